This design comes from an exercise in tuning for a short achievable clock period and few clock cycles on the open sky130 flow, not from production work. RTL that was checked went through simulation tests only; none was proved equivalent to the original. The runs stand in the order in which they began. Some may have run side by side, so a run need not build on the results above it, and the first need not be the original design. Some runs may be left out. An edit can pass the tests and still lose a function that they never use. For runs 2 to 4 and 7, only the layout was checked, not whether the RTL still works. Power and IR drop assume default switching activity.

### flow/run.sh
#!/bin/bash
# synth_recipe.tcl (not shown) runs the flow's synth.tcl, then flattens the netlist and writes it again
# the make line also repeats each setting of config.mk as NAME=value (left out here)
make -C /OpenROAD-flow-scripts/flow DESIGN_CONFIG=/design/flow/config.mk WORK_HOME=/design/flow/orfs CLKGATE_MAP_FILE= SYNTH_SCRIPT=/design/flow/synth_recipe.tcl finish
### flow/config.mk
export PLATFORM = sky130hd
export DESIGN_NAME = nr_power
export DESIGN_NICKNAME = nr_power
export VERILOG_FILES = /design/flow/design.v
export SDC_FILE = /design/flow/constraint.sdc
export NUM_CORES = 4
export LEC_CHECK = 0
export CAP_MARGIN = 20
export CORE_MARGIN = 2
export CORE_UTILIZATION = 40
export PLACE_DENSITY = 0.6
export SLEW_MARGIN = 20
### flow/constraint.sdc
create_clock -name core_clock -period 28.0 [get_ports {clk}]
set_input_delay 5.6000 -clock core_clock [delete_from_list [all_inputs] [get_ports {clk}]]
set_output_delay 5.6000 -clock core_clock [all_outputs]
set_load 0.01 [all_outputs]
### flow/design.v
module nr_power (
    input  wire        clk,
    input  wire        rst,         
    input  wire        start,       
    input  wire [21:0] len,         
    output wire        idle,
    input  wire        in_valid,
    input  wire [31:0] in_data,     
    output wire        in_ready,
    output reg         done,        
    output reg  [31:0] result       
);
    localparam [2:0] S_IDLE = 3'd0,
                     S_ACC  = 3'd1,
                     S_DINI = 3'd2,
                     S_DIV  = 3'd3,
                     S_RND  = 3'd4;
    reg  [2:0]  state;
    reg  [21:0] cnt;           
    reg                acc_zero;
    reg                acc_inf;
    reg                acc_nan;
    reg  signed [11:0] acc_exp;
    reg         [52:0] acc_sig;
    reg         [52:0] div_sig;
    reg         [4:0]  div_k;
    reg         [54:0] rem;
    reg         [55:0] quo;
    reg         [5:0]  dcnt;
    reg  signed [11:0] q_exp;
    assign idle     = (state == S_IDLE);
    assign in_ready = (state == S_ACC);
    reg [4:0] len_k;
    integer i;
    always @(*) begin
        len_k = 5'd0;
        for (i = 0; i < 22; i = i + 1)
            if (len[i]) len_k = i[4:0];
    end
    wire [52:0] len_sig = {31'd0, len} << (6'd52 - {1'b0, len_k});
    wire [7:0]  x_e = in_data[30:23];
    wire [22:0] x_f = in_data[22:0];
    wire        x_nan  = (x_e == 8'hFF) && (x_f != 23'd0);
    wire        x_inf  = (x_e == 8'hFF) && (x_f == 23'd0);
    wire        x_zero = (x_e == 8'h00) && (x_f == 23'd0);
    wire [23:0] x_m    = {(x_e != 8'h00), x_f};
    wire signed [11:0] x_ex = (x_e == 8'h00) ? -12'sd126
                                             : $signed({4'd0, x_e}) - 12'sd127;
    wire [47:0] sq_p = x_m * x_m;
    reg [5:0] sq_lz;
    always @(*) begin
        sq_lz = 6'd0;
        for (i = 0; i < 48; i = i + 1)
            if (sq_p[i]) sq_lz = 6'd47 - i[5:0];
    end
    wire [47:0] sq_pn  = sq_p << sq_lz;
    wire [52:0] sq_sig = {sq_pn, 5'd0};
    wire signed [11:0] sq_exp = (x_ex <<< 1) + 12'sd1 - $signed({6'd0, sq_lz});
    wire        acc_big  = (acc_exp >= sq_exp);
    wire [52:0] big_sig  = acc_big ? acc_sig : sq_sig;
    wire [52:0] sml_sig  = acc_big ? sq_sig  : acc_sig;
    wire signed [11:0] big_exp = acc_big ? acc_exp : sq_exp;
    wire signed [11:0] dexp    = acc_big ? (acc_exp - sq_exp) : (sq_exp - acc_exp);
    wire [11:0] dsh = dexp;
    wire [55:0] sml_ext = {sml_sig, 3'd0};
    wire [55:0] sml_shr = (dsh >= 12'd56) ? 56'd0 : (sml_ext >> dsh);
    wire [55:0] sml_lost_mask = (dsh >= 12'd56) ? {56{1'b1}} : ~({56{1'b1}} << dsh);
    wire        sml_sticky = |(sml_ext & sml_lost_mask);
    wire [56:0] add_sum = {1'b0, big_sig, 3'd0} + {1'b0, sml_shr};
    wire [55:0] add_n   = add_sum[56] ? add_sum[56:1] : add_sum[55:0];
    wire        add_st  = add_sum[56] ? (add_sum[0] | sml_sticky) : sml_sticky;
    wire signed [11:0] add_e = add_sum[56] ? big_exp + 12'sd1 : big_exp;
    wire        add_g   = add_n[2];
    wire        add_r   = add_n[1] | add_n[0] | add_st;
    wire        add_up  = add_g & (add_r | add_n[3]);
    wire [53:0] add_rs  = {1'b0, add_n[55:3]} + {53'd0, add_up};
    wire [52:0] add_sig = add_rs[53] ? add_rs[53:1] : add_rs[52:0];
    wire signed [11:0] add_exp = add_rs[53] ? add_e + 12'sd1 : add_e;
    wire        q_sticky = (rem != 55'd0);
    wire        q_hi     = quo[55];
    wire [52:0] q_sig0   = q_hi ? quo[55:3] : quo[54:2];
    wire        q_g      = q_hi ? quo[2] : quo[1];
    wire        q_r      = q_hi ? (quo[1] | quo[0] | q_sticky) : (quo[0] | q_sticky);
    wire        q_up     = q_g & (q_r | q_sig0[0]);
    wire [53:0] q_rs     = {1'b0, q_sig0} + {53'd0, q_up};
    wire signed [11:0] q_e0 = q_hi ? q_exp : q_exp - 12'sd1;
    wire [52:0] d_sig    = q_rs[53] ? q_rs[53:1] : q_rs[52:0];
    wire signed [11:0] d_exp = q_rs[53] ? q_e0 + 12'sd1 : q_e0;
    wire        f_ovf   = (d_exp > 12'sd127);
    wire        f_norm  = (d_exp >= -12'sd126);
    wire [11:0] f_bexp  = d_exp + 12'sd127;
    wire signed [11:0] f_shs = -d_exp - 12'sd97;
    wire [11:0] f_sh    = f_shs;
    wire        f_far   = (f_sh > 12'd60);
    wire [52:0] f_sub_q = d_sig >> f_sh;
    wire [52:0] f_sub_gm = 53'd1 << (f_sh - 12'd1);
    wire [52:0] f_sub_rm = f_sub_gm - 53'd1;
    wire        f_sub_g  = |(d_sig & f_sub_gm);
    wire        f_sub_r  = |(d_sig & f_sub_rm);
    reg  [30:0] f_enc;
    reg         f_g, f_r;
    always @(*) begin
        if (f_norm) begin
            f_enc = {f_bexp[7:0], d_sig[51:29]};
            f_g   = d_sig[28];
            f_r   = |d_sig[27:0];
        end else if (f_far) begin
            f_enc = 31'd0;
            f_g   = 1'b0;
            f_r   = 1'b1;
        end else begin
            f_enc = {8'd0, f_sub_q[22:0]};
            f_g   = f_sub_g;
            f_r   = f_sub_r;
        end
    end
    wire        f_up  = f_g & (f_r | f_enc[0]);
    wire [30:0] f_res = f_enc + {30'd0, f_up};
    wire [55:0] rem_sub = {1'b0, rem} - {3'd0, div_sig};
    wire        rem_ge  = !rem_sub[55];
    always @(posedge clk) begin
        if (rst) begin
            state    <= S_IDLE;
            done     <= 1'b0;
            result   <= 32'd0;
            cnt      <= 22'd0;
            acc_zero <= 1'b1;
            acc_inf  <= 1'b0;
            acc_nan  <= 1'b0;
            acc_exp  <= 12'sd0;
            acc_sig  <= 53'd0;
            div_sig  <= 53'd0;
            div_k    <= 5'd0;
            rem      <= 55'd0;
            quo      <= 56'd0;
            dcnt     <= 6'd0;
            q_exp    <= 12'sd0;
        end else begin
            done <= 1'b0;
            case (state)
                S_IDLE: begin
                    if (start) begin
                        cnt      <= len;
                        div_sig  <= len_sig;
                        div_k    <= len_k;
                        acc_zero <= 1'b1;
                        acc_inf  <= 1'b0;
                        acc_nan  <= 1'b0;
                        acc_exp  <= 12'sd0;
                        acc_sig  <= 53'd0;
                        if (len == 22'd0) begin
                            result <= 32'd0;
                            done   <= 1'b1;
                        end else begin
                            state <= S_ACC;
                        end
                    end
                end
                S_ACC: begin
                    if (in_valid) begin
                        cnt <= cnt - 22'd1;
                        if (x_nan)
                            acc_nan <= 1'b1;
                        else if (x_inf)
                            acc_inf <= 1'b1;
                        else if (!x_zero) begin
                            acc_zero <= 1'b0;
                            if (acc_zero) begin
                                acc_sig <= sq_sig;
                                acc_exp <= sq_exp;
                            end else begin
                                acc_sig <= add_sig;
                                acc_exp <= add_exp;
                            end
                        end
                        if (cnt == 22'd1)
                            state <= S_DINI;
                    end
                end
                S_DINI: begin
                    if (acc_nan) begin
                        result <= 32'h7FC00000;
                        done   <= 1'b1;
                        state  <= S_IDLE;
                    end else if (acc_inf) begin
                        result <= 32'h7F800000;
                        done   <= 1'b1;
                        state  <= S_IDLE;
                    end else if (acc_zero) begin
                        result <= 32'h00000000;
                        done   <= 1'b1;
                        state  <= S_IDLE;
                    end else begin
                        rem   <= {2'd0, acc_sig};
                        quo   <= 56'd0;
                        dcnt  <= 6'd55;
                        q_exp <= acc_exp - $signed({7'd0, div_k});
                        state <= S_DIV;
                    end
                end
                S_DIV: begin
                    quo <= {quo[54:0], rem_ge};
                    rem <= rem_ge ? {rem_sub[53:0], 1'b0} : {rem[53:0], 1'b0};
                    dcnt <= dcnt - 6'd1;
                    if (dcnt == 6'd0)
                        state <= S_RND;
                end
                S_RND: begin
                    result <= f_ovf ? 32'h7F800000 : {1'b0, f_res};
                    done   <= 1'b1;
                    state  <= S_IDLE;
                end
                default: state <= S_IDLE;
            endcase
        end
    end
endmodule
==> flow_summary_export.csv, run 1 <==
group,metric,value,unit
status,status,"no timing/DRC/antenna violations",
die,core_region_area,0.156,mm2
synth,async_flop_share,0,%
timing,finalSetupTns,0,ns
worst_setup_path,critical_path_required,28.41,ns
clocking,clock_latency,0.57,ns
hold_path,worst_hold_path_type,"reg2reg",
worst_setup_path,arrival,27.51,ns
drt,ant_nets,0,
drt,first_pass_iters,7,
timing,maxSlewViolCount,0,
worst_setup_path,path_max_fanout,39,
synth,ys_ff_latch,312,
synth,syn_area_per_cell,7.15,um2
cells_and_area,final_nets,10100,
drt,via_count,71100,
clocking,cts_tree,"done",
synth,synth_top_cell_area_share,13.7,%
timing,tightest_slew,1.24,ns
clocking,htreeDepth,2,
timing,fin_ws,0.901,ns
timing,finalHoldViolations,0,
clocking,clkSinkCount,312,
timing,setup_violations,0,
synth,synth_cell_types,139,
timing,max_freq,36.9,MHz
synth,syn_area,0.0629,mm2
drt,drt_iter0_markers,8548,
die,die_h,401,um
timing,period_needed,27.10,ns
synth,yosysTopAreaCell,"fa_1",
synth,ys_seq_area_share,9.93,%
clocking,clkTransAtPathRegs,0.06,ns
drt,post_drt_wl_per_cell,25.5,um
timing,post-route-period-util,96.8,%
placed_design,routabilityCongestion,1.09,
worst_setup_path,endpoint_kind,"flop",
cells_and_area,register_area,0.00625,mm2
cells_and_area,layout-drive-gt1-share,14.2,%
die,dieArea,0.160,mm2
global_routing,overflow,0,
clocking,clk_path_buf_depth,3,
synth,syn_inst,8796,
synth,synth_flop_cell,"dfxtp_1",
die,ios,93,
drt,wirelength,291000,um
worst_setup_path,slowest_delay,0.69,ns
placed_design,dp_slack,-0.188,ns
placed_design,numPortBuffers,90,
worst_setup_path,critPathSlowestCell,"clkdlybuf4s50_1",
worst_setup_path,critical_path.most_common_cell,"buf_4",
drt,drc,0,
global_routing,grt_use_total,34.8,%
job,drv_cap,0,
worst_setup_path,timing.setup.critical_path_class,"in2reg",
die,fp-row-count,145,
drt,vias_per_cell,6.23,
cells_and_area,nFillCells,15900,
cells_and_area,area_delta_synth_final,16.7,%
global_routing,grt_pass1_vias,67400,
die,dieWidth,401,um
worst_setup_path,start_kind,"primary input",
global_routing,grt_pass1_wl,432000,um
synth,synth_area_leaders,"fa_1, dfxtp_1, ha_1, nand2_1, a21oi_1",
placed_design,dpl.hpwl,231000,um
global_routing,grt_max_degree,93,
die,start_util,40.3,%
synth,synthesis.nets,9623,
clocking,numCtsBuffers,37,
cells_and_area,final_cells,11400,
global_routing,antenna_found_initial,8,
synth,ys_warn_count,1,
timing,relSlewSlack,16.4,%
cells_and_area,final_common_cell,"nand2_1",
cells_and_area,multi_input_area,0.0522,mm2
synth,synth_edf_count,0,
timing,clock_skew,0.0252,ns
cells_and_area,layout_common_cells,"nand2_1, buf_4, nor2_1, inv_1, a21oi_1",
placed_design,dp.cells,11300,
clocking,cts_root_buf,"clkbuf_16",
[area by class of cell]
type	instances	area share (%)
multi-input combinational	7192	71.1
timing repair buffer	1045	11.4
sequential	312	8.51
inverter	727	3.72
tap	2058	3.51
clock buffer	48	1.40
clock inverter	20	0.344
antenna	5	0.0170
[cells by family (layout without fill, tap and decap cells)]
group / count (synthesis) / count (layout) / share of synthesized area (%)
xor gates and xnor gates: 354 / 354 / 4.96
adders and majority gates: 771 / 771 / 20.5
other: 1 / 6 / 0.00596
muxes: 265 / 265 / 4.54
and+or+nand+nor: 3273 / 3273 / 25.2
AOI/OAI and AO/OA: 2528 / 2528 / 27.0
buffers and inverters: 1292 / 1840 / 7.98
DFF: 312 / 312 / 9.93
[synthesized netlist by cell type (all sizes together), types with 29 or more instances]
library cell	count
mux2	62
o311ai	31
o31ai	67
o21ai	527
ha	338
a21o	75
a221oi	42
and2	286
a21boi	42
or2	42
nor2b	54
clkbuf	426
o211ai	90
buf	138
and3	66
a211oi	163
nor2	830
a21oi	633
o21a	42
xor2	126
xnor2	228
o22ai	101
nor4	102
o21bai	37
dfxtp	312
inv	724
a32oi	42
nand2	947
mux2i	193
nand3	347
or3	60
nand4	101
a22oi	97
nand2b	68
a2111oi	29
fa	431
nor3	261
a211o	37
a311oi	54
or4	31
a31oi	118
[routing by layer]
layer	vias up	GRT usage (%)	wire (um)
met2	3662	51.8	122000
met3	757	7.09	28400
li1	32500	-	-
met5	-	0	51
met4	6	19.2	19200
met1	34200	46.9	122000
[sequential cells by signal, indices dropped and copies added, names as in the netlist, 12 cells and up]
register,flops
quo,56
rem,55
acc_sig,53
div_sig,53
result,31
cnt,22
acc_exp,12
q_exp,12
[final timing paths]
kind / startpoint / end / slack (ns) / depth (start not counted)
max reg2reg: acc_exp[0] / acc_exp[10] / 14.98 / 57
max: in_data[0] / acc_exp[10] / 0.90 / 91
min reg2reg: result[18] / result[18] / 0.45 / 2
min: result[18] / result[18] / 0.45 / 2
[critical path, delay by kind of cell]
family / cells / cell delay, ns
buffers and inverters: 22 / 4.15
XOR/XNOR: 3 / 0.46
multiplexers: 1 / 0.33
AO/OA/AOI/OAI: 29 / 6.88
adder cells (fa/ha/maj): 14 / 5.65
AND/OR/NAND/NOR: 22 / 4.32
[stage by stage]
step	util [%]	area [um2]	hold slack, ns
after floorplan	-	63000	0.430
after global placement	46.0	71900	0.438
after detailed placement	46.0	71900	0.441
after CTS	46.8	73100	0.453
after global routing	47.0	73400	0.483
final	47.0	73400	0.450
[what timing repair did]
action	4_1_cts	5_1_grt
gates resized for setup	0	42
hold buffers	0	0
setup buffers	0	4
endpoints found under the setup margin	0	65
Testbench counts, summed over its fixed seeds: cycles 70,786.
Power of run 1 is left out: the tool's default activity adds up to more than one toggle a clock period on the data nets, which glitch-free logic cannot reach.
==> run 2: changes to the inputs <==
==> flow/design.v (replaced) <==
module nr_power (
    input  wire        clk,
    input  wire        rst,         
    input  wire        start,       
    input  wire [21:0] len,         
    output wire        idle,
    input  wire        in_valid,
    input  wire [31:0] in_data,     
    output wire        in_ready,
    output reg         done,        
    output reg  [31:0] result       
);
    integer i;
    reg         idle_r;
    reg         acc_r;
    reg  [21:0] len_r;
    reg  [2:0]  infl;              
    assign idle = idle_r;
    wire accept = start & idle_r;
    wire [2:0] infl_n = infl + {2'd0, acc_r} - {2'd0, done};
    always @(posedge clk) begin
        len_r <= len;
        if (rst) begin
            acc_r  <= 1'b0;
            infl   <= 3'd0;
            idle_r <= 1'b1;
        end else begin
            acc_r  <= accept;
            infl   <= infl_n;
            idle_r <= (infl_n <= 3'd2) | ((infl_n == 3'd3) & ~accept);
        end
    end
    reg [4:0] len_k;
    always @(*) begin
        len_k = 5'd0;
        for (i = 0; i < 22; i = i + 1)
            if (len_r[i]) len_k = i[4:0];
    end
    wire [21:0] len_nn = len_r << (5'd21 - len_k);
    reg [21:0] cb_len [0:3];
    reg        cb_nz  [0:3];
    reg [21:0] cb_nn  [0:3];
    reg [4:0]  cb_k   [0:3];
    reg [2:0]  wr_ptr, fd_ptr, dv_ptr;
    always @(posedge clk) begin
        if (acc_r) begin
            cb_len[wr_ptr[1:0]] <= len_r;
            cb_nz [wr_ptr[1:0]] <= |len_r;
            cb_nn [wr_ptr[1:0]] <= len_nn;
            cb_k  [wr_ptr[1:0]] <= len_k;
        end
    end
    reg         in_ready_r;
    reg  [21:0] cur_rem;           
    assign in_ready = in_ready_r;
    wire        hd_v   = (wr_ptr != fd_ptr);
    wire        hd_nz  = cb_nz[fd_ptr[1:0]];
    wire [21:0] hd_len = cb_len[fd_ptr[1:0]];
    wire        rem1   = (cur_rem == 22'd1);
    wire        take   = in_valid & in_ready_r;
    wire        pop    = hd_v & (~in_ready_r | (take & rem1 & hd_nz));
    reg         p0_v, p0_end;
    reg  [31:0] p0_d;
    always @(posedge clk) begin
        p0_d <= in_data;
        if (rst) begin
            wr_ptr     <= 3'd0;
            fd_ptr     <= 3'd0;
            in_ready_r <= 1'b0;
            cur_rem    <= 22'd0;
            p0_v       <= 1'b0;
            p0_end     <= 1'b0;
        end else begin
            if (acc_r) wr_ptr <= wr_ptr + 3'd1;
            p0_v   <= take;
            p0_end <= (take & rem1) | (pop & ~hd_nz);
            if (pop) begin
                fd_ptr     <= fd_ptr + 3'd1;
                cur_rem    <= hd_len;
                in_ready_r <= hd_nz;
            end else if (take) begin
                cur_rem    <= cur_rem - 22'd1;
                in_ready_r <= ~rem1;
            end
        end
    end
    wire [7:0]  x_e = p0_d[30:23];
    wire [22:0] x_f = p0_d[22:0];
    wire        x_nan  = (x_e == 8'hFF) && (x_f != 23'd0);
    wire        x_inf  = (x_e == 8'hFF) && (x_f == 23'd0);
    wire        x_zero = (x_e == 8'h00) && (x_f == 23'd0);
    wire [23:0] x_m    = {(x_e != 8'h00), x_f};
    reg [4:0] x_lz;
    always @(*) begin
        x_lz = 5'd0;
        for (i = 0; i < 24; i = i + 1)
            if (x_m[i]) x_lz = 5'd23 - i[4:0];
    end
    reg         p1_v, p1_end, p1_add, p1_nan, p1_inf;
    reg  [23:0] p1_m;
    reg  signed [10:0] p1_ex;      
    always @(posedge clk) begin
        p1_m  <= x_m << x_lz;
        p1_ex <= (x_e == 8'h00) ? (-11'sd126 - $signed({6'd0, x_lz}))
                                : ($signed({3'd0, x_e}) - 11'sd127);
        if (rst) begin
            p1_v <= 1'b0; p1_end <= 1'b0; p1_add <= 1'b0;
            p1_nan <= 1'b0; p1_inf <= 1'b0;
        end else begin
            p1_v   <= p0_v;
            p1_end <= p0_end;
            p1_add <= p0_v & ~x_nan & ~x_inf & ~x_zero;
            p1_nan <= p0_v & x_nan;
            p1_inf <= p0_v & x_inf;
        end
    end
    wire [11:0] m_h = p1_m[23:12];
    wire [11:0] m_l = p1_m[11:0];
    reg  [23:0] p2_hh, p2_hl, p2_ll;
    reg  signed [10:0] p2_ex;
    reg         p2_end, p2_add, p2_nan, p2_inf;
    always @(posedge clk) begin
        p2_hh <= m_h * m_h;
        p2_hl <= m_h * m_l;
        p2_ll <= m_l * m_l;
        p2_ex <= p1_ex;
        if (rst) begin
            p2_end <= 1'b0; p2_add <= 1'b0; p2_nan <= 1'b0; p2_inf <= 1'b0;
        end else begin
            p2_end <= p1_end; p2_add <= p1_add; p2_nan <= p1_nan; p2_inf <= p1_inf;
        end
    end
    reg  [47:0] p3_p;
    reg  signed [10:0] p3_ex;
    reg         p3_end, p3_add, p3_nan, p3_inf;
    always @(posedge clk) begin
        p3_p  <= {p2_hh, 24'd0} + {11'd0, p2_hl, 13'd0} + {24'd0, p2_ll};
        p3_ex <= p2_ex;
        if (rst) begin
            p3_end <= 1'b0; p3_add <= 1'b0; p3_nan <= 1'b0; p3_inf <= 1'b0;
        end else begin
            p3_end <= p2_end; p3_add <= p2_add; p3_nan <= p2_nan; p3_inf <= p2_inf;
        end
    end
    reg  [52:0] s_sig;
    reg  signed [10:0] s_exp;
    reg         s_end, s_add, s_nan, s_inf;
    always @(posedge clk) begin
        s_sig <= p3_p[47] ? {p3_p, 5'd0} : {p3_p[46:0], 6'd0};
        s_exp <= p3_p[47] ? ((p3_ex <<< 1) + 11'sd1) : (p3_ex <<< 1);
        if (rst) begin
            s_end <= 1'b0; s_add <= 1'b0; s_nan <= 1'b0; s_inf <= 1'b0;
        end else begin
            s_end <= p3_end; s_add <= p3_add; s_nan <= p3_nan; s_inf <= p3_inf;
        end
    end
    reg  [52:0] a_sig;             
    reg  signed [10:0] a_exp;
    reg         a_z, a_nan, a_inf;
    wire signed [11:0] d_as = {a_exp[10], a_exp} - {s_exp[10], s_exp};
    wire signed [11:0] d_sa = {s_exp[10], s_exp} - {a_exp[10], a_exp};
    wire        a_ge = ~a_z & ~d_as[11];
    wire [55:0] s_ext = {s_sig, 3'd0};
    wire [55:0] a_ext = {a_sig, 3'd0};
    wire [10:0] sh_s  = d_as[10:0];
    wire [10:0] sh_a  = d_sa[10:0];
    wire        far_s = (sh_s >= 11'd56);
    wire        far_a = (sh_a >= 11'd56);
    wire [55:0] s_shr = far_s ? 56'd0 : (s_ext >> sh_s[5:0]);
    wire [55:0] a_shr = far_a ? 56'd0 : (a_ext >> sh_a[5:0]);
    wire [55:0] s_msk = far_s ? {56{1'b1}} : ~({56{1'b1}} << sh_s[5:0]);
    wire [55:0] a_msk = far_a ? {56{1'b1}} : ~({56{1'b1}} << sh_a[5:0]);
    wire        s_st  = |(s_ext & s_msk);
    wire        a_st  = |(a_ext & a_msk);
    wire [52:0] big_sig = a_ge ? a_sig : s_sig;
    wire [55:0] sml     = a_ge ? s_shr : a_shr;
    wire        sml_st  = a_ge ? s_st  : a_st;
    wire signed [10:0] big_exp  = a_ge ? a_exp : s_exp;
    wire [53:0] h0 = {1'b0, big_sig} + {1'b0, sml[55:3]};
    wire [54:0] h1 = {2'b0, big_sig} + {2'b0, sml[55:3]} + 55'd1;
    wire [54:0] h2 = {2'b0, big_sig} + {2'b0, sml[55:3]} + 55'd2;
    wire        up_c = h0[0] & ((|sml[2:0]) | sml_st | h0[1]);
    wire        up_n = sml[2] & (sml[1] | sml[0] | sml_st | h0[0]);
    reg  [52:0] sum_sig;
    reg  signed [10:0] sum_exp;
    always @(*) begin
        if (h0[53]) begin
            if (up_c) begin
                sum_sig = h2[54] ? {1'b1, 52'd0} : h2[53:1];
                sum_exp = h2[54] ? big_exp + 11'sd2 : big_exp + 11'sd1;
            end else begin
                sum_sig = h0[53:1];
                sum_exp = big_exp + 11'sd1;
            end
        end else begin
            if (up_n) begin
                sum_sig = h1[53] ? {1'b1, 52'd0} : h1[52:0];
                sum_exp = h1[53] ? big_exp + 11'sd1 : big_exp;
            end else begin
                sum_sig = h0[52:0];
                sum_exp = big_exp;
            end
        end
    end
    wire [52:0] n_sig = s_add ? sum_sig : a_sig;
    wire signed [10:0] n_exp = s_add ? sum_exp : a_exp;
    wire        n_z   = a_z & ~s_add;
    wire        n_nan = a_nan | s_nan;
    wire        n_inf = a_inf | s_inf;
    reg         o_v;
    reg  [52:0] o_sig;
    reg  signed [10:0] o_exp;
    reg         o_z, o_nan, o_inf;
    always @(posedge clk) begin
        o_sig <= n_sig;
        o_exp <= n_exp;
        o_z   <= n_z;
        o_nan <= n_nan;
        o_inf <= n_inf;
        if (rst) begin
            o_v   <= 1'b0;
            a_sig <= 53'd0;
            a_exp <= 11'sd0;
            a_z   <= 1'b1;
            a_nan <= 1'b0;
            a_inf <= 1'b0;
        end else begin
            o_v <= s_end;
            if (s_end) begin
                a_sig <= 53'd0;
                a_exp <= 11'sd0;
                a_z   <= 1'b1;
                a_nan <= 1'b0;
                a_inf <= 1'b0;
            end else begin
                a_sig <= n_sig;
                a_exp <= n_exp;
                a_z   <= n_z;
                a_nan <= n_nan;
                a_inf <= n_inf;
            end
        end
    end
    reg  [52:0] q_sig [0:3];
    reg  signed [10:0] q_exp [0:3];
    reg  [1:0]  q_cls [0:3];       
    reg  [2:0]  qw_ptr, qr_ptr;
    always @(posedge clk) begin
        if (o_v) begin
            q_sig[qw_ptr[1:0]] <= o_sig;
            q_exp[qw_ptr[1:0]] <= o_exp;
            q_cls[qw_ptr[1:0]] <= o_nan ? 2'd3 : o_inf ? 2'd2 : o_z ? 2'd1 : 2'd0;
        end
    end
    reg         dv_busy;
    reg  [3:0]  dv_cnt;
    reg  [21:0] dv_r;              
    reg  [31:0] dv_lo;             
    reg  [55:0] dv_q;
    reg  [21:0] dv_nn;
    reg  signed [10:0] dv_e;       
    reg         dv_fin;            
    reg         sp_v;
    reg  [31:0] sp_res;
    wire        q_ne   = (qw_ptr != qr_ptr);
    wire [1:0]  qh_cls = q_cls[qr_ptr[1:0]];
    wire        dv_pop = q_ne & ~dv_busy;
    reg  [21:0] st_r [0:4];
    reg  [22:0] st_r2 [0:3];
    reg  [22:0] st_t  [0:3];
    reg  [3:0]  st_q;
    always @(*) begin
        st_r[0] = dv_r;
        for (i = 0; i < 4; i = i + 1) begin
            st_r2[i]    = {st_r[i], dv_lo[31 - i]};
            st_t[i]     = st_r2[i] - {1'b0, dv_nn};
            st_q[3 - i] = ~st_t[i][22];
            st_r[i + 1] = st_t[i][22] ? st_r2[i][21:0] : st_t[i][21:0];
        end
    end
    wire [52:0] qh_sig = q_sig[qr_ptr[1:0]];
    always @(posedge clk) begin
        if (rst) begin
            qw_ptr  <= 3'd0;
            qr_ptr  <= 3'd0;
            dv_ptr  <= 3'd0;
            dv_busy <= 1'b0;
            dv_fin  <= 1'b0;
            sp_v    <= 1'b0;
        end else begin
            if (o_v) qw_ptr <= qw_ptr + 3'd1;
            dv_fin <= 1'b0;
            sp_v   <= 1'b0;
            if (dv_pop) begin
                qr_ptr <= qr_ptr + 3'd1;
                dv_ptr <= dv_ptr + 3'd1;
                if (qh_cls != 2'd0) begin
                    sp_v   <= 1'b1;
                    sp_res <= (qh_cls == 2'd3) ? 32'h7FC00000 :
                              (qh_cls == 2'd2) ? 32'h7F800000 : 32'h00000000;
                end else begin
                    dv_busy <= 1'b1;
                    dv_cnt  <= 4'd13;
                    dv_r    <= {1'b0, qh_sig[52:32]};
                    dv_lo   <= qh_sig[31:0];
                    dv_nn   <= cb_nn[dv_ptr[1:0]];
                    dv_e    <= q_exp[qr_ptr[1:0]] - $signed({6'd0, cb_k[dv_ptr[1:0]]});
                end
            end else if (dv_busy) begin
                dv_r  <= st_r[4];
                dv_lo <= {dv_lo[27:0], 4'd0};
                dv_q  <= {dv_q[51:0], st_q};
                dv_cnt <= dv_cnt - 4'd1;
                if (dv_cnt == 4'd0) begin
                    dv_busy <= 1'b0;
                    dv_fin  <= 1'b1;
                end
            end
        end
    end
    wire        q_sticky = (dv_r != 22'd0);
    wire        q_hi     = dv_q[55];
    wire [52:0] q_sig0   = q_hi ? dv_q[55:3] : dv_q[54:2];
    wire        q_g      = q_hi ? dv_q[2] : dv_q[1];
    wire        q_rr     = q_hi ? (dv_q[1] | dv_q[0] | q_sticky) : (dv_q[0] | q_sticky);
    wire        q_up     = q_g & (q_rr | q_sig0[0]);
    wire [53:0] q_rs     = {1'b0, q_sig0} + {53'd0, q_up};
    wire signed [11:0] q_e0 = q_hi ? {dv_e[10], dv_e} : {dv_e[10], dv_e} - 12'sd1;
    reg         r1_v;
    reg  [52:0] r1_sig;
    reg  signed [11:0] r1_exp;
    always @(posedge clk) begin
        r1_sig <= q_rs[53] ? q_rs[53:1] : q_rs[52:0];
        r1_exp <= q_rs[53] ? q_e0 + 12'sd1 : q_e0;
        r1_v   <= rst ? 1'b0 : dv_fin;
    end
    wire        f_ovf   = (r1_exp > 12'sd127);
    wire        f_norm  = (r1_exp >= -12'sd126);
    wire [11:0] f_bexp  = r1_exp + 12'sd127;
    wire signed [11:0] f_shs = -r1_exp - 12'sd97;
    wire [11:0] f_sh    = f_shs;
    wire        f_far   = (f_sh > 12'd60);
    wire [52:0] f_sub_q = r1_sig >> f_sh;
    wire [52:0] f_sub_gm = 53'd1 << (f_sh - 12'd1);
    wire [52:0] f_sub_rm = f_sub_gm - 53'd1;
    wire        f_sub_g  = |(r1_sig & f_sub_gm);
    wire        f_sub_r  = |(r1_sig & f_sub_rm);
    reg  [30:0] f_enc;
    reg         f_g, f_r;
    always @(*) begin
        if (f_norm) begin
            f_enc = {f_bexp[7:0], r1_sig[51:29]};
            f_g   = r1_sig[28];
            f_r   = |r1_sig[27:0];
        end else if (f_far) begin
            f_enc = 31'd0;
            f_g   = 1'b0;
            f_r   = 1'b1;
        end else begin
            f_enc = {8'd0, f_sub_q[22:0]};
            f_g   = f_sub_g;
            f_r   = f_sub_r;
        end
    end
    reg         r2_v, r2_ovf, r2_up;
    reg  [30:0] r2_enc;
    always @(posedge clk) begin
        r2_enc <= f_enc;
        r2_up  <= f_g & (f_r | f_enc[0]);
        r2_ovf <= f_ovf;
        r2_v   <= rst ? 1'b0 : r1_v;
    end
    reg         sp2_v, sp3_v;
    reg  [31:0] sp2_res, sp3_res;
    always @(posedge clk) begin
        sp2_res <= sp_res;
        sp3_res <= sp2_res;
        sp2_v   <= rst ? 1'b0 : sp_v;
        sp3_v   <= rst ? 1'b0 : sp2_v;
    end
    always @(posedge clk) begin
        if (rst) begin
            done   <= 1'b0;
            result <= 32'd0;
        end else begin
            done <= r2_v | sp3_v;
            if (r2_v)
                result <= r2_ovf ? 32'h7F800000 : {1'b0, r2_enc + {30'd0, r2_up}};
            else if (sp3_v)
                result <= sp3_res;
        end
    end
endmodule
==> flow_summary_export.csv, run 2 <==
group,metric,value,unit
clocking,htreeDepth,4,
synth,syn_area,0.0841,mm2
placed_design,numPortBuffers,90,
worst_setup_path,slowest_delay,0.75,ns
drt,drt_iter0_markers,6004,
drt,wirelength,253000,um
die,dieArea,0.214,mm2
clocking,cts_tree,"done",
timing,post-route-period-util,65.2,%
clocking,postCtsSetupRepairBufs,0,
global_routing,antenna_found_initial,4,
drt,first_pass_iters,7,
power_and_ir_drop,p_leak,36.2,nW
worst_setup_path,endpoint_kind,"flop",
drt,wl_met3,17800,um
cells_and_area,final_nets,9263,
clocking,clock_latency,0.79,ns
synth,synth_area_leaders,"edfxtp_1, dfxtp_1, mux4_2, fa_1, ha_1",
global_routing,overflow,0,
worst_setup_path,worst-r2r-setup-slack,9.76,ns
timing,clock_skew,0.0414,ns
synth,synth_flop_cell,"dfxtp_1",
timing,tightest_slew,1.12,ns
worst_setup_path,start_kind,"flop",
synth,ys_ff_latch,1234,
drt,via_count,66600,
synth,ys_warn_count,4,
worst_setup_path,critical_path_required,28.64,ns
synth,async_flop_share,0,%
global_routing,grt_max_degree,77,
worst_setup_path,cp_top_family,"compound AO/OA/AOI/OAI gates",
drt,vias_per_cell,5.81,
timing,finalSetupTns,0,ns
synth,synth_top_cell_area_share,21.9,%
power_and_ir_drop,pwr-share-seq,31.0,%
timing,rsz0062_at_grt,"false",
clocking,post_cts_resized,0,
cells_and_area,area_delta_synth_final,10.1,%
drt,drc,0,
die,ios,93,
timing,relSlewSlack,24.4,%
drt,ant_nets,0,
hold_path,worst_hold_path_type,"reg2reg",
placed_design,dpl.hpwl,188000,um
die,fp-row-count,168,
power_and_ir_drop,vdd_ir_drop_max,0.0667,mV
timing,setup_violations,0,
global_routing,grt_use_total,23.1,%
drt,post_drt_wl_per_cell,22.1,um
power_and_ir_drop,internal_power,4.56,mW
cells_and_area,largest_reg_flops,212,
die,die_h,462,um
power_and_ir_drop,switching_share,38.9,%
worst_setup_path,critPathSlowestCell,"or3_1",
timing,maxSlewViolCount,0,
power_and_ir_drop,power.share.combinational,44.8,%
drt,m1WireLength,110000,um
placed_design,routabilityCongestion,1.07,
clocking,clkSinkCount,1234,
timing,finalHoldViolations,0,
worst_setup_path,arrival,18.89,ns
power_and_ir_drop,p_clk_share,24.2,%
synth,yosysTopAreaCell,"edfxtp_1",
die,start_util,40.2,%
drt,wl_met2,115000,um
synth,synth_edf_count,613,
status,status,"no timing/DRC/antenna violations",
synth,ys_seq_area_share,36.7,%
clocking,clkTransAtPathRegs,0.07,ns
synth,netlist_top_cells_count,"nand2_1, nor2_1, dfxtp_1",
synth,syn_area_per_cell,9.72,um2
global_routing,grt_pass1_wl,391000,um
cells_and_area,layout_common_cells,"nand2_1, nor2_1, edfxtp_1, dfxtp_1, inv_1",
worst_setup_path,path_max_fanout,33,
job,drv_cap,0,
die,core_region_area,0.209,mm2
global_routing,grt_pass1_vias,64900,
synth,synth_cell_types,114,
worst_setup_path,timing.setup.critical_path_class,"reg2reg",
synth,synth.most_common_cell,"nand2_1",
timing,period_needed,18.24,ns
drt,top_layer,"met5",
clocking,cts_root_buf,"clkbuf_16",
synth,syn_inst,8650,
worst_setup_path,crit_buf_inv,5,
clocking,clk_path_buf_depth,3,
clocking,holdBufCountCts,0,
cells_and_area,layout-drive-gt1-share,10.0,%
cells_and_area,final_common_cell,"nand2_1",
timing,whs,0.321,ns
die,dieWidth,462,um
timing,max_freq,54.8,MHz
power_and_ir_drop,switching_power,2.90,mW
clocking,numCtsBuffers,132,
synth,synthesis.nets,9375,
power_and_ir_drop,power_density,80.6,mW/mm2
[run 2: cell types whose count changed after synthesis, moves of 63 or more]
cell / previous run / this run
xnor2_1: 228 / 295
nand3_1: 345 / 177
xor2_1: 125 / 196
nand2_1: 946 / 1032
clkbuf_1: 424 / 353
dfxtp_1: 312 / 621
o21ai_0: 484 / 352
ha_1: 338 / 401
inv_1: 720 / 539
nor2_1: 822 / 664
edfxtp_1: 0 / 613
mux4_2: 10 / 261
fa_1: 431 / 266
a21oi_1: 628 / 414
[run 2: kinds of logic (layout without fill, tap and decap cells)]
logic type,after synthesis,in the layout,share of synthesized area (%)
flip-flops,1234,1234,36.7
AO/OA/AOI/OAI,1717,1717,13.6
AND/OR/NAND/NOR,2902,2902,16.2
XOR/XNOR,493,493,5.15
buffers and inverters,1016,1015,4.62
multiplexers,620,620,11.4
adder cells (fa/ha/maj),667,667,12.3
other,1,3,0.00446
[run 2: metrics by stage]
stage,cells,util [%],power (mW),area [um2],setup slack [ns]
final,11500,44.2,7.47,92600,9.76
after global routing,11500,44.2,7.99,92600,8.24
after CTS,11500,44.2,7.48,92600,10.04
after detailed placement,11200,42.0,5.63,87900,10.14
after global placement,11200,42.0,5.59,87900,10.46
after floorplan,8650,-,4.81,84100,13.45
[run 2: worst reg2reg max path, delay by kind of cell, from the launching register on]
kind | cells | cell delay (ns)
simple gates | 12 | 2.83
flops | 1 | 0.49
mux | 3 | 1.24
compound gates | 36 | 9.90
fa+ha+maj | 4 | 1.73
xor+xnor | 2 | 0.59
buf+inv | 5 | 1.34
[run 2: routing by layer]
layer  GRT usage (%)  vias up
met2            36.8     2483
met5               0        -
met4            8.97        2
met3            3.91      568
li1                -    30900
met1            31.3    32700
[run 2: layout make-up]
class,instances,area (um2)
diodes,2,5.00
clock buffers,185,3840
clock inverters,60,798
fillers,19900,117000
inverters,543,2040
multi-input cells,6400,49600
flip-flops and latches,1234,30900
well taps,2805,3510
repair buffers,227,1930
[run 2: power groups by stage]
stage	combinational [mW]	sequential, mW	clock, mW
6_report	3.34	2.31	1.81
5_1_grt	3.74	2.33	1.92
4_1_cts	3.31	2.31	1.85
3_5_place_dp	3.29	2.35	0
3_3_place_gp	3.25	2.34	0
2_1_floorplan	2.56	2.25	0
[run 2: worst paths after layout]
| kind | from | end | cells past startpoint |
|---|---|---|---|
| min | p2_ll[7] | p3_p[7] | 0 |
| min reg2reg | p2_ll[7] | p3_p[7] | 0 |
| max | dv_nn[1] | dv_r[2] | 62 |
| max reg2reg | dv_nn[1] | dv_r[2] | 62 |
==> run 3: changes to the inputs <==
==> flow/design.v (replaced) <==
module nr_power (
    input  wire        clk,
    input  wire        rst,         
    input  wire        start,       
    input  wire [21:0] len,         
    output wire        idle,
    input  wire        in_valid,
    input  wire [31:0] in_data,     
    output wire        in_ready,
    output reg         done,        
    output reg  [31:0] result       
);
    integer i;
    reg         idle_r;
    reg         acc_r;
    reg  [21:0] len_r;
    reg  [2:0]  infl;              
    assign idle = idle_r;
    wire accept = start & idle_r;
    wire [2:0] infl_n = infl + {2'd0, acc_r} - {2'd0, done};
    always @(posedge clk) begin
        len_r <= len;
        if (rst) begin
            acc_r  <= 1'b0;
            infl   <= 3'd0;
            idle_r <= 1'b1;
        end else begin
            acc_r  <= accept;
            infl   <= infl_n;
            idle_r <= (infl_n <= 3'd2) | ((infl_n == 3'd3) & ~accept);
        end
    end
    reg [4:0] len_k;
    always @(*) begin
        len_k = 5'd0;
        for (i = 0; i < 22; i = i + 1)
            if (len_r[i]) len_k = i[4:0];
    end
    wire [21:0] len_nn = len_r << (5'd21 - len_k);
    reg [21:0] cb_len [0:3];
    reg        cb_nz  [0:3];
    reg [21:0] cb_nn  [0:3];
    reg [4:0]  cb_k   [0:3];
    reg [2:0]  wr_ptr, fd_ptr, dv_ptr;
    always @(posedge clk) begin
        if (acc_r) begin
            cb_len[wr_ptr[1:0]] <= len_r;
            cb_nz [wr_ptr[1:0]] <= |len_r;
            cb_nn [wr_ptr[1:0]] <= len_nn;
            cb_k  [wr_ptr[1:0]] <= len_k;
        end
    end
    wire        hold;              
    wire        slow_nx;           
    reg         in_ready_r;
    reg         feed_act;          
    reg  [21:0] cur_rem;           
    assign in_ready = in_ready_r;
    wire        hd_v   = (wr_ptr != fd_ptr);
    wire        hd_nz  = cb_nz[fd_ptr[1:0]];
    wire [21:0] hd_len = cb_len[fd_ptr[1:0]];
    wire        rem1   = (cur_rem == 22'd1);
    wire        take   = in_valid & in_ready_r;
    wire        pop    = hd_v & ~hold & (~feed_act | (take & rem1 & hd_nz));
    wire        act_n  = pop ? hd_nz : (take ? ~rem1 : feed_act);
    reg         p0_v, p0_end;
    reg  [31:0] p0_d;
    always @(posedge clk) begin
        if (~hold) p0_d <= in_data;
        if (rst) begin
            wr_ptr     <= 3'd0;
            fd_ptr     <= 3'd0;
            in_ready_r <= 1'b0;
            feed_act   <= 1'b0;
            cur_rem    <= 22'd0;
            p0_v       <= 1'b0;
            p0_end     <= 1'b0;
        end else begin
            if (acc_r) wr_ptr <= wr_ptr + 3'd1;
            feed_act   <= act_n;
            in_ready_r <= act_n & ~slow_nx;
            if (~hold) begin
                p0_v   <= take;
                p0_end <= (take & rem1) | (pop & ~hd_nz);
            end
            if (pop) begin
                fd_ptr  <= fd_ptr + 3'd1;
                cur_rem <= hd_len;
            end else if (take) begin
                cur_rem <= cur_rem - 22'd1;
            end
        end
    end
    wire [7:0]  x_e = p0_d[30:23];
    wire [22:0] x_f = p0_d[22:0];
    wire        x_nan  = (x_e == 8'hFF) && (x_f != 23'd0);
    wire        x_inf  = (x_e == 8'hFF) && (x_f == 23'd0);
    wire        x_zero = (x_e == 8'h00) && (x_f == 23'd0);
    wire [23:0] x_m    = {(x_e != 8'h00), x_f};
    reg [4:0] x_lz;
    always @(*) begin
        x_lz = 5'd0;
        for (i = 0; i < 24; i = i + 1)
            if (x_m[i]) x_lz = 5'd23 - i[4:0];
    end
    reg         p1_end, p1_add, p1_nan, p1_inf;
    reg  [23:0] p1_m;
    reg  [4:0]  p1_lz;
    reg  signed [10:0] p1_ex;      
    always @(posedge clk) begin
        if (~hold) begin
            p1_m  <= x_m;
            p1_lz <= x_lz;
            p1_ex <= (x_e == 8'h00) ? -11'sd126 : ($signed({3'd0, x_e}) - 11'sd127);
        end
        if (rst) begin
            p1_end <= 1'b0; p1_add <= 1'b0; p1_nan <= 1'b0; p1_inf <= 1'b0;
        end else if (~hold) begin
            p1_end <= p0_end;
            p1_add <= p0_v & ~x_nan & ~x_inf & ~x_zero;
            p1_nan <= p0_v & x_nan;
            p1_inf <= p0_v & x_inf;
        end
    end
    reg         p2_end, p2_add, p2_nan, p2_inf;
    reg  [23:0] p2_m;
    reg  signed [10:0] p2_ex;      
    always @(posedge clk) begin
        if (~hold) begin
            p2_m  <= p1_m << p1_lz;
            p2_ex <= p1_ex - $signed({6'd0, p1_lz});
        end
        if (rst) begin
            p2_end <= 1'b0; p2_add <= 1'b0; p2_nan <= 1'b0; p2_inf <= 1'b0;
        end else if (~hold) begin
            p2_end <= p1_end; p2_add <= p1_add; p2_nan <= p1_nan; p2_inf <= p1_inf;
        end
    end
    wire [7:0] m_a = p2_m[23:16];
    wire [7:0] m_b = p2_m[15:8];
    wire [7:0] m_c = p2_m[7:0];
    reg  [15:0] p3_aa, p3_ab, p3_bb, p3_ac, p3_bc, p3_cc;
    reg  signed [10:0] p3_ex;
    reg         p3_end, p3_add, p3_nan, p3_inf;
    always @(posedge clk) begin
        if (~hold) begin
            p3_aa <= m_a * m_a;
            p3_ab <= m_a * m_b;
            p3_bb <= m_b * m_b;
            p3_ac <= m_a * m_c;
            p3_bc <= m_b * m_c;
            p3_cc <= m_c * m_c;
            p3_ex <= p2_ex;
        end
        if (rst) begin
            p3_end <= 1'b0; p3_add <= 1'b0; p3_nan <= 1'b0; p3_inf <= 1'b0;
        end else if (~hold) begin
            p3_end <= p2_end; p3_add <= p2_add; p3_nan <= p2_nan; p3_inf <= p2_inf;
        end
    end
    wire [47:0] t1 = {p3_aa, 32'd0};
    wire [47:0] t2 = {7'd0, p3_ab, 25'd0};
    wire [47:0] t3 = {16'd0, p3_bb, 16'd0};
    wire [47:0] t4 = {15'd0, p3_ac, 17'd0};
    wire [47:0] t5 = {23'd0, p3_bc, 9'd0};
    wire [47:0] t6 = {32'd0, p3_cc};
    wire [47:0] cs1_s = t1 ^ t2 ^ t3;
    wire [47:0] cs1_c = ((t1 & t2) | (t1 & t3) | (t2 & t3)) << 1;
    wire [47:0] cs2_s = t4 ^ t5 ^ t6;
    wire [47:0] cs2_c = ((t4 & t5) | (t4 & t6) | (t5 & t6)) << 1;
    wire [47:0] cs3_s = cs1_s ^ cs1_c ^ cs2_s;
    wire [47:0] cs3_c = ((cs1_s & cs1_c) | (cs1_s & cs2_s) | (cs1_c & cs2_s)) << 1;
    wire [47:0] cs4_s = cs3_s ^ cs3_c ^ cs2_c;
    wire [47:0] cs4_c = ((cs3_s & cs3_c) | (cs3_s & cs2_c) | (cs3_c & cs2_c)) << 1;
    reg  [47:0] p4_s, p4_c;
    reg  signed [10:0] p4_ex;
    reg         p4_end, p4_add, p4_nan, p4_inf;
    always @(posedge clk) begin
        if (~hold) begin
            p4_s  <= cs4_s;
            p4_c  <= cs4_c;
            p4_ex <= p3_ex;
        end
        if (rst) begin
            p4_end <= 1'b0; p4_add <= 1'b0; p4_nan <= 1'b0; p4_inf <= 1'b0;
        end else if (~hold) begin
            p4_end <= p3_end; p4_add <= p3_add; p4_nan <= p3_nan; p4_inf <= p3_inf;
        end
    end
    reg  [47:0] p5_p;
    reg  signed [10:0] p5_ex;
    reg         p5_end, p5_add, p5_nan, p5_inf;
    always @(posedge clk) begin
        if (~hold) begin
            p5_p  <= p4_s + p4_c;
            p5_ex <= p4_ex;
        end
        if (rst) begin
            p5_end <= 1'b0; p5_add <= 1'b0; p5_nan <= 1'b0; p5_inf <= 1'b0;
        end else if (~hold) begin
            p5_end <= p4_end; p5_add <= p4_add; p5_nan <= p4_nan; p5_inf <= p4_inf;
        end
    end
    reg  [52:0] n_sig;
    reg  signed [10:0] n_exp;
    reg         n_end, n_add, n_nan, n_inf;
    always @(posedge clk) begin
        if (~hold) begin
            n_sig <= p5_p[47] ? {p5_p, 5'd0} : {p5_p[46:0], 6'd0};
            n_exp <= p5_p[47] ? ((p5_ex <<< 1) + 11'sd1) : (p5_ex <<< 1);
        end
        if (rst) begin
            n_end <= 1'b0; n_add <= 1'b0; n_nan <= 1'b0; n_inf <= 1'b0;
        end else if (~hold) begin
            n_end <= p5_end; n_add <= p5_add; n_nan <= p5_nan; n_inf <= p5_inf;
        end
    end
    reg  [52:0] a_sig;
    reg  signed [10:0] a_exp;
    reg         a_z, a_nan, a_inf;
    reg         q_add, q_end, q_nan, q_inf;
    reg         q_slow;            
    reg  [52:0] q_sm;
    reg         q_g, q_r;
    reg  [52:0] q_nsig;            
    reg  signed [10:0] q_nexp;
    reg  [10:0] q_m;               
    assign hold = q_slow;
    wire        c0  = a_sig[0] & q_sm[0];
    wire        h0  = a_sig[0] ^ q_sm[0];
    wire [52:0] u0  = {1'b0, a_sig[52:1]} + {1'b0, q_sm[52:1]};
    wire [52:0] u1  = {1'b0, a_sig[52:1]} + {1'b0, q_sm[52:1]} + 53'd1;
    wire        hc  = c0 ? u1[52] : u0[52];           
    wire        h1  = c0 ? u1[0] : u0[0];
    wire        up_c = h0 & (q_g | q_r | h1);         
    wire        up_n = q_g & (q_r | h0);              
    wire        use1 = hc ? (c0 | up_c) : (c0 | (up_n & h0));
    wire [52:0] us  = use1 ? u1 : u0;
    wire        cy  = us[52];                         
    wire [52:0] sum_sig = hc ? us : {us[52] | us[51], us[50:0], h0 ^ up_n};
    wire        a_z_after = q_end | (a_z & ~q_add);
    wire        add_c = q_add & cy;
    wire signed [11:0] x0 = {a_exp[10], a_exp} - {n_exp[10], n_exp};
    wire        x0_neg = x0[11];
    wire [10:0] x0_u  = x0[10:0];
    wire        x_far = (x0_u >= 11'd56);
    wire [55:0] n_ext = {n_sig, 3'd0};
    wire [55:0] al0   = x_far ? 56'd0 : (n_ext >> x0_u[5:0]);
    wire [55:0] msk0  = x_far ? {56{1'b1}} : ~({56{1'b1}} << x0_u[5:0]);
    wire        st0   = |(n_ext & msk0);
    wire [55:0] al1   = {1'b0, al0[55:1]};
    wire        st1   = st0 | al0[0];
    assign slow_nx = ~hold & n_add & ~a_z_after & x0_neg;
    wire [10:0] m0 = {n_exp} - {a_exp};
    wire [10:0] m1 = m0 - 11'd1;
    wire [55:0] a_ext  = {a_sig, 3'd0};
    wire        m_far  = (q_m >= 11'd56);
    wire [55:0] a_al   = m_far ? 56'd0 : (a_ext >> q_m[5:0]);
    wire [55:0] a_msk  = m_far ? {56{1'b1}} : ~({56{1'b1}} << q_m[5:0]);
    wire        a_st   = |(a_ext & a_msk);
    reg         o_v;
    reg  [52:0] o_sig;
    reg  signed [10:0] o_exp;
    reg         o_z, o_nan, o_inf;
    always @(posedge clk) begin
        o_sig <= q_add ? sum_sig : a_sig;
        o_exp <= add_c ? a_exp + 11'sd1 : a_exp;
        o_z   <= a_z & ~q_add;
        o_nan <= a_nan | q_nan;
        o_inf <= a_inf | q_inf;
        if (rst) begin
            o_v    <= 1'b0;
            a_sig  <= 53'd0;
            a_exp  <= 11'sd0;
            a_z    <= 1'b1;
            a_nan  <= 1'b0;
            a_inf  <= 1'b0;
            q_add  <= 1'b0;
            q_end  <= 1'b0;
            q_nan  <= 1'b0;
            q_inf  <= 1'b0;
            q_slow <= 1'b0;
        end else if (hold) begin
            o_v    <= 1'b0;
            a_sig  <= q_nsig;
            a_exp  <= q_nexp;
            q_sm   <= a_al[55:3];
            q_g    <= a_al[2];
            q_r    <= a_al[1] | a_al[0] | a_st;
            q_slow <= 1'b0;
        end else begin
            o_v <= q_end;
            a_z   <= a_z_after;
            a_nan <= ~q_end & (a_nan | q_nan);
            a_inf <= ~q_end & (a_inf | q_inf);
            if (a_z_after) begin
                a_sig <= 53'd0;
                a_exp <= n_exp;
            end else begin
                if (q_add) a_sig <= sum_sig;
                a_exp <= add_c ? a_exp + 11'sd1 : a_exp;
            end
            q_add  <= n_add;
            q_end  <= n_end;
            q_nan  <= n_nan;
            q_inf  <= n_inf;
            q_slow <= slow_nx;
            q_nsig <= n_sig;
            q_nexp <= n_exp;
            q_m    <= add_c ? m1 : m0;
            if (a_z_after) begin
                q_sm <= n_sig;
                q_g  <= 1'b0;
                q_r  <= 1'b0;
            end else if (add_c) begin
                q_sm <= al1[55:3];
                q_g  <= al1[2];
                q_r  <= al1[1] | al1[0] | st1;
            end else begin
                q_sm <= al0[55:3];
                q_g  <= al0[2];
                q_r  <= al0[1] | al0[0] | st0;
            end
        end
    end
    reg  [52:0] qs_sig [0:3];
    reg  signed [10:0] qs_exp [0:3];
    reg  [1:0]  qs_cls [0:3];      
    reg  [2:0]  qw_ptr, qr_ptr;
    always @(posedge clk) begin
        if (o_v) begin
            qs_sig[qw_ptr[1:0]] <= o_sig;
            qs_exp[qw_ptr[1:0]] <= o_exp;
            qs_cls[qw_ptr[1:0]] <= o_nan ? 2'd3 : o_inf ? 2'd2 : o_z ? 2'd1 : 2'd0;
        end
    end
    reg         dv_busy;
    reg  [4:0]  dv_cnt;
    reg  [21:0] dv_r;              
    reg  [56:0] dv_lo;             
    reg  [56:0] dv_q;
    reg  [24:0] dv_m1, dv_m2, dv_m3, dv_m4, dv_m5, dv_m6, dv_m7;
    reg  signed [10:0] dv_e;       
    reg         dv_fin;            
    reg         dv_sp;             
    reg  [31:0] dv_spres;
    wire        q_ne   = (qw_ptr != qr_ptr);
    wire [1:0]  qh_cls = qs_cls[qr_ptr[1:0]];
    wire [52:0] qh_sig = qs_sig[qr_ptr[1:0]];
    wire signed [10:0] qh_exp = qs_exp[qr_ptr[1:0]];
    wire [21:0] dh_nn  = cb_nn[dv_ptr[1:0]];
    wire [4:0]  dh_k   = cb_k[dv_ptr[1:0]];
    wire        dv_pop = q_ne & ~dv_busy;
    wire [24:0] rx = {dv_r, dv_lo[56:54]};
    wire [25:0] t1d = {1'b0, rx} - {1'b0, dv_m1};
    wire [25:0] t2d = {1'b0, rx} - {1'b0, dv_m2};
    wire [25:0] t3d = {1'b0, rx} - {1'b0, dv_m3};
    wire [25:0] t4d = {1'b0, rx} - {1'b0, dv_m4};
    wire [25:0] t5d = {1'b0, rx} - {1'b0, dv_m5};
    wire [25:0] t6d = {1'b0, rx} - {1'b0, dv_m6};
    wire [25:0] t7d = {1'b0, rx} - {1'b0, dv_m7};
    wire        g1 = ~t1d[25], g2 = ~t2d[25], g3 = ~t3d[25], g4 = ~t4d[25];
    wire        g5 = ~t5d[25], g6 = ~t6d[25], g7 = ~t7d[25];
    reg  [2:0]  st_q;
    reg  [21:0] st_r;
    always @(*) begin
        st_q = 3'd0;
        st_r = rx[21:0];
        if (g7)      begin st_q = 3'd7; st_r = t7d[21:0]; end
        else if (g6) begin st_q = 3'd6; st_r = t6d[21:0]; end
        else if (g5) begin st_q = 3'd5; st_r = t5d[21:0]; end
        else if (g4) begin st_q = 3'd4; st_r = t4d[21:0]; end
        else if (g3) begin st_q = 3'd3; st_r = t3d[21:0]; end
        else if (g2) begin st_q = 3'd2; st_r = t2d[21:0]; end
        else if (g1) begin st_q = 3'd1; st_r = t1d[21:0]; end
    end
    wire [24:0] nn1 = {3'd0, dh_nn};
    wire [24:0] nn2 = {2'd0, dh_nn, 1'b0};
    wire [24:0] nn4 = {1'd0, dh_nn, 2'b0};
    wire [24:0] nn8 = {dh_nn, 3'b0};
    always @(posedge clk) begin
        if (rst) begin
            qw_ptr  <= 3'd0;
            qr_ptr  <= 3'd0;
            dv_ptr  <= 3'd0;
            dv_busy <= 1'b0;
            dv_fin  <= 1'b0;
        end else begin
            if (o_v) qw_ptr <= qw_ptr + 3'd1;
            dv_fin <= 1'b0;
            if (dv_pop) begin
                qr_ptr <= qr_ptr + 3'd1;
                dv_ptr <= dv_ptr + 3'd1;
                dv_sp  <= (qh_cls != 2'd0);
                dv_spres <= (qh_cls == 2'd3) ? 32'h7FC00000 :
                            (qh_cls == 2'd2) ? 32'h7F800000 : 32'h00000000;
                if (qh_cls != 2'd0) begin
                    dv_fin <= 1'b1;
                end else begin
                    dv_busy <= 1'b1;
                    dv_cnt  <= 5'd18;
                    dv_r    <= {1'b0, qh_sig[52:32]};
                    dv_lo   <= {qh_sig[31:0], 25'd0};
                    dv_m1   <= nn1;
                    dv_m2   <= nn2;
                    dv_m3   <= nn1 + nn2;
                    dv_m4   <= nn4;
                    dv_m5   <= nn4 + nn1;
                    dv_m6   <= nn4 + nn2;
                    dv_m7   <= nn8 - nn1;
                    dv_e    <= qh_exp - $signed({6'd0, dh_k});
                end
            end else if (dv_busy) begin
                dv_r   <= st_r;
                dv_lo  <= {dv_lo[53:0], 3'd0};
                dv_q   <= {dv_q[53:0], st_q};
                dv_cnt <= dv_cnt - 5'd1;
                if (dv_cnt == 5'd0) begin
                    dv_busy <= 1'b0;
                    dv_fin  <= 1'b1;
                end
            end
        end
    end
    wire [55:0] qq       = dv_q[56:1];
    wire        q_sticky = dv_q[0] | (dv_r != 22'd0);
    wire        q_hi     = qq[55];
    wire [52:0] q_sig0   = q_hi ? qq[55:3] : qq[54:2];
    wire        q_gd     = q_hi ? qq[2] : qq[1];
    wire        q_rr     = q_hi ? (qq[1] | qq[0] | q_sticky) : (qq[0] | q_sticky);
    wire        q_up     = q_gd & (q_rr | q_sig0[0]);
    reg         r1_v, r1_sp, r1_up;
    reg  [31:0] r1_spres;
    reg  [52:0] r1_sig0;
    reg  signed [11:0] r1_e0;
    always @(posedge clk) begin
        r1_sig0  <= q_sig0;
        r1_up    <= q_up;
        r1_e0    <= q_hi ? {dv_e[10], dv_e} : {dv_e[10], dv_e} - 12'sd1;
        r1_sp    <= dv_sp;
        r1_spres <= dv_spres;
        r1_v     <= rst ? 1'b0 : dv_fin;
    end
    wire [53:0] q_rs = {1'b0, r1_sig0} + {53'd0, r1_up};
    reg         r2_v, r2_sp;
    reg  [31:0] r2_spres;
    reg  [52:0] r2_sig;
    reg  signed [11:0] r2_exp;
    always @(posedge clk) begin
        r2_sig   <= q_rs[53] ? q_rs[53:1] : q_rs[52:0];
        r2_exp   <= q_rs[53] ? r1_e0 + 12'sd1 : r1_e0;
        r2_sp    <= r1_sp;
        r2_spres <= r1_spres;
        r2_v     <= rst ? 1'b0 : r1_v;
    end
    wire signed [11:0] f_shs = -r2_exp - 12'sd97;
    reg         r3_v, r3_sp, r3_ovf, r3_norm, r3_far;
    reg  [31:0] r3_spres;
    reg  [52:0] r3_sig;
    reg  [7:0]  r3_bexp;
    reg  [11:0] r3_sh;
    always @(posedge clk) begin
        r3_sig   <= r2_sig;
        r3_ovf   <= (r2_exp > 12'sd127);
        r3_norm  <= (r2_exp >= -12'sd126);
        r3_bexp  <= r2_exp[7:0] + 8'd127;
        r3_sh    <= f_shs;
        r3_far   <= (f_shs > 12'sd60);
        r3_sp    <= r2_sp;
        r3_spres <= r2_spres;
        r3_v     <= rst ? 1'b0 : r2_v;
    end
    wire [52:0] f_sub_q  = r3_sig >> r3_sh;
    wire [52:0] f_sub_gm = 53'd1 << (r3_sh - 12'd1);
    wire [52:0] f_sub_rm = f_sub_gm - 53'd1;
    wire        f_sub_g  = |(r3_sig & f_sub_gm);
    wire        f_sub_r  = |(r3_sig & f_sub_rm);
    reg  [30:0] f_enc;
    reg         f_g, f_r;
    always @(*) begin
        if (r3_norm) begin
            f_enc = {r3_bexp, r3_sig[51:29]};
            f_g   = r3_sig[28];
            f_r   = |r3_sig[27:0];
        end else if (r3_far) begin
            f_enc = 31'd0;
            f_g   = 1'b0;
            f_r   = 1'b1;
        end else begin
            f_enc = {8'd0, f_sub_q[22:0]};
            f_g   = f_sub_g;
            f_r   = f_sub_r;
        end
    end
    reg         r4_v, r4_sp, r4_ovf, r4_up;
    reg  [31:0] r4_spres;
    reg  [30:0] r4_enc;
    always @(posedge clk) begin
        r4_enc   <= f_enc;
        r4_up    <= f_g & (f_r | f_enc[0]);
        r4_ovf   <= r3_ovf;
        r4_sp    <= r3_sp;
        r4_spres <= r3_spres;
        r4_v     <= rst ? 1'b0 : r3_v;
    end
    always @(posedge clk) begin
        if (rst) begin
            done   <= 1'b0;
            result <= 32'd0;
        end else begin
            done <= r4_v;
            if (r4_v)
                result <= r4_sp  ? r4_spres :
                          r4_ovf ? 32'h7F800000 : {1'b0, r4_enc + {30'd0, r4_up}};
        end
    end
endmodule
==> flow_summary_export.csv, run 3 <==
group,metric,value,unit
timing,fin_ws,20.07,ns
placed_design,routabilityCongestion,0.953,
clocking,postCtsSetupRepairBufs,0,
drt,vias_per_cell,5.66,
worst_setup_path,endpoint_kind,"flop",
worst_setup_path,start_kind,"primary input",
drt,via_count,77500,
synth,synth_flop_cell,"edfxtp_1",
global_routing,antenna_found_initial,7,
worst_setup_path,critical_path.most_common_cell,"nand2_1",
die,dieArea,0.268,mm2
timing,relSlewSlack,22.3,%
worst_setup_path,path_max_fanout,48,
cells_and_area,area_delta_synth_final,10.7,%
clocking,clkTransAtPathRegs,0.06,ns
clocking,clkSinkCount,1747,
synth,async_flop_share,0,%
synth,synth_simple_gate_area_share,12.7,%
timing,finalHoldViolations,0,
worst_setup_path,arrival,8.75,ns
global_routing,grt_use_total,22.5,%
die,start_util,40.2,%
cells_and_area,fin_area,0.117,mm2
synth,ys_warn_count,1,
clocking,cts_tree,"done",
status,status,"no timing/DRC/antenna violations",
synth,ys_seq_area_share,44.7,%
timing,maxSlewViolCount,0,
die,ios,93,
worst_setup_path,slowest_delay,0.62,ns
clocking,numCtsBuffers,199,
timing,period_needed,7.93,ns
cells_and_area,nFillCells,24600,
synth,synth.most_common_cell,"edfxtp_1",
global_routing,overflow,0,
synth,synth_cell_types,103,
synth,yosys-mux-area-fraction,9.14,%
global_routing,grt_max_degree,88,
synth,synthesis.nets,11000,
clocking,cts_root_buf,"clkbuf_16",
drt,ant_nets,0,
placed_design,dp.cells,13300,
timing,setup_violations,0,
job,drv_cap,0,
placed_design,dp_slack,19.15,ns
synth,synth_xor_xnor_area_share,4.83,%
drt,post_drt_wl_per_cell,22.6,um
power_and_ir_drop,fin_total_pwr,9.43,mW
synth,yosysTopAreaCell,"edfxtp_1",
synth,yosys.area_share.adder,11.6,%
cells_and_area,final_cells,13700,
placed_design,dpl.hpwl,226000,um
cells_and_area,final_nets,10900,
power_and_ir_drop,power_density,80.7,mW/mm2
placed_design,numPortBuffers,90,
die,dieWidth,518,um
timing,clock_skew,0.125,ns
worst_setup_path,crit_buf_inv,4,
worst_setup_path,timing.setup.critical_path_class,"in2reg",
synth,netlist_top_cells_count,"edfxtp_1, nand2_1, nor2_1",
global_routing,grt_pass1_wl,471000,um
worst_setup_path,critPathSlowestCell,"or4_1",
worst_setup_path,cp_top_family,"simple AND/OR/NAND/NOR gates",
drt,first_pass_iters,8,
timing,tightest_slew,1.16,ns
cells_and_area,layout-drive-gt1-share,9.07,%
cells_and_area,final_common_cell,"edfxtp_1",
synth,synth_comb_area_leader,"compound AO/OA/AOI/OAI gates",
cells_and_area,layout_common_cells,"edfxtp_1, nand2_1, nor2_1, ha_1, inv_1",
die,core_region_area,0.263,mm2
timing,rsz0062_at_grt,"false",
clocking,htreeDepth,4,
synth,ys_ff_latch,1747,
timing,max_freq,126,MHz
clocking,clock_latency,0.91,ns
placed_design,dpl_cell_area,0.110,mm2
synth,syn_inst,10100,
worst_setup_path,path_cells,"clkdlybuf4s50_1 -> and2_1 -> nand4b_1 -> or4_1 -> inv_1 -> nand2_1 -> nand2_1 -> o311ai_2 -> buf_4 -> inv_1 -> nand2_1 -> a21oi_1 -> and2_1",
timing,post-route-period-util,28.3,%
synth,synth_compound_area_share,13.0,%
worst_setup_path,critical_path_required,28.82,ns
global_routing,grt_pass1_vias,77200,
synth,synth_edf_count,1221,
hold_path,worst_hold_path_type,"reg2reg",
synth,syn_area,0.106,mm2
clocking,holdBufCountCts,0,
die,die_h,518,um
power_and_ir_drop,vdd_ir_drop_max,0.0582,mV
cells_and_area,largest_reg_flops,212,
power_and_ir_drop,p_leak,46.1,nW
cells_and_area,postLayoutCoreUtil,44.5,%
synth,syn_area_per_cell,10.5,um2
drt,drc,0,
synth,synth_area_leaders,"edfxtp_1, dfxtp_1, ha_1, mux4_2, fa_1",
clocking,post_cts_resized,0,
timing,whs,0.322,ns
synth,synth_top_cell_area_share,34.7,%
die,fp-row-count,188,
timing,finalSetupTns,0,ns
clocking,clk_path_buf_depth,4,
drt,wirelength,309000,um
drt,drt_iter0_markers,6087,
run 3: per-layer routing:
layer / GRT usage, % / wire [um] / vias to the layer above
li1: - / - / 36300
met5: 0 / 27 / -
met2: 37.4 / 145000 / 2603
met4: 8.51 / 12500 / 4
met3: 2.97 / 18800 / 597
met1: 29.8 / 133000 / 38000
run 3: layout make-up:
type	count	area (um2)	area share, %
multi-input cells	7185	54400	46.5
flip-flops and latches	1747	47200	40.4
clock buffers	272	5570	4.76
well taps	3515	4400	3.76
inverters	645	2430	2.08
repair buffers	232	1990	1.70
clock inverters	90	961	0.822
diodes	3	7.51	0.00642
run 3: final timing paths:
path	start	end	slack, ns	cells after the start
worst min-delay path	r2_sig[14]	r3_sig[14]	0.32	0
worst min register to register	r2_sig[14]	r3_sig[14]	0.32	0
worst max-delay path	in_valid	in_ready_r	20.07	13
worst max register to register	a_sig[17]	o_sig[28]	20.37	16
run 3: cells by family after synthesis:
logic type	Yosys count
buf+inv	1120
other cells	1
flops	1747
fa+ha+maj	852
simple gates	2918
xor+xnor	581
mux	707
compound gates	2126
run 3: power by group:
| part | total (mW) | internal, mW | switching (mW) |
|---|---|---|---|
| clock | 2.60 | 1.53 | 1.07 |
| sequential | 3.59 | 3.27 | 0.319 |
| combinational | 3.24 | 1.30 | 1.94 |
| total | 9.43 | 6.09 | 3.34 |
==> run 4: changes to the inputs <==
==> flow/flow/run.sh (new file) <==
#!/bin/bash
# Layout flow: the standard ORFS flow, with the timing repair steps
# asked to leave a setup margin so that they size the logic for speed.
# The clock period and the SDC constraints are the design's, unchanged.
set -o pipefail
cp standard.sh standard.sh.txt
export SETUP_SLACK_MARGIN=${SETUP_MARGIN_OVERRIDE:-23}
bash standard.sh > standard.log 2>&1
==> flow/standard.sh (new file) <==
#!/bin/bash
# synth_recipe.tcl (not shown) runs the flow's synth.tcl, then flattens the netlist and writes it again
# the make line also repeats each setting of config.mk as NAME=value (left out here)
make -C /OpenROAD-flow-scripts/flow DESIGN_CONFIG=/design/flow/config.mk WORK_HOME=/design/flow/orfs CLKGATE_MAP_FILE= SYNTH_SCRIPT=/design/flow/synth_recipe.tcl "${@:-finish}"
removed: flow/run.sh
==> flow_summary_export.csv, run 4 <==
group,metric,value,unit
worst_setup_path,critical_path_required,22.40,ns
power_and_ir_drop,switching_share,36.0,%
synth,syn_area,0.106,mm2
worst_setup_path,arrival,1.40,ns
synth,synthesis.nets,11000,
timing,finalHoldViolations,0,
cells_and_area,nFillCells,23500,
drt,drt_iter0_markers,7059,
die,start_util,40.2,%
synth,synth_cell_types,103,
global_routing,grt_use_total,24.4,%
synth,yosysTopAreaCell,"edfxtp_1",
cells_and_area,area_delta_synth_final,21.1,%
synth,syn_area_per_cell,10.5,um2
cells_and_area,final_common_cell,"edfxtp_1",
worst_setup_path,start_kind,"flop",
cells_and_area,layout_common_cells,"edfxtp_1, nand2_1, nor2_1, inv_1, ha_1",
timing,setup_violations,0,
drt,wirelength,341000,um
global_routing,grt_pass1_vias,79700,
cells_and_area,register_area,0.0473,mm2
worst_setup_path,critPathSlowestCell,"dfxtp_4",
placed_design,numPortBuffers,90,
synth,ys_warn_count,1,
timing,clock_skew,0.141,ns
synth,ys_ff_latch,1747,
status,status,"no timing/DRC/antenna violations",
worst_setup_path,worst-r2r-setup-slack,22.25,ns
power_and_ir_drop,power_density,76.9,mW/mm2
die,core_region_area,0.263,mm2
worst_setup_path,timing.setup.critical_path_class,"reg2out",
clocking,htreeDepth,4,
timing,max_freq,143,MHz
power_and_ir_drop,power.share.combinational,37.4,%
placed_design,routabilityCongestion,0.963,
cells_and_area,layout-drive-gt1-share,19.1,%
placed_design,dpl.hpwl,229000,um
timing,rsz0062_at_grt,"true",
synth,syn_inst,10100,
synth,synth_top_cell_area_share,34.7,%
timing,period_needed,7.00,ns
clocking,holdBufCountCts,0,
power_and_ir_drop,p_clk_share,25.9,%
synth,synth_area_leaders,"edfxtp_1, dfxtp_1, ha_1, mux4_2, fa_1",
job,drv_cap,0,
synth,synth_edf_count,1221,
synth,ys_seq_area_share,44.7,%
power_and_ir_drop,internal_power,6.30,mW
drt,first_pass_iters,6,
timing,tightest_slew,1.16,ns
global_routing,overflow,0,
worst_setup_path,worstReg2RegEnd,"o_sig[47]",
clocking,cts_root_buf,"clkbuf_16",
timing,post-route-period-util,25.0,%
cells_and_area,largest_reg_flops,212,
power_and_ir_drop,pwr-share-seq,36.7,%
worst_setup_path,worstReg2RegStart,"q_sm[1]",
timing,maxSlewViolCount,0,
drt,post_drt_wl_per_cell,24.1,um
clocking,clk_path_buf_depth,4,
die,fp-row-count,188,
clocking,cts_tree,"done",
global_routing,grt_max_degree,144,
synth,synth_flop_cell,"edfxtp_1",
die,dieWidth,518,um
clocking,clkSinkCount,1747,
worst_setup_path,path_depth,1,
die,ios,93,
cells_and_area,final_nets,11400,
worst_setup_path,cp_top_family,"flip-flops",
timing,relSlewSlack,22.7,%
drt,ant_nets,0,
worst_setup_path,crit_buf_inv,1,
worst_setup_path,critPathLaunch,"in_ready_r",
global_routing,antenna_found_initial,6,
worst_setup_path,slowest_delay,0.38,ns
hold_path,min_to,"r3_sig[26]",
drt,via_count,81600,
clocking,clkTransAtPathRegs,0.06,ns
synth,netlist_top_cells_count,"edfxtp_1, nand2_1, nor2_1",
drt,drc,0,
clocking,numCtsBuffers,194,
clocking,clock_latency,0.92,ns
timing,finalSetupTns,0,ns
timing,whs,0.296,ns
synth,synth.most_common_cell,"edfxtp_1",
die,die_h,518,um
global_routing,grt_pass1_wl,503000,um
hold_path,hold_start,"r2_sig[26]",
power_and_ir_drop,switching_power,3.54,mW
cells_and_area,multi_input_area,0.0583,mm2
cells_and_area,postLayoutCoreUtil,48.7,%
hold_path,hold_depth,0,
drt,vias_per_cell,5.78,
worst_setup_path,reg2reg_depth,27,
worst_setup_path,endpoint_kind,"primary output",
hold_path,worst_hold_path_type,"reg2reg",
power_and_ir_drop,p_leak,50.2,nW
worst_setup_path,path_max_fanout,2,
synth,async_flop_share,0,%
die,dieArea,0.268,mm2
worst_setup_path,path_cells,"buf_6",
power_and_ir_drop,vdd_ir_drop_max,0.0723,mV
## run 4: cell types whose count changed in the layout (fill, tap and decap cells not counted), moves of 46 or more
cell             change
dfxtp_2             +46
buf_6              +179
a21oi_1             -86
a21oi_2             +59
o21ai_0             -79
dfxtp_1             -49
buf_12              +82
nor2_1             -113
buf_4              +105
buf_16              +91
clkdlybuf4s50_1     -88
nor2_4              +96
## run 4: area by class of cell
cell class | count | share of cell area [%]
Multi-Input combinational cell | 7185 | 45.6
Sequential cell | 1747 | 37.0
Timing Repair Buffer | 678 | 7.11
Clock buffer | 259 | 4.21
Tap cell | 3515 | 3.44
Inverter | 645 | 1.93
Clock inverter | 92 | 0.759
Antenna cell | 6 | 0.0117
## run 4: metal layers
metal / GRT usage, % / wire length (um) / vias to the layer above
met2: 40.1 / 159000 / 3162
li1: - / - / 37300
met4: 11.7 / 19100 / 0
met3: 3.71 / 23600 / 769
met1: 31.5 / 139000 / 40300
met5: 0 / 0 / -
## run 4: what timing repair did
item,CTS,global route
setup buffers,234,114
gates cloned,84,15
resized for setup,1132,494
pin swaps,211,170
setup endpoints to repair,800,775
## run 4: per-stage QoR
stage | setup WS (ns) | std cells | cell area, um2 | power, mW
after global placement | 19.63 | 13300 | 110000 | 6.79
after CTS | 20.93 | 14000 | 124000 | 9.66
final | 21.00 | 14100 | 128000 | 9.84
after global routing | 20.94 | 14100 | 128000 | 10.4
after detailed placement | 19.62 | 13300 | 110000 | 6.84
after floorplan | 19.26 | 10100 | 106000 | 5.85
## run 4: power by group through the flow
| stage | clock [mW] | combinational [mW] | sequential [mW] |
|---|---|---|---|
| CTS | 2.60 | 3.47 | 3.59 |
| finish | 2.55 | 3.68 | 3.61 |
| global route | 2.70 | 4.04 | 3.63 |
| global placement | 0 | 3.15 | 3.64 |
| floorplan | 0 | 2.42 | 3.43 |
| detailed placement | 0 | 3.20 | 3.64 |
## run 4: worst max path at each step
| stage | to | slack [ns] |
|---|---|---|
| after global placement | in_ready_r | 19.63 |
| after global routing | in_ready | 20.94 |
| final | in_ready | 21.00 |
| after floorplan | dv_e[0] | 19.26 |
| after CTS | in_ready | 20.93 |
| after detailed placement | in_ready_r | 19.62 |
## run 4: cells by family after synthesis
family | count (synthesis) | share of synthesized area [%]
DFF | 1747 | 44.7
AOI/OAI and AO/OA | 2126 | 13.0
adders and majority gates | 852 | 11.6
muxes | 707 | 9.14
other | 1 | 0.00355
and+or+nand+nor | 2918 | 12.7
buffers and inverters | 1120 | 4.07
xor gates and xnor gates | 581 | 4.83
==> run 5: changes to the inputs <==
--- a/flow/design.v
+++ b/flow/design.v
@@ -17,7 +17,8 @@
     reg  [2:0]  infl;              
     assign idle = idle_r;
     wire accept = start & idle_r;
-    wire [2:0] infl_n = infl + {2'd0, acc_r} - {2'd0, done};
+    wire        fin_r4;
+    wire [2:0] infl_n = infl + {2'd0, acc_r} - {2'd0, fin_r4};
     always @(posedge clk) begin
         len_r <= len;
         if (rst) begin
@@ -39,6 +40,7 @@
     wire [21:0] len_nn = len_r << (5'd21 - len_k);
     reg [21:0] cb_len [0:3];
     reg        cb_nz  [0:3];
+    reg        cb_one [0:3];
     reg [21:0] cb_nn  [0:3];
     reg [4:0]  cb_k   [0:3];
     reg [2:0]  wr_ptr, fd_ptr, dv_ptr;
@@ -46,6 +48,7 @@
         if (acc_r) begin
             cb_len[wr_ptr[1:0]] <= len_r;
             cb_nz [wr_ptr[1:0]] <= |len_r;
+            cb_one[wr_ptr[1:0]] <= (len_r == 22'd1);
             cb_nn [wr_ptr[1:0]] <= len_nn;
             cb_k  [wr_ptr[1:0]] <= len_k;
         end
@@ -53,16 +56,25 @@
     wire        hold;              
     wire        slow_nx;           
     reg         in_ready_r;
+    reg         tk_r;              
     reg         feed_act;          
     reg  [21:0] cur_rem;           
     assign in_ready = in_ready_r;
+    wire [2:0]  fd_ptr1 = fd_ptr + 3'd1;
     wire        hd_v   = (wr_ptr != fd_ptr);
     wire        hd_nz  = cb_nz[fd_ptr[1:0]];
+    wire        hd_one = cb_one[fd_ptr[1:0]];
     wire [21:0] hd_len = cb_len[fd_ptr[1:0]];
-    wire        rem1   = (cur_rem == 22'd1);
+    wire        h2_nz  = (wr_ptr != fd_ptr1) & cb_nz[fd_ptr1[1:0]];
+    wire        ended  = tk_r & (cur_rem == 22'd1);
+    wire        act_a  = feed_act & ~ended;
+    wire        pop    = hd_v & ~hold & ~act_a;
+    wire        f_act  = pop ? hd_nz : act_a;
+    wire [21:0] f_rem  = pop ? hd_len : (tk_r ? cur_rem - 22'd1 : cur_rem);
+    wire        f_one  = pop ? hd_one : (tk_r ? (cur_rem == 22'd2) : (cur_rem == 22'd1));
+    wire        f_nxt  = pop ? h2_nz : (hd_v & hd_nz);
+    wire        f_last = f_one & ~f_nxt;
     wire        take   = in_valid & in_ready_r;
-    wire        pop    = hd_v & ~hold & (~feed_act | (take & rem1 & hd_nz));
-    wire        act_n  = pop ? hd_nz : (take ? ~rem1 : feed_act);
     reg         p0_v, p0_end;
     reg  [31:0] p0_d;
     always @(posedge clk) begin
@@ -71,23 +83,21 @@
             wr_ptr     <= 3'd0;
             fd_ptr     <= 3'd0;
             in_ready_r <= 1'b0;
+            tk_r       <= 1'b0;
             feed_act   <= 1'b0;
             cur_rem    <= 22'd0;
             p0_v       <= 1'b0;
             p0_end     <= 1'b0;
         end else begin
             if (acc_r) wr_ptr <= wr_ptr + 3'd1;
-            feed_act   <= act_n;
-            in_ready_r <= act_n & ~slow_nx;
+            tk_r       <= take;
+            feed_act   <= f_act;
+            cur_rem    <= f_rem;
+            in_ready_r <= ~slow_nx & f_act & ~(take & f_last);
+            if (pop) fd_ptr <= fd_ptr1;
             if (~hold) begin
                 p0_v   <= take;
-                p0_end <= (take & rem1) | (pop & ~hd_nz);
-            end
-            if (pop) begin
-                fd_ptr  <= fd_ptr + 3'd1;
-                cur_rem <= hd_len;
-            end else if (take) begin
-                cur_rem <= cur_rem - 22'd1;
+                p0_end <= (take & f_one) | (pop & ~hd_nz);
             end
         end
     end
@@ -503,6 +513,7 @@
         r4_spres <= r3_spres;
         r4_v     <= rst ? 1'b0 : r3_v;
     end
+    assign fin_r4 = r4_v;
     always @(posedge clk) begin
         if (rst) begin
             done   <= 1'b0;
==> flow/flow/run.sh (replaced) <==
#!/bin/bash
# Layout flow: the standard ORFS flow (standard.sh, which runs the
# unchanged standard synthesis and ORFS steps) with these settings added:
#  - sizing may swap a cell for one of another footprint;
#  - ports are buffered with buf_4 cells.
# The tools' output goes to standard.log here, and ORFS's own logs stay
# under orfs/logs.
set -o pipefail
cp standard.sh standard.sh.txt
bash standard.sh \
  SETUP_SLACK_MARGIN=${MARGIN:-23} \
  MATCH_CELL_FOOTPRINT=0 \
  "BUFFER_PORTS_ARGS=-buffer_cell sky130_fd_sc_hd__buf_4" \
  finish > standard.log 2>&1
==> flow_summary_export.csv, run 5 <==
group,metric,value,unit
status,status,"no timing/DRC/antenna violations",
clocking,cts_tree,"done",
synth,synth_cell_types,96,
cells_and_area,final_common_cell,"edfxtp_1",
clocking,numCtsBuffers,187,
placed_design,numPortBuffers,90,
global_routing,grt_use_total,23.8,%
job,drv_cap,0,
timing,relSlewSlack,24.7,%
drt,drc,0,
clocking,holdBufCountCts,0,
cells_and_area,area_delta_synth_final,19.9,%
global_routing,use_met2,38.9,%
synth,synth_simple_gate_area_share,12.9,%
clocking,clkSinkCount,1752,
worst_setup_path,critical_path_required,22.40,ns
cells_and_area,final_nets,11200,
die,dieWidth,516,um
worst_setup_path,path_cells,"buf_6",
worst_setup_path,start_kind,"flop",
synth,syn_inst,9984,
synth,synth_xor_xnor_area_share,4.87,%
drt,wirelength,330000,um
synth,yosysTopAreaCell,"edfxtp_1",
timing,tightest_slew,1.12,ns
timing,clock_skew,0.0814,ns
global_routing,grt.busiest_layer,"met2",
timing,rsz0062_at_grt,"true",
synth,synth_edf_count,1225,
power_and_ir_drop,power_density,79.5,mW/mm2
drt,drt_iter0_markers,7214,
cells_and_area,layout-drive-gt1-share,18.3,%
die,die_h,516,um
placed_design,routabilityCongestion,0.962,
synth,yosys.area_share.adder,11.7,%
die,fp-row-count,188,
clocking,htreeDepth,4,
drt,vias_per_cell,5.67,
timing,post-route-period-util,24.9,%
global_routing,grt_pass1_vias,77000,
synth,synthesis.nets,10900,
timing,finalSetupTns,0,ns
worst_setup_path,cp_top_family,"flip-flops",
worst_setup_path,worst-r2r-setup-slack,22.51,ns
synth,ys_seq_area_share,45.1,%
clocking,clkTransAtPathRegs,0.06,ns
power_and_ir_drop,p_leak,49.5,nW
worst_setup_path,endpoint_kind,"primary output",
synth,syn_area,0.105,mm2
synth,ys_warn_count,1,
cells_and_area,postLayoutCoreUtil,48.1,%
synth,syn_area_per_cell,10.5,um2
global_routing,overflow,0,
synth,synth_top_cell_area_share,35.1,%
timing,setup_violations,0,
power_and_ir_drop,vdd_ir_drop_max,0.0702,mV
worst_setup_path,critPathSlowestCell,"dfxtp_4",
synth,ys_ff_latch,1752,
global_routing,use_met1,31.7,%
synth,synth_compound_area_share,12.4,%
clocking,clock_latency,0.85,ns
worst_setup_path,slowest_delay,0.40,ns
synth,synth_flop_cell,"edfxtp_1",
clocking,clk_path_buf_depth,3,
worst_setup_path,path_max_fanout,2,
timing,finalHoldViolations,0,
placed_design,dpl.hpwl,221000,um
worst_setup_path,crit_buf_inv,1,
cells_and_area,layout_common_cells,"edfxtp_1, nand2_1, nor2_1, inv_1, ha_1",
global_routing,antenna_found_initial,10,
hold_path,worst_hold_path_type,"reg2reg",
drt,via_count,79500,
global_routing,grt_pass1_wl,482000,um
synth,synth_comb_area_leader,"simple AND/OR/NAND/NOR gates",
timing,maxSlewViolCount,0,
timing,whs,0.312,ns
worst_setup_path,arrival,1.37,ns
die,start_util,40.1,%
synth,synth_area_leaders,"edfxtp_1, dfxtp_1, ha_1, fa_1, mux4_2",
synth,netlist_top_cells_count,"edfxtp_1, nand2_1, nor2_1",
global_routing,grt_max_degree,182,
synth,yosys-mux-area-fraction,9.03,%
cells_and_area,largest_reg_flops,212,
timing,max_freq,143,MHz
synth,synth.most_common_cell,"edfxtp_1",
global_routing,globalRouteMet3Util,3.62,%
die,ios,93,
cells_and_area,nFillCells,23600,
synth,async_flop_share,0,%
worst_setup_path,timing.setup.critical_path_class,"reg2out",
die,core_region_area,0.262,mm2
drt,ant_nets,0,
clocking,cts_root_buf,"clkbuf_16",
drt,post_drt_wl_per_cell,23.6,um
drt,first_pass_iters,7,
timing,period_needed,6.97,ns
die,dieArea,0.266,mm2
## run 5: changes by cell type after synthesis, moves of 12 or more
cell / previous run / this run
or3_1: 61 / 44
mux2i_1: 366 / 332
nand2_1: 1015 / 1002
nand3_1: 205 / 187
o31ai_1: 39 / 25
mux2_2: 149 / 174
nor2_1: 775 / 835
nand2b_1: 68 / 88
buf_2: 26 / 9
o21a_1: 89 / 66
o21ai_0: 459 / 471
xnor2_1: 359 / 374
## run 5: cell type report
class | count | area, um2 | share of cell area, %
repair buffers | 601 | 7670 | 6.10
multi-input cells | 7136 | 57300 | 45.5
clock buffers | 265 | 5310 | 4.22
inverters | 645 | 2430 | 1.93
clock inverters | 90 | 1240 | 0.985
well taps | 3515 | 4400 | 3.50
flip-flops and latches | 1752 | 47400 | 37.7
diodes | 8 | 20.0 | 0.0159
## run 5: cells by family (layout without fill, tap and decap cells)
family	Yosys count	count (layout)
flops	1752	1752
other cells	1	9
mux	692	692
buf+inv	1101	1601
compound gates	2061	2063
fa+ha+maj	853	853
xor+xnor	583	584
simple gates	2941	2943
## run 5: worst paths after layout
path / start / to / cells past startpoint
worst max-delay path: in_ready_r / in_ready / 1
worst min-delay path: r2_sig[7] / r3_sig[7] / 0
worst max register to register: q_sm[1] / q_sm[47] / 19
worst min register to register: r2_sig[7] / r3_sig[7] / 0
## run 5: through the flow
| step | setup slack [ns] | power [mW] | cells | instance area, um2 |
|---|---|---|---|---|
| after floorplan | 19.53 | 6.00 | 9984 | 105000 |
| after global placement | 19.99 | 6.99 | 13300 | 110000 |
| after detailed placement | 19.97 | 7.04 | 13300 | 110000 |
| after CTS | 20.95 | 9.83 | 13900 | 123000 |
| after global routing | 20.98 | 10.5 | 14000 | 126000 |
| final | 21.03 | 9.99 | 14000 | 126000 |
## run 5: worst register-to-register path, cell delays in order (launching register included)
cell and delay, ns:
edfxtp_1 0.38, ha_2 0.22, fa_2 0.34, buf_4 0.15, xor2_1 0.61, and2_1 0.32, nand2_1 0.15, nand4b_1 0.48
nor4_2 0.46, nand4_1 0.14, buf_4 0.20, nor4_4 0.25, buf_4 0.18, xnor2_4 0.18, nand2b_4 0.26, buf_12 0.14
buf_6 0.11, clkbuf_16 0.16, mux2i_4 0.28, o221ai_4 0.19
## run 5: metal layers
metal / routed length (um) / vias to the layer above
met5: 55 / -
met2: 155000 / 2776
li1: - / 36800
met1: 140000 / 39200
met3: 21500 / 646
met4: 14400 / 8
## run 5: where the power goes
part | total, mW | switching (mW) | internal [mW] | leakage [nW]
Clock | 2.58 | 1.08 | 1.50 | 3.17
Sequential | 3.66 | 0.367 | 3.29 | 16.2
Combinational | 3.76 | 2.21 | 1.55 | 30.1
Total | 9.99 | 3.65 | 6.35 | 49.5
## run 5: what timing repair did
item / CTS / global route
resized for setup: 744 / 450
setup buffers: 180 / 98
gates cloned: 90 / 19
pin swaps: 172 / 138
setup endpoints to repair: 767 / 794
Testbench counts for the RTL of run 5, summed over its fixed seeds: cycles 49,489.
==> run 6: changes to the inputs <==
==> flow/run.sh (new file) <==
#!/bin/bash
# synth_recipe.tcl (not shown) runs the flow's synth.tcl, then flattens the netlist and writes it again
# the make line also repeats each setting of config.mk as NAME=value (left out here)
make -C /OpenROAD-flow-scripts/flow DESIGN_CONFIG=/design/flow/config.mk WORK_HOME=/design/flow/orfs CLKGATE_MAP_FILE= SYNTH_SCRIPT=/design/flow/synth_recipe.tcl finish
removed: flow/flow/run.sh
removed: flow/standard.sh
==> flow_summary_export.csv, run 6 <==
group,metric,value,unit
clocking,cts_root_buf,"clkbuf_16",
drt,wl_met2,141000,um
synth,synth_cell_types,96,
global_routing,antenna_found_initial,9,
drt,drc,0,
cells_and_area,area_delta_synth_final,10.7,%
clocking,cts_tree,"done",
synth,synth_edf_count,1225,
status,status,"no timing/DRC/antenna violations",
timing,clock_skew,0.0814,ns
timing,maxSlewViolCount,0,
clocking,clock_latency,0.86,ns
cells_and_area,fin_area,0.116,mm2
synth,synthesis.nets,10900,
drt,drt_iter0_markers,6997,
timing,max_freq,131,MHz
placed_design,numPortBuffers,90,
synth,ys_seq_area_share,45.1,%
timing,relSlewSlack,24.0,%
clocking,htreeDepth,4,
synth,synth_flop_cell,"edfxtp_1",
synth,synth_area_leaders,"edfxtp_1, dfxtp_1, ha_1, fa_1, mux4_2",
worst_setup_path,endpoint_kind,"flop",
cells_and_area,final_nets,10800,
hold_path,hold_depth,0,
worst_setup_path,start_kind,"flop",
synth,synth_top_cell_area_share,35.1,%
worst_setup_path,arrival,8.13,ns
drt,via_count,76600,
die,die_h,516,um
timing,period_needed,7.64,ns
drt,post_drt_wl_per_cell,22.4,um
placed_design,dpl_cell_area,0.110,mm2
placed_design,routabilityCongestion,0.959,
timing,finalSetupTns,0,ns
clocking,clkSinkCount,1752,
die,dieWidth,516,um
timing,post-route-period-util,27.3,%
cells_and_area,postLayoutCoreUtil,44.4,%
clocking,postCtsSetupRepairBufs,0,
clocking,clk_path_buf_depth,3,
drt,wirelength,305000,um
clocking,post_cts_resized,0,
placed_design,dpl.hpwl,223000,um
synth,ys_ff_latch,1752,
cells_and_area,layout-drive-gt1-share,9.11,%
timing,setup_violations,0,
drt,first_pass_iters,6,
clocking,numCtsBuffers,187,
cells_and_area,largest_reg_flops,212,
synth,yosysTopAreaCell,"edfxtp_1",
die,ios,93,
power_and_ir_drop,fin_total_pwr,9.56,mW
power_and_ir_drop,vdd_ir_drop_max,0.0694,mV
global_routing,grt_pass1_vias,75600,
global_routing,grt_max_degree,105,
drt,top_layer,"met5",
power_and_ir_drop,p_leak,45.7,nW
placed_design,dp.cells,13300,
timing,tightest_slew,1.13,ns
drt,vias_per_cell,5.63,
die,fp-row-count,188,
drt,m1WireLength,132000,um
synth,ys_warn_count,1,
power_and_ir_drop,power_density,82.3,mW/mm2
synth,syn_area_per_cell,10.5,um2
job,drv_cap,0,
worst_setup_path,timing.setup.critical_path_class,"reg2reg",
die,dieArea,0.266,mm2
timing,finalHoldViolations,0,
worst_setup_path,path_max_fanout,61,
clocking,clkTransAtPathRegs,0.07,ns
synth,async_flop_share,0,%
drt,wl_met3,19100,um
die,start_util,40.1,%
synth,synth.most_common_cell,"edfxtp_1",
global_routing,grt_use_total,22.5,%
drt,ant_nets,0,
cells_and_area,layout_common_cells,"edfxtp_1, nand2_1, nor2_1, ha_1, inv_1",
timing,rsz0062_at_grt,"false",
cells_and_area,final_cells,13600,
clocking,holdBufCountCts,0,
worst_setup_path,reg2reg_depth,16,
synth,netlist_top_cells_count,"edfxtp_1, nand2_1, nor2_1",
die,core_region_area,0.262,mm2
global_routing,overflow,0,
cells_and_area,final_common_cell,"edfxtp_1",
cells_and_area,nFillCells,24400,
worst_setup_path,critical_path_required,28.49,ns
global_routing,grt_pass1_wl,460000,um
synth,syn_inst,9984,
hold_path,worst_hold_path_type,"reg2reg",
synth,syn_area,0.105,mm2
-- run 6: layout make-up --
cell class                      instances  area, um2  area share (%)
Antenna cell                            4       10.0         0.00862
Clock inverter                        110       1200            1.03
Timing Repair Buffer                  221       1880            1.62
Inverter                              645       2430            2.09
Multi-Input combinational cell       7131      53700            46.2
Sequential cell                      1752      47300            40.8
Clock buffer                          244       5180            4.46
Tap cell                             3515       4400            3.79
-- run 6: per-stage QoR --
stage / hold slack, ns / setup slack [ns]
6_report: 0.317 / 20.36
4_1_cts: 0.319 / 20.34
2_1_floorplan: 0.310 / 15.95
3_3_place_gp: 0.311 / 19.61
5_1_grt: 0.319 / 20.11
3_5_place_dp: 0.312 / 19.58
-- run 6: routing by layer --
metal  track usage, %  vias up
met3             3.63      573
met5                0        -
li1                 -    36000
met2             36.6     2474
met1             29.9    37600
met4             8.83        2
-- run 6: kinds of logic (layout without fill, tap and decap cells) --
kind of cell | Yosys count | in the layout | synth area share (%)
flip-flops | 1752 | 1752 | 45.1
multiplexers | 692 | 692 | 9.03
other | 1 | 5 | 0.00357
XOR/XNOR | 583 | 583 | 4.87
AND/OR/NAND/NOR | 2941 | 2941 | 12.9
AO/OA/AOI/OAI | 2061 | 2061 | 12.4
adder cells (fa/ha/maj) | 853 | 853 | 11.7
buffers and inverters | 1101 | 1220 | 3.96
-- run 6: worst paths after layout --
path | from | end | slack [ns]
min | r2_sig[48] | r3_sig[48] | 0.32
max | a_sig[26] | q_sm[4] | 20.36
max reg2reg | a_sig[26] | q_sm[4] | 20.36
min reg2reg | r2_sig[48] | r3_sig[48] | 0.32
-- run 6: power by group --
group	leakage (nW)	internal, mW	total (mW)	switching (mW)
clock	3.08	1.44	2.52	1.09
sequential	16.2	3.29	3.66	0.366
combinational	26.4	1.37	3.38	2.01
-- run 6: worst max-delay path, stage by stage (launching register included) --
cell	delay [ns]
dfxtp_1	0.71
ha_1	0.51
a21oi_1	0.16
o21ai_0	0.60
a41oi_1	0.20
or2_2	0.38
o41ai_1	0.57
xnor2_1	0.37
nand3_1	0.13
nor3_1	0.42
nand4_1	0.65
nor4_2	0.54
xnor2_1	0.39
nand2b_2	0.24
buf_4	0.56
a21oi_1	0.20
o22ai_1	0.63
==> run 7: changes to the inputs <==
--- a/flow/design.v
+++ b/flow/design.v
@@ -11,11 +11,12 @@
     output reg  [31:0] result       
 );
     integer i;
-    reg         idle_r;
+    reg         idle_r;            
+    reg         idle_o;            
     reg         acc_r;
     reg  [21:0] len_r;
     reg  [2:0]  infl;              
-    assign idle = idle_r;
+    assign idle = idle_o;
     wire accept = start & idle_r;
     wire        fin_r4;
     wire [2:0] infl_n = infl + {2'd0, acc_r} - {2'd0, fin_r4};
@@ -25,10 +26,12 @@
             acc_r  <= 1'b0;
             infl   <= 3'd0;
             idle_r <= 1'b1;
+            idle_o <= 1'b1;
         end else begin
             acc_r  <= accept;
             infl   <= infl_n;
             idle_r <= (infl_n <= 3'd2) | ((infl_n == 3'd3) & ~accept);
+            idle_o <= ~(infl_n[2] | (infl_n[1] & infl_n[0] & accept));
         end
     end
     reg [4:0] len_k;
@@ -55,11 +58,12 @@
     end
     wire        hold;              
     wire        slow_nx;           
-    reg         in_ready_r;
+    reg         in_nrdy_r;         
+    reg         in_ready_o;        
     reg         tk_r;              
     reg         feed_act;          
     reg  [21:0] cur_rem;           
-    assign in_ready = in_ready_r;
+    assign in_ready = in_ready_o;
     wire [2:0]  fd_ptr1 = fd_ptr + 3'd1;
     wire        hd_v   = (wr_ptr != fd_ptr);
     wire        hd_nz  = cb_nz[fd_ptr[1:0]];
@@ -74,7 +78,7 @@
     wire        f_one  = pop ? hd_one : (tk_r ? (cur_rem == 22'd2) : (cur_rem == 22'd1));
     wire        f_nxt  = pop ? h2_nz : (hd_v & hd_nz);
     wire        f_last = f_one & ~f_nxt;
-    wire        take   = in_valid & in_ready_r;
+    wire        take   = in_valid & ~in_nrdy_r;
     reg         p0_v, p0_end;
     reg  [31:0] p0_d;
     always @(posedge clk) begin
@@ -82,7 +86,8 @@
         if (rst) begin
             wr_ptr     <= 3'd0;
             fd_ptr     <= 3'd0;
-            in_ready_r <= 1'b0;
+            in_nrdy_r  <= 1'b1;
+            in_ready_o <= 1'b0;
             tk_r       <= 1'b0;
             feed_act   <= 1'b0;
             cur_rem    <= 22'd0;
@@ -93,7 +98,8 @@
             tk_r       <= take;
             feed_act   <= f_act;
             cur_rem    <= f_rem;
-            in_ready_r <= ~slow_nx & f_act & ~(take & f_last);
+            in_nrdy_r  <= slow_nx | ~f_act | (take & f_last);
+            in_ready_o <= ~slow_nx & f_act & ~(take & f_last);
             if (pop) fd_ptr <= fd_ptr1;
             if (~hold) begin
                 p0_v   <= take;
@@ -260,9 +266,22 @@
     wire        st0   = |(n_ext & msk0);
     wire [55:0] al1   = {1'b0, al0[55:1]};
     wire        st1   = st0 | al0[0];
-    assign slow_nx = ~hold & n_add & ~a_z_after & x0_neg;
+    wire        swp_nx = n_add & ~a_z_after & x0_neg & (m0 <= 11'd3);
+    assign slow_nx = ~hold & n_add & ~a_z_after & x0_neg & ~(m0 <= 11'd3);
     wire [10:0] m0 = {n_exp} - {a_exp};
     wire [10:0] m1 = m0 - 11'd1;
+    wire [52:0] acc_new = q_add ? sum_sig : a_sig;
+    wire [1:0]  msw = m0[1:0] - {1'b0, add_c};
+    reg  [52:0] sw_sm;
+    reg         sw_g, sw_r;
+    always @(*) begin
+        case (msw)
+            2'd0: begin sw_sm = acc_new;                 sw_g = 1'b0;       sw_r = 1'b0; end
+            2'd1: begin sw_sm = {1'b0, acc_new[52:1]};   sw_g = acc_new[0]; sw_r = 1'b0; end
+            2'd2: begin sw_sm = {2'b0, acc_new[52:2]};   sw_g = acc_new[1]; sw_r = acc_new[0]; end
+            default: begin sw_sm = {3'b0, acc_new[52:3]}; sw_g = acc_new[2]; sw_r = acc_new[1] | acc_new[0]; end
+        endcase
+    end
     wire [55:0] a_ext  = {a_sig, 3'd0};
     wire        m_far  = (q_m >= 11'd56);
     wire [55:0] a_al   = m_far ? 56'd0 : (a_ext >> q_m[5:0]);
@@ -273,15 +292,8 @@
     reg  signed [10:0] o_exp;
     reg         o_z, o_nan, o_inf;
     always @(posedge clk) begin
-        o_sig <= q_add ? sum_sig : a_sig;
-        o_exp <= add_c ? a_exp + 11'sd1 : a_exp;
-        o_z   <= a_z & ~q_add;
-        o_nan <= a_nan | q_nan;
-        o_inf <= a_inf | q_inf;
         if (rst) begin
             o_v    <= 1'b0;
-            a_sig  <= 53'd0;
-            a_exp  <= 11'sd0;
             a_z    <= 1'b1;
             a_nan  <= 1'b0;
             a_inf  <= 1'b0;
@@ -292,29 +304,42 @@
             q_slow <= 1'b0;
         end else if (hold) begin
             o_v    <= 1'b0;
+            q_slow <= 1'b0;
+        end else begin
+            o_v    <= q_end;
+            a_z    <= a_z_after;
+            a_nan  <= ~q_end & (a_nan | q_nan);
+            a_inf  <= ~q_end & (a_inf | q_inf);
+            q_add  <= n_add;
+            q_end  <= n_end;
+            q_nan  <= n_nan;
+            q_inf  <= n_inf;
+            q_slow <= slow_nx;
+        end
+    end
+    always @(posedge clk) begin
+        o_sig <= q_add ? sum_sig : a_sig;
+        o_exp <= add_c ? a_exp + 11'sd1 : a_exp;
+        o_z   <= a_z & ~q_add;
+        o_nan <= a_nan | q_nan;
+        o_inf <= a_inf | q_inf;
+        if (hold) begin
             a_sig  <= q_nsig;
             a_exp  <= q_nexp;
             q_sm   <= a_al[55:3];
             q_g    <= a_al[2];
             q_r    <= a_al[1] | a_al[0] | a_st;
-            q_slow <= 1'b0;
         end else begin
-            o_v <= q_end;
-            a_z   <= a_z_after;
-            a_nan <= ~q_end & (a_nan | q_nan);
-            a_inf <= ~q_end & (a_inf | q_inf);
             if (a_z_after) begin
                 a_sig <= 53'd0;
                 a_exp <= n_exp;
+            end else if (swp_nx) begin
+                a_sig <= n_sig;
+                a_exp <= n_exp;
             end else begin
                 if (q_add) a_sig <= sum_sig;
                 a_exp <= add_c ? a_exp + 11'sd1 : a_exp;
             end
-            q_add  <= n_add;
-            q_end  <= n_end;
-            q_nan  <= n_nan;
-            q_inf  <= n_inf;
-            q_slow <= slow_nx;
             q_nsig <= n_sig;
             q_nexp <= n_exp;
             q_m    <= add_c ? m1 : m0;
@@ -322,6 +347,10 @@
                 q_sm <= n_sig;
                 q_g  <= 1'b0;
                 q_r  <= 1'b0;
+            end else if (swp_nx) begin
+                q_sm <= sw_sm;
+                q_g  <= sw_g;
+                q_r  <= sw_r;
             end else if (add_c) begin
                 q_sm <= al1[55:3];
                 q_g  <= al1[2];
@@ -401,30 +430,11 @@
             if (dv_pop) begin
                 qr_ptr <= qr_ptr + 3'd1;
                 dv_ptr <= dv_ptr + 3'd1;
-                dv_sp  <= (qh_cls != 2'd0);
-                dv_spres <= (qh_cls == 2'd3) ? 32'h7FC00000 :
-                            (qh_cls == 2'd2) ? 32'h7F800000 : 32'h00000000;
-                if (qh_cls != 2'd0) begin
-                    dv_fin <= 1'b1;
-                end else begin
+                if (qh_cls != 2'd0)
+                    dv_fin  <= 1'b1;
+                else
                     dv_busy <= 1'b1;
-                    dv_cnt  <= 5'd18;
-                    dv_r    <= {1'b0, qh_sig[52:32]};
-                    dv_lo   <= {qh_sig[31:0], 25'd0};
-                    dv_m1   <= nn1;
-                    dv_m2   <= nn2;
-                    dv_m3   <= nn1 + nn2;
-                    dv_m4   <= nn4;
-                    dv_m5   <= nn4 + nn1;
-                    dv_m6   <= nn4 + nn2;
-                    dv_m7   <= nn8 - nn1;
-                    dv_e    <= qh_exp - $signed({6'd0, dh_k});
-                end
             end else if (dv_busy) begin
-                dv_r   <= st_r;
-                dv_lo  <= {dv_lo[53:0], 3'd0};
-                dv_q   <= {dv_q[53:0], st_q};
-                dv_cnt <= dv_cnt - 5'd1;
                 if (dv_cnt == 5'd0) begin
                     dv_busy <= 1'b0;
                     dv_fin  <= 1'b1;
@@ -432,6 +442,29 @@
             end
         end
     end
+    always @(posedge clk) begin
+        if (dv_pop) begin
+            dv_sp    <= (qh_cls != 2'd0);
+            dv_spres <= (qh_cls == 2'd3) ? 32'h7FC00000 :
+                        (qh_cls == 2'd2) ? 32'h7F800000 : 32'h00000000;
+            dv_cnt   <= 5'd18;
+            dv_r     <= {1'b0, qh_sig[52:32]};
+            dv_lo    <= {qh_sig[31:0], 25'd0};
+            dv_m1    <= nn1;
+            dv_m2    <= nn2;
+            dv_m3    <= nn1 + nn2;
+            dv_m4    <= nn4;
+            dv_m5    <= nn4 + nn1;
+            dv_m6    <= nn4 + nn2;
+            dv_m7    <= nn8 - nn1;
+            dv_e     <= qh_exp - $signed({6'd0, dh_k});
+        end else if (dv_busy) begin
+            dv_r   <= st_r;
+            dv_lo  <= {dv_lo[53:0], 3'd0};
+            dv_q   <= {dv_q[53:0], st_q};
+            dv_cnt <= dv_cnt - 5'd1;
+        end
+    end
     wire [55:0] qq       = dv_q[56:1];
     wire        q_sticky = dv_q[0] | (dv_r != 22'd0);
     wire        q_hi     = qq[55];
==> flow/flow/run.sh (new file) <==
#!/bin/bash
# Layout flow: the standard ORFS flow (standard.sh, which runs the
# unchanged standard synthesis and ORFS steps) with these settings added:
#  - sizing may swap a cell for one of another footprint;
#  - ports are buffered with buf_4 cells.
# The tools' output goes to standard.log here, and ORFS's own logs stay
# under orfs/logs.
set -o pipefail
cp standard.sh standard.sh.txt
bash standard.sh \
  SETUP_SLACK_MARGIN=${MARGIN:-23} \
  MATCH_CELL_FOOTPRINT=0 \
  "BUFFER_PORTS_ARGS=-buffer_cell sky130_fd_sc_hd__buf_4" \
  finish > standard.log 2>&1
==> flow/standard.sh (new file) <==
#!/bin/bash
# synth_recipe.tcl (not shown) runs the flow's synth.tcl, then flattens the netlist and writes it again
# the make line also repeats each setting of config.mk as NAME=value (left out here)
make -C /OpenROAD-flow-scripts/flow DESIGN_CONFIG=/design/flow/config.mk WORK_HOME=/design/flow/orfs CLKGATE_MAP_FILE= SYNTH_SCRIPT=/design/flow/synth_recipe.tcl "${@:-finish}"
--- a/flow/config.mk
+++ b/flow/config.mk
@@ -7,6 +7,8 @@
 export LEC_CHECK = 0
 export CAP_MARGIN = 20
 export CORE_MARGIN = 2
-export CORE_UTILIZATION = 40
-export PLACE_DENSITY = 0.6
+export CORE_UTILIZATION = 60
+export CTS_CLUSTER_DIAMETER = 100
+export CTS_CLUSTER_SIZE = 30
+export PLACE_DENSITY = 0.7
 export SLEW_MARGIN = 20
removed: flow/run.sh
==> flow_summary_export.csv, run 7 <==
group,metric,value,unit
status,status,"no timing/DRC/antenna violations",
die,die_h,427,um
synth,syn_area_per_cell,10.3,um2
drt,ant_nets,0,
timing,setup_violations,0,
clocking,htreeDepth,3,
power_and_ir_drop,power_density,84.6,mW/mm2
timing,fin_ws,21.12,ns
die,dieWidth,427,um
drt,via_count,85800,
drt,post_drt_wl_per_cell,25.9,um
drt,first_pass_iters,8,
placed_design,routabilityCongestion,1.05,
synth,synth_top_cell_area_share,32.5,%
synth,syn_area,0.107,mm2
worst_setup_path,arrival,1.28,ns
worst_setup_path,timing.setup.critical_path_class,"reg2out",
clocking,clk_path_buf_depth,3,
cells_and_area,fin_area,0.123,mm2
power_and_ir_drop,pwr-share-seq,36.5,%
cells_and_area,final_common_cell,"edfxtp_1",
power_and_ir_drop,p_leak,48.4,nW
placed_design,dpl.hpwl,230000,um
synth,netlist_top_cells_count,"edfxtp_1, nand2_1, nor2_1",
hold_path,worst_hold_path_type,"reg2reg",
timing,finalSetupTns,0,ns
die,core_region_area,0.178,mm2
worst_setup_path,critical_path_required,22.40,ns
power_and_ir_drop,internal_power,6.01,mW
synth,synth_area_leaders,"edfxtp_1, dfxtp_1, ha_1, mux4_2, fa_1",
synth,synth_cell_types,105,
global_routing,antenna_found_initial,19,
timing,period_needed,6.88,ns
global_routing,overflow,0,
placed_design,dp_slack,19.90,ns
timing,clock_skew,0.0656,ns
global_routing,grt_pass1_vias,82000,
synth,synth_edf_count,1164,
power_and_ir_drop,switching_power,4.40,mW
timing,max_freq,145,MHz
global_routing,grt_use_total,36.1,%
die,start_util,60.3,%
synth,synthesis.nets,11400,
clocking,clkTransAtPathRegs,0.11,ns
placed_design,numPortBuffers,90,
clocking,cts_tree,"done",
cells_and_area,area_delta_synth_final,14.5,%
worst_setup_path,worstReg2RegStart,"a_sig[4]",
worst_setup_path,start_kind,"flop",
worst_setup_path,endpoint_kind,"primary output",
worst_setup_path,cp_top_family,"flip-flops",
worst_setup_path,critPathSlowestCell,"dfxtp_2",
timing,finalHoldViolations,0,
synth,async_flop_share,0,%
hold_path,hold_start,"r2_sig[31]",
worst_setup_path,path_max_fanout,1,
clocking,clock_latency,0.83,ns
synth,synth_flop_cell,"edfxtp_1",
die,fp-row-count,155,
worst_setup_path,crit_buf_inv,1,
synth,syn_inst,10500,
worst_setup_path,slowest_delay,0.35,ns
drt,drc,0,
drt,vias_per_cell,6.54,
clocking,cts_root_buf,"clkbuf_16",
cells_and_area,layout_common_cells,"edfxtp_1, nand2_1, nor2_1, inv_1, ha_1",
timing,maxSlewViolCount,0,
die,ios,93,
timing,tightest_slew,1.33,ns
timing,whs,0.334,ns
power_and_ir_drop,power.share.combinational,49.6,%
job,drv_cap,0,
cells_and_area,largest_reg_flops,212,
synth,ys_ff_latch,1754,
worst_setup_path,critPathLaunch,"in_ready_o",
die,dieArea,0.183,mm2
clocking,clkSinkCount,1754,
timing,rsz0062_at_grt,"true",
clocking,holdBufCountCts,0,
global_routing,grt_max_degree,158,
timing,post-route-period-util,24.6,%
global_routing,grt_pass1_wl,499000,um
synth,synth.most_common_cell,"edfxtp_1",
cells_and_area,layout-drive-gt1-share,17.4,%
clocking,numCtsBuffers,77,
synth,yosysTopAreaCell,"edfxtp_1",
synth,ys_seq_area_share,43.5,%
power_and_ir_drop,p_clk_share,13.8,%
cells_and_area,final_nets,11600,
placed_design,dpl_cell_area,0.111,mm2
synth,ys_warn_count,1,
worst_setup_path,path_cells,"buf_6",
power_and_ir_drop,vdd_ir_drop_max,0.0796,mV
drt,wirelength,341000,um
power_and_ir_drop,switching_share,42.3,%
timing,relSlewSlack,10.9,%
drt,drt_iter0_markers,9771,
[run 7: cell count changes in the layout (fill, tap and decap cells not counted), sizes merged, moves of 61 or more]
cell and delta:
edfxtp -61, buf +521, dfxtp +63, clkdlybuf4s50 -89, o21ai +88, clkbuf -104
nand2 +92
[run 7: stage by stage]
step,util (%),total power [mW],instances
after floorplan,-,7.09,10500
after global placement,62.3,8.29,12500
after detailed placement,62.3,8.42,12500
after CTS,67.1,10.1,13000
after global routing,69.0,11.0,13100
final,69.0,10.4,13100
[run 7: area by class of cell]
cell class,instances,area [um2]
timing repair buffer,681,7590
sequential,1754,46900
multi-input combinational,7488,60300
clock inverter,29,532
antenna,10,25.0
timing repair inverter,1,16.3
inverter,698,2700
tap,2355,2950
fill,13000,55200
clock buffer,112,2090
[run 7: power by group through the flow]
| stage | combinational [mW] | sequential [mW] | clock, mW |
|---|---|---|---|
| 3_3_place_gp | 4.46 | 3.84 | 0 |
| 6_report | 5.17 | 3.80 | 1.44 |
| 3_5_place_dp | 4.57 | 3.85 | 0 |
| 2_1_floorplan | 3.45 | 3.64 | 0 |
| 5_1_grt | 5.60 | 3.84 | 1.55 |
| 4_1_cts | 4.84 | 3.78 | 1.46 |
[run 7: metal layers]
layer	wire length [um]	GRT usage, %	vias up
met5	57	0.0265	-
met4	25400	21.7	10
met3	29800	6.31	1315
met2	156000	57.7	4401
met1	129000	45.9	41700
li1	-	-	38400
[run 7: kinds of logic after synthesis]
group                    count (synthesis)  share of synthesized area [%]
flip-flops                            1754                           43.5
other                                    1                        0.00349
AO/OA/AOI/OAI                         2247                           13.5
multiplexers                           712                           9.35
adder cells (fa/ha/maj)                855                           11.4
XOR/XNOR                               544                           4.45
AND/OR/NAND/NOR                       3128                           13.5
buffers and inverters                 1209                           4.27
[run 7: final timing paths]
check               endpoint  slack, ns  cells past startpoint
setup / recovery    in_ready      21.12                      1
hold / removal    r3_sig[31]       0.33                      0
setup reg to reg    q_sm[20]      21.31                     23
hold reg to reg   r3_sig[31]       0.33                      0
[run 7: repair_timing]
item,in CTS,in global routing
setup buffers,239,149
endpoints found under the setup margin,445,448
resized for setup,747,484
pin swaps,131,157
cloned,43,3
==> run 8: changes to the inputs <==
--- a/flow/design.v
+++ b/flow/design.v
@@ -56,8 +56,6 @@
             cb_k  [wr_ptr[1:0]] <= len_k;
         end
     end
-    wire        hold;              
-    wire        slow_nx;           
     reg         in_nrdy_r;         
     reg         in_ready_o;        
     reg         tk_r;              
@@ -72,7 +70,7 @@
     wire        h2_nz  = (wr_ptr != fd_ptr1) & cb_nz[fd_ptr1[1:0]];
     wire        ended  = tk_r & (cur_rem == 22'd1);
     wire        act_a  = feed_act & ~ended;
-    wire        pop    = hd_v & ~hold & ~act_a;
+    wire        pop    = hd_v & ~act_a;
     wire        f_act  = pop ? hd_nz : act_a;
     wire [21:0] f_rem  = pop ? hd_len : (tk_r ? cur_rem - 22'd1 : cur_rem);
     wire        f_one  = pop ? hd_one : (tk_r ? (cur_rem == 22'd2) : (cur_rem == 22'd1));
@@ -82,7 +80,7 @@
     reg         p0_v, p0_end;
     reg  [31:0] p0_d;
     always @(posedge clk) begin
-        if (~hold) p0_d <= in_data;
+        p0_d <= in_data;
         if (rst) begin
             wr_ptr     <= 3'd0;
             fd_ptr     <= 3'd0;
@@ -98,13 +96,11 @@
             tk_r       <= take;
             feed_act   <= f_act;
             cur_rem    <= f_rem;
-            in_nrdy_r  <= slow_nx | ~f_act | (take & f_last);
-            in_ready_o <= ~slow_nx & f_act & ~(take & f_last);
+            in_nrdy_r  <= ~f_act | (take & f_last);
+            in_ready_o <= f_act & ~(take & f_last);
             if (pop) fd_ptr <= fd_ptr1;
-            if (~hold) begin
-                p0_v   <= take;
-                p0_end <= (take & f_one) | (pop & ~hd_nz);
-            end
+            p0_v   <= take;
+            p0_end <= (take & f_one) | (pop & ~hd_nz);
         end
     end
     wire [7:0]  x_e = p0_d[30:23];
@@ -124,14 +120,14 @@
     reg  [4:0]  p1_lz;
     reg  signed [10:0] p1_ex;      
     always @(posedge clk) begin
-        if (~hold) begin
+        begin
             p1_m  <= x_m;
             p1_lz <= x_lz;
             p1_ex <= (x_e == 8'h00) ? -11'sd126 : ($signed({3'd0, x_e}) - 11'sd127);
         end
         if (rst) begin
             p1_end <= 1'b0; p1_add <= 1'b0; p1_nan <= 1'b0; p1_inf <= 1'b0;
-        end else if (~hold) begin
+        end else begin
             p1_end <= p0_end;
             p1_add <= p0_v & ~x_nan & ~x_inf & ~x_zero;
             p1_nan <= p0_v & x_nan;
@@ -142,13 +138,13 @@
     reg  [23:0] p2_m;
     reg  signed [10:0] p2_ex;      
     always @(posedge clk) begin
-        if (~hold) begin
+        begin
             p2_m  <= p1_m << p1_lz;
             p2_ex <= p1_ex - $signed({6'd0, p1_lz});
         end
         if (rst) begin
             p2_end <= 1'b0; p2_add <= 1'b0; p2_nan <= 1'b0; p2_inf <= 1'b0;
-        end else if (~hold) begin
+        end else begin
             p2_end <= p1_end; p2_add <= p1_add; p2_nan <= p1_nan; p2_inf <= p1_inf;
         end
     end
@@ -159,7 +155,7 @@
     reg  signed [10:0] p3_ex;
     reg         p3_end, p3_add, p3_nan, p3_inf;
     always @(posedge clk) begin
-        if (~hold) begin
+        begin
             p3_aa <= m_a * m_a;
             p3_ab <= m_a * m_b;
             p3_bb <= m_b * m_b;
@@ -170,7 +166,7 @@
         end
         if (rst) begin
             p3_end <= 1'b0; p3_add <= 1'b0; p3_nan <= 1'b0; p3_inf <= 1'b0;
-        end else if (~hold) begin
+        end else begin
             p3_end <= p2_end; p3_add <= p2_add; p3_nan <= p2_nan; p3_inf <= p2_inf;
         end
     end
@@ -192,14 +188,14 @@
     reg  signed [10:0] p4_ex;
     reg         p4_end, p4_add, p4_nan, p4_inf;
     always @(posedge clk) begin
-        if (~hold) begin
+        begin
             p4_s  <= cs4_s;
             p4_c  <= cs4_c;
             p4_ex <= p3_ex;
         end
         if (rst) begin
             p4_end <= 1'b0; p4_add <= 1'b0; p4_nan <= 1'b0; p4_inf <= 1'b0;
-        end else if (~hold) begin
+        end else begin
             p4_end <= p3_end; p4_add <= p3_add; p4_nan <= p3_nan; p4_inf <= p3_inf;
         end
     end
@@ -207,13 +203,13 @@
     reg  signed [10:0] p5_ex;
     reg         p5_end, p5_add, p5_nan, p5_inf;
     always @(posedge clk) begin
-        if (~hold) begin
+        begin
             p5_p  <= p4_s + p4_c;
             p5_ex <= p4_ex;
         end
         if (rst) begin
             p5_end <= 1'b0; p5_add <= 1'b0; p5_nan <= 1'b0; p5_inf <= 1'b0;
-        end else if (~hold) begin
+        end else begin
             p5_end <= p4_end; p5_add <= p4_add; p5_nan <= p4_nan; p5_inf <= p4_inf;
         end
     end
@@ -221,13 +217,13 @@
     reg  signed [10:0] n_exp;
     reg         n_end, n_add, n_nan, n_inf;
     always @(posedge clk) begin
-        if (~hold) begin
+        begin
             n_sig <= p5_p[47] ? {p5_p, 5'd0} : {p5_p[46:0], 6'd0};
             n_exp <= p5_p[47] ? ((p5_ex <<< 1) + 11'sd1) : (p5_ex <<< 1);
         end
         if (rst) begin
             n_end <= 1'b0; n_add <= 1'b0; n_nan <= 1'b0; n_inf <= 1'b0;
-        end else if (~hold) begin
+        end else begin
             n_end <= p5_end; n_add <= p5_add; n_nan <= p5_nan; n_inf <= p5_inf;
         end
     end
@@ -235,17 +231,12 @@
     reg  signed [10:0] a_exp;
     reg         a_z, a_nan, a_inf;
     reg         q_add, q_end, q_nan, q_inf;
-    reg         q_slow;            
     reg  [52:0] q_sm;
     reg         q_g, q_r;
-    reg  [52:0] q_nsig;            
-    reg  signed [10:0] q_nexp;
-    reg  [10:0] q_m;               
-    assign hold = q_slow;
     wire        c0  = a_sig[0] & q_sm[0];
     wire        h0  = a_sig[0] ^ q_sm[0];
     wire [52:0] u0  = {1'b0, a_sig[52:1]} + {1'b0, q_sm[52:1]};
-    wire [52:0] u1  = {1'b0, a_sig[52:1]} + {1'b0, q_sm[52:1]} + 53'd1;
+    wire [52:0] u1  = {1'b0, a_sig[52:1]} - ~{1'b0, q_sm[52:1]};    
     wire        hc  = c0 ? u1[52] : u0[52];           
     wire        h1  = c0 ? u1[0] : u0[0];
     wire        up_c = h0 & (q_g | q_r | h1);         
@@ -266,27 +257,24 @@
     wire        st0   = |(n_ext & msk0);
     wire [55:0] al1   = {1'b0, al0[55:1]};
     wire        st1   = st0 | al0[0];
-    wire        swp_nx = n_add & ~a_z_after & x0_neg & (m0 <= 11'd3);
-    assign slow_nx = ~hold & n_add & ~a_z_after & x0_neg & ~(m0 <= 11'd3);
+    wire        swp_nx = n_add & ~a_z_after & x0_neg;
     wire [10:0] m0 = {n_exp} - {a_exp};
     wire [10:0] m1 = m0 - 11'd1;
     wire [52:0] acc_new = q_add ? sum_sig : a_sig;
-    wire [1:0]  msw = m0[1:0] - {1'b0, add_c};
-    reg  [52:0] sw_sm;
-    reg         sw_g, sw_r;
-    always @(*) begin
-        case (msw)
-            2'd0: begin sw_sm = acc_new;                 sw_g = 1'b0;       sw_r = 1'b0; end
-            2'd1: begin sw_sm = {1'b0, acc_new[52:1]};   sw_g = acc_new[0]; sw_r = 1'b0; end
-            2'd2: begin sw_sm = {2'b0, acc_new[52:2]};   sw_g = acc_new[1]; sw_r = acc_new[0]; end
-            default: begin sw_sm = {3'b0, acc_new[52:3]}; sw_g = acc_new[2]; sw_r = acc_new[1] | acc_new[0]; end
-        endcase
-    end
-    wire [55:0] a_ext  = {a_sig, 3'd0};
-    wire        m_far  = (q_m >= 11'd56);
-    wire [55:0] a_al   = m_far ? 56'd0 : (a_ext >> q_m[5:0]);
-    wire [55:0] a_msk  = m_far ? {56{1'b1}} : ~({56{1'b1}} << q_m[5:0]);
-    wire        a_st   = |(a_ext & a_msk);
+    wire [55:0] an_ext  = {acc_new, 3'd0};
+    wire        swf0    = (m0 >= 11'd56);
+    wire        swf1    = (m1 >= 11'd56);
+    wire [55:0] sw0     = swf0 ? 56'd0 : (an_ext >> m0[5:0]);
+    wire [55:0] sw1     = swf1 ? 56'd0 : (an_ext >> m1[5:0]);
+    wire [55:0] swm0    = swf0 ? {56{1'b1}} : ~({56{1'b1}} << m0[5:0]);
+    wire [55:0] swm1    = swf1 ? {56{1'b1}} : ~({56{1'b1}} << m1[5:0]);
+    wire        sws0    = |(an_ext & swm0);
+    wire        sws1    = |(an_ext & swm1);
+    wire [55:0] swx     = add_c ? sw1 : sw0;
+    wire        sws     = add_c ? sws1 : sws0;
+    wire [52:0] sw_sm   = swx[55:3];
+    wire        sw_g    = swx[2];
+    wire        sw_r    = swx[1] | swx[0] | sws;
     reg         o_v;
     reg  [52:0] o_sig;
     reg  signed [10:0] o_exp;
@@ -301,10 +289,6 @@
             q_end  <= 1'b0;
             q_nan  <= 1'b0;
             q_inf  <= 1'b0;
-            q_slow <= 1'b0;
-        end else if (hold) begin
-            o_v    <= 1'b0;
-            q_slow <= 1'b0;
         end else begin
             o_v    <= q_end;
             a_z    <= a_z_after;
@@ -314,7 +298,6 @@
             q_end  <= n_end;
             q_nan  <= n_nan;
             q_inf  <= n_inf;
-            q_slow <= slow_nx;
         end
     end
     always @(posedge clk) begin
@@ -323,13 +306,7 @@
         o_z   <= a_z & ~q_add;
         o_nan <= a_nan | q_nan;
         o_inf <= a_inf | q_inf;
-        if (hold) begin
-            a_sig  <= q_nsig;
-            a_exp  <= q_nexp;
-            q_sm   <= a_al[55:3];
-            q_g    <= a_al[2];
-            q_r    <= a_al[1] | a_al[0] | a_st;
-        end else begin
+        begin
             if (a_z_after) begin
                 a_sig <= 53'd0;
                 a_exp <= n_exp;
@@ -340,9 +317,6 @@
                 if (q_add) a_sig <= sum_sig;
                 a_exp <= add_c ? a_exp + 11'sd1 : a_exp;
             end
-            q_nsig <= n_sig;
-            q_nexp <= n_exp;
-            q_m    <= add_c ? m1 : m0;
             if (a_z_after) begin
                 q_sm <= n_sig;
                 q_g  <= 1'b0;
@@ -513,11 +487,10 @@
         r3_spres <= r2_spres;
         r3_v     <= rst ? 1'b0 : r2_v;
     end
-    wire [52:0] f_sub_q  = r3_sig >> r3_sh;
-    wire [52:0] f_sub_gm = 53'd1 << (r3_sh - 12'd1);
-    wire [52:0] f_sub_rm = f_sub_gm - 53'd1;
-    wire        f_sub_g  = |(r3_sig & f_sub_gm);
-    wire        f_sub_r  = |(r3_sig & f_sub_rm);
+    wire [116:0] f_x     = {r3_sig, 64'd0} >> r3_sh[5:0];
+    wire [52:0] f_sub_q  = f_x[116:64];
+    wire        f_sub_g  = f_x[63];
+    wire        f_sub_r  = |f_x[62:0];
     reg  [30:0] f_enc;
     reg         f_g, f_r;
     always @(*) begin
==> flow_summary_export.csv, run 8 <==
group,metric,value,unit
cells_and_area,fin_area,0.122,mm2
global_routing,antenna_found_initial,30,
cells_and_area,final_common_cell,"nand2_1",
die,ios,93,
power_and_ir_drop,pwr-share-seq,30.6,%
synth,async_flop_share,0,%
die,start_util,60.3,%
die,dieWidth,422,um
die,fp-row-count,153,
cells_and_area,layout_common_cells,"nand2_1, dfxtp_1, nor2_1, edfxtp_1, inv_1",
cells_and_area,nFillCells,12200,
worst_setup_path,critical_path_required,22.40,ns
synth,synth_edf_count,683,
timing,clock_skew,0.0801,ns
timing,post-route-period-util,24.5,%
power_and_ir_drop,power_density,91.5,mW/mm2
hold_path,worst_hold_path_type,"reg2reg",
timing,setup_violations,0,
cells_and_area,register_area,0.0406,mm2
global_routing,grt_pass1_vias,91000,
power_and_ir_drop,internal_power,5.85,mW
drt,drc,0,
clocking,cts_tree,"done",
clocking,clkTransAtPathRegs,0.12,ns
worst_setup_path,worstReg2RegEnd,"q_sm[5]",
synth,synthesis.nets,11800,
drt,wirelength,414000,um
placed_design,routabilityCongestion,1.06,
worst_setup_path,cp_top_family,"flip-flops",
placed_design,numPortBuffers,90,
synth,netlist_top_cells_count,"nand2_1, dfxtp_1, nor2_1",
cells_and_area,layout-drive-gt1-share,20.6,%
synth,ys_ff_latch,1676,
synth,syn_area,0.105,mm2
drt,vias_per_cell,6.94,
timing,period_needed,6.86,ns
worst_setup_path,critPathSlowestCell,"dfxtp_2",
timing,relSlewSlack,21.0,%
clocking,clock_latency,0.81,ns
clocking,htreeDepth,3,
worst_setup_path,reg2reg_depth,23,
synth,yosysTopAreaCell,"edfxtp_1",
timing,tightest_slew,1.18,ns
timing,rsz0062_at_grt,"true",
synth,synth_top_cell_area_share,19.6,%
power_and_ir_drop,switching_share,47.7,%
cells_and_area,area_delta_synth_final,16.7,%
worst_setup_path,endpoint_kind,"primary output",
worst_setup_path,path_cells,"buf_6",
synth,ys_warn_count,1,
worst_setup_path,worstReg2RegStart,"q_sm[4]",
status,status,"no timing/DRC/antenna violations",
global_routing,grt_use_total,44.3,%
synth,synth.most_common_cell,"nand2_1",
drt,first_pass_iters,8,
synth,synth_area_leaders,"edfxtp_1, dfxtp_1, ha_1, mux4_2, nand2_1",
cells_and_area,multi_input_area,0.0656,mm2
worst_setup_path,timing.setup.critical_path_class,"reg2out",
power_and_ir_drop,fin_total_pwr,11.2,mW
placed_design,dpl_cell_area,0.108,mm2
job,drv_cap,0,
power_and_ir_drop,vdd_ir_drop_max,0.114,mV
die,die_h,422,um
drt,ant_nets,0,
timing,finalHoldViolations,0,
cells_and_area,largest_reg_flops,212,
clocking,numCtsBuffers,75,
hold_path,min_to,"r3_sig[4]",
worst_setup_path,slowest_delay,0.38,ns
synth,synth_cell_types,110,
cells_and_area,postLayoutCoreUtil,70.4,%
drt,post_drt_wl_per_cell,30.4,um
timing,max_freq,146,MHz
worst_setup_path,worst-r2r-setup-slack,21.90,ns
worst_setup_path,critPathLaunch,"result[4]",
synth,ys_seq_area_share,38.5,%
die,dieArea,0.178,mm2
placed_design,dpl.hpwl,283000,um
timing,maxSlewViolCount,0,
hold_path,hold_depth,0,
synth,synth_flop_cell,"dfxtp_1",
power_and_ir_drop,switching_power,5.34,mW
worst_setup_path,path_max_fanout,2,
clocking,clkSinkCount,1676,
power_and_ir_drop,power.share.combinational,56.8,%
hold_path,hold_start,"r2_sig[4]",
timing,whs,0.330,ns
cells_and_area,final_nets,12100,
clocking,cts_root_buf,"clkbuf_16",
power_and_ir_drop,p_clk_share,12.6,%
synth,syn_area_per_cell,9.60,um2
global_routing,overflow,0,
die,core_region_area,0.174,mm2
worst_setup_path,crit_buf_inv,1,
synth,syn_inst,10900,
global_routing,grt_max_degree,98,
global_routing,grt_pass1_wl,591000,um
timing,finalSetupTns,0,ns
clocking,clk_path_buf_depth,3,
worst_setup_path,start_kind,"flop",
drt,via_count,94400,
worst_setup_path,arrival,1.26,ns
drt,drt_iter0_markers,12800,
power_and_ir_drop,p_leak,47.5,nW
==> run 8: cell count changes in the layout (fill, tap and decap cells not counted), moves of 37 or more <==
cell	previous run	this run
buf_4	314	527
nand4_1	73	110
nand3_1	161	210
nand2_1	1065	1119
ha_4	10	52
edfxtp_1	1164	683
nor2_1	710	748
dfxtp_1	528	905
mux2i_1	319	263
mux2_2	139	185
buf_6	243	179
==> run 8: worst reg2reg max path: stages (launching register included) <==
cell        delay (ns)
dfxtp_4           0.44
ha_4              0.26
buf_6             0.14
buf_6             0.11
nand3b_1          0.16
nand3_2           0.14
o2111ai_4         0.18
o211ai_4          0.18
buf_6             0.16
a21o_4            0.21
buf_12            0.13
or4_4             0.55
a2111oi_4         0.34
or3b_4            0.20
a221o_2           0.31
clkinvlp_4        0.19
buf_6             0.15
mux4_2            0.52
a221o_1           0.44
buf_6             0.15
buf_6             0.11
mux2_4            0.29
nand4_1           0.09
nand4_1           0.39
==> run 8: logic make-up after synthesis <==
group                      count (synthesis)  synth area share (%)
and+or+nand+nor                         3363                  15.0
AOI/OAI and AO/OA                       2521                  15.9
DFF                                     1676                  38.5
buffers and inverters                   1259                  4.58
adders and majority gates                857                  11.8
muxes                                    720                  9.83
xor gates and xnor gates                 518                  4.33
other                                      1               0.00358
==> run 8: metal layers <==
metal	global-route usage, %	wire length [um]	vias to the layer above
li1	-	-	40200
met4	29.8	35900	22
met2	68.7	182000	6518
met3	12.7	48100	1894
met1	53.5	147000	45800
met5	0	417	-
==> run 8: layout make-up <==
cell class | count | area share (%)
tap | 2325 | 2.38
multi-input combinational | 7980 | 53.7
antenna | 20 | 0.0409
timing repair buffer | 802 | 6.48
sequential | 1676 | 33.2
timing repair inverter | 1 | 0.00409
inverter | 679 | 2.17
clock buffer | 110 | 1.73
clock inverter | 24 | 0.353
==> run 8: power by group through the flow <==
stage	logic (mW)	clock network (mW)	registers (mW)
after floorplan	3.68	0	3.17
after global placement	5.17	0	3.39
after detailed placement	5.28	0	3.41
after CTS	5.78	1.40	3.37
after global routing	6.68	1.50	3.43
final	6.36	1.41	3.42
==> run 8: how the worst max path moves through the flow <==
stage | endpoint | cells after the start | slack, ns
after CTS | result[3] | 1 | 21.15
after detailed placement | q_sm[5] | 18 | 19.65
after global routing | result[28] | 1 | 21.12
final | result[4] | 1 | 21.14
after floorplan | a_z | 2 | 21.84
after global placement | q_sm[5] | 18 | 19.70
==> run 8: what timing repair did <==
item,in CTS,in global routing
pin swaps,229,218
setup buffers,287,204
cloned,31,5
gates resized for setup,1124,434
hold buffers,0,0
setup endpoints to repair,370,292
==> run 8: through the flow <==
step,worst slack [ns],std cells
CTS,21.15,13400
global placement,19.70,12900
global route,21.12,13600
detailed placement,19.65,12900
finish,21.14,13600
floorplan,21.84,10900
Testbench counts for the RTL of run 8, summed over its fixed seeds: cycles 48,446.
==> run 9: changes to the inputs <==
--- a/flow/config.mk
+++ b/flow/config.mk
@@ -7,8 +7,6 @@
 export LEC_CHECK = 0
 export CAP_MARGIN = 20
 export CORE_MARGIN = 2
-export CORE_UTILIZATION = 60
-export CTS_CLUSTER_DIAMETER = 100
-export CTS_CLUSTER_SIZE = 30
-export PLACE_DENSITY = 0.7
+export CORE_UTILIZATION = 40
+export PLACE_DENSITY = 0.6
 export SLEW_MARGIN = 20
==> flow_summary_export.csv, run 9 <==
group,metric,value,unit
synth,synth_cell_types,110,
die,ios,93,
synth,synth_edf_count,683,
worst_setup_path,worstReg2RegEnd,"q_r",
die,fp-row-count,187,
timing,fin_ws,21.04,ns
power_and_ir_drop,p_leak,49.0,nW
power_and_ir_drop,vdd_ir_drop_max,0.103,mV
cells_and_area,nFillCells,23900,
global_routing,overflow,0,
clocking,clkSinkCount,1676,
clocking,numCtsBuffers,182,
worst_setup_path,slowest_delay,0.36,ns
worst_setup_path,path_max_fanout,1,
clocking,clk_path_buf_depth,4,
worst_setup_path,path_depth,1,
worst_setup_path,crit_buf_inv,1,
worst_setup_path,path_cells,"buf_6",
timing,relSlewSlack,25.9,%
cells_and_area,postLayoutCoreUtil,48.7,%
drt,drc,0,
drt,first_pass_iters,6,
global_routing,globalRouteMet3Util,5.47,%
cells_and_area,area_delta_synth_final,20.7,%
worst_setup_path,start_kind,"flop",
drt,post_drt_wl_per_cell,27.0,um
global_routing,grt_pass1_wl,584000,um
clocking,clkTransAtPathRegs,0.07,ns
global_routing,grt_max_degree,88,
timing,post-route-period-util,24.9,%
placed_design,dpl.hpwl,290000,um
die,core_region_area,0.260,mm2
timing,clock_skew,0.0935,ns
hold_path,worst_hold_path_type,"reg2reg",
status,status,"no timing/DRC/antenna violations",
hold_path,min_to,"r3_sig[35]",
synth,ys_seq_area_share,38.5,%
synth,synth_area_leaders,"edfxtp_1, dfxtp_1, ha_1, mux4_2, nand2_1",
clocking,htreeDepth,4,
timing,rsz0062_at_grt,"true",
cells_and_area,final_nets,12200,
die,dieArea,0.266,mm2
clocking,holdBufCountCts,0,
drt,via_count,90300,
die,start_util,40.3,%
power_and_ir_drop,fin_total_pwr,11.9,mW
worst_setup_path,critical_path_required,22.40,ns
worst_setup_path,timing.setup.critical_path_class,"reg2out",
worst_setup_path,arrival,1.36,ns
drt,ant_nets,0,
placed_design,dp_slack,20.00,ns
worst_setup_path,endpoint_kind,"primary output",
timing,max_freq,144,MHz
placed_design,routabilityCongestion,1.03,
hold_path,hold_depth,0,
cells_and_area,layout_common_cells,"nand2_1, dfxtp_1, nor2_1, edfxtp_1, inv_1",
timing,setup_violations,0,
die,dieWidth,516,um
synth,ys_ff_latch,1676,
global_routing,use_met1,38.9,%
cells_and_area,largest_reg_flops,212,
synth,async_flop_share,0,%
synth,synth_top_cell_area_share,19.6,%
timing,tightest_slew,1.10,ns
hold_path,hold_start,"r2_sig[35]",
die,die_h,516,um
cells_and_area,multi_input_area,0.0657,mm2
synth,syn_inst,10900,
timing,maxSlewViolCount,0,
power_and_ir_drop,power_density,94.3,mW/mm2
global_routing,antenna_found_initial,23,
worst_setup_path,reg2reg_depth,21,
global_routing,grt.busiest_layer,"met2",
placed_design,numPortBuffers,90,
synth,synthesis.nets,11800,
job,drv_cap,0,
worst_setup_path,worstReg2RegStart,"q_sm[1]",
clocking,cts_root_buf,"clkbuf_16",
drt,drt_iter0_markers,9764,
synth,syn_area_per_cell,9.60,um2
synth,syn_area,0.105,mm2
global_routing,grt_pass1_vias,87000,
cells_and_area,layout-drive-gt1-share,21.5,%
synth,yosysTopAreaCell,"edfxtp_1",
cells_and_area,register_area,0.0405,mm2
global_routing,grt_use_total,29.5,%
cells_and_area,final_common_cell,"nand2_1",
clocking,cts_tree,"done",
synth,netlist_top_cells_count,"nand2_1, dfxtp_1, nor2_1",
worst_setup_path,worst-r2r-setup-slack,22.16,ns
timing,finalHoldViolations,0,
worst_setup_path,cp_top_family,"flip-flops",
drt,vias_per_cell,6.04,
clocking,clock_latency,0.86,ns
synth,ys_warn_count,1,
global_routing,use_met2,45.3,%
drt,wirelength,403000,um
synth,synth.most_common_cell,"nand2_1",
worst_setup_path,critPathSlowestCell,"dfxtp_4",
timing,period_needed,6.96,ns
synth,synth_flop_cell,"dfxtp_1",
timing,finalSetupTns,0,ns
-- run 9: timing repair --
action	CTS	global route
gates cloned	20	1
pin swaps	239	148
setup buffers	337	117
resized for setup	1127	365
endpoints found under the setup margin	326	281
-- run 9: logic make-up (layout without fill, tap and decap cells) --
group	count (synthesis)	count (layout)	share of synthesized area, %
AOI/OAI and AO/OA	2521	2522	15.9
xor gates and xnor gates	518	518	4.33
adders and majority gates	857	857	11.8
other	1	7	0.00358
buffers and inverters	1259	1778	4.58
and+or+nand+nor	3363	3363	15.0
muxes	720	720	9.83
DFF	1676	1676	38.5
-- run 9: final cells by class --
cell class,instances,share of cell area (%)
sequential,1676,32.1
inverter,679,2.08
multi-input combinational,7981,51.9
clock inverter,76,0.633
clock buffer,249,4.09
antenna,6,0.0119
tap,3496,3.46
timing repair buffer,774,5.74
-- run 9: power breakdown --
part | internal [mW] | total, mW | switching [mW]
clock network | 1.40 | 2.40 | 1.00
registers | 2.97 | 3.35 | 0.382
logic | 2.28 | 6.17 | 3.90
total | 6.65 | 11.9 | 5.28
-- run 9: through the flow --
stage	instance area (um2)	hold WS (ns)	cells
2_1_floorplan	105000	0.310	10900
3_3_place_gp	110000	0.310	14100
3_5_place_dp	110000	0.312	14100
4_1_cts	124000	0.311	14800
5_1_grt	126000	0.314	14900
6_report	127000	0.317	14900
-- run 9: worst max path at each step --
stage / from / to / slack [ns]
floorplan: rst / a_z / 21.84
global placement: a_sig[35] / q_sm[25] / 19.83
detailed placement: n_exp[0] / q_sm[0] / 20.00
CTS: in_ready_o / in_ready / 20.98
global route: in_ready_o / in_ready / 20.99
finish: in_ready_o / in_ready / 21.04
-- run 9: worst reg2reg max path, cell delays in order, from the launching register on --
cell	delay, ns
dfxtp_4	0.36
inv_4	0.06
ha_4	0.13
fa_2	0.20
nand3b_1	0.20
nand2_2	0.11
o2111ai_4	0.25
o211ai_4	0.18
buf_6	0.16
a21o_4	0.23
or4_4	0.59
a2111oi_4	0.33
or3b_1	0.18
a221o_1	0.17
buf_6	0.19
clkinvlp_4	0.22
mux4_2	0.56
a221o_1	0.39
o21a_2	0.26
a221o_1	0.32
o211a_1	0.27
a211o_1	0.33
-- run 9: metal layers --
layer | vias to the layer above | share of wire (%)
li1 | 40400 | -
met1 | 44400 | 41
met2 | 4413 | 44
met3 | 1064 | 8.7
met4 | 12 | 6.7
met5 | - | 0.018
==> run 10: changes to the inputs <==
--- a/flow/design.v
+++ b/flow/design.v
@@ -115,37 +115,20 @@
         for (i = 0; i < 24; i = i + 1)
             if (x_m[i]) x_lz = 5'd23 - i[4:0];
     end
-    reg         p1_end, p1_add, p1_nan, p1_inf;
-    reg  [23:0] p1_m;
-    reg  [4:0]  p1_lz;
-    reg  signed [10:0] p1_ex;      
-    always @(posedge clk) begin
-        begin
-            p1_m  <= x_m;
-            p1_lz <= x_lz;
-            p1_ex <= (x_e == 8'h00) ? -11'sd126 : ($signed({3'd0, x_e}) - 11'sd127);
-        end
-        if (rst) begin
-            p1_end <= 1'b0; p1_add <= 1'b0; p1_nan <= 1'b0; p1_inf <= 1'b0;
-        end else begin
-            p1_end <= p0_end;
-            p1_add <= p0_v & ~x_nan & ~x_inf & ~x_zero;
-            p1_nan <= p0_v & x_nan;
-            p1_inf <= p0_v & x_inf;
-        end
-    end
     reg         p2_end, p2_add, p2_nan, p2_inf;
     reg  [23:0] p2_m;
     reg  signed [10:0] p2_ex;      
     always @(posedge clk) begin
-        begin
-            p2_m  <= p1_m << p1_lz;
-            p2_ex <= p1_ex - $signed({6'd0, p1_lz});
-        end
+        p2_m  <= x_m << x_lz;
+        p2_ex <= (x_e == 8'h00) ? (-11'sd126 - $signed({6'd0, x_lz}))
+                                : ($signed({3'd0, x_e}) - 11'sd127);
         if (rst) begin
             p2_end <= 1'b0; p2_add <= 1'b0; p2_nan <= 1'b0; p2_inf <= 1'b0;
         end else begin
-            p2_end <= p1_end; p2_add <= p1_add; p2_nan <= p1_nan; p2_inf <= p1_inf;
+            p2_end <= p0_end;
+            p2_add <= p0_v & ~x_nan & ~x_inf & ~x_zero;
+            p2_nan <= p0_v & x_nan;
+            p2_inf <= p0_v & x_inf;
         end
     end
     wire [7:0] m_a = p2_m[23:16];
@@ -199,32 +182,17 @@
             p4_end <= p3_end; p4_add <= p3_add; p4_nan <= p3_nan; p4_inf <= p3_inf;
         end
     end
-    reg  [47:0] p5_p;
-    reg  signed [10:0] p5_ex;
-    reg         p5_end, p5_add, p5_nan, p5_inf;
-    always @(posedge clk) begin
-        begin
-            p5_p  <= p4_s + p4_c;
-            p5_ex <= p4_ex;
-        end
-        if (rst) begin
-            p5_end <= 1'b0; p5_add <= 1'b0; p5_nan <= 1'b0; p5_inf <= 1'b0;
-        end else begin
-            p5_end <= p4_end; p5_add <= p4_add; p5_nan <= p4_nan; p5_inf <= p4_inf;
-        end
-    end
+    wire [47:0] p5_p = p4_s + p4_c;
     reg  [52:0] n_sig;
     reg  signed [10:0] n_exp;
     reg         n_end, n_add, n_nan, n_inf;
     always @(posedge clk) begin
-        begin
-            n_sig <= p5_p[47] ? {p5_p, 5'd0} : {p5_p[46:0], 6'd0};
-            n_exp <= p5_p[47] ? ((p5_ex <<< 1) + 11'sd1) : (p5_ex <<< 1);
-        end
+        n_sig <= p5_p[47] ? {p5_p, 5'd0} : {p5_p[46:0], 6'd0};
+        n_exp <= p5_p[47] ? ((p4_ex <<< 1) + 11'sd1) : (p4_ex <<< 1);
         if (rst) begin
             n_end <= 1'b0; n_add <= 1'b0; n_nan <= 1'b0; n_inf <= 1'b0;
         end else begin
-            n_end <= p5_end; n_add <= p5_add; n_nan <= p5_nan; n_inf <= p5_inf;
+            n_end <= p4_end; n_add <= p4_add; n_nan <= p4_nan; n_inf <= p4_inf;
         end
     end
     reg  [52:0] a_sig;
@@ -526,8 +494,7 @@
             result <= 32'd0;
         end else begin
             done <= r4_v;
-            if (r4_v)
-                result <= r4_sp  ? r4_spres :
+            result <= r4_sp  ? r4_spres :
                           r4_ovf ? 32'h7F800000 : {1'b0, r4_enc + {30'd0, r4_up}};
         end
     end
--- a/flow/config.mk
+++ b/flow/config.mk
@@ -7,6 +7,8 @@
 export LEC_CHECK = 0
 export CAP_MARGIN = 20
 export CORE_MARGIN = 2
-export CORE_UTILIZATION = 40
-export PLACE_DENSITY = 0.6
+export CORE_UTILIZATION = 60
+export CTS_CLUSTER_DIAMETER = 100
+export CTS_CLUSTER_SIZE = 20
+export PLACE_DENSITY = 0.7
 export SLEW_MARGIN = 20
==> flow_summary_export.csv, run 10 <==
group,metric,value,unit
synth,synth.most_common_cell,"nand2_1",
die,start_util,60.4,%
timing,whs,0.318,ns
synth,syn_inst,10700,
timing,maxSlewViolCount,0,
worst_setup_path,slowest_delay,0.35,ns
synth,synth_flop_cell,"dfxtp_1",
die,core_region_area,0.169,mm2
drt,vias_per_cell,6.82,
cells_and_area,largest_reg_flops,212,
synth,yosysTopAreaCell,"edfxtp_1",
status,status,"no timing/DRC/antenna violations",
cells_and_area,final_common_cell,"nand2_1",
timing,post-route-period-util,24.4,%
worst_setup_path,critPathSlowestCell,"dfxtp_2",
drt,top_layer,"met5",
timing,setup_violations,0,
die,die_h,417,um
global_routing,grt_pass1_wl,550000,um
drt,drc,0,
drt,post_drt_wl_per_cell,28.6,um
synth,syn_area_per_cell,9.54,um2
drt,via_count,91300,
hold_path,hold_depth,0,
synth,synth_edf_count,683,
cells_and_area,nFillCells,12400,
placed_design,routabilityCongestion,1.10,
drt,first_pass_iters,10,
global_routing,overflow,0,
cells_and_area,area_delta_synth_final,17.3,%
die,dieWidth,417,um
worst_setup_path,worst-r2r-setup-slack,21.74,ns
clocking,holdBufCountCts,0,
timing,rsz0062_at_grt,"true",
clocking,htreeDepth,3,
clocking,cts_tree,"done",
hold_path,min_to,"p4_ex[6]",
timing,relSlewSlack,14.7,%
worst_setup_path,start_kind,"flop",
timing,tightest_slew,1.27,ns
drt,drt_iter0_markers,12100,
clocking,numCtsBuffers,91,
synth,netlist_top_cells_count,"nand2_1, dfxtp_1, nor2_1",
synth,synth_cell_types,131,
worst_setup_path,worstReg2RegEnd,"q_sm[1]",
hold_path,hold_start,"p3_ex[6]",
timing,clock_skew,0.0559,ns
cells_and_area,postLayoutCoreUtil,70.8,%
clocking,cts_root_buf,"clkbuf_16",
cells_and_area,layout_common_cells,"nand2_1, dfxtp_1, nor2_1, edfxtp_1, inv_1",
timing,finalSetupTns,0,ns
timing,period_needed,6.84,ns
cells_and_area,layout-drive-gt1-share,21.3,%
die,fp-row-count,151,
drt,ant_nets,0,
worst_setup_path,critical_path_required,22.40,ns
power_and_ir_drop,power_density,86.0,mW/mm2
worst_setup_path,reg2reg_depth,24,
timing,max_freq,146,MHz
placed_design,numPortBuffers,90,
placed_design,dpl.hpwl,263000,um
drt,wirelength,383000,um
job,drv_cap,0,
timing,finalHoldViolations,0,
clocking,clock_latency,0.81,ns
synth,ys_warn_count,1,
die,dieArea,0.174,mm2
worst_setup_path,crit_buf_inv,1,
worst_setup_path,cp_top_family,"flip-flops",
synth,synth_area_leaders,"edfxtp_1, dfxtp_1, ha_1, mux4_2, nand2_1",
clocking,clkSinkCount,1569,
global_routing,antenna_found_initial,34,
global_routing,grt_pass1_vias,86200,
worst_setup_path,path_max_fanout,1,
worst_setup_path,timing.setup.critical_path_class,"reg2out",
worst_setup_path,endpoint_kind,"primary output",
synth,async_flop_share,0,%
synth,synthesis.nets,11600,
drt,wl_met2,167000,um
worst_setup_path,path_cells,"buf_6",
global_routing,grt_use_total,42.3,%
synth,synth_top_cell_area_share,20.1,%
drt,wl_met3,46000,um
clocking,clkTransAtPathRegs,0.08,ns
worst_setup_path,arrival,1.24,ns
synth,ys_ff_latch,1569,
hold_path,worst_hold_path_type,"reg2reg",
synth,syn_area,0.102,mm2
drt,m1WireLength,136000,um
worst_setup_path,worstReg2RegStart,"q_sm[30]",
power_and_ir_drop,vdd_ir_drop_max,0.112,mV
die,ios,93,
cells_and_area,final_nets,12000,
worst_setup_path,path_depth,1,
clocking,clk_path_buf_depth,3,
synth,ys_seq_area_share,37.4,%
power_and_ir_drop,p_leak,46.9,nW
global_routing,grt_max_degree,107,
run 10: changes by cell type in the layout (fill, tap and decap cells not counted), sizes merged, moves of 29 or more:
cell / change
dfxtp: -107
clkbuf: -104
a21oi: +60
diode: +56
buf: +40
o21ai: +39
clkinv: -37
mux4: +36
a211oi: -29
mux2: -29
run 10: what timing repair did:
item / in CTS / in global routing
gates cloned: 19 / 4
pin swaps: 218 / 234
hold endpoints to repair: 0 / 0
resized for setup: 1103 / 492
endpoints found under the setup margin: 355 / 361
setup buffers: 331 / 194
run 10: how the worst max path moves through the flow:
| stage | startpoint | to | slack (ns) |
|---|---|---|---|
| after global routing | idle_o | idle | 21.13 |
| final | idle_o | idle | 21.16 |
| after CTS | idle_o | idle | 21.13 |
| after detailed placement | a_sig[26] | q_sm[7] | 20.32 |
| after floorplan | rst | result[10] | 21.77 |
| after global placement | a_sig[26] | q_sm[7] | 20.35 |
run 10: layout make-up:
cell class / instances / area, um2 / area share (%)
multi-input combinational: 7888 / 64900 / 54.1
antenna: 62 / 155 / 0.129
tap: 2218 / 2780 / 2.32
clock inverter: 13 / 221 / 0.185
sequential: 1569 / 38400 / 32.0
clock buffer: 144 / 2580 / 2.15
timing repair buffer: 815 / 8090 / 6.75
inverter: 682 / 2760 / 2.30
run 10: cells by family after synthesis:
family | after synthesis | share of synthesized area [%]
xor gates and xnor gates | 474 | 4.07
and+or+nand+nor | 3307 | 15.1
adders and majority gates | 847 | 11.9
DFF | 1569 | 37.4
buffers and inverters | 1266 | 4.81
muxes | 718 | 10.5
other | 1 | 0.00367
AOI/OAI and AO/OA | 2534 | 16.2
run 10: per-layer routing:
metal / GRT usage (%) / vias to the layer above
met1: 50.2 / 44200
met5: 1.33 / -
met2: 64.9 / 5800
met3: 14.5 / 1795
met4: 28.1 / 22
li1: - / 39500
run 10: through the flow:
step / setup slack (ns) / cells / instance area, um2 / total power, mW
2_1_floorplan: 21.77 / 10700 / 103000 / 6.53
3_3_place_gp: 20.35 / 12600 / 105000 / 7.92
3_5_place_dp: 20.32 / 12600 / 105000 / 8.02
4_1_cts: 21.13 / 13100 / 116000 / 9.84
5_1_grt: 21.13 / 13400 / 120000 / 10.7
6_report: 21.16 / 13400 / 120000 / 10.3
run 10: power by group:
group | switching (mW) | internal, mW | leakage [nW]
logic | 3.52 | 2.18 | 32.3
clock network | 0.784 | 0.655 | 1.35
registers | 0.393 | 2.77 | 13.2
Testbench counts for the RTL of run 10, summed over its fixed seeds: cycles 48,428.

[what the ideal ports hide]
No port has a modelled driver above. Below, the same layouts with a new extraction and two added sets of constraints. Step 1 assumes that a clkbuf_16 drives the clock port and a buf_2 every other input. Step 2, shift: input delay + t, output delay - t, t = (earliest + latest rising clock arrival at the registers) / 2. This alone moves slack from input paths to output paths. Three values: ideal ports, drivers, drivers and shift; two values: the first two.
run	t (ns)	setup slack, ns	worst data-port slew with drivers (ns)	cell pins on the clock port's net
run 1	0.633	0.901 / 0.943 / 0.310	0.17	1
run 2	0.855	9.757 / 9.757 / 9.757	0.11	1
run 3	0.930	20.068 / 20.076 / 19.146	0.15	1
run 4	0.936	20.995 / 20.902 / 20.408	0.21	1
run 5	0.921	21.030 / 20.924 / 20.649	0.35	1
run 6	0.919	20.363 / 20.335 / 19.604	0.09	1
run 7	0.887	21.121 / 21.032 / 21.149	0.82	1
run 8	0.871	21.144 / 21.043 / 21.267	0.43	1
run 9	0.924	21.040 / 20.942 / 21.175	0.72	1
run 10	0.871	21.164 / 21.070 / 21.293	0.28	1
After both steps every run listed still meets setup and hold. The setup slack of run 3, which loses most, moves by +0.008 ns with the drivers and by -0.922 ns with both steps.
